From an optimization exercise on the open Yosys and OpenROAD flow, aimed at small area, a short achievable clock period and few clock cycles per item; shortcuts taken in it are not production practice.
At most, simulation tests tie the RTL to the original design; equivalence was not proved.
Order is by start time. A run may have started before the one above it ended, and the first run may already hold edits.
Not every run is shown, and edits may drop behaviour that the tests do not exercise.
No functional check of the RTL was part of runs 1 to 6, 11, 13, 14, 18, 19, 21, 24, 27 and 28.
Power figures rest on the tool's default switching activity, not on a simulated workload.

`design.v`:
```
module map_unit (
    input  wire        clk,
    input  wire        rst,
    input  wire        in_valid,
    output wire        in_ready,
    input  wire [15:0] isize,     
    input  wire [15:0] osize,     
    output reg         out_valid,
    output reg  [15:0] out_idx,
    output reg  [15:0] out_fnum,
    output reg         out_last,
    output reg         out_err
);
    localparam [1:0] S_IDLE = 2'd0,
                     S_MUL  = 2'd1,
                     S_DIV  = 2'd2;
    reg  [1:0]  state;
    reg  [15:0] in_r, out_r;
    reg  [15:0] o;             
    reg  [31:0] dividend;      
    reg  [16:0] rem;
    reg  [5:0]  cnt;
    assign in_ready = (state == S_IDLE);
    wire [16:0] trial = {rem[15:0], dividend[31]};
    wire        take  = (trial >= {1'b0, out_r});
    wire [16:0] rem_n = take ? (trial - {1'b0, out_r}) : trial;
    wire [31:0] quot  = {dividend[30:0], take};
    always @(posedge clk) begin
        if (rst) begin
            state     <= S_IDLE;
            out_valid <= 1'b0;
            out_idx   <= 16'd0;
            out_fnum  <= 16'd0;
            out_last  <= 1'b0;
            out_err   <= 1'b0;
        end else begin
            out_valid <= 1'b0;
            case (state)
                S_IDLE: begin
                    if (in_valid) begin
                        in_r  <= isize;
                        out_r <= osize;
                        o     <= 16'd0;
                        if (isize == 16'd0 || osize == 16'd0) begin
                            out_valid <= 1'b1;
                            out_idx   <= 16'd0;
                            out_fnum  <= 16'd0;
                            out_last  <= 1'b1;
                            out_err   <= 1'b1;
                        end else begin
                            state <= S_MUL;
                        end
                    end
                end
                S_MUL: begin
                    dividend <= o * in_r;
                    rem      <= 17'd0;
                    cnt      <= 6'd32;
                    state    <= S_DIV;
                end
                S_DIV: begin
                    rem      <= rem_n;
                    dividend <= quot;
                    cnt      <= cnt - 6'd1;
                    if (cnt == 6'd1) begin
                        out_valid <= 1'b1;
                        out_idx   <= quot[15:0];
                        out_fnum  <= rem_n[15:0];
                        out_last  <= (o == out_r - 16'd1);
                        out_err   <= 1'b0;
                        if (o == out_r - 16'd1) begin
                            state <= S_IDLE;
                        end else begin
                            o     <= o + 16'd1;
                            state <= S_MUL;
                        end
                    end
                end
                default: state <= S_IDLE;
            endcase
        end
    end
endmodule
```
`constraint.sdc`:
```
create_clock -name core_clock -period 10.0 [get_ports {clk}]
set_input_delay 2.0000 -clock core_clock [delete_from_list [all_inputs] [get_ports {clk}]]
set_output_delay 2.0000 -clock core_clock [all_outputs]
set_load 0.01 [all_outputs]
```
`config.mk`:
```
export PLATFORM = sky130hd
export DESIGN_NAME = map_unit
export DESIGN_NICKNAME = map_unit
export VERILOG_FILES = /design/flow/design.v
export SDC_FILE = /design/flow/constraint.sdc
export NUM_CORES = 4
export LEC_CHECK = 0
export CAP_MARGIN = 20
export CORE_MARGIN = 2
export CORE_UTILIZATION = 40
export SLEW_MARGIN = 20
```
`run.sh`:
```
#!/bin/bash
# synth_recipe.tcl (not shown) runs the flow's synth.tcl, then flattens the netlist and writes it again
# the make line also repeats each setting of config.mk as NAME=value (left out here)
make -C /OpenROAD-flow-scripts/flow DESIGN_CONFIG=/design/flow/config.mk WORK_HOME=/design/flow/orfs CLKGATE_MAP_FILE= SYNTH_SCRIPT=/design/flow/synth_recipe.tcl finish
```
==> results.yml, run 1 <==
outcome:
  status: "complete, no violations"
sta:
  rsz0062_at_grt: "false"
  report.final.slew_viol_count: 0
  post-route-period-util_pct: 69.21
  finalSetupViolations: 0
  final_hold_viol_count: 0
  fin_crit_ps: 6921
  relSlewSlack_pct: 31.93
  tightest_slew_ps: 1021
  fin_worst_skew_ps: 14.03
  fmaxAchievable_mhz: 144.5
  tns_ps: 0
floorplanning:
  num_rows: 72
  ios: 71
  die_h_microns: 200.6
  start_util_pct: 40.28
  coreArea_sq_um: 38380
  die_x_microns: 200.6
  dieArea_sq_um: 40230
worst_setup_path:
  cp.arrival_ps: 7080
  crit_fanout: 23
  endpoint_kind: "register"
  critPathLaunchType: "register"
  r2r_slack_ps: 3080
  crit_required_ps: 10160
  critPathKind: "reg -> reg"
routing:
  drt-total-wl_microns: 38300
  route.detailed.drc: 0
  drt_iter0_drc: 812
  routed-wl-met3_microns: 1900
  wl_met2_microns: 17470
  top_layer: "met4"
  num_vias: 11290
  drt-vias-per-instance: 5.130
  met1_length_microns: 18060
  wire_per_inst_microns: 17.40
  ant_nets: 0
  first_pass_iters: 5
global_routing:
  grt_usage_pct: 19.96
  overflow: 0
  first_global_vias: 11840
  antenna_found_initial: 0
  grt_max_degree: 69
  grt_pass1_wl_microns: 64080
final_layout:
  nets: 2028
  drive_gt1_share_pct: 3.981
  syn2layout_area_growth_pct: 11.63
  diodes: 0
run:
  drv_cap: 0
synth:
  synth-async-reset-ratio_pct: 0
  yosysTopAreaCellShare_pct: 25.25
  avgSynthCellArea_sq_um: 9.386
  syn-num-nets: 2005
  synth_area_leaders: "fa_1 25%, edfxtp_1 20%, ha_1 10%"
  syn_inst: 1647
  synth.cell_area_sq_um: 15460
  ys_seq_area_share_pct: 24.61
  yosysTopAreaCell: "fa_1"
  synth_flop_cell: "edfxtp_1"
  synth.distinct_cells: 75
  ys_ff_latch: 139
  synth_edf_count: 102
  ys_warn_count: 1
clocking:
  post_cts_buffers: 0
  clock_path_buffers: 2
  cts-htree-levels: 4
  insertion_delay_ps: 440
  cts_tree: "done"
  clock-sinks: 139
  root_buffer: "clkbuf_16"
  post_cts_resized: 0
  path_clk_slew_ps: 80
  ctsHoldBuffers: 0
  cts_made_buffers: 17
hold_path:
  hold_path.class: "reg -> reg"
placed_design:
  place_hpwl_microns: 28920
  gp_congestion: 0.8299
  port_buffers: 70
critical path: stages, from the launching register on:
cell and delay, ps:
edfxtp_1 930, nand2_1 180, fa_1 580, inv_1 60, fa_1 510, inv_1 50, fa_1 480, inv_1 60
fa_1 530, fa_1 560, inv_1 60, fa_1 540, inv_1 50, ha_1 350, and4_1 280, and2_1 180
a221oi_1 340, o31ai_1 170, o221ai_1 350, o311ai_1 150, xnor2_1 160, o21ai_1 70
registers in the layout, summed over array words and instances (netlist names):
name       count
dividend      32
in_r          16
o             16
out_fnum      16
out_idx       16
out_r         16
rem           16
cnt            6
state          2
out_err        1
out_last       1
out_valid      1
cell usage after synthesis (all sizes together), types with 10 or more instances:
cell      n
xnor2    39
o21ai    61
xor2     33
a21o     22
nor2     69
nor4     14
and2    126
dfxtp    37
edfxtp  102
buf      13
a21oi    55
ha      128
fa      195
inv     258
nand2b   10
a211oi   13
clkbuf   64
nor3     15
nand2   232
nand3    32
nor2b    12
final cells by class:
class / instances / area (sq um)
Tap cell: 518 / 648.1
Timing Repair Buffer: 81 / 803.3
Inverter: 259 / 972.2
Clock inverter: 15 / 188.9
Sequential cell: 139 / 3804
Fill cell: 3730 / 21120
Multi-Input combinational cell: 1172 / 10420
Clock buffer: 17 / 425.4
cell families (layout without fill, tap and decap cells):
family          Yosys count  after routing  share of synthesized area, %
xor+xnor                 72             72                         4.201
compound gates          219            219                         9.243
fa+ha+maj               323            323                         35.61
flops                   139            139                         24.61
simple gates            544            544                         17.13
buf+inv                 336            372                         8.264
mux                      14             14                        0.9470
cells in the final DEF (no fill, tap or decap), types with 4 or more instances in the layout:
cell type,synthesis,routed
a211oi_1,12,11
a21o_1,22,22
a21oi_1,55,55
a22o_1,5,5
a22oi_1,6,6
a31oi_1,6,6
and2_1,126,126
and3_1,9,9
and4_1,4,4
buf_4,0,10
clkbuf_16,0,17
clkdlybuf4s50_1,0,70
dfxtp_1,37,37
edfxtp_1,102,102
fa_1,195,195
ha_1,128,127
inv_1,258,258
inv_6,0,4
inv_8,0,7
mux2_2,5,5
mux2i_1,9,9
nand2_1,232,232
nand2b_1,10,10
nand3_1,31,31
nand4_1,9,9
nor2_1,69,67
nor2b_1,12,11
nor3_1,14,14
nor4_1,13,13
o21a_1,5,5
o21ai_0,59,59
o21bai_1,5,5
o31ai_1,8,8
or3_1,5,5
xnor2_1,38,38
xor2_1,33,33
metrics by stage:
| step | util (%) | hold slack (ps) | std cells | instance area, sq um | setup WS, ps |
|---|---|---|---|---|---|
| after global routing | 44.97 | 477.0 | 2201 | 17260 | 2581 |
| after detailed placement | 43.29 | 435.1 | 2168 | 16610 | 3157 |
| after floorplan | - | 462.5 | 1647 | 15460 | 3647 |
| after global placement | 43.29 | 430.1 | 2168 | 16610 | 3287 |
| final | 44.97 | 443.1 | 2201 | 17260 | 3079 |
| after CTS | 44.89 | 444.6 | 2200 | 17230 | 3099 |
final timing paths:
check / start / to / cells after the start
worst min-delay path: out_fnum[13] / out_fnum[13] / 2
worst max register to register: o[7] / dividend[28] / 21
worst min register to register: out_fnum[13] / out_fnum[13] / 2
worst max-delay path: o[7] / dividend[28] / 21
metal layers:
layer	GRT usage, %	vias up
li1	-	5361
met1	28.56	5623
met4	5.503	0
met2	31.77	275
met3	2.776	33
met5	0	-
Power of run 1 is not shown: default switching activity piles up to over one toggle a cycle in this logic, so the estimate is an artifact.
==> inputs of run 2 (changes only) <==
==> design.v (replaced) <==
module map_unit (
    input  wire        clk,
    input  wire        rst,
    input  wire        in_valid,
    output wire        in_ready,
    input  wire [15:0] isize,     
    input  wire [15:0] osize,     
    output reg         out_valid,
    output reg  [15:0] out_idx,
    output reg  [15:0] out_fnum,
    output reg         out_last,
    output reg         out_err
);
    reg         busy;           
    reg         div;            
    reg  [3:0]  step;           
    reg  [15:0] q;              
    reg  [15:0] r;              
    reg  [15:0] osz;
    reg  [15:0] cnt;            
    assign in_ready = ~busy;
    wire [16:0] a   = div ? {out_fnum, q[15]} : {1'b0, out_fnum};
    wire [16:0] s   = a + {1'b0, r};
    wire [17:0] t   = {1'b0, s} - {2'b0, osz};
    wire        c   = ~t[17];                   
    wire [15:0] fn  = c ? t[15:0] : s[15:0];
    wire [15:0] qs  = {q[14:0], c};             
    wire [15:0] ix  = out_idx + q + {15'd0, c};
    wire        last_next = (cnt == 16'd2);
    wire        in_zero = (isize == 16'd0) || (osize == 16'd0);
    wire        in_one  = (osize == 16'd1);
    wire        in_small = (isize[15:8] == 8'd0);
    always @(posedge clk) begin
        if (rst) begin
            busy      <= 1'b0;
            div       <= 1'b0;
            out_valid <= 1'b0;
        end else if (!busy) begin
            out_valid <= in_valid;
            busy      <= in_valid & ~in_zero & ~in_one;
            div       <= 1'b1;
        end else if (div) begin
            out_valid <= (step == 4'd0);
            if (step == 4'd0) begin
                div  <= 1'b0;
                busy <= ~last_next;
            end
        end else begin
            out_valid <= 1'b1;
            busy      <= ~last_next;
        end
    end
    always @(posedge clk) begin
        if (!busy) begin
            out_idx  <= 16'd0;
            out_fnum <= 16'd0;
            out_last <= in_zero | in_one;
            out_err  <= in_zero;
            q        <= in_small ? {isize[7:0], 8'd0} : isize;
            step     <= in_small ? 4'd7 : 4'd15;
            r        <= 16'd0;
            osz      <= osize;
            cnt      <= osize;
        end else if (div) begin
            step     <= step - 4'd1;
            q        <= qs;
            out_idx  <= qs;
            out_fnum <= fn;
            if (step == 4'd0) begin
                r        <= fn;
                out_last <= last_next;
                cnt      <= cnt - 16'd1;
            end
        end else begin
            out_idx  <= ix;
            out_fnum <= fn;
            out_last <= last_next;
            cnt      <= cnt - 16'd1;
        end
    end
endmodule
==> results.yml, run 2 <==
final_layout:
  syn2layout_area_growth_pct: 17.75
  diodes: 0
  drive_gt1_share_pct: 7.198
  nets: 861
  layout_commonest_cell: "clkdlybuf4s50_1"
  final_cell_mix: "70 x clkdlybuf4s50_1, 65 x nor2_1, 55 x nand2_1, 54 x edfxtp_1, 53 x a21oi_1"
global_routing:
  overflow: 0
  grt_max_degree: 94
  first_global_vias: 5108
  grt_usage_pct: 18.53
  antenna_found_initial: 0
  grt_pass1_wl_microns: 26260
synth:
  synth.most_common_cell: "nor2_1"
  ys_seq_area_share_pct: 39.42
  synth_xor_area_share_pct: 5.879
  syn-num-nets: 803
  yosysTopAreaCellShare_pct: 24.19
  yosys.area_share.simple_pct: 16.16
  synth_comb_area_leader: "compound AO/OA/AOI/OAI gates"
  yosysTopAreaCell: "edfxtp_1"
  synth-async-reset-ratio_pct: 0
  synth_flop_cell: "edfxtp_1"
  synth_compound_area_share_pct: 19.17
  synth.distinct_cells: 69
  synthTopCellsByCount: "65 x nor2_1, 55 x nand2_1, 54 x edfxtp_1"
  synth_edf_count: 54
  avgSynthCellArea_sq_um: 9.376
  ys_warn_count: 1
  synth_mux_area_share_pct: 5.114
  yosys.area_share.adder_pct: 10.34
  syn_inst: 715
  synth_area_leaders: "edfxtp_1 24%, dfxtp_1 15%, ha_1 9.1%"
  ys_ff_latch: 105
  synth.cell_area_sq_um: 6704
routing:
  first_pass_iters: 5
  drt_iter0_drc: 337
  num_vias: 5493
  top_layer: "met4"
  met1_length_microns: 7845
  drt-total-wl_microns: 16350
  wl_met2_microns: 7658
  drt-vias-per-instance: 5.504
  wire_per_inst_microns: 16.38
  route.detailed.drc: 0
  routed-wl-met3_microns: 506
  ant_nets: 0
sta:
  rsz0062_at_grt: "false"
  fin_worst_skew_ps: 5.291
  finalSetupViolations: 0
  report.final.slew_viol_count: 0
  final_hold_viol_count: 0
  tns_ps: 0
  fin_ws_ps: 2838
  tightest_slew_ps: 1008
  fin_crit_ps: 7162
  fmaxAchievable_mhz: 139.6
  post-route-period-util_pct: 71.62
  relSlewSlack_pct: 32.79
worst_setup_path:
  crit_required_ps: 10250
  crit_fanout: 48
  r2r_slack_ps: 2840
  crit_top_cell: "a21o_1"
  crit_start: "div"
  endpoint_kind: "register"
  worst_path_max_delay_cell: "dfxtp_2"
  worstReg2RegEnd: "out_idx[13]"
  critPathKind: "reg -> reg"
  crit_chain: "mux2_2, ha_1, fa_1, a211oi_2, o21ai_0, a31o_2, a21oi_1, xnor2_1, ha_1, a21o_1, a21o_1, a221oi_2, a32oi_2, a221oi_4, inv_1, fa_1, a21o_1, a21o_1, a2111oi_2, nor2_1, o41ai_1, xnor2_1, o211a_1"
  critPathLaunchType: "register"
  critPathMaxStageDelay_ps: 980
  reg2reg_from: "div"
  reg2regPathDepth: 23
  cp.arrival_ps: 7410
  crit_end: "out_idx[13]"
hold_path:
  hold_path.class: "reg -> reg"
placed_design:
  place_ws_ps: 2865
  place_hpwl_microns: 12090
  port_buffers: 70
  gp_congestion: 0.8531
power_and_ir_drop:
  ir_worst_vdd_mv: 0.07785
  swShare_pct: 28.53
  total_leakage_power_nw: 3.262
  seqPwrFrac_pct: 46.4
  power_switching_mw: 0.3283
  p_clk_share_pct: 32.7
  cellPowerDensity_nw_per_um2: 145.8
  pwr-share-comb_pct: 20.9
  internal-power_mw: 0.8223
clocking:
  insertion_delay_ps: 360
  cts-htree-levels: 3
  post_cts_buffers: 0
  post_cts_resized: 0
  clock_path_buffers: 2
  cts_made_buffers: 9
  root_buffer: "clkbuf_16"
  clock-sinks: 105
  path_clk_slew_ps: 70
  cts_tree: "done"
  ctsHoldBuffers: 0
floorplanning:
  ios: 71
  die_h_microns: 133.5
  die_x_microns: 133.5
  coreArea_sq_um: 16470
  start_util_pct: 40.71
  dieArea_sq_um: 17810
  num_rows: 47
outcome:
  status: "complete, no violations"
run:
  drv_cap: 0
[run 2: worst min path at each step]
stage | from | end | cells after the start
final | r[2] | r[2] | 2
after global routing | r[13] | r[13] | 2
after CTS | r[13] | r[13] | 2
after detailed placement | r[13] | r[13] | 2
after global placement | r[14] | r[14] | 2
after floorplan | r[15] | r[15] | 2
[run 2: metal layers]
layer | up-vias | track usage (%)
met3 | 23 | 3.006
met4 | 0 | 6.206
li1 | 2745 | -
met1 | 2607 | 25.46
met5 | - | 0
met2 | 118 | 29.84
[run 2: through the flow]
stage	hold WS (ps)	cell area, sq um	power [mW]	util [%]	std cells
2_1_floorplan	431.8	6704	0.6966	-	715
3_3_place_gp	449.1	7581	0.7773	46.04	982
3_5_place_dp	454.2	7581	0.7831	46.04	982
4_1_cts	464.3	7894	1.160	47.94	998
5_1_grt	484.8	7894	1.209	47.94	998
6_report	463.6	7894	1.151	47.94	998
[run 2: power groups by stage]
| stage | Sequential, mW | Combinational (mW) | Clock, mW |
|---|---|---|---|
| after CTS | 0.535 | 0.241 | 0.384 |
| after global routing | 0.540 | 0.268 | 0.402 |
| after floorplan | 0.535 | 0.161 | 0 |
| after global placement | 0.543 | 0.234 | 0 |
| after detailed placement | 0.544 | 0.239 | 0 |
| final | 0.534 | 0.240 | 0.376 |
[run 2: kinds of logic after synthesis]
logic type | after synthesis
AO/OA/AOI/OAI | 196
XOR/XNOR | 45
adder cells (fa/ha/maj) | 53
buffers and inverters | 62
flip-flops | 105
multiplexers | 32
AND/OR/NAND/NOR | 222
[run 2: area by class of cell]
type,instances,area [sq um]
clock buffer,12,256.5
clock inverter,4,56.30
fill,1563,8572
inverter,35,131.4
multi-input combinational,548,3799
sequential,105,2645
tap,220,275.3
timing repair buffer,74,730.7
[run 2: critical path, delay by kind of cell (launching register included)]
kind	cells	cell delay, ps
simple gates	1	140
flops	1	980
xor+xnor	2	300
fa+ha+maj	4	1360
buf+inv	1	90
mux	1	420
compound gates	14	3760
==> inputs of run 3 (changes only) <==
--- a/config.mk
+++ b/config.mk
@@ -8,4 +8,5 @@
 export CAP_MARGIN = 20
 export CORE_MARGIN = 2
 export CORE_UTILIZATION = 40
+export SETUP_SLACK_MARGIN = 5
 export SLEW_MARGIN = 20
==> results.yml, run 3 <==
sta:
  report.final.slew_viol_count: 0
  final_hold_viol_count: 0
  rsz0062_at_grt: "true"
  fin_ws_ps: 4300
  fin_worst_skew_ps: 9.508
  fmaxAchievable_mhz: 175.4
  finalSetupViolations: 0
  tns_ps: 0
  relSlewSlack_pct: 39.92
  post-route-period-util_pct: 57.00
  tightest_slew_ps: 898.6
  fin_crit_ps: 5700
worst_setup_path:
  critPathMaxStageDelay_ps: 480
  cp.depth: 25
  crit_family: "compound AO/OA/AOI/OAI gates"
  critPathLaunchType: "register"
  cp.arrival_ps: 5950
  worst_path_max_delay_cell: "or4_4"
  critPathKind: "reg -> reg"
  crit_fanout: 6
  crit_required_ps: 10250
  reg2regPathDepth: 25
  critPathBufInv: 3
  endpoint_kind: "register"
global_routing:
  first_global_vias: 5422
  antenna_found_initial: 0
  overflow: 0
  grt_usage_pct: 20.08
  grt_pass1_wl_microns: 28300
  grt_max_degree: 94
synth:
  synth_area_leaders: "edfxtp_1 24%, dfxtp_1 15%, ha_1 9.1%"
  synth.cell_area_sq_um: 6704
  synth.most_common_cell: "nor2_1"
  synth.distinct_cells: 69
  synth_flop_cell: "edfxtp_1"
  ys_warn_count: 1
  ys_seq_area_share_pct: 39.42
  avgSynthCellArea_sq_um: 9.376
  syn_inst: 715
  synthTopCellsByCount: "65 x nor2_1, 55 x nand2_1, 54 x edfxtp_1"
  syn-num-nets: 803
  ys_ff_latch: 105
  synth_edf_count: 54
  yosysTopAreaCellShare_pct: 24.19
  synth-async-reset-ratio_pct: 0
  yosysTopAreaCell: "edfxtp_1"
routing:
  drt-total-wl_microns: 17650
  drt_iter0_drc: 436
  route.detailed.drc: 0
  first_pass_iters: 5
  drt-vias-per-instance: 5.505
  ant_nets: 0
  num_vias: 5637
  wire_per_inst_microns: 17.24
clocking:
  clock-sinks: 105
  path_clk_slew_ps: 80
  cts_tree: "done"
  ctsHoldBuffers: 0
  insertion_delay_ps: 370
  cts_made_buffers: 9
  cts-htree-levels: 3
  root_buffer: "clkbuf_16"
  clock_path_buffers: 2
hold_path:
  hold_path_depth: 2
  hold_path.class: "reg -> reg"
power_and_ir_drop:
  total_power_mw: 1.164
  total_leakage_power_nw: 3.457
  cellPowerDensity_nw_per_um2: 139.0
  ir_worst_vdd_mv: 0.08480
floorplanning:
  num_rows: 47
  dieArea_sq_um: 17810
  die_x_microns: 133.5
  ios: 71
  die_h_microns: 133.5
  start_util_pct: 40.71
  coreArea_sq_um: 16470
final_layout:
  layout_commonest_cell: "clkdlybuf4s50_1"
  syn2layout_area_growth_pct: 24.95
  fill_cells: 1545
  design_area_sq_um: 8377
  final_cell_mix: "70 x clkdlybuf4s50_1, 63 x nor2_1, 54 x nand2_1, 54 x edfxtp_1, 49 x dfxtp_1"
  fin_util_pct: 50.87
  diodes: 0
  drive_gt1_share_pct: 15.92
  nets: 887
placed_design:
  gp_congestion: 0.8713
  place_ws_ps: 3393
  placed_cell_area_sq_um: 7654
  port_buffers: 70
  place_hpwl_microns: 12260
run:
  drv_cap: 0
outcome:
  status: "complete, no violations"
run 3: cell types whose count changed in the layout (fill, tap and decap cells not counted), moves of 4 or more:
cell and change:
a21oi_1 -6, a21oi_2 +6, ha_4 +4, o21ai_0 -8, buf_4 +23, ha_2 +4
o21ai_2 +4, ha_1 -8
run 3: where the power goes:
group | leakage [nW] | total, mW | switching [mW] | internal (mW)
Clock | 0.143 | 0.357 | 0.181 | 0.176
Sequential | 0.963 | 0.530 | 0.0303 | 0.500
Combinational | 2.35 | 0.277 | 0.148 | 0.129
Total | 3.46 | 1.16 | 0.359 | 0.805
run 3: cell type report:
cell class              count  area (sq um)  area share [%]
multi-input cells         548          4093           48.86
clock inverters             6         60.06          0.7170
flip-flops and latches    105          2648           31.61
clock buffers              10         229.0           2.733
inverters                  35         131.4           1.568
well taps                 220         275.3           3.286
repair buffers            100         940.9           11.23
run 3: path summary, 6_finish.rpt:
check | from | endpoint | slack [ps]
min reg2reg | r[14] | r[14] | 460
max reg2reg | div | out_idx[14] | 4300
min | r[14] | r[14] | 460
max | div | out_idx[14] | 4300
run 3: what timing repair did:
item | 4_1_cts | 5_1_grt
setup buffers | 21 | 5
setup endpoints to repair | 47 | 15
endpoints found under the hold margin | 0 | 0
pin swaps | 24 | 10
gates resized for setup | 34 | 22
run 3: worst reg2reg max path, stage by stage (launching register included):
cell and delay, ps:
dfxtp_4 400, buf_4 170, mux2_2 370, ha_4 180, a21oi_1 160, o22ai_1 110, or4_4 480, a21boi_2 180
xnor2_1 110, ha_2 230, a21o_1 180, a21o_1 180, a221oi_2 320, a32oi_2 210, a221oi_4 290, inv_2 60
fa_2 350, inv_2 60, fa_2 200, nor2b_2 50, o21a_1 170, o21a_1 190, o31a_1 350, o41ai_2 300
xor2_1 180, o21ai_0 90
run 3: cell families after synthesis:
family	share of synthesized area [%]
adder cells (fa/ha/maj)	10.34
buffers and inverters	3.919
AND/OR/NAND/NOR	16.16
AO/OA/AOI/OAI	19.17
flip-flops	39.42
multiplexers	5.114
XOR/XNOR	5.879
run 3: metal layers:
layer  track usage [%]  routed length (microns)  vias up  part of all wire [%]
li1                  -                        -     2796                     -
met1             27.19                     8061     2675                    46
met2             32.02                     8352      136                    47
met3             3.843                      822       30                   4.7
met4             7.447                      415        0                   2.4
met5                 0                        0        -                     0
run 3: per-stage QoR:
step / cells / hold WS [ps]
after floorplan: 715 / 431.8
after global placement: 982 / 446.5
after detailed placement: 982 / 449.2
after CTS: 1019 / 459.1
after global routing: 1024 / 489.7
final: 1024 / 462.0
==> inputs of run 4 (changes only) <==
--- a/design.v
+++ b/design.v
@@ -20,12 +20,28 @@
     reg  [15:0] cnt;            
     assign in_ready = ~busy;
     wire [16:0] a   = div ? {out_fnum, q[15]} : {1'b0, out_fnum};
-    wire [16:0] s   = a + {1'b0, r};
-    wire [17:0] t   = {1'b0, s} - {2'b0, osz};
-    wire        c   = ~t[17];                   
-    wire [15:0] fn  = c ? t[15:0] : s[15:0];
+    function [17:0] radd;      
+        input [16:0] x, y;
+        input        ci;
+        integer k;
+        reg cy;
+        begin
+            cy = ci;
+            for (k = 0; k < 17; k = k + 1) begin
+                radd[k] = x[k] ^ y[k] ^ cy;
+                cy = (x[k] & y[k]) | (cy & (x[k] ^ y[k]));
+            end
+            radd[17] = cy;
+        end
+    endfunction
+    wire [17:0] s18 = radd(a, {1'b0, r}, 1'b0);
+    wire [16:0] s   = s18[16:0];
+    wire [17:0] t18 = radd(s, {1'b1, ~osz}, 1'b1);    
+    wire        c   = t18[17];                  
+    wire [15:0] fn  = c ? t18[15:0] : s[15:0];
     wire [15:0] qs  = {q[14:0], c};             
-    wire [15:0] ix  = out_idx + q + {15'd0, c};
+    wire [17:0] ix18 = radd({1'b0, out_idx}, {1'b0, q}, c);
+    wire [15:0] ix  = ix18[15:0];
     wire        last_next = (cnt == 16'd2);
     wire        in_zero = (isize == 16'd0) || (osize == 16'd0);
     wire        in_one  = (osize == 16'd1);
==> results.yml, run 4 <==
worst_setup_path:
  worst_path_max_delay_cell: "fa_1"
  endpoint_kind: "register"
  critPathMaxStageDelay_ps: 470
  crit_start: "div"
  cp.arrival_ps: 12840
  critPathLaunchType: "register"
  critPathKind: "reg -> reg"
  crit_required_ps: 10220
  crit_fanout: 3
  reg2reg_from: "div"
  r2r_slack_ps: -2630
  worstReg2RegEnd: "out_idx[15]"
  reg2regPathDepth: 43
  crit_top_cell: "fa_2"
hold_path:
  hold_path.class: "reg -> reg"
  hp-start: "r[6]"
  hold_path_depth: 2
  holdPathEnd: "r[6]"
routing:
  wire_per_inst_microns: 15.58
  drt_iter0_drc: 220
  num_vias: 3870
  first_pass_iters: 5
  ant_nets: 0
  drt-total-wl_microns: 12090
  route.detailed.drc: 0
  drt-vias-per-instance: 4.987
final_layout:
  layout_commonest_cell: "clkdlybuf4s50_1"
  diodes: 0
  syn2layout_area_growth_pct: 26.56
  nets: 676
  design_area_sq_um: 7083
  stdcell_count: 776
  fin_util_pct: 51.43
  final_cell_mix: "70 x clkdlybuf4s50_1, 54 x nor2_1, 54 x edfxtp_1, 50 x inv_1, 49 x dfxtp_1"
  drive_gt1_share_pct: 18.29
outcome:
  status: "complete, but fails checks"
  so.violations: "negative setup slack"
synth:
  yosysTopAreaCellShare_pct: 28.97
  syn_inst: 513
  synthTopCellsByCount: "57 x inv_1, 54 x edfxtp_1, 54 x nor2_1"
  synth_flop_cell: "edfxtp_1"
  ys_ff_latch: 105
  syn-num-nets: 598
  avgSynthCellArea_sq_um: 10.91
  synth.distinct_cells: 40
  ys_warn_count: 1
  yosysTopAreaCell: "edfxtp_1"
  ys_seq_area_share_pct: 47.22
  synth_edf_count: 54
  synth-async-reset-ratio_pct: 0
  synth.most_common_cell: "inv_1"
  synth.cell_area_sq_um: 5597
  synth_area_leaders: "edfxtp_1 29%, dfxtp_1 18%, fa_1 16%"
sta:
  fin_crit_ps: 12630
  tns_ps: -12800
  fin_worst_skew_ps: 6.879
  post-route-period-util_pct: 126.3
  final_hold_viol_count: 0
  finalSetupViolations: 9
  rsz0062_at_grt: "true"
  fin_ws_ps: -2627
  fmaxAchievable_mhz: 79.20
  relSlewSlack_pct: 34.06
  report.final.slew_viol_count: 0
  tightest_slew_ps: 989.2
placed_design:
  gp_congestion: 0.8116
  port_buffers: 70
  placed_cell_area_sq_um: 6676
  place_hpwl_microns: 8536
  dp.cells: 754
global_routing:
  grt_pass1_wl_microns: 19730
  grt_usage_pct: 17.26
  overflow: 0
  antenna_found_initial: 0
  grt_max_degree: 98
  first_global_vias: 3842
floorplanning:
  start_util_pct: 40.63
  die_h_microns: 122.3
  dieArea_sq_um: 14950
  die_x_microns: 122.3
  num_rows: 43
  coreArea_sq_um: 13770
  ios: 71
power_and_ir_drop:
  cellPowerDensity_nw_per_um2: 156.7
  total_power_mw: 1.110
  ir_worst_vdd_mv: 0.07189
  total_leakage_power_nw: 2.643
clocking:
  cts-htree-levels: 3
  insertion_delay_ps: 350
  ctsHoldBuffers: 0
  cts_made_buffers: 9
  cts_tree: "done"
  path_clk_slew_ps: 70
  clock-sinks: 105
  clock_path_buffers: 2
  root_buffer: "clkbuf_16"
run:
  drv_cap: 0
run 4: cell types whose count changed after synthesis, sizes merged, moves of 21 or more:
cell   change
ha        -44
fa        +41
mux2i     +26
o21ai     -25
xnor2     -25
inv       +23
nand2     -21
run 4: cell families after synthesis:
kind of cell / after synthesis / synth area share (%)
buf+inv: 84 / 5.746
compound gates: 87 / 8.719
flops: 105 / 47.22
xor+xnor: 15 / 2.347
fa+ha+maj: 50 / 17.21
simple gates: 129 / 11.00
mux: 43 / 7.758
run 4: final cells by class:
type                       instances  area [sq um]
clock buffer                      11         232.7
clock inverter                     5         47.55
fill                            1237          6690
inverter                          58         220.2
multi-input combinational        324          2831
sequential                       105          2645
tap                              180         225.2
timing repair buffer              93         880.8
run 4: how the worst max path moves through the flow:
stage,end,slack [ps],cells after the start
finish,out_idx[15],-2630,43
global route,out_idx[15],-3000,43
CTS,out_idx[15],-2630,43
detailed placement,out_idx[15],-2580,43
global placement,out_idx[15],-2460,43
floorplan,out_idx[15],-2480,45
run 4: repair_timing:
action / 4_1_cts / 5_1_grt
setup buffers: 4 / 2
resized for setup: 8 / 13
setup endpoints to repair: 49 / 49
pin swaps: 3 / 0
run 4: critical path, delay by kind of cell, from the launching register on:
| kind | cells | cell delay, ps |
|---|---|---|
| DFF | 1 | 340 |
| buffers and inverters | 5 | 240 |
| and+or+nand+nor | 1 | 50 |
| xor gates and xnor gates | 2 | 270 |
| adders and majority gates | 32 | 11040 |
| muxes | 2 | 330 |
| AOI/OAI and AO/OA | 1 | 240 |
run 4: metal layers:
| layer | share of wire [%] | routed length (microns) | vias up | GRT usage (%) |
|---|---|---|---|---|
| met5 | 0 | 0 | - | 0 |
| met4 | 2.2 | 261 | 0 | 8.333 |
| met3 | 3.3 | 394 | 13 | 2.788 |
| met2 | 47 | 5640 | 64 | 25.83 |
| met1 | 48 | 5794 | 1882 | 24.52 |
| li1 | - | - | 1911 | - |
run 4: through the flow:
step | hold WS, ps | worst slack, ps
after global placement | 521.8 | -2458
after detailed placement | 542.8 | -2575
after CTS | 555.3 | -2628
after floorplan | 504.5 | -2480
final | 556.1 | -2627
after global routing | 584.8 | -2996
run 4: report_power, final:
part | switching, mW | internal [mW]
clock network | 0.153 | 0.192
registers | 0.0427 | 0.507
logic | 0.109 | 0.107
==> inputs of run 5 (changes only) <==
--- a/design.v
+++ b/design.v
@@ -19,32 +19,21 @@
     reg  [15:0] osz;
     reg  [15:0] cnt;            
     assign in_ready = ~busy;
-    wire [16:0] a   = div ? {out_fnum, q[15]} : {1'b0, out_fnum};
-    function [17:0] radd;      
-        input [16:0] x, y;
-        input        ci;
-        integer k;
-        reg cy;
-        begin
-            cy = ci;
-            for (k = 0; k < 17; k = k + 1) begin
-                radd[k] = x[k] ^ y[k] ^ cy;
-                cy = (x[k] & y[k]) | (cy & (x[k] ^ y[k]));
-            end
-            radd[17] = cy;
-        end
-    endfunction
-    wire [17:0] s18 = radd(a, {1'b0, r}, 1'b0);
-    wire [16:0] s   = s18[16:0];
-    wire [17:0] t18 = radd(s, {1'b1, ~osz}, 1'b1);    
-    wire        c   = t18[17];                  
-    wire [15:0] fn  = c ? t18[15:0] : s[15:0];
+    wire        cin = div & q[15];
+    wire [15:0] s   = out_fnum + r + {15'd0, cin};
+    wire [15:0] no  = ~osz;
+    wire [15:0] xs  = out_fnum ^ r ^ no;
+    wire [15:0] xc  = (out_fnum & r) | (out_fnum & no) | (r & no);
+    wire [17:0] t   = {2'b0, xs} + {1'b0, xc, cin} + 18'd1;
+    wire        c   = t[17] | t[16];            
+    wire [15:0] fn  = c ? t[15:0] : s;
     wire [15:0] qs  = {q[14:0], c};             
-    wire [17:0] ix18 = radd({1'b0, out_idx}, {1'b0, q}, c);
-    wire [15:0] ix  = ix18[15:0];
+    wire [15:0] ix0 = out_idx + q;
+    wire [15:0] ix1 = ix0 + 16'd1;
+    wire [15:0] ix  = c ? ix1 : ix0;
     wire        last_next = (cnt == 16'd2);
-    wire        in_zero = (isize == 16'd0) || (osize == 16'd0);
-    wire        in_one  = (osize == 16'd1);
+    wire        in_zero  = (isize == 16'd0) || (osize == 16'd0);
+    wire        in_one   = (osize == 16'd1);
     wire        in_small = (isize[15:8] == 8'd0);
     always @(posedge clk) begin
         if (rst) begin
@@ -80,10 +69,10 @@
         end else if (div) begin
             step     <= step - 4'd1;
             q        <= qs;
+            r        <= fn;
             out_idx  <= qs;
             out_fnum <= fn;
             if (step == 4'd0) begin
-                r        <= fn;
                 out_last <= last_next;
                 cnt      <= cnt - 16'd1;
             end
==> results.yml, run 5 <==
clocking:
  path_clk_slew_ps: 80
  post_cts_resized: 0
  cts_made_buffers: 9
  clock-sinks: 105
  ctsHoldBuffers: 0
  insertion_delay_ps: 360
  cts-htree-levels: 3
  clock_path_buffers: 2
  root_buffer: "clkbuf_16"
  post_cts_buffers: 0
  cts_tree: "done"
worst_setup_path:
  critPathLaunchType: "register"
  crit_fanout: 15
  critPathBufInv: 2
  reg2reg_from: "out_fnum[3]"
  cp.arrival_ps: 4530
  endpoint_kind: "register"
  crit_family: "compound AO/OA/AOI/OAI gates"
  critPathKind: "reg -> reg"
  crit_required_ps: 10290
  crit_start: "out_fnum[3]"
  worst_path_max_delay_cell: "a211oi_4"
  crit_chain: "inv_1, fa_1, inv_1, ha_1, and2_1, a22o_1, or3_1, a211o_1, a211oi_4, nor2_2, or3b_1, a31oi_1"
  critPathMaxStageDelay_ps: 660
  crit_top_cell: "inv_1"
synth:
  synth.distinct_cells: 69
  ys_warn_count: 1
  synth.cell_area_sq_um: 7402
  synth.most_common_cell: "inv_1"
  avgSynthCellArea_sq_um: 8.729
  synth_area_leaders: "edfxtp_1 22%, dfxtp_1 14%, ha_1 8.5%"
  ys_ff_latch: 105
  synth_flop_cell: "edfxtp_1"
  ys_seq_area_share_pct: 35.70
  syn-num-nets: 953
  yosysTopAreaCell: "edfxtp_1"
  synth_edf_count: 54
  synth-async-reset-ratio_pct: 0
  syn_inst: 848
  yosysTopAreaCellShare_pct: 21.91
  synthTopCellsByCount: "81 x inv_1, 73 x nor2_1, 71 x a21oi_1"
hold_path:
  hp-start: "r[0]"
  hold_path.class: "reg -> reg"
routing:
  drt-vias-per-instance: 5.530
  wire_per_inst_microns: 17.00
  num_vias: 6282
  drt-total-wl_microns: 19310
  route.detailed.drc: 0
  first_pass_iters: 23
  drt_iter0_drc: 359
  ant_nets: 0
placed_design:
  placed_cell_area_sq_um: 8298
  place_hpwl_microns: 14550
  port_buffers: 70
  gp_congestion: 0.8561
floorplanning:
  coreArea_sq_um: 18090
  num_rows: 49
  ios: 71
  dieArea_sq_um: 19610
  die_h_microns: 140.0
  die_x_microns: 140.0
  start_util_pct: 40.93
global_routing:
  grt_pass1_wl_microns: 31020
  overflow: 0
  first_global_vias: 5900
  grt_max_degree: 63
  grt_usage_pct: 19.88
  antenna_found_initial: 0
power_and_ir_drop:
  cellPowerDensity_nw_per_um2: 203.8
  total_leakage_power_nw: 3.460
  ir_worst_vdd_mv: 0.09510
sta:
  rsz0062_at_grt: "false"
  fin_worst_skew_ps: 7.516
  relSlewSlack_pct: 30.87
  post-route-period-util_pct: 42.34
  fmaxAchievable_mhz: 236.2
  fin_crit_ps: 4234
  final_hold_viol_count: 0
  tightest_slew_ps: 1034
  finalSetupViolations: 0
  tns_ps: 0
  report.final.slew_viol_count: 0
outcome:
  status: "complete, no violations"
final_layout:
  drive_gt1_share_pct: 3.528
  diodes: 0
  layout_commonest_cell: "inv_1"
  regArea_sq_um: 2644
  fill_cells: 1770
  design_area_sq_um: 8607
  final_cell_mix: "80 x inv_1, 73 x nor2_1, 71 x a21oi_1, 70 x clkdlybuf4s50_1, 68 x nand2_1"
  nets: 1007
  multiInputGateArea_sq_um: 4340
  syn2layout_area_growth_pct: 16.28
run:
  drv_cap: 0
==> run 5: cell types whose count changed after synthesis, moves of 25 or more <==
| cell | delta |
|---|---|
| ha_1 | +45 |
| a21oi_1 | +34 |
| mux2i_1 | -34 |
| nand2_1 | +34 |
| o21ai_0 | +26 |
| fa_1 | -25 |
| xnor2_1 | +25 |
==> run 5: worst reg2reg max path, stage by stage (launching register included) <==
cell and delay, ps:
dfxtp_1 360, inv_1 70, fa_1 540, inv_1 50, ha_1 350, and2_1 190
a22o_1 200, or3_1 360, a211o_1 400, a211oi_4 660, nor2_2 350, or3b_1 480
a31oi_1 160
==> run 5: cell type report <==
type	count	area share [%]
clock buffers	9	2.617
multi-input cells	632	50.43
repair buffers	73	8.402
well taps	229	3.329
flip-flops and latches	105	30.72
inverters	81	3.532
clock inverters	7	0.9740
==> run 5: cells by family after synthesis <==
logic type,after synthesis,synth area share [%]
compound gates,228,19.64
xor+xnor,46,5.443
simple gates,279,18.42
flops,105,35.70
buf+inv,111,5.663
mux,9,1.268
fa+ha+maj,70,13.86
==> run 5: path summary, 6_finish.rpt <==
path	slack (ps)	cells past startpoint	endpoint
min reg2reg	470	2	r[0]
max reg2reg	5770	12	r[15]
max	5770	12	r[15]
min	470	2	r[0]
==> run 5: through the flow <==
stage	hold slack [ps]	power (mW)	instances	worst slack, ps	utilization, %
6_report	469.7	1.754	1136	5766	47.59
5_1_grt	520.4	1.885	1136	5560	47.59
4_1_cts	469.9	1.760	1136	5721	47.59
3_5_place_dp	458.9	1.376	1120	5678	45.88
3_3_place_gp	456.2	1.369	1120	5725	45.88
2_1_floorplan	445.3	1.146	848	6283	-
==> run 5: where the power goes <==
part / switching [mW] / internal, mW / total (mW)
clock: 0.181 / 0.200 / 0.381
combinational: 0.453 / 0.335 / 0.788
sequential: 0.0615 / 0.523 / 0.585
==> run 5: metal layers <==
| layer | part of all wire, % | track usage, % |
|---|---|---|
| met5 | 0 | 0 |
| met4 | 1.3 | 4.944 |
| met3 | 4.3 | 2.359 |
| met2 | 43 | 30.44 |
| met1 | 51 | 29.97 |
==> inputs of run 6 (changes only) <==
--- a/design.v
+++ b/design.v
@@ -20,17 +20,12 @@
     reg  [15:0] cnt;            
     assign in_ready = ~busy;
     wire        cin = div & q[15];
-    wire [15:0] s   = out_fnum + r + {15'd0, cin};
-    wire [15:0] no  = ~osz;
-    wire [15:0] xs  = out_fnum ^ r ^ no;
-    wire [15:0] xc  = (out_fnum & r) | (out_fnum & no) | (r & no);
-    wire [17:0] t   = {2'b0, xs} + {1'b0, xc, cin} + 18'd1;
-    wire        c   = t[17] | t[16];            
-    wire [15:0] fn  = c ? t[15:0] : s;
+    wire [16:0] s   = {1'b0, out_fnum} + {1'b0, r} + {16'd0, cin};
+    wire [17:0] t   = {1'b0, s} - {2'b0, osz};
+    wire        c   = ~t[17];                   
+    wire [15:0] fn  = c ? t[15:0] : s[15:0];
     wire [15:0] qs  = {q[14:0], c};             
-    wire [15:0] ix0 = out_idx + q;
-    wire [15:0] ix1 = ix0 + 16'd1;
-    wire [15:0] ix  = c ? ix1 : ix0;
+    wire [15:0] ix  = out_idx + q + {15'd0, c};
     wire        last_next = (cnt == 16'd2);
     wire        in_zero  = (isize == 16'd0) || (osize == 16'd0);
     wire        in_one   = (osize == 16'd1);
==> results.yml, run 6 <==
final_layout:
  stdcell_count: 1007
  fill_cells: 1450
  syn2layout_area_growth_pct: 26.12
  fin_util_pct: 51.34
  layout_commonest_cell: "nor2_1"
  multiInputGateArea_sq_um: 3807
  diodes: 0
  regArea_sq_um: 2649
  design_area_sq_um: 8127
  nets: 874
  drive_gt1_share_pct: 12.26
  final_cell_mix: "74 x nor2_1, 70 x clkdlybuf4s50_1, 60 x a21oi_1, 55 x nand2_1, 54 x edfxtp_1"
floorplanning:
  die_h_microns: 130.9
  ios: 71
  num_rows: 46
  dieArea_sq_um: 17140
  start_util_pct: 40.71
  die_x_microns: 130.9
  coreArea_sq_um: 15830
sta:
  fin_worst_skew_ps: 9.024
  whs_ps: 507.7
  post-route-period-util_pct: 55.58
  final_hold_viol_count: 0
  fin_ws_ps: 4442
  report.final.slew_viol_count: 0
  tns_ps: 0
  relSlewSlack_pct: 45.43
  fin_crit_ps: 5558
  finalSetupViolations: 0
  tightest_slew_ps: 818.5
  fmaxAchievable_mhz: 179.9
  rsz0062_at_grt: "true"
routing:
  num_vias: 5427
  drt_iter0_drc: 341
  route.detailed.drc: 0
  drt-vias-per-instance: 5.389
  ant_nets: 0
  drt-total-wl_microns: 16840
  wire_per_inst_microns: 16.72
  first_pass_iters: 5
synth:
  synth.most_common_cell: "nor2_1"
  synth_edf_count: 54
  ys_warn_count: 1
  synth_area_leaders: "edfxtp_1 25%, dfxtp_1 16%, ha_1 9.3%"
  yosysTopAreaCellShare_pct: 25.17
  syn-num-nets: 791
  synth.distinct_cells: 59
  yosysTopAreaCell: "edfxtp_1"
  synth_flop_cell: "edfxtp_1"
  ys_ff_latch: 105
  synth.cell_area_sq_um: 6444
  syn_inst: 703
  ys_seq_area_share_pct: 41.01
  synth-async-reset-ratio_pct: 0
  synthTopCellsByCount: "76 x nor2_1, 63 x a21oi_1, 56 x nand2_1"
  avgSynthCellArea_sq_um: 9.166
clocking:
  root_buffer: "clkbuf_16"
  path_clk_slew_ps: 70
  cts_tree: "done"
  cts_made_buffers: 9
  cts-htree-levels: 3
  clock_path_buffers: 2
  insertion_delay_ps: 350
  clock-sinks: 105
global_routing:
  globalRouteMet2Util_pct: 32.05
  top_usage_layer: "met2"
  first_global_vias: 5372
  antenna_found_initial: 0
  use_met3_pct: 2.809
  use_met1_pct: 28.03
  grt_pass1_wl_microns: 26860
  grt_usage_pct: 20.18
  grt_max_degree: 91
  overflow: 0
power_and_ir_drop:
  total_leakage_power_nw: 3.231
  cellPowerDensity_nw_per_um2: 263.6
  ir_worst_vdd_mv: 0.1081
  total_power_mw: 2.142
worst_setup_path:
  endpoint_kind: "register"
  r2r_slack_ps: 4440
  crit_fanout: 4
  critPathKind: "reg -> reg"
  cp.arrival_ps: 5770
  critPathLaunchType: "register"
  crit_required_ps: 10210
placed_design:
  place_hpwl_microns: 11410
  placed_cell_area_sq_um: 7398
  dp.cells: 966
  gp_congestion: 0.8637
  place_ws_ps: 3330
  port_buffers: 70
hold_path:
  hold_path.class: "reg -> reg"
outcome:
  status: "complete, no violations"
run:
  drv_cap: 0
==> run 6: final cells by class <==
| cell class | count | area share [%] |
|---|---|---|
| tap | 216 | 3.326 |
| clock buffer | 10 | 2.818 |
| inverter | 36 | 1.663 |
| timing repair buffer | 97 | 11.64 |
| multi-input combinational | 537 | 46.85 |
| sequential | 105 | 32.59 |
| clock inverter | 6 | 1.109 |
==> run 6: worst paths after layout <==
check | to | from | cells after the start
max | out_idx[12] | q[15] | 26
min | r[2] | r[2] | 2
max reg2reg | out_idx[12] | q[15] | 26
min reg2reg | r[2] | r[2] | 2
==> run 6: power breakdown <==
group	switching, mW	internal [mW]
logic	0.619	0.537
clock network	0.168	0.221
registers	0.0550	0.541
==> run 6: critical path: stages, from the launching register on <==
cell      delay [ps]
edfxtp_1         410
nand2_2           80
fa_2             350
fa_2             370
nor2b_2          130
o31a_1           230
o21a_1           150
nor2_2            50
xnor2_2          150
ha_2             190
or4_4            550
o221ai_4         200
or3b_4           420
nand3_4           80
nand3_4           90
inv_2             80
fa_2             220
fa_2             240
nor2b_2           50
o31a_1           270
o211ai_1         290
a21oi_2          140
nor3b_2          280
buf_4            160
nor3_1            40
o21ai_1          150
a21oi_1           80
==> run 6: cell families (layout without fill, tap and decap cells) <==
group | Yosys count | after routing | share of synthesized area (%)
AND/OR/NAND/NOR | 236 | 236 | 17.65
buffers and inverters | 61 | 149 | 3.728
multiplexers | 21 | 21 | 3.379
AO/OA/AOI/OAI | 182 | 182 | 17.24
flip-flops | 105 | 105 | 41.01
adder cells (fa/ha/maj) | 53 | 53 | 10.87
XOR/XNOR | 45 | 45 | 6.117
==> run 6: what timing repair did <==
| action | 4_1_cts | 5_1_grt |
|---|---|---|
| pin swaps | 23 | 14 |
| hold buffers | 0 | 0 |
| setup buffers | 20 | 4 |
| endpoints found under the setup margin | 49 | 13 |
| gates resized for setup | 26 | 12 |
==> run 6: routing by layer <==
layer,share of wire (%),vias to the layer above
met2,46,118
li1,-,2717
met1,48,2562
met4,2.2,0
met5,0,-
met3,3.5,30
==> inputs of run 7 (changes only) <==
==> design.v (replaced) <==
module map_unit (
    input  wire        clk,
    input  wire        rst,
    input  wire        in_valid,
    output wire        in_ready,
    input  wire [15:0] isize,     
    input  wire [15:0] osize,     
    output reg         out_valid,
    output reg  [15:0] out_idx,
    output reg  [15:0] out_fnum,
    output reg         out_last,
    output reg         out_err
);
    reg         busy;           
    reg         div;            
    reg         p2;             
    reg  [3:0]  step;           
    reg  [15:0] q;              
    reg  [15:0] r;              
    reg  [15:0] nd;             
    reg  [15:0] cnt;            
    assign in_ready = ~busy;
    wire        dv  = div | p2;
    wire [16:0] x   = dv ? {out_fnum, div & q[15]} : {1'b0, out_fnum};
    wire [17:0] t   = {1'b0, x} + {2'b01, nd} + 18'd1;    
    wire        c   = t[17];                              
    wire [15:0] s   = out_fnum + r;
    wire [15:0] z   = dv ? x[15:0] : s;
    wire [15:0] fn  = c ? t[15:0] : z;
    wire [15:0] qs  = {q[14:0], c};
    wire [15:0] ix0 = out_idx + q;
    wire [15:0] ix1 = ix0 + 16'd1;
    wire [15:0] ix  = c ? ix1 : ix0;
    wire        last_next = (cnt == 16'd2);
    wire        in_zero  = (isize == 16'd0) || (osize == 16'd0);
    wire        in_one   = (osize == 16'd1);
    wire        in_small = (isize[15:8] == 8'd0);
    always @(posedge clk) begin
        if (rst) begin
            busy      <= 1'b0;
            div       <= 1'b0;
            p2        <= 1'b0;
            out_valid <= 1'b0;
        end else if (!busy) begin
            out_valid <= in_valid;
            busy      <= in_valid & ~in_zero & ~in_one;
            div       <= 1'b1;
            p2        <= 1'b0;
        end else if (div) begin
            out_valid <= (step == 4'd0);
            if (step == 4'd0) begin
                div  <= 1'b0;
                p2   <= ~last_next;
                busy <= ~last_next;
            end
        end else begin
            out_valid <= 1'b1;
            p2        <= 1'b0;
            busy      <= ~last_next;
        end
    end
    always @(posedge clk) begin
        if (!busy) begin
            out_idx  <= 16'd0;
            out_fnum <= 16'd0;
            out_last <= in_zero | in_one;
            out_err  <= in_zero;
            q        <= in_small ? {isize[7:0], 8'd0} : isize;
            step     <= in_small ? 4'd7 : 4'd15;
            r        <= ~osize;
            nd       <= ~osize;
            cnt      <= osize;
        end else if (div) begin
            step     <= step - 4'd1;
            q        <= qs;
            out_idx  <= qs;
            out_fnum <= fn;
            if (step == 4'd0) begin
                out_last <= last_next;
                cnt      <= cnt - 16'd1;
            end
        end else begin
            out_idx  <= p2 ? qs : ix;
            out_fnum <= fn;
            out_last <= last_next;
            cnt      <= cnt - 16'd1;
            if (p2) begin
                r  <= out_fnum;
                nd <= s;
            end
        end
    end
endmodule
--- a/config.mk
+++ b/config.mk
@@ -5,8 +5,8 @@
 export SDC_FILE = /design/flow/constraint.sdc
 export NUM_CORES = 4
 export LEC_CHECK = 0
-export CAP_MARGIN = 20
+export CAP_MARGIN = 80
 export CORE_MARGIN = 2
 export CORE_UTILIZATION = 40
 export SETUP_SLACK_MARGIN = 5
-export SLEW_MARGIN = 20
+export SLEW_MARGIN = 80
==> results.yml, run 7 <==
outcome:
  status: "complete, no violations"
power_and_ir_drop:
  cellPowerDensity_nw_per_um2: 241.4
  seqPwrFrac_pct: 29.8
  internal-power_mw: 1.339
  power_switching_mw: 0.9077
  pwr-share-comb_pct: 52.3
  total_power_mw: 2.246
  swShare_pct: 40.41
  ir_worst_vdd_mv: 0.1012
  p_clk_share_pct: 17.9
  total_leakage_power_nw: 3.665
global_routing:
  grt_max_degree: 34
  overflow: 0
  grt_usage_pct: 20.41
  grt_pass1_wl_microns: 31690
  first_global_vias: 5933
  antenna_found_initial: 0
synth:
  synth_area_leaders: "edfxtp_1 29%, dfxtp_1 9.9%, ha_1 8.6%"
  ys_ff_latch: 106
  syn_inst: 808
  synth-async-reset-ratio_pct: 0
  synth.most_common_cell: "nand2_1"
  ys_warn_count: 1
  synth_edf_count: 70
  avgSynthCellArea_sq_um: 9.002
  synth.distinct_cells: 72
  synth.cell_area_sq_um: 7273
  ys_seq_area_share_pct: 38.81
  synth_flop_cell: "edfxtp_1"
  synthTopCellsByCount: "99 x nand2_1, 73 x a21oi_1, 73 x nor2_1"
  syn-num-nets: 896
  yosysTopAreaCell: "edfxtp_1"
  yosysTopAreaCellShare_pct: 28.90
clocking:
  insertion_delay_ps: 360
  cts_tree: "done"
  clock_path_buffers: 2
  ctsHoldBuffers: 0
  post_cts_buffers: 0
  post_cts_resized: 0
  clock-sinks: 106
  path_clk_slew_ps: 80
  cts-htree-levels: 3
  root_buffer: "clkbuf_16"
  cts_made_buffers: 9
placed_design:
  port_buffers: 70
  gp_congestion: 0.8527
  place_ws_ps: 5777
  place_hpwl_microns: 14880
sta:
  fin_worst_skew_ps: 11.78
  tightest_slew_ps: 307.7
  fin_crit_ps: 4299
  fin_ws_ps: 5701
  fmaxAchievable_mhz: 232.6
  relSlewSlack_pct: 79.31
  tns_ps: 0
  report.final.slew_viol_count: 0
  post-route-period-util_pct: 42.99
  rsz0062_at_grt: "false"
  whs_ps: 556.7
  final_hold_viol_count: 0
  finalSetupViolations: 0
worst_setup_path:
  endpoint_kind: "register"
  critPathKind: "reg -> reg"
  crit_required_ps: 10120
  critPathLaunchType: "register"
  cp.arrival_ps: 4420
  crit_fanout: 5
final_layout:
  multiInputGateArea_sq_um: 4682
  drive_gt1_share_pct: 14.41
  final_cell_mix: "96 x nand2_1, 76 x clkdlybuf4s50_1, 70 x edfxtp_1, 69 x a21oi_1, 68 x nor2_1"
  syn2layout_area_growth_pct: 27.94
  fill_cells: 1645
  layout_commonest_cell: "nand2_1"
  nets: 978
  diodes: 0
  regArea_sq_um: 2829
routing:
  drt-total-wl_microns: 19840
  wire_per_inst_microns: 17.65
  route.detailed.drc: 0
  drt_iter0_drc: 471
  num_vias: 6221
  ant_nets: 0
  first_pass_iters: 5
  drt-vias-per-instance: 5.535
hold_path:
  hold_path.class: "reg -> reg"
floorplanning:
  die_x_microns: 138.8
  die_h_microns: 138.8
  coreArea_sq_um: 17900
  dieArea_sq_um: 19280
  start_util_pct: 40.63
  num_rows: 49
  ios: 71
run:
  drv_cap: 0
## run 7: cell types whose count changed in the layout (fill, tap and decap cells not counted), sizes merged, moves of 13 or more
cell,before,now
a21o,6,33
a21oi,63,77
dfxtp,51,36
edfxtp,54,70
mux2i,18,5
nand2,56,99
xnor2,34,47
## run 7: metal layers
| metal | global-route usage (%) | up-vias | wire length (microns) |
|---|---|---|---|
| li1 | - | 3103 | - |
| met1 | 30.01 | 2976 | 9703 |
| met2 | 31.86 | 123 | 9079 |
| met3 | 2.314 | 19 | 747 |
| met4 | 5.848 | 0 | 305 |
| met5 | 0 | - | 0 |
## run 7: final cells by class
class / instances / share of cell area, %
multi-input cells: 641 / 50.32
flip-flops and latches: 106 / 30.40
repair buffers: 104 / 11.56
well taps: 229 / 3.079
clock buffers: 10 / 2.461
inverters: 28 / 1.156
clock inverters: 6 / 1.022
## run 7: worst paths after layout
check / start / end / slack [ps] / cells past startpoint
hold / removal: out_fnum[2] / out_fnum[3] / 560 / 2
hold reg to reg: out_fnum[2] / out_fnum[3] / 560 / 2
setup reg to reg: r[4] / nd[13] / 5700 / 13
setup / recovery: r[4] / nd[13] / 5700 / 13
## run 7: kinds of logic (layout without fill, tap and decap cells)
family	after synthesis	count (layout)	synth area share (%)
flops	106	106	38.81
fa+ha+maj	53	53	9.427
compound gates	240	240	21.25
buf+inv	61	148	3.888
mux	5	5	0.6881
xor+xnor	64	64	7.810
simple gates	279	279	18.13
## run 7: critical path, cell delays in order (launching register included)
cell	delay [ps]
edfxtp_1	400
ha_1	390
o21a_1	230
o21ai_0	180
inv_1	110
a2111oi_4	330
clkdlybuf4s50_1	560
clkdlybuf4s50_1	520
clkdlybuf4s50_1	490
o31a_1	260
o21bai_1	100
a21oi_1	180
xnor2_1	110
a21o_1	190
## run 7: power by group through the flow
stage	Sequential (mW)	Combinational, mW	Clock (mW)
6_report	0.669	1.17	0.402
3_5_place_dp	0.677	1.12	0
2_1_floorplan	0.658	0.744	0
3_3_place_gp	0.676	1.01	0
4_1_cts	0.668	1.13	0.405
5_1_grt	0.683	1.30	0.424
## run 7: per-stage QoR
stage | area [sq um] | util (%) | std cells
6_report | 9305 | 51.98 | 1124
5_1_grt | 9305 | 51.98 | 1124
4_1_cts | 9086 | 50.75 | 1122
3_5_place_dp | 8762 | 48.94 | 1106
3_3_place_gp | 8143 | 45.49 | 1079
2_1_floorplan | 7273 | - | 808
Testbench counts for the RTL of run 7, summed over its fixed seeds: cycles 12,861, items 10,186.
==> inputs of run 8 (changes only) <==
==> design.v (replaced) <==
module map_unit (
    input  wire        clk,
    input  wire        rst,
    input  wire        in_valid,
    output reg         in_ready,
    input  wire [15:0] isize,     
    input  wire [15:0] osize,     
    output reg         out_valid,
    output reg  [15:0] out_idx,
    output reg  [15:0] out_fnum,
    output reg         out_last,
    output reg         out_err
);
    reg         busy;           
    reg         div;            
    reg         p2;             
    reg         dvl, dvh;       
    reg         short;          
    reg  [3:0]  step;           
    reg  [15:0] q;              
    reg  [15:0] r;              
    reg  [15:0] nd;             
    reg  [15:0] cnt;            
    wire        bit_in = short ? q[7] : q[15];
    wire [16:0] x   = {dvh ? out_fnum[15:8] : {1'b0, out_fnum[15:9]},
                       dvl ? {out_fnum[7:0], div & bit_in} : out_fnum[8:0]};
    wire [17:0] t   = {1'b0, x} + {2'b01, nd} + 18'd1;    
    wire        c   = t[17];                              
    wire [15:0] s   = out_fnum + r;
    wire [15:0] z   = {dvh ? x[15:8] : s[15:8], dvl ? x[7:0] : s[7:0]};
    wire [15:0] fn  = c ? t[15:0] : z;
    wire [15:0] qn  = short ? {q[15:8], q[6:0], c} : {q[14:0], c};
    wire [15:0] ix0 = out_idx + q;
    wire [15:0] ix1 = ix0 + 16'd1;
    wire [15:0] i0  = p2 ? {q[14:0], 1'b0} : ix0;
    wire [15:0] i1  = p2 ? {q[14:0], 1'b1} : ix1;
    wire [15:0] ix  = c ? i1 : i0;
    wire        last_next = (cnt == 16'd2);
    wire        div_done  = (step[2:0] == 3'd0) & (short | ~step[3]);
    wire        in_zero = (isize == 16'd0) || (osize == 16'd0);
    wire        in_last = in_zero || (osize[15:1] == 15'd0);
    always @(posedge clk) begin
        if (rst) begin
            busy      <= 1'b0;
            in_ready  <= 1'b1;
            div       <= 1'b0;
            p2        <= 1'b0;
            dvl       <= 1'b0;
            dvh       <= 1'b0;
            out_valid <= 1'b0;
        end else if (!busy) begin
            out_valid <= in_valid;
            busy      <= in_valid;
            in_ready  <= ~in_valid;
            div       <= 1'b1;
            p2        <= 1'b0;
            dvl       <= 1'b1;
            dvh       <= 1'b1;
        end else if (div) begin
            out_valid <= div_done & ~out_last;
            if (out_last) begin
                busy     <= 1'b0;
                in_ready <= 1'b1;
                div      <= 1'b0;
                dvl      <= 1'b0;
                dvh      <= 1'b0;
            end else if (div_done) begin
                div      <= 1'b0;
                p2       <= ~last_next;
                dvl      <= ~last_next;
                dvh      <= ~last_next;
                busy     <= ~last_next;
                in_ready <= last_next;
            end
        end else begin
            out_valid <= 1'b1;
            p2        <= 1'b0;
            dvl       <= 1'b0;
            dvh       <= 1'b0;
            busy      <= ~last_next;
            in_ready  <= last_next;
        end
    end
    always @(posedge clk) begin
        if (!busy) begin
            out_idx  <= 16'd0;
            out_fnum <= 16'd0;
            out_last <= in_last;
            out_err  <= in_zero;
            short    <= (isize[15:8] == 8'd0);
            q        <= isize;
            step     <= 4'd15;
            r        <= ~osize;
            nd       <= ~osize;
            cnt      <= osize;
        end else if (div) begin
            step     <= step - 4'd1;
            q        <= qn;
            out_idx  <= qn;
            out_fnum <= fn;
            if (div_done) begin
                out_last <= last_next;
                cnt      <= cnt - 16'd1;
            end
        end else begin
            out_idx  <= ix;
            out_fnum <= fn;
            out_last <= last_next;
            cnt      <= cnt - 16'd1;
            if (p2) begin
                r  <= out_fnum;
                nd <= s;
            end
        end
    end
endmodule
--- a/config.mk
+++ b/config.mk
@@ -5,8 +5,8 @@
 export SDC_FILE = /design/flow/constraint.sdc
 export NUM_CORES = 4
 export LEC_CHECK = 0
-export CAP_MARGIN = 80
+export CAP_MARGIN = 20
 export CORE_MARGIN = 2
 export CORE_UTILIZATION = 40
 export SETUP_SLACK_MARGIN = 5
-export SLEW_MARGIN = 80
+export SLEW_MARGIN = 20
==> results.yml, run 8 <==
sta:
  relSlewSlack_pct: 33.63
  tns_ps: 0
  fin_ws_ps: 5444
  fmaxAchievable_mhz: 219.5
  tightest_slew_ps: 994.1
  finalSetupViolations: 0
  rsz0062_at_grt: "false"
  fin_crit_ps: 4556
  fin_worst_skew_ps: 5.488
  report.final.slew_viol_count: 0
  final_hold_viol_count: 0
  post-route-period-util_pct: 45.56
global_routing:
  antenna_found_initial: 0
  overflow: 0
  first_global_vias: 5759
  grt_usage_pct: 19.89
  grt_max_degree: 71
  grt_pass1_wl_microns: 30950
synth:
  synth_area_leaders: "edfxtp_1 27%, dfxtp_1 11%, ha_1 8.6%"
  synth.distinct_cells: 68
  syn-num-nets: 898
  ys_seq_area_share_pct: 38.43
  avgSynthCellArea_sq_um: 9.176
  synth.most_common_cell: "nor2_1"
  synth.cell_area_sq_um: 7423
  synth-async-reset-ratio_pct: 0
  synth_edf_count: 67
  yosysTopAreaCell: "edfxtp_1"
  ys_ff_latch: 109
  ys_warn_count: 1
  yosysTopAreaCellShare_pct: 27.10
  synth_flop_cell: "edfxtp_1"
  syn_inst: 809
  synthTopCellsByCount: "90 x nor2_1, 73 x a21oi_1, 67 x edfxtp_1"
routing:
  wl_met2_microns: 9021
  drt-vias-per-instance: 5.559
  num_vias: 6082
  met1_length_microns: 9478
  routed-wl-met3_microns: 788
  ant_nets: 0
  route.detailed.drc: 0
  first_pass_iters: 5
  drt_iter0_drc: 457
  top_layer: "met4"
  drt-total-wl_microns: 19500
  wire_per_inst_microns: 17.83
final_layout:
  layout_commonest_cell: "nor2_1"
  diodes: 0
  final_cell_mix: "89 x nor2_1, 73 x a21oi_1, 70 x clkdlybuf4s50_1, 67 x edfxtp_1, 59 x nand2_1"
  fill_cells: 1737
  syn2layout_area_growth_pct: 16.38
  fin_util_pct: 47.77
  nets: 949
  drive_gt1_share_pct: 5.896
clocking:
  cts_made_buffers: 9
  insertion_delay_ps: 360
  cts_tree: "done"
  post_cts_buffers: 0
  clock-sinks: 109
  clock_path_buffers: 2
  path_clk_slew_ps: 80
  cts-htree-levels: 3
  root_buffer: "clkbuf_16"
worst_setup_path:
  cp.arrival_ps: 4840
  endpoint_kind: "register"
  critPathLaunchType: "register"
  crit_fanout: 28
  critPathKind: "reg -> reg"
  reg2regPathDepth: 13
  crit_required_ps: 10290
floorplanning:
  die_x_microns: 140.2
  num_rows: 49
  die_h_microns: 140.2
  start_util_pct: 41.04
  ios: 71
  dieArea_sq_um: 19660
  coreArea_sq_um: 18090
run:
  drv_cap: 0
placed_design:
  place_hpwl_microns: 14230
  place_ws_ps: 4991
  port_buffers: 70
  gp_congestion: 0.8776
power_and_ir_drop:
  ir_worst_vdd_mv: 0.1056
  cellPowerDensity_nw_per_um2: 209.1
  total_leakage_power_nw: 3.504
hold_path:
  hold_path_depth: 2
  hold_path.class: "reg -> reg"
outcome:
  status: "complete, no violations"
## run 8: worst max-delay path, cell delays in order (launching register included)
cell,delay (ps)
dfxtp_2,680
inv_1,520
nor3_1,430
a21oi_1,80
ha_1,240
nor2b_1,150
o31a_1,220
o2111ai_1,220
o211ai_1,350
nand2_1,630
nor3_1,350
nor2_1,50
or4_1,400
a21oi_1,140
## run 8: path summary, 6_finish.rpt
check / startpoint / to / slack, ps
setup / recovery: dvl / out_idx[6] / 5440
hold / removal: in_ready / in_ready / 470
setup reg to reg: dvl / out_idx[6] / 5440
hold reg to reg: in_ready / in_ready / 470
## run 8: layout make-up
cell class / count / area (sq um) / share of cell area [%]
clock buffers: 9 / 225.2 / 2.607
clock inverters: 7 / 100.1 / 1.159
inverters: 33 / 123.9 / 1.434
multi-input cells: 634 / 4323 / 50.04
flip-flops and latches: 109 / 2858 / 33.08
well taps: 229 / 286.5 / 3.316
repair buffers: 73 / 723.2 / 8.371
## run 8: per-layer routing
layer	up-vias	track usage, %
li1	3068	-
met1	2872	27.59
met2	128	32.43
met3	14	3.966
met4	0	4.040
met5	-	0
## run 8: cells by family (layout without fill, tap and decap cells)
logic type / count (synthesis) / in the layout / synth area share, %
AND/OR/NAND/NOR: 250 / 250 / 16.20
AO/OA/AOI/OAI: 230 / 230 / 19.96
flip-flops: 109 / 109 / 38.43
buffers and inverters: 66 / 122 / 3.371
XOR/XNOR: 64 / 64 / 7.551
adder cells (fa/ha/maj): 54 / 54 / 9.405
multiplexers: 36 / 36 / 5.090
## run 8: stage by stage
step	total power [mW]	hold slack [ps]	std cells	cell area [sq um]
after floorplan	1.182	466.2	809	7423
after global placement	1.405	464.0	1078	8310
after detailed placement	1.406	468.5	1078	8310
after CTS	1.815	480.7	1094	8637
after global routing	1.927	525.2	1094	8640
final	1.806	469.0	1094	8640
## run 8: what timing repair did
| action | 4_1_cts | 5_1_grt |
|---|---|---|
| hold buffers | 0 | 0 |
| endpoints found under the setup margin | 1 | 0 |
| gates resized for setup | 1 | 0 |
| endpoints found under the hold margin | 0 | 0 |
## run 8: where the power goes
part | total, mW | internal (mW) | switching, mW
Combinational | 0.773 | 0.347 | 0.426
Clock | 0.401 | 0.221 | 0.180
Sequential | 0.632 | 0.562 | 0.0706
Testbench counts for the RTL of run 8, summed over its fixed seeds: cycles 12,864, items 10,186.
==> inputs of run 9 (changes only) <==
==> design.v: back to that of run 7 <==
==> results.yml, run 9 <==
synth:
  ys_seq_area_share_pct: 38.81
  yosysTopAreaCell: "edfxtp_1"
  synth-async-reset-ratio_pct: 0
  avgSynthCellArea_sq_um: 9.002
  synth.cell_area_sq_um: 7273
  synth.most_common_cell: "nand2_1"
  synthTopCellsByCount: "99 x nand2_1, 73 x a21oi_1, 73 x nor2_1"
  syn-num-nets: 896
  syn_inst: 808
  yosysTopAreaCellShare_pct: 28.90
  synth_area_leaders: "edfxtp_1 29%, dfxtp_1 9.9%, ha_1 8.6%"
  synth_edf_count: 70
  synth_flop_cell: "edfxtp_1"
  synth.distinct_cells: 72
  ys_warn_count: 1
  ys_ff_latch: 106
global_routing:
  grt_usage_pct: 20.13
  grt_max_degree: 78
  antenna_found_initial: 0
  overflow: 0
  grt_pass1_wl_microns: 31010
  first_global_vias: 5830
worst_setup_path:
  crit_fanout: 32
  endpoint_kind: "register"
  crit_family: "simple AND/OR/NAND/NOR gates"
  worst_path_max_delay_cell: "dfxtp_1"
  critPathLaunchType: "register"
  critPathMaxStageDelay_ps: 580
  critPathBufInv: 2
  cp.arrival_ps: 4060
  crit_required_ps: 10290
  crit_chain: "inv_1, nand2_1, buf_4, nand2_1, o21ai_0, ha_1, a21o_1, nor3_1, a21o_1, a21oi_1, o21ai_1, and2_4, nor2_1, or3_1, a21oi_1"
  critPathKind: "reg -> reg"
hold_path:
  hold_path.class: "reg -> reg"
power_and_ir_drop:
  seqPwrFrac_pct: 32.8
  cellPowerDensity_nw_per_um2: 241.0
  pwr-share-comb_pct: 49.8
  internal-power_mw: 1.207
  power_switching_mw: 0.8240
  p_clk_share_pct: 17.4
  total_power_mw: 2.031
  total_leakage_power_nw: 3.355
  ir_worst_vdd_mv: 0.1020
  swShare_pct: 40.58
final_layout:
  layout_commonest_cell: "nand2_1"
  syn2layout_area_growth_pct: 15.86
  nets: 949
  final_cell_mix: "99 x nand2_1, 73 x a21oi_1, 72 x nor2_1, 70 x edfxtp_1, 70 x clkdlybuf4s50_1"
  drive_gt1_share_pct: 5.543
  diodes: 0
sta:
  fmaxAchievable_mhz: 265.1
  rsz0062_at_grt: "false"
  post-route-period-util_pct: 37.72
  report.final.slew_viol_count: 0
  finalSetupViolations: 0
  final_hold_viol_count: 0
  tns_ps: 0
  tightest_slew_ps: 849.1
  relSlewSlack_pct: 43.26
  fin_crit_ps: 3772
  fin_worst_skew_ps: 9.221
floorplanning:
  ios: 71
  dieArea_sq_um: 19280
  start_util_pct: 40.63
  die_h_microns: 138.8
  coreArea_sq_um: 17900
  num_rows: 49
  die_x_microns: 138.8
routing:
  drt-vias-per-instance: 5.514
  first_pass_iters: 5
  drt-total-wl_microns: 18930
  num_vias: 6038
  wire_per_inst_microns: 17.28
  drt_iter0_drc: 383
  ant_nets: 0
  route.detailed.drc: 0
placed_design:
  port_buffers: 70
  gp_congestion: 0.8527
  place_hpwl_microns: 14040
run:
  drv_cap: 0
outcome:
  status: "complete, no violations"
clocking:
  cts_tree: "done"
  ctsHoldBuffers: 0
  path_clk_slew_ps: 80
  clock_path_buffers: 2
  cts_made_buffers: 9
  post_cts_resized: 0
  cts-htree-levels: 3
  clock-sinks: 106
  post_cts_buffers: 0
  insertion_delay_ps: 360
  root_buffer: "clkbuf_16"
[run 9: power groups by stage]
| stage | combinational (mW) | clock, mW | sequential [mW] |
|---|---|---|---|
| after floorplan | 0.744 | 0 | 0.658 |
| after global placement | 1.01 | 0 | 0.676 |
| after detailed placement | 1.01 | 0 | 0.676 |
| after CTS | 1.01 | 0.360 | 0.667 |
| after global routing | 1.14 | 0.376 | 0.680 |
| final | 1.01 | 0.353 | 0.667 |
[run 9: final timing paths]
path | slack, ps | endpoint | start | cells after the start
worst max register to register | 6230 | out_idx[2] | div | 15
worst max-delay path | 6230 | out_idx[2] | div | 15
worst min register to register | 550 | out_fnum[6] | out_fnum[5] | 2
worst min-delay path | 550 | out_fnum[6] | out_fnum[5] | 2
[run 9: per-layer routing]
layer / global-route usage, % / routed length [microns] / up-vias
li1: - / - / 3059
met1: 29.04 / 9385 / 2843
met2: 31.92 / 8565 / 114
met3: 2.106 / 645 / 22
met4: 6.326 / 330 / 0
met5: 0 / 0 / -
[run 9: area by class of cell]
class,count,area (sq um)
fillers,1795,9475
multi-input cells,641,4187
flip-flops and latches,106,2826
repair buffers,75,738.2
well taps,229,286.5
clock buffers,13,261.5
inverters,28,105.1
clock inverters,3,22.52
[run 9: cell families after synthesis]
group | after synthesis | share of synthesized area [%]
muxes | 5 | 0.6881
adders and majority gates | 53 | 9.427
DFF | 106 | 38.81
buffers and inverters | 61 | 3.888
and+or+nand+nor | 279 | 18.13
AOI/OAI and AO/OA | 240 | 21.25
xor gates and xnor gates | 64 | 7.810
[run 9: through the flow]
step / hold WS, ps / util (%) / cells / area [sq um] / setup slack [ps]
after floorplan: 500.7 / - / 808 / 7273 / 6629
after global placement: 547.5 / 45.49 / 1079 / 8143 / 5978
after detailed placement: 543.8 / 45.49 / 1079 / 8143 / 5978
after CTS: 556.4 / 47.07 / 1095 / 8427 / 6208
after global routing: 590.0 / 47.07 / 1095 / 8427 / 5845
final: 547.8 / 47.07 / 1095 / 8427 / 6228
[run 9: worst reg2reg max path, stage by stage (launching register included)]
cell	delay, ps
dfxtp_1	580
inv_1	130
nand2_1	90
buf_4	330
nand2_1	140
o21ai_0	110
ha_1	300
a21o_1	180
nor3_1	180
a21o_1	210
a21oi_1	100
o21ai_1	250
and2_4	420
nor2_1	180
or3_1	360
a21oi_1	140
Testbench counts for the RTL of run 9, summed over its fixed seeds: cycles 12,861, items 10,186.
==> inputs of run 10 (changes only) <==
==> design.v: back to that of run 8 <==
==> flow/run.sh (new file) <==
#!/bin/bash
set -euo pipefail
sed 's/SETUP_SLACK_MARGIN=[0-9.]*/SETUP_SLACK_MARGIN=7/' standard.sh > standard_margin.sh
bash standard_margin.sh > standard.log 2>&1
==> standard.sh (new file) <==
#!/bin/bash
# synth_recipe.tcl (not shown) runs the flow's synth.tcl, then flattens the netlist and writes it again
# the make line also repeats each setting of config.mk as NAME=value (left out here)
make -C /OpenROAD-flow-scripts/flow DESIGN_CONFIG=/design/flow/config.mk WORK_HOME=/design/flow/orfs CLKGATE_MAP_FILE= SYNTH_SCRIPT=/design/flow/synth_recipe.tcl "${@:-finish}"
removed: run.sh
==> results.yml, run 10 <==
outcome:
  status: "complete, no violations"
synth:
  yosysTopAreaCell: "edfxtp_1"
  synth_edf_count: 67
  synth_area_leaders: "edfxtp_1 27%, dfxtp_1 11%, ha_1 8.6%"
  yosysTopAreaCellShare_pct: 27.10
  synth.distinct_cells: 68
  synth-async-reset-ratio_pct: 0
  ys_warn_count: 1
  avgSynthCellArea_sq_um: 9.176
  ys_seq_area_share_pct: 38.43
  synthTopCellsByCount: "90 x nor2_1, 73 x a21oi_1, 67 x edfxtp_1"
  synth_flop_cell: "edfxtp_1"
  syn_inst: 809
  synth.cell_area_sq_um: 7423
  synth.most_common_cell: "nor2_1"
  syn-num-nets: 898
  ys_ff_latch: 109
power_and_ir_drop:
  p_clk_share_pct: 19.5
  ir_worst_vdd_mv: 0.1092
  pwr-share-comb_pct: 47.7
  cellPowerDensity_nw_per_um2: 205.5
  total_leakage_power_nw: 3.971
  power_switching_mw: 0.7459
  swShare_pct: 38.53
  internal-power_mw: 1.190
  seqPwrFrac_pct: 32.8
hold_path:
  hold_path.class: "reg -> reg"
clocking:
  cts_tree: "done"
  clock-sinks: 109
  path_clk_slew_ps: 70
  cts-htree-levels: 3
  root_buffer: "clkbuf_16"
  clock_path_buffers: 2
  insertion_delay_ps: 360
  cts_made_buffers: 9
sta:
  relSlewSlack_pct: 30.58
  fin_worst_skew_ps: 8.425
  fmaxAchievable_mhz: 294.8
  fin_ws_ps: 6608
  rsz0062_at_grt: "true"
  final_hold_viol_count: 0
  tightest_slew_ps: 1040
  whs_ps: 468.2
  tns_ps: 0
  report.final.slew_viol_count: 0
  post-route-period-util_pct: 33.92
  fin_crit_ps: 3392
  finalSetupViolations: 0
routing:
  first_pass_iters: 5
  drt-vias-per-instance: 5.632
  drt-total-wl_microns: 21270
  drt_iter0_drc: 478
  wire_per_inst_microns: 18.62
  route.detailed.drc: 0
  num_vias: 6432
  ant_nets: 0
global_routing:
  first_global_vias: 6166
  grt_max_degree: 71
  overflow: 0
  grt_pass1_wl_microns: 33220
  antenna_found_initial: 0
  grt_usage_pct: 21.44
worst_setup_path:
  crit_required_ps: 8000
  critPathMaxStageDelay_ps: 590
  crit_fanout: 5
  worst_path_max_delay_cell: "clkdlybuf4s50_1"
  critPathLaunchType: "register"
  critPathKind: "reg -> out"
  critPathBufInv: 1
  crit_family: "buffers and inverters"
  crit_chain: "clkdlybuf4s50_1"
  cp.arrival_ps: 1390
  endpoint_kind: "output pin"
run:
  drv_cap: 0
final_layout:
  diodes: 0
  fill_cells: 1659
  layout_commonest_cell: "nor2_1"
  final_cell_mix: "88 x nor2_1, 67 x edfxtp_1, 64 x a21oi_1, 54 x nand2_1, 48 x ha_1"
  drive_gt1_share_pct: 22.23
  syn2layout_area_growth_pct: 26.87
  nets: 997
floorplanning:
  die_x_microns: 140.2
  coreArea_sq_um: 18090
  start_util_pct: 41.04
  die_h_microns: 140.2
  ios: 71
  dieArea_sq_um: 19660
  num_rows: 49
placed_design:
  place_ws_ps: 5536
  port_buffers: 70
  gp_congestion: 0.8340
  place_hpwl_microns: 14180
## run 10: metrics by stage
step                cell area [sq um]  utilization [%]  power (mW)  instances
floorplan                        7485                -       1.191        809
global placement                 8343            46.13       1.408       1079
detailed placement               8343            46.13       1.409       1079
CTS                              9128            50.47       1.866       1126
global route                     9418            52.07       2.059       1142
finish                           9418            52.07       1.936       1142
## run 10: power by group through the flow
stage | registers (mW) | clock network, mW | logic (mW)
after detailed placement | 0.640 | 0 | 0.768
after CTS | 0.634 | 0.385 | 0.847
after global placement | 0.641 | 0 | 0.766
after floorplan | 0.626 | 0 | 0.564
final | 0.634 | 0.377 | 0.924
after global routing | 0.645 | 0.399 | 1.01
## run 10: path summary, 6_finish.rpt
kind | slack (ps) | startpoint | end | cells after the start
worst max-delay path | 6610 | out_fnum[14] | out_fnum[14] | 1
worst min-delay path | 470 | in_ready | in_ready | 2
worst max register to register | 6610 | short | out_fnum[14] | 14
worst min register to register | 470 | in_ready | in_ready | 2
## run 10: area by class of cell
cell class,count,area [sq um],share of cell area (%)
clock buffer,13,250.2,2.657
clock inverter,3,46.29,0.4916
inverter,33,135.1,1.435
multi-input combinational,636,4726,50.18
sequential,109,2903,30.82
tap,229,286.5,3.042
timing repair buffer,119,1071,11.37
## run 10: cell families after synthesis
kind of cell,synth area share [%]
AOI/OAI and AO/OA,19.96
xor gates and xnor gates,7.551
buffers and inverters,3.371
adders and majority gates,9.405
muxes,5.090
DFF,38.43
and+or+nand+nor,16.20
## run 10: routing by layer
layer / vias to the layer above / track usage [%] / routed length [microns]
met5: - / 0 / 0
met4: 0 / 5.316 / 374
met3: 22 / 3.453 / 1022
met2: 169 / 35.96 / 10250
met1: 3071 / 29.01 / 9621
li1: 3170 / - / -
## run 10: what timing repair did
action	in CTS	in global routing
setup endpoints to repair	74	52
hold buffers	0	0
pin swaps	42	31
setup buffers	29	15
gates resized for setup	198	82
cloned	2	1
Testbench counts for the RTL of run 10, summed over its fixed seeds: cycles 12,864, items 10,186.
==> inputs of run 11 (changes only) <==
--- a/design.v
+++ b/design.v
@@ -15,30 +15,34 @@
     reg         div;            
     reg         p2;             
     reg         dvl, dvh;       
-    reg         short;          
+    reg  [4:0]  nz;             
+    reg         b;              
     reg  [3:0]  step;           
     reg  [15:0] q;              
     reg  [15:0] r;              
     reg  [15:0] nd;             
     reg  [15:0] cnt;            
-    wire        bit_in = short ? q[7] : q[15];
     wire [16:0] x   = {dvh ? out_fnum[15:8] : {1'b0, out_fnum[15:9]},
-                       dvl ? {out_fnum[7:0], div & bit_in} : out_fnum[8:0]};
+                       dvl ? {out_fnum[7:0], b} : out_fnum[8:0]};
     wire [17:0] t   = {1'b0, x} + {2'b01, nd} + 18'd1;    
     wire        c   = t[17];                              
     wire [15:0] s   = out_fnum + r;
     wire [15:0] z   = {dvh ? x[15:8] : s[15:8], dvl ? x[7:0] : s[7:0]};
     wire [15:0] fn  = c ? t[15:0] : z;
-    wire [15:0] qn  = short ? {q[15:8], q[6:0], c} : {q[14:0], c};
     wire [15:0] ix0 = out_idx + q;
     wire [15:0] ix1 = ix0 + 16'd1;
-    wire [15:0] i0  = p2 ? {q[14:0], 1'b0} : ix0;
-    wire [15:0] i1  = p2 ? {q[14:0], 1'b1} : ix1;
-    wire [15:0] ix  = c ? i1 : i0;
+    wire [15:0] ix  = c ? ix1 : ix0;           
+    wire [15:0] sh  = {{4{nz[4]}}, {2{nz[3]}}, {2{nz[2]}}, {2{nz[1]}},
+                       {2{nz[0]}}, 4'b1111};
+    wire [15:0] qn  = (sh & {q[14:0], c}) | (~sh & q);
+    wire        bn  = nz[4] ? q[14] : nz[3] ? q[10] : nz[2] ? q[8] :
+                      nz[1] ? q[6]  : nz[0] ? q[4]  : q[2];
     wire        last_next = (cnt == 16'd2);
-    wire        div_done  = (step[2:0] == 3'd0) & (short | ~step[3]);
+    wire        div_done  = (step == 4'd0);
     wire        in_zero = (isize == 16'd0) || (osize == 16'd0);
     wire        in_last = in_zero || (osize[15:1] == 15'd0);
+    wire [4:0]  in_nz   = {|isize[15:12], |isize[15:10], |isize[15:8],
+                           |isize[15:6], |isize[15:4]};
     always @(posedge clk) begin
         if (rst) begin
             busy      <= 1'b0;
@@ -87,14 +91,19 @@
             out_fnum <= 16'd0;
             out_last <= in_last;
             out_err  <= in_zero;
-            short    <= (isize[15:8] == 8'd0);
+            nz       <= in_nz;
+            b        <= in_nz[4] ? isize[15] : in_nz[3] ? isize[11] :
+                        in_nz[2] ? isize[9]  : in_nz[1] ? isize[7]  :
+                        in_nz[0] ? isize[5]  : isize[3];
+            step     <= in_nz[4] ? 4'd15 : in_nz[3] ? 4'd11 : in_nz[2] ? 4'd9 :
+                        in_nz[1] ? 4'd7  : in_nz[0] ? 4'd5  : 4'd3;
             q        <= isize;
-            step     <= 4'd15;
             r        <= ~osize;
             nd       <= ~osize;
             cnt      <= osize;
         end else if (div) begin
             step     <= step - 4'd1;
+            b        <= ~div_done & bn;
             q        <= qn;
             out_idx  <= qn;
             out_fnum <= fn;
==> results.yml, run 11 <==
clocking:
  cts_tree: "done"
  root_buffer: "clkbuf_16"
  ctsHoldBuffers: 0
  clock-sinks: 114
  cts_made_buffers: 17
  cts-htree-levels: 4
  path_clk_slew_ps: 50
  clock_path_buffers: 2
  insertion_delay_ps: 420
worst_setup_path:
  critPathLaunchType: "input pin"
  crit_required_ps: 10280
  critPathKind: "in -> reg"
  endpoint_kind: "register"
  reg2regPathDepth: 12
  cp.arrival_ps: 3650
  crit_fanout: 4
  reg2reg_from: "q[0]"
  r2r_slack_ps: 6830
  worstReg2RegEnd: "out_idx[15]"
final_layout:
  final_cell_mix: "92 x nor2_1, 76 x a21oi_1, 76 x edfxtp_1, 47 x xnor2_1, 46 x buf_4"
  syn2layout_area_growth_pct: 30.93
  drive_gt1_share_pct: 24.45
  fill_cells: 1652
  fin_util_pct: 53.55
  regArea_sq_um: 3114
  multiInputGateArea_sq_um: 4798
  design_area_sq_um: 10020
  nets: 1024
  diodes: 0
  layout_commonest_cell: "nor2_1"
outcome:
  status: "complete, no violations"
power_and_ir_drop:
  cellPowerDensity_nw_per_um2: 253.3
  ir_worst_vdd_mv: 0.1348
  total_power_mw: 2.537
  seqPwrFrac_pct: 27.6
  pwr-share-comb_pct: 48.4
  internal-power_mw: 1.585
  swShare_pct: 37.53
  p_clk_share_pct: 24.0
  power_switching_mw: 0.9521
  total_leakage_power_nw: 4.052
sta:
  post-route-period-util_pct: 33.70
  finalSetupViolations: 0
  fmaxAchievable_mhz: 296.7
  report.final.slew_viol_count: 0
  relSlewSlack_pct: 42.71
  fin_crit_ps: 3370
  tightest_slew_ps: 856.9
  rsz0062_at_grt: "true"
  tns_ps: 0
  fin_worst_skew_ps: 11.09
  final_hold_viol_count: 0
synth:
  syn_inst: 820
  synth.cell_area_sq_um: 7650
  synth_flop_cell: "edfxtp_1"
  ys_ff_latch: 114
  synth.most_common_cell: "nor2_1"
  synthTopCellsByCount: "95 x nor2_1, 84 x a21oi_1, 76 x edfxtp_1"
  avgSynthCellArea_sq_um: 9.329
  synth_area_leaders: "edfxtp_1 30%, dfxtp_1 9.9%, ha_1 8.2%"
  yosysTopAreaCell: "edfxtp_1"
  ys_warn_count: 1
  synth.distinct_cells: 60
  yosysTopAreaCellShare_pct: 29.83
  ys_seq_area_share_pct: 39.78
  syn-num-nets: 908
  synth_edf_count: 76
  synth-async-reset-ratio_pct: 0
placed_design:
  port_buffers: 70
  gp_congestion: 0.8347
  placed_cell_area_sq_um: 8628
  place_hpwl_microns: 13910
routing:
  ant_nets: 0
  drt-vias-per-instance: 5.529
  drt_iter0_drc: 375
  drt-total-wl_microns: 21290
  num_vias: 6541
  route.detailed.drc: 0
  first_pass_iters: 5
  wire_per_inst_microns: 18.00
global_routing:
  grt_usage_pct: 20.79
  first_global_vias: 6379
  grt_pass1_wl_microns: 32910
  overflow: 0
  grt_max_degree: 58
  antenna_found_initial: 0
floorplanning:
  die_x_microns: 142.3
  die_h_microns: 142.3
  num_rows: 50
  ios: 71
  start_util_pct: 40.90
  dieArea_sq_um: 20250
  coreArea_sq_um: 18710
hold_path:
  hold_path.class: "reg -> reg"
  hold_path_depth: 2
  hp-start: "in_ready"
  holdPathEnd: "in_ready"
run:
  drv_cap: 0
==> run 11: cell count changes after synthesis, sizes merged, moves of 6 or more <==
cell	delta
a21o	-6
a21oi	+11
edfxtp	+9
mux2i	+6
nand2	-16
o21bai	+8
xnor2	+10
xor2	-6
==> run 11: through the flow <==
| stage | instances | setup slack (ps) | hold slack, ps |
|---|---|---|---|
| after global routing | 1183 | 6608 | 529.6 |
| final | 1183 | 6630 | 470.9 |
| after floorplan | 820 | 6429 | 474.1 |
| after global placement | 1098 | 5864 | 460.6 |
| after CTS | 1168 | 6540 | 478.8 |
| after detailed placement | 1098 | 5824 | 471.9 |
==> run 11: worst max-delay path, stage by stage <==
cell and delay [ps]:
buf_6 90, or4_4 530, or3_4 360, nor3_4 150, buf_6 150, nand3_4 70, and3_4 200, a21oi_2 90
==> run 11: repair_timing <==
item | 4_1_cts | 5_1_grt
resized for setup | 223 | 58
pin swaps | 37 | 33
setup buffers | 38 | 14
gates cloned | 0 | 1
setup endpoints to repair | 82 | 48
==> run 11: final cells by class <==
type                       instances  share of cell area (%)
tap                              234                   2.923
timing repair buffer             127                   10.82
inverter                          37                   1.387
clock inverter                     5                  0.7495
multi-input combinational        639                   47.91
sequential                       114                   31.09
clock buffer                      27                   5.122
==> run 11: worst max path at each step <==
stage | from | endpoint | slack, ps | cells after the start
floorplan | isize[14] | b | 6430 | 7
global placement | isize[14] | out_last | 5860 | 7
detailed placement | isize[14] | out_last | 5820 | 7
CTS | isize[12] | out_last | 6540 | 8
global route | isize[12] | out_last | 6610 | 8
finish | isize[12] | out_last | 6630 | 8
==> run 11: cells by family (layout without fill, tap and decap cells) <==
group	after synthesis	count (layout)	synth area share, %
simple gates	241	242	15.06
fa+ha+maj	53	53	8.963
flops	114	114	39.78
buf+inv	68	196	3.337
compound gates	239	239	19.79
xor+xnor	68	68	8.031
mux	37	37	5.038
==> run 11: layer usage <==
metal  vias up  wire [microns]  global-route usage [%]
met3        21            1017                   4.778
met5         -               0                       0
li1       3243               -                       -
met2       144           10200                   35.01
met4         0             342                   5.211
met1      3133            9737                   27.14
==> run 11: power groups by stage <==
stage               Combinational (mW)  Clock, mW  Sequential, mW
floorplan                        0.747          0           0.688
global placement                  1.00          0           0.705
detailed placement                1.00          0           0.704
CTS                               1.13      0.617           0.700
global route                      1.35      0.635           0.711
finish                            1.23      0.609           0.700
==> inputs of run 12 (changes only) <==
--- a/design.v
+++ b/design.v
@@ -15,9 +15,7 @@
     reg         div;            
     reg         p2;             
     reg         dvl, dvh;       
-    reg  [4:0]  nz;             
     reg         b;              
-    reg  [3:0]  step;           
     reg  [15:0] q;              
     reg  [15:0] r;              
     reg  [15:0] nd;             
@@ -32,17 +30,20 @@
     wire [15:0] ix0 = out_idx + q;
     wire [15:0] ix1 = ix0 + 16'd1;
     wire [15:0] ix  = c ? ix1 : ix0;           
-    wire [15:0] sh  = {{4{nz[4]}}, {2{nz[3]}}, {2{nz[2]}}, {2{nz[1]}},
-                       {2{nz[0]}}, 4'b1111};
-    wire [15:0] qn  = (sh & {q[14:0], c}) | (~sh & q);
-    wire        bn  = nz[4] ? q[14] : nz[3] ? q[10] : nz[2] ? q[8] :
-                      nz[1] ? q[6]  : nz[0] ? q[4]  : q[2];
+    wire [15:0] above;                         
+    assign above[15] = 1'b0;
+    genvar k;
+    generate
+        for (k = 14; k >= 0; k = k - 1) begin : g_above
+            assign above[k] = above[k+1] | r[k+1];
+        end
+    endgenerate
+    wire [15:0] ptr = r & ~above;
+    wire        bn  = |(q & {1'b0, ptr[15:1]});      
+    wire        div_done = ~|r[15:1];
     wire        last_next = (cnt == 16'd2);
-    wire        div_done  = (step == 4'd0);
     wire        in_zero = (isize == 16'd0) || (osize == 16'd0);
     wire        in_last = in_zero || (osize[15:1] == 15'd0);
-    wire [4:0]  in_nz   = {|isize[15:12], |isize[15:10], |isize[15:8],
-                           |isize[15:6], |isize[15:4]};
     always @(posedge clk) begin
         if (rst) begin
             busy      <= 1'b0;
@@ -85,27 +86,26 @@
             in_ready  <= last_next;
         end
     end
+    integer i;
     always @(posedge clk) begin
         if (!busy) begin
             out_idx  <= 16'd0;
             out_fnum <= 16'd0;
             out_last <= in_last;
             out_err  <= in_zero;
-            nz       <= in_nz;
-            b        <= in_nz[4] ? isize[15] : in_nz[3] ? isize[11] :
-                        in_nz[2] ? isize[9]  : in_nz[1] ? isize[7]  :
-                        in_nz[0] ? isize[5]  : isize[3];
-            step     <= in_nz[4] ? 4'd15 : in_nz[3] ? 4'd11 : in_nz[2] ? 4'd9 :
-                        in_nz[1] ? 4'd7  : in_nz[0] ? 4'd5  : 4'd3;
+            b        <= 1'b1;              
             q        <= isize;
-            r        <= ~osize;
+            r        <= isize;
             nd       <= ~osize;
             cnt      <= osize;
         end else if (div) begin
-            step     <= step - 4'd1;
-            b        <= ~div_done & bn;
-            q        <= qn;
-            out_idx  <= qn;
+            for (i = 0; i < 16; i = i + 1)
+                if (ptr[i]) begin
+                    q[i]       <= c;
+                    out_idx[i] <= c;
+                end
+            b        <= bn;
+            r        <= div_done ? nd : {1'b0, r[15:1]};
             out_fnum <= fn;
             if (div_done) begin
                 out_last <= last_next;
==> results.yml, run 12 <==
routing:
  ant_nets: 0
  first_pass_iters: 5
  drt-total-wl_microns: 24060
  drt-vias-per-instance: 5.636
  num_vias: 7039
  wire_per_inst_microns: 19.26
  route.detailed.drc: 0
  drt_iter0_drc: 584
placed_design:
  place_ws_ps: 6382
  dp.cells: 1190
  place_hpwl_microns: 16740
  port_buffers: 70
  gp_congestion: 0.8875
  placed_cell_area_sq_um: 8671
global_routing:
  grt_pass1_wl_microns: 37000
  grt_usage_pct: 23.53
  first_global_vias: 6680
  overflow: 0
  grt_max_degree: 90
  antenna_found_initial: 0
worst_setup_path:
  critPathLaunchType: "register"
  crit_chain: "clkdlybuf4s15_1"
  worst_path_max_delay_cell: "dfxtp_2"
  critPathKind: "reg -> out"
  crit_family: "flip-flops"
  critPathMaxStageDelay_ps: 400
  crit_required_ps: 8000
  crit_fanout: 3
  critPathBufInv: 1
  cp.arrival_ps: 1010
  endpoint_kind: "output pin"
sta:
  fin_ws_ps: 6989
  relSlewSlack_pct: 35.65
  post-route-period-util_pct: 30.11
  report.final.slew_viol_count: 0
  fmaxAchievable_mhz: 332.1
  fin_crit_ps: 3011
  fin_worst_skew_ps: 10.56
  tns_ps: 0
  whs_ps: 479.4
  final_hold_viol_count: 0
  tightest_slew_ps: 965.2
  rsz0062_at_grt: "true"
  finalSetupViolations: 0
run:
  drv_cap: 0
power_and_ir_drop:
  total_power_mw: 2.194
  ir_worst_vdd_mv: 0.1125
  total_leakage_power_nw: 4.000
  cellPowerDensity_nw_per_um2: 224.0
synth:
  yosys.area_share.simple_pct: 17.04
  synth_area_leaders: "edfxtp_1 26%, dfxtp_1 10%, ha_1 7.9%"
  synth_mux_area_share_pct: 1.523
  yosysTopAreaCellShare_pct: 25.66
  synth.most_common_cell: "nor2_1"
  ys_ff_latch: 105
  syn_inst: 897
  yosys.area_share.adder_pct: 8.717
  synth_comb_area_leader: "compound AO/OA/AOI/OAI gates"
  avgSynthCellArea_sq_um: 8.609
  synth_compound_area_share_pct: 25.63
  yosysTopAreaCell: "edfxtp_1"
  synth_edf_count: 66
  ys_seq_area_share_pct: 35.77
  synth_xor_area_share_pct: 7.145
  synth_flop_cell: "edfxtp_1"
  ys_warn_count: 1
  synth.cell_area_sq_um: 7722
  syn-num-nets: 984
  synth.distinct_cells: 65
  synthTopCellsByCount: "86 x nor2_1, 85 x nand2_1, 82 x a21oi_1"
  synth-async-reset-ratio_pct: 0
clocking:
  clock_path_buffers: 2
  cts-htree-levels: 3
  insertion_delay_ps: 360
  cts_tree: "done"
  ctsHoldBuffers: 0
  clock-sinks: 105
  cts_made_buffers: 9
  path_clk_slew_ps: 70
  root_buffer: "clkbuf_16"
final_layout:
  fill_cells: 1782
  stdcell_count: 1249
  layout_commonest_cell: "nand2_1"
  diodes: 0
  syn2layout_area_growth_pct: 26.80
  fin_util_pct: 52.00
  nets: 1071
  final_cell_mix: "84 x nand2_1, 82 x nor2_1, 73 x a21oi_1, 66 x edfxtp_1, 48 x o21ai_0"
  drive_gt1_share_pct: 20.42
  design_area_sq_um: 9792
floorplanning:
  num_rows: 50
  start_util_pct: 41.01
  dieArea_sq_um: 20430
  ios: 71
  die_h_microns: 142.9
  coreArea_sq_um: 18830
  die_x_microns: 142.9
hold_path:
  hold_path.class: "reg -> reg"
outcome:
  status: "complete, no violations"
[run 12: cell count changes after synthesis, moves of 11 or more]
cell      before  now
o21ai_0       46   60
clkbuf_1      24   35
a211oi_1      13   33
nand2_1       43   85
a21o_1        22   45
o21a_1         6   25
mux2i_1       28    5
[run 12: layout make-up]
class,instances,area [sq um],share of cell area [%]
Multi-Input combinational cell,710,5116,52.25
Clock buffer,13,250.2,2.556
Timing Repair Buffer,118,1082,11.05
Tap cell,260,325.3,3.322
Inverter,40,162.7,1.661
Clock inverter,3,20.02,0.2044
Sequential cell,105,2835,28.95
[run 12: tightest hold or removal path, stage by stage, from the launching register on]
cell	delay (ps)
dfxtp_1	310
nand2b_1	60
o21ai_0	60
[run 12: cell families (layout without fill, tap and decap cells)]
| group | after synthesis | after routing |
|---|---|---|
| and+or+nand+nor | 277 | 277 |
| AOI/OAI and AO/OA | 306 | 307 |
| adders and majority gates | 52 | 52 |
| muxes | 11 | 11 |
| xor gates and xnor gates | 63 | 63 |
| buffers and inverters | 83 | 174 |
| DFF | 105 | 105 |
[run 12: worst paths after layout]
path	startpoint	slack, ps	end	cells after the start
min reg2reg	in_ready	480	in_ready	2
max reg2reg	r[0]	7030	out_fnum[14]	12
min	in_ready	480	in_ready	2
max	out_idx[0]	6990	out_idx[0]	1
[run 12: per-layer routing]
metal | wire (microns) | vias up | global-route usage, %
met5 | 0 | - | 0
met4 | 742 | 0 | 9.432
met3 | 1107 | 40 | 2.314
met2 | 11090 | 188 | 37.70
met1 | 11110 | 3339 | 32.66
li1 | - | 3472 | -
[run 12: timing repair]
action / 4_1_cts / 5_1_grt
endpoints found under the setup margin: 121 / 89
pin swaps: 21 / 36
cloned: 2 / 1
setup buffers: 16 / 24
resized for setup: 166 / 92
[run 12: power by group]
| group | total (mW) | internal [mW] | leakage [nW] | switching, mW |
|---|---|---|---|---|
| Sequential | 0.689 | 0.574 | 1.02 | 0.115 |
| Combinational | 1.16 | 0.527 | 2.86 | 0.632 |
| Clock | 0.346 | 0.176 | 0.126 | 0.170 |
Testbench counts for the RTL of run 12, summed over its fixed seeds: cycles 12,028, items 10,186.
==> inputs of run 13 (changes only) <==
--- a/design.v
+++ b/design.v
@@ -20,15 +20,42 @@
     reg  [15:0] r;              
     reg  [15:0] nd;             
     reg  [15:0] cnt;            
+    function [16:0] bk16;
+        input [15:0] a, bb;
+        input        ci;
+        reg   [15:0] g, p, gg, pp;
+        integer d, j;
+        begin
+            g  = a & bb;
+            p  = a ^ bb;
+            gg = g;
+            pp = p;
+            gg[0] = g[0] | (p[0] & ci);
+            for (d = 1; d < 16; d = d * 2)
+                for (j = 2 * d - 1; j < 16; j = j + 2 * d) begin
+                    gg[j] = gg[j] | (pp[j] & gg[j-d]);
+                    pp[j] = pp[j] & pp[j-d];
+                end
+            for (d = 4; d >= 1; d = d / 2)
+                for (j = 3 * d - 1; j < 16; j = j + 2 * d) begin
+                    gg[j] = gg[j] | (pp[j] & gg[j-d]);
+                    pp[j] = pp[j] & pp[j-d];
+                end
+            bk16 = {gg[15], p ^ {gg[14:0], ci}};
+        end
+    endfunction
     wire [16:0] x   = {dvh ? out_fnum[15:8] : {1'b0, out_fnum[15:9]},
                        dvl ? {out_fnum[7:0], b} : out_fnum[8:0]};
     wire [17:0] t   = {1'b0, x} + {2'b01, nd} + 18'd1;    
     wire        c   = t[17];                              
-    wire [15:0] s   = out_fnum + r;
+    wire [16:0] s17 = bk16(out_fnum, r, 1'b0);
+    wire [15:0] s   = s17[15:0];
     wire [15:0] z   = {dvh ? x[15:8] : s[15:8], dvl ? x[7:0] : s[7:0]};
     wire [15:0] fn  = c ? t[15:0] : z;
-    wire [15:0] ix0 = out_idx + q;
-    wire [15:0] ix1 = ix0 + 16'd1;
+    wire [16:0] i17 = bk16(out_idx, q, 1'b0);
+    wire [15:0] ix0 = i17[15:0];
+    wire [16:0] j17 = bk16(ix0, 16'd0, 1'b1);
+    wire [15:0] ix1 = j17[15:0];
     wire [15:0] ix  = c ? ix1 : ix0;           
     wire [15:0] above;                         
     assign above[15] = 1'b0;
@@ -42,6 +69,16 @@
     wire        bn  = |(q & {1'b0, ptr[15:1]});      
     wire        div_done = ~|r[15:1];
     wire        last_next = (cnt == 16'd2);
+    reg  [15:0] cdec;
+    reg         zb;
+    integer m;
+    always @(*) begin
+        zb = 1'b1;
+        for (m = 0; m < 16; m = m + 1) begin
+            cdec[m] = cnt[m] ^ zb;
+            zb      = zb & ~cnt[m];
+        end
+    end
     wire        in_zero = (isize == 16'd0) || (osize == 16'd0);
     wire        in_last = in_zero || (osize[15:1] == 15'd0);
     always @(posedge clk) begin
@@ -109,13 +146,13 @@
             out_fnum <= fn;
             if (div_done) begin
                 out_last <= last_next;
-                cnt      <= cnt - 16'd1;
+                cnt      <= cdec;
             end
         end else begin
             out_idx  <= ix;
             out_fnum <= fn;
             out_last <= last_next;
-            cnt      <= cnt - 16'd1;
+            cnt      <= cdec;
             if (p2) begin
                 r  <= out_fnum;
                 nd <= s;
==> flow/run.sh (replaced) <==
#!/bin/bash
set -euo pipefail
MARGIN=7
BUFCELL=sky130_fd_sc_hd__buf_2
sed -e 's/ SETUP_SLACK_MARGIN=[0-9.]*//' \
    -e "s/\"\${@:-finish}\"/SETUP_SLACK_MARGIN=$MARGIN BUFFER_PORTS_ARGS='-buffer_cell $BUFCELL' &/" \
    standard.sh > standard_margin.sh
bash standard_margin.sh > standard.log 2>&1
--- a/config.mk
+++ b/config.mk
@@ -7,6 +7,5 @@
 export LEC_CHECK = 0
 export CAP_MARGIN = 20
 export CORE_MARGIN = 2
-export CORE_UTILIZATION = 40
-export SETUP_SLACK_MARGIN = 5
+export CORE_UTILIZATION = 65
 export SLEW_MARGIN = 20
==> results.yml, run 13 <==
global_routing:
  grt_max_degree: 59
  grt_usage_pct: 36.13
  overflow: 0
  antenna_found_initial: 0
  grt_pass1_wl_microns: 35220
  first_global_vias: 6591
worst_setup_path:
  crit_required_ps: 10250
  endpoint_kind: "register"
  crit_chain: "ha_2, inv_2, fa_2, nor2b_1, o21ai_1, nand2b_1, inv_2, fa_2, xor2_2, nor3b_2, nand2_1, or3_4, buf_6, buf_6, buf_6, buf_6, buf_6, inv_4, ha_4, a21oi_2, o311a_1"
  cp.arrival_ps: 4120
  crit_top_cell: "buf_6"
  reg2reg_from: "q[0]"
  r2r_slack_ps: 6140
  critPathMaxStageDelay_ps: 410
  critPathKind: "reg -> reg"
  crit_fanout: 3
  crit_start: "q[0]"
  critPathLaunchType: "register"
  worst_path_max_delay_cell: "or3_4"
routing:
  drt-vias-per-instance: 6.728
  ant_nets: 0
  first_pass_iters: 7
  route.detailed.drc: 0
  drt_iter0_drc: 951
  num_vias: 7172
  wire_per_inst_microns: 22.29
  drt-total-wl_microns: 23760
floorplanning:
  dieArea_sq_um: 12600
  num_rows: 39
  start_util_pct: 66.69
  coreArea_sq_um: 11420
  ios: 71
  die_h_microns: 112.2
  die_x_microns: 112.2
sta:
  finalSetupViolations: 0
  post-route-period-util_pct: 38.63
  tns_ps: 0
  rsz0062_at_grt: "true"
  fin_worst_skew_ps: 10.63
  tightest_slew_ps: 870.7
  report.final.slew_viol_count: 0
  final_hold_viol_count: 0
  relSlewSlack_pct: 41.79
  fin_crit_ps: 3863
  fmaxAchievable_mhz: 258.9
  whs_ps: 459.5
synth:
  syn_inst: 825
  ys_ff_latch: 105
  yosysTopAreaCellShare_pct: 26.03
  ys_seq_area_share_pct: 36.28
  synth.cell_area_sq_um: 7615
  synth_compound_area_share_pct: 19.80
  synthTopCellsByCount: "71 x inv_1, 70 x nand2_1, 66 x edfxtp_1, 66 x nor2_1, 65 x ha_1"
  synth_area_leaders: "edfxtp_1 26%, ha_1 11%, dfxtp_1 10%"
  synth_comb_area_leader: "compound AO/OA/AOI/OAI gates"
  synth.distinct_cells: 73
  avgSynthCellArea_sq_um: 9.230
  synth_flop_cell: "edfxtp_1"
  synth.most_common_cell: "inv_1"
  yosysTopAreaCell: "edfxtp_1"
  synth_edf_count: 66
  ys_warn_count: 1
  syn-num-nets: 942
  synth-async-reset-ratio_pct: 0
  synth_mux_area_share_pct: 3.713
  synth_xor_area_share_pct: 3.451
  yosys.area_share.simple_pct: 15.61
  yosys.area_share.adder_pct: 15.15
final_layout:
  final_cell_mix: "70 x buf_2, 66 x inv_1, 66 x nor2_1, 66 x nand2_1, 66 x edfxtp_1"
  drive_gt1_share_pct: 28.49
  diodes: 0
  nets: 1035
  layout_commonest_cell: "buf_2"
  syn2layout_area_growth_pct: 23.18
  fill_cells: 693
power_and_ir_drop:
  cellPowerDensity_nw_per_um2: 237.8
  ir_worst_vdd_mv: 0.1912
  total_leakage_power_nw: 4.016
clocking:
  path_clk_slew_ps: 80
  insertion_delay_ps: 370
  ctsHoldBuffers: 0
  cts_tree: "done"
  clock-sinks: 105
  cts-htree-levels: 3
  root_buffer: "clkbuf_16"
  clock_path_buffers: 2
  cts_made_buffers: 9
outcome:
  status: "complete, no violations"
placed_design:
  port_buffers: 70
  place_hpwl_microns: 15550
  gp_congestion: 0.9380
hold_path:
  hold_path.class: "reg -> reg"
  hp-start: "in_ready"
run:
  drv_cap: 0
[run 13: cell count changes in the layout (fill, tap and decap cells not counted), sizes merged, moves of 20 or more]
cell,delta
inv,+34
a21o,-22
buf,+68
xnor2,-20
nor2,-21
o21a,-21
a21oi,-23
[run 13: final cells by class]
class / count / area [sq um] / share of cell area, %
Tap cell: 143 / 178.9 / 1.907
Multi-Input combinational cell: 612 / 5040 / 53.73
Clock buffer: 12 / 246.5 / 2.628
Sequential cell: 105 / 2785 / 29.69
Timing Repair Buffer: 118 / 798.3 / 8.510
Inverter: 72 / 277.8 / 2.961
Clock inverter: 4 / 53.80 / 0.5736
[run 13: final timing paths]
check,to,cells after the start
hold reg to reg,in_ready,1
setup reg to reg,out_idx[11],21
setup / recovery,out_idx[11],21
hold / removal,in_ready,1
[run 13: power breakdown]
| group | internal, mW | switching [mW] | total, mW |
|---|---|---|---|
| clock | 0.203 | 0.172 | 0.375 |
| combinational | 0.509 | 0.637 | 1.15 |
| sequential | 0.576 | 0.133 | 0.709 |
[run 13: cells by family (layout without fill, tap and decap cells)]
group	Yosys count	in the layout
xor+xnor	30	30
buf+inv	112	206
simple gates	238	238
mux	27	27
fa+ha+maj	82	82
flops	105	105
compound gates	231	235
[run 13: metal layers]
layer | vias to the layer above | GRT usage, % | wire length (microns)
met5 | - | 0 | 0
met4 | 0 | 13.66 | 901
li1 | 3225 | - | -
met2 | 446 | 59.84 | 11260
met3 | 73 | 5.400 | 2444
met1 | 3428 | 48.44 | 9149
[run 13: through the flow]
stage	util [%]	total power, mW	area [sq um]	cells	setup WS (ps)
after detailed placement	72.02	1.580	8224	1002	6001
after floorplan	-	1.336	7849	825	6482
after global routing	82.15	2.336	9380	1066	5975
after CTS	78.45	2.038	8957	1042	6253
final	82.15	2.231	9380	1066	6137
after global placement	72.02	1.540	8224	1002	6197
[run 13: what timing repair did]
item	CTS	global route
setup endpoints to repair	64	80
pin swaps	16	30
setup buffers	21	22
cloned	3	2
resized for setup	52	57
[run 13: critical path: cells and delay by family, from the launching register on]
family	cells	cell delay [ps]
AND/OR/NAND/NOR	5	1070
adder cells (fa/ha/maj)	4	1010
buffers and inverters	8	670
AO/OA/AOI/OAI	3	460
flip-flops	1	370
XOR/XNOR	1	170
==> inputs of run 14 (changes only) <==
--- a/config.mk
+++ b/config.mk
@@ -7,5 +7,5 @@
 export LEC_CHECK = 0
 export CAP_MARGIN = 20
 export CORE_MARGIN = 2
-export CORE_UTILIZATION = 65
+export CORE_UTILIZATION = 40
 export SLEW_MARGIN = 20
==> results.yml, run 14 <==
power_and_ir_drop:
  ir_worst_vdd_mv: 0.1019
  cellPowerDensity_nw_per_um2: 230.0
  power_switching_mw: 0.9075
  p_clk_share_pct: 17.3
  swShare_pct: 41.50
  pwr-share-comb_pct: 50.3
  internal-power_mw: 1.279
  total_leakage_power_nw: 4.043
  seqPwrFrac_pct: 32.5
floorplanning:
  dieArea_sq_um: 20160
  die_x_microns: 142.0
  coreArea_sq_um: 18710
  die_h_microns: 142.0
  ios: 71
  start_util_pct: 40.71
  num_rows: 50
global_routing:
  antenna_found_initial: 0
  use_met1_pct: 32.51
  use_met3_pct: 2.624
  top_usage_layer: "met2"
  globalRouteMet2Util_pct: 37.69
  grt_max_degree: 56
  grt_pass1_wl_microns: 35540
  first_global_vias: 6254
  overflow: 0
  grt_usage_pct: 23.14
sta:
  final_hold_viol_count: 0
  tightest_slew_ps: 864.9
  rsz0062_at_grt: "true"
  fin_worst_skew_ps: 10.47
  post-route-period-util_pct: 36.81
  tns_ps: 0
  fin_crit_ps: 3681
  fmaxAchievable_mhz: 271.6
  report.final.slew_viol_count: 0
  finalSetupViolations: 0
  relSlewSlack_pct: 42.34
synth:
  yosysTopAreaCellShare_pct: 26.03
  synth_flop_cell: "edfxtp_1"
  syn-num-nets: 942
  ys_ff_latch: 105
  avgSynthCellArea_sq_um: 9.230
  synth_edf_count: 66
  synth.most_common_cell: "inv_1"
  synth-async-reset-ratio_pct: 0
  syn_inst: 825
  ys_warn_count: 1
  synth.cell_area_sq_um: 7615
  synthTopCellsByCount: "71 x inv_1, 70 x nand2_1, 66 x edfxtp_1, 66 x nor2_1, 65 x ha_1"
  synth_area_leaders: "edfxtp_1 26%, ha_1 11%, dfxtp_1 10%"
  synth.distinct_cells: 73
  ys_seq_area_share_pct: 36.28
  yosysTopAreaCell: "edfxtp_1"
routing:
  drt-vias-per-instance: 5.744
  drt_iter0_drc: 554
  num_vias: 6686
  wire_per_inst_microns: 20.13
  drt-total-wl_microns: 23430
  route.detailed.drc: 0
  first_pass_iters: 5
  ant_nets: 0
placed_design:
  dp.cells: 1094
  gp_congestion: 0.8829
  place_hpwl_microns: 16180
  port_buffers: 70
clocking:
  cts_tree: "done"
  path_clk_slew_ps: 80
  insertion_delay_ps: 370
  cts_made_buffers: 9
  clock-sinks: 105
  clock_path_buffers: 2
  cts-htree-levels: 3
  root_buffer: "clkbuf_16"
final_layout:
  syn2layout_area_growth_pct: 24.86
  drive_gt1_share_pct: 28.82
  final_cell_mix: "70 x buf_2, 67 x nand2_1, 66 x edfxtp_1, 65 x inv_1, 65 x nor2_1"
  fill_cells: 1706
  diodes: 0
  layout_commonest_cell: "buf_2"
  nets: 1042
  fin_util_pct: 50.83
  stdcell_count: 1164
worst_setup_path:
  critPathMaxStageDelay_ps: 400
  worst_path_max_delay_cell: "or3_4"
  critPathLaunchType: "register"
  critPathKind: "reg -> reg"
  cp.arrival_ps: 3940
  crit_chain: "ha_2, inv_2, fa_2, nor2b_1, o21ai_1, nand2b_1, inv_2, fa_2, xor2_2, nor3b_2, nand2_1, or3_4, nor3_4, nor3b_2, ha_1, and3_1, o31a_1"
  crit_fanout: 3
  crit_required_ps: 10260
  endpoint_kind: "register"
run:
  drv_cap: 0
outcome:
  status: "complete, no violations"
hold_path:
  hold_path.class: "reg -> reg"
-- run 14: cell counts after synthesis --
No cell type changed its count.
-- run 14: worst paths after layout --
check	start	end	slack (ps)	depth (start not counted)
worst max-delay path	q[0]	out_idx[14]	6320	17
worst min-delay path	in_ready	in_ready	460	1
worst max register to register	q[0]	out_idx[14]	6320	17
worst min register to register	in_ready	in_ready	460	1
-- run 14: kinds of logic after synthesis --
family | after synthesis | share of synthesized area, %
XOR/XNOR | 30 | 3.451
AND/OR/NAND/NOR | 238 | 15.61
adder cells (fa/ha/maj) | 82 | 15.15
buffers and inverters | 112 | 5.997
AO/OA/AOI/OAI | 231 | 19.80
multiplexers | 27 | 3.713
flip-flops | 105 | 36.28
-- run 14: layout make-up --
| class | instances | area, sq um | area share, % |
|---|---|---|---|
| sequential | 105 | 2789 | 29.33 |
| inverter | 72 | 272.8 | 2.869 |
| clock inverter | 6 | 67.56 | 0.7106 |
| timing repair buffer | 125 | 858.3 | 9.028 |
| clock buffer | 10 | 229.0 | 2.408 |
| multi-input combinational | 612 | 4999 | 52.57 |
| tap | 234 | 292.8 | 3.079 |
-- run 14: routing by layer --
metal / vias up / wire [microns]
met3: 26 / 1312
met1: 3232 / 10610
met2: 200 / 11120
met4: 0 / 384
met5: - / 0
li1: 3228 / -
-- run 14: power by group through the flow --
stage	clock network [mW]	registers [mW]	logic, mW
after CTS	0.379	0.704	0.965
final	0.378	0.710	1.10
after global placement	0	0.709	0.858
after detailed placement	0	0.709	0.865
after global routing	0.395	0.726	1.21
after floorplan	0	0.665	0.671
-- run 14: what timing repair did --
item	CTS	global route
pin swaps	20	37
setup endpoints to repair	66	71
gates cloned	3	3
hold buffers	0	0
gates resized for setup	51	43
setup buffers	18	30
-- run 14: through the flow --
step                      hold WS (ps)  worst slack, ps  total power, mW  instance area [sq um]
final                            463.9             6319            2.187                   9508
after detailed placement         446.4             5993            1.575                   8346
after global routing             490.8             6144            2.332                   9508
after global placement           447.6             6120            1.567                   8346
after floorplan                  461.1             6482            1.336                   7849
after CTS                        464.2             6217            2.048                   9010
-- run 14: worst max-delay path, delay by kind of cell (launching register included) --
kind	cells	cell delay (ps)
compound gates	2	340
buf+inv	2	100
fa+ha+maj	4	1130
simple gates	8	1500
xor+xnor	1	160
flops	1	360
==> inputs of run 15 (changes only) <==
==> design.v: back to that of run 12 <==
==> results.yml, run 15 <==
routing:
  num_vias: 7019
  wire_per_inst_microns: 18.75
  first_pass_iters: 5
  route.detailed.drc: 0
  drt-vias-per-instance: 5.611
  ant_nets: 0
  drt-total-wl_microns: 23450
  drt_iter0_drc: 547
worst_setup_path:
  r2r_slack_ps: 7020
  worstReg2RegEnd: "out_idx[15]"
  reg2regPathDepth: 13
  critPathBufInv: 1
  critPathMaxStageDelay_ps: 450
  endpoint_kind: "output pin"
  cp.arrival_ps: 990
  crit_chain: "buf_2"
  crit_required_ps: 8000
  critPathLaunchType: "register"
  worst_path_max_delay_cell: "edfxtp_1"
  critPathKind: "reg -> out"
  crit_fanout: 1
  reg2reg_from: "dvh"
  crit_family: "flip-flops"
synth:
  synth_mux_area_share_pct: 1.523
  yosysTopAreaCellShare_pct: 25.66
  synth_area_leaders: "edfxtp_1 26%, dfxtp_1 10%, ha_1 7.9%"
  synth_comb_area_leader: "compound AO/OA/AOI/OAI gates"
  synth.most_common_cell: "nor2_1"
  avgSynthCellArea_sq_um: 8.609
  yosys.area_share.simple_pct: 17.04
  synth-async-reset-ratio_pct: 0
  yosysTopAreaCell: "edfxtp_1"
  synth.cell_area_sq_um: 7722
  yosys.area_share.adder_pct: 8.717
  synth_xor_area_share_pct: 7.145
  syn_inst: 897
  ys_warn_count: 1
  ys_ff_latch: 105
  synth.distinct_cells: 65
  synthTopCellsByCount: "86 x nor2_1, 85 x nand2_1, 82 x a21oi_1"
  synth_edf_count: 66
  syn-num-nets: 984
  synth_flop_cell: "edfxtp_1"
  synth_compound_area_share_pct: 25.63
  ys_seq_area_share_pct: 35.77
clocking:
  clock-sinks: 105
  path_clk_slew_ps: 70
  cts_tree: "done"
  root_buffer: "clkbuf_16"
  insertion_delay_ps: 360
  clock_path_buffers: 2
  cts_made_buffers: 9
  ctsHoldBuffers: 0
  cts-htree-levels: 3
final_layout:
  design_area_sq_um: 9330
  syn2layout_area_growth_pct: 20.82
  drive_gt1_share_pct: 22.30
  fin_util_pct: 49.55
  diodes: 0
  layout_commonest_cell: "nand2_1"
  final_cell_mix: "84 x nand2_1, 82 x nor2_1, 76 x a21oi_1, 70 x buf_2, 66 x edfxtp_1"
  nets: 1073
  stdcell_count: 1251
sta:
  fmaxAchievable_mhz: 334.4
  finalSetupViolations: 0
  relSlewSlack_pct: 26.79
  rsz0062_at_grt: "true"
  report.final.slew_viol_count: 0
  tns_ps: 0
  fin_worst_skew_ps: 8.858
  tightest_slew_ps: 1098
  whs_ps: 472.3
  post-route-period-util_pct: 29.90
  fin_crit_ps: 2990
  final_hold_viol_count: 0
floorplanning:
  die_x_microns: 142.9
  start_util_pct: 41.01
  die_h_microns: 142.9
  dieArea_sq_um: 20430
  num_rows: 50
  ios: 71
  coreArea_sq_um: 18830
global_routing:
  grt_max_degree: 96
  antenna_found_initial: 0
  overflow: 0
  grt_usage_pct: 22.91
  grt_pass1_wl_microns: 36110
  first_global_vias: 6467
power_and_ir_drop:
  total_leakage_power_nw: 3.878
  cellPowerDensity_nw_per_um2: 233.7
  ir_worst_vdd_mv: 0.1106
run:
  drv_cap: 0
placed_design:
  dp.cells: 1189
  gp_congestion: 0.8893
  placed_cell_area_sq_um: 8313
  place_hpwl_microns: 16290
  port_buffers: 70
hold_path:
  hold_path_depth: 2
  hold_path.class: "reg -> reg"
  hp-start: "in_ready"
  holdPathEnd: "in_ready"
outcome:
  status: "complete, no violations"
run 15: worst max path at each step:
stage                       from            to  slack (ps)  cells past startpoint
global placement             dvh          q[1]        6290                     12
detailed placement           dvh          q[1]        6190                     12
floorplan                    dvh   out_idx[13]        7010                     14
CTS                 out_fnum[15]  out_fnum[15]        7000                      1
finish                   out_err       out_err        7010                      1
global route                 dvh   out_idx[15]        6890                     15
run 15: what timing repair did:
action,4_1_cts,5_1_grt
cloned,2,1
pin swaps,19,19
setup buffers,21,22
gates resized for setup,43,42
setup endpoints to repair,83,63
run 15: layout make-up:
| type | instances | area (sq um) |
|---|---|---|
| Clock buffer | 11 | 232.7 |
| Clock inverter | 5 | 56.30 |
| Fill cell | 1796 | 9500 |
| Inverter | 40 | 162.7 |
| Multi-Input combinational cell | 710 | 4964 |
| Sequential cell | 105 | 2784 |
| Tap cell | 260 | 325.3 |
| Timing Repair Buffer | 120 | 805.8 |
run 15: through the flow:
step	worst slack, ps	power [mW]
after CTS	7002	2.079
after global routing	6888	2.336
final	7010	2.180
after detailed placement	6189	1.607
after global placement	6288	1.605
after floorplan	7009	1.380
run 15: logic make-up (layout without fill, tap and decap cells):
logic type,Yosys count,in the layout
DFF,105,105
and+or+nand+nor,277,277
adders and majority gates,52,52
AOI/OAI and AO/OA,306,307
buffers and inverters,83,176
muxes,11,11
xor gates and xnor gates,63,63
run 15: worst register-to-register path: stages (launching register included):
cell     delay, ps
dfxtp_4        400
buf_12         130
mux2_2         370
ha_4           300
o21a_1         140
o31ai_2         90
a21oi_2        250
a21oi_4        110
o21a_4         240
buf_12         140
nor4_4         230
nand4_1        180
xnor2_1        190
o22ai_1         90
run 15: routing by layer:
metal / vias up / track usage, % / wire length [microns]
met1: 3336 / 32.98 / 11000
met3: 25 / 1.945 / 927
met2: 167 / 36.46 / 10980
li1: 3491 / - / -
met4: 0 / 7.295 / 541
met5: - / 0 / 0
run 15: power breakdown:
| group | total [mW] | leakage (nW) | switching [mW] | internal (mW) |
|---|---|---|---|---|
| Combinational | 1.14 | 2.73 | 0.622 | 0.515 |
| Clock | 0.367 | 0.139 | 0.173 | 0.195 |
| Sequential | 0.676 | 1.01 | 0.112 | 0.564 |
Testbench counts for the RTL of run 15, summed over its fixed seeds: cycles 12,028, items 10,186.
==> inputs of run 16 (changes only) <==
--- a/flow/run.sh
+++ b/flow/run.sh
@@ -1,6 +1,6 @@
 #!/bin/bash
 set -euo pipefail
-MARGIN=7
+MARGIN=6.5
 BUFCELL=sky130_fd_sc_hd__buf_2
 sed -e 's/ SETUP_SLACK_MARGIN=[0-9.]*//' \
     -e "s/\"\${@:-finish}\"/SETUP_SLACK_MARGIN=$MARGIN BUFFER_PORTS_ARGS='-buffer_cell $BUFCELL' &/" \
==> results.yml, run 16 <==
synth:
  syn_inst: 897
  synth.cell_area_sq_um: 7722
  synthTopCellsByCount: "86 x nor2_1, 85 x nand2_1, 82 x a21oi_1"
  ys_warn_count: 1
  ys_seq_area_share_pct: 35.77
  synth_edf_count: 66
  synth.distinct_cells: 65
  avgSynthCellArea_sq_um: 8.609
  synth_area_leaders: "edfxtp_1 26%, dfxtp_1 10%, ha_1 7.9%"
  syn-num-nets: 984
  yosysTopAreaCell: "edfxtp_1"
  ys_ff_latch: 105
  synth-async-reset-ratio_pct: 0
  synth_flop_cell: "edfxtp_1"
  yosysTopAreaCellShare_pct: 25.66
  synth.most_common_cell: "nor2_1"
final_layout:
  regArea_sq_um: 2770
  nets: 1029
  syn2layout_area_growth_pct: 11.57
  drive_gt1_share_pct: 12.78
  fin_util_pct: 45.75
  layout_commonest_cell: "nor2_1"
  multiInputGateArea_sq_um: 4683
  fill_cells: 1919
  stdcell_count: 1207
  final_cell_mix: "86 x nor2_1, 84 x nand2_1, 80 x a21oi_1, 70 x buf_2, 66 x edfxtp_1"
  diodes: 0
  design_area_sq_um: 8616
routing:
  num_vias: 6626
  first_pass_iters: 5
  route.detailed.drc: 0
  wire_per_inst_microns: 17.06
  drt-vias-per-instance: 5.490
  drt_iter0_drc: 392
  ant_nets: 0
  drt-total-wl_microns: 20590
floorplanning:
  coreArea_sq_um: 18830
  die_h_microns: 142.9
  dieArea_sq_um: 20430
  num_rows: 50
  start_util_pct: 41.01
  ios: 71
  die_x_microns: 142.9
sta:
  tightest_slew_ps: 704.3
  tns_ps: 0
  fmaxAchievable_mhz: 294.3
  finalSetupViolations: 0
  final_hold_viol_count: 0
  report.final.slew_viol_count: 0
  relSlewSlack_pct: 53.05
  fin_ws_ps: 6602
  whs_ps: 471.1
  rsz0062_at_grt: "true"
  fin_crit_ps: 3398
  post-route-period-util_pct: 33.98
  fin_worst_skew_ps: 11.86
placed_design:
  port_buffers: 70
  placed_cell_area_sq_um: 8277
  place_hpwl_microns: 15780
  place_ws_ps: 6013
  gp_congestion: 0.8332
  dp.cells: 1190
power_and_ir_drop:
  ir_worst_vdd_mv: 0.1101
  total_power_mw: 1.956
  cellPowerDensity_nw_per_um2: 227.0
  total_leakage_power_nw: 3.548
worst_setup_path:
  endpoint_kind: "register"
  worst_path_max_delay_cell: "fa_1"
  crit_chain: "buf_6, clkinv_4, a21oi_1, ha_1, inv_1, fa_1, a21o_1, a21oi_1, o21bai_1, a21oi_1, nor2_1, o41ai_2, o21ai_0, xor2_1, o221a_2"
  critPathLaunchType: "register"
  crit_top_cell: "a21oi_1"
  critPathKind: "reg -> reg"
  cp.arrival_ps: 3640
  critPathMaxStageDelay_ps: 390
  crit_required_ps: 10240
  crit_fanout: 34
global_routing:
  antenna_found_initial: 0
  overflow: 0
  grt_pass1_wl_microns: 33270
  grt_usage_pct: 20.82
  first_global_vias: 6291
  grt_max_degree: 63
clocking:
  cts_made_buffers: 9
  clock_path_buffers: 2
  insertion_delay_ps: 360
  cts-htree-levels: 3
  cts_tree: "done"
  root_buffer: "clkbuf_16"
  path_clk_slew_ps: 70
  ctsHoldBuffers: 0
  clock-sinks: 105
outcome:
  status: "complete, no violations"
run:
  drv_cap: 0
hold_path:
  hold_path.class: "reg -> reg"
==> run 16: cell counts after synthesis <==
No cell type changed its count.
==> run 16: worst paths after layout <==
kind,start,to,slack [ps],cells after the start
min reg2reg,in_ready,in_ready,470,2
min,in_ready,in_ready,470,2
max reg2reg,dvh,out_fnum[14],6600,15
max,dvh,out_fnum[14],6600,15
==> run 16: kinds of logic after synthesis <==
| kind of cell | count (synthesis) | synth area share (%) |
|---|---|---|
| adder cells (fa/ha/maj) | 52 | 8.717 |
| XOR/XNOR | 63 | 7.145 |
| AO/OA/AOI/OAI | 306 | 25.63 |
| buffers and inverters | 83 | 4.164 |
| AND/OR/NAND/NOR | 277 | 17.05 |
| multiplexers | 11 | 1.523 |
| flip-flops | 105 | 35.77 |
==> run 16: repair_timing <==
action	CTS	global route
setup buffers	0	1
endpoints found under the setup margin	37	48
pin swaps	0	2
resized for setup	8	9
==> run 16: cell type report <==
cell class                      instances  area share (%)
Clock inverter                          3          0.2033
Inverter                               40           1.801
Tap cell                              260           3.776
Timing Repair Buffer                   77           4.807
Multi-Input combinational cell        709           54.36
Sequential cell                       105           32.15
Clock buffer                           13           2.904
==> run 16: power by group <==
group / leakage (nW) / switching, mW / internal, mW
sequential: 1.00 / 0.119 / 0.561
clock: 0.130 / 0.162 / 0.176
combinational: 2.42 / 0.538 / 0.400
total: 3.55 / 0.819 / 1.14
==> run 16: critical path, delay by kind of cell (launching register included) <==
kind	cells	cell delay (ps)
simple gates	1	80
buf+inv	3	470
compound gates	8	1620
flops	1	330
xor+xnor	1	170
fa+ha+maj	2	570
==> run 16: routing by layer <==
layer	global-route usage, %	part of all wire [%]	up-vias
li1	-	-	3394
met1	29.39	49	3094
met2	33.57	46	116
met3	3.052	3.7	22
met4	5.159	1.6	0
met5	0	0	-
==> inputs of run 17 (changes only) <==
--- a/flow/run.sh
+++ b/flow/run.sh
@@ -1,6 +1,6 @@
 #!/bin/bash
 set -euo pipefail
-MARGIN=6.5
+MARGIN=7.5
 BUFCELL=sky130_fd_sc_hd__buf_2
 sed -e 's/ SETUP_SLACK_MARGIN=[0-9.]*//' \
     -e "s/\"\${@:-finish}\"/SETUP_SLACK_MARGIN=$MARGIN BUFFER_PORTS_ARGS='-buffer_cell $BUFCELL' &/" \
==> results.yml, run 17 <==
outcome:
  status: "complete, no violations"
sta:
  fmaxAchievable_mhz: 321.2
  final_hold_viol_count: 0
  fin_worst_skew_ps: 9.329
  rsz0062_at_grt: "true"
  tightest_slew_ps: 740.6
  whs_ps: 480.7
  relSlewSlack_pct: 50.62
  post-route-period-util_pct: 31.13
  finalSetupViolations: 0
  fin_crit_ps: 3113
  report.final.slew_viol_count: 0
  tns_ps: 0
synth:
  yosysTopAreaCellShare_pct: 25.66
  synth_comb_area_leader: "compound AO/OA/AOI/OAI gates"
  synthTopCellsByCount: "86 x nor2_1, 85 x nand2_1, 82 x a21oi_1"
  yosysTopAreaCell: "edfxtp_1"
  synth_xor_area_share_pct: 7.145
  synth_mux_area_share_pct: 1.523
  syn-num-nets: 984
  synth_edf_count: 66
  yosys.area_share.adder_pct: 8.717
  ys_ff_latch: 105
  synth_area_leaders: "edfxtp_1 26%, dfxtp_1 10%, ha_1 7.9%"
  synth.cell_area_sq_um: 7722
  synth.distinct_cells: 65
  ys_seq_area_share_pct: 35.77
  ys_warn_count: 1
  synth-async-reset-ratio_pct: 0
  synth_compound_area_share_pct: 25.63
  avgSynthCellArea_sq_um: 8.609
  syn_inst: 897
  synth_flop_cell: "edfxtp_1"
  synth.most_common_cell: "nor2_1"
  yosys.area_share.simple_pct: 17.04
routing:
  first_pass_iters: 7
  ant_nets: 0
  wire_per_inst_microns: 20.27
  route.detailed.drc: 0
  drt-total-wl_microns: 27220
  drt-vias-per-instance: 5.783
  num_vias: 7767
  drt_iter0_drc: 581
final_layout:
  layout_commonest_cell: "buf_4"
  syn2layout_area_growth_pct: 45.50
  fin_util_pct: 59.67
  stdcell_count: 1343
  nets: 1165
  final_cell_mix: "102 x buf_4, 80 x nor2_1, 74 x nand2_1, 66 x a21oi_1, 66 x edfxtp_1"
  drive_gt1_share_pct: 38.13
  diodes: 0
global_routing:
  grt_max_degree: 64
  grt_usage_pct: 24.76
  overflow: 0
  grt_pass1_wl_microns: 39110
  antenna_found_initial: 0
  first_global_vias: 7174
run:
  drv_cap: 0
power_and_ir_drop:
  ir_worst_vdd_mv: 0.1263
  p_clk_share_pct: 14.7
  pwr-share-comb_pct: 61.0
  power_switching_mw: 1.134
  swShare_pct: 40.24
  internal-power_mw: 1.685
  total_leakage_power_nw: 4.660
  cellPowerDensity_nw_per_um2: 250.9
  seqPwrFrac_pct: 24.4
floorplanning:
  start_util_pct: 41.01
  dieArea_sq_um: 20430
  die_x_microns: 142.9
  ios: 71
  num_rows: 50
  coreArea_sq_um: 18830
  die_h_microns: 142.9
worst_setup_path:
  crit_top_cell: "a21oi_2"
  endpoint_kind: "register"
  worst_path_max_delay_cell: "dfxtp_4"
  crit_family: "compound AO/OA/AOI/OAI gates"
  critPathKind: "reg -> reg"
  cp.arrival_ps: 3360
  critPathMaxStageDelay_ps: 360
  crit_required_ps: 10250
  crit_fanout: 8
  crit_chain: "buf_12, buf_6, and2_4, a21oi_2, ha_2, inv_2, fa_2, a21o_1, a21oi_2, o21bai_2, a21oi_2, nor2_2, o41ai_2, o21ai_1, xor2_1, o221a_2"
  critPathLaunchType: "register"
  critPathBufInv: 3
clocking:
  path_clk_slew_ps: 70
  root_buffer: "clkbuf_16"
  insertion_delay_ps: 360
  cts-htree-levels: 3
  clock-sinks: 105
  clock_path_buffers: 2
  cts_tree: "done"
  ctsHoldBuffers: 0
  cts_made_buffers: 9
hold_path:
  hold_path.class: "reg -> reg"
placed_design:
  gp_congestion: 0.8816
  port_buffers: 70
  place_hpwl_microns: 16220
  dp.cells: 1190
-- run 17: cell counts after synthesis --
No cell type changed its count.
-- run 17: cell families after synthesis --
family,count (synthesis)
multiplexers,11
flip-flops,105
adder cells (fa/ha/maj),52
buffers and inverters,83
AO/OA/AOI/OAI,306
AND/OR/NAND/NOR,277
XOR/XNOR,63
-- run 17: area by class of cell --
cell class	instances	area, sq um
timing repair inverter	1	5.005
tap	260	325.3
sequential	105	2856
multi-input combinational	712	5562
clock buffer	11	232.7
timing repair buffer	209	1992
fill	1511	7595
inverter	40	158.9
clock inverter	5	103.9
-- run 17: worst register-to-register path, delay by kind of cell (launching register included) --
family	cells	cell delay (ps)
xor+xnor	1	160
compound gates	8	1420
fa+ha+maj	2	540
buf+inv	3	300
simple gates	2	210
flops	1	360
-- run 17: power by group through the flow --
| stage | Clock [mW] | Combinational [mW] | Sequential, mW |
|---|---|---|---|
| 3_5_place_dp | 0 | 0.955 | 0.687 |
| 5_1_grt | 0.436 | 1.83 | 0.691 |
| 3_3_place_gp | 0 | 0.949 | 0.687 |
| 2_1_floorplan | 0 | 0.764 | 0.651 |
| 6_report | 0.413 | 1.72 | 0.686 |
| 4_1_cts | 0.417 | 1.41 | 0.677 |
-- run 17: layer usage --
metal  wire [microns]  GRT usage, %  up-vias
li1                 -             -     3674
met4             1011         7.712        0
met1            11490         33.62     3682
met2            12830         41.27      329
met5                0             0        -
met3             1890         2.951       82
-- run 17: worst paths after layout --
kind / start / slack, ps / cells after the start / end
worst min-delay path: in_ready / 480 / 2 / in_ready
worst max register to register: dvh / 6890 / 16 / out_fnum[14]
worst min register to register: in_ready / 480 / 2 / in_ready
worst max-delay path: dvh / 6890 / 16 / out_fnum[14]
-- run 17: per-stage QoR --
step           total power, mW  setup WS, ps  instance area (sq um)
6_report                 2.819          6887                  11240
5_1_grt                  2.960          6793                  11240
4_1_cts                  2.504          6970                  10340
3_5_place_dp             1.642          6482                   8468
3_3_place_gp             1.636          6607                   8468
2_1_floorplan            1.415          7110                   8001
-- run 17: what timing repair did --
| item | in CTS | in global routing |
|---|---|---|
| resized for setup | 184 | 109 |
| gates cloned | 8 | 3 |
| setup buffers | 78 | 48 |
| pin swaps | 56 | 71 |
| hold endpoints to repair | 0 | 0 |
| setup endpoints to repair | 136 | 125 |
==> inputs of run 18 (changes only) <==
--- a/design.v
+++ b/design.v
@@ -20,16 +20,34 @@
     reg  [15:0] r;              
     reg  [15:0] nd;             
     reg  [15:0] cnt;            
+    function [31:0] skl16;
+        input [15:0] a, bb;
+        reg   [15:0] g, p;
+        integer l, j, m;
+        begin
+            g = a & bb;
+            p = a ^ bb;
+            for (l = 0; l < 4; l = l + 1)
+                for (j = 0; j < 16; j = j + 1)
+                    if ((j >> l) & 1) begin
+                        m = ((j >> l) << l) - 1;
+                        g[j] = g[j] | (p[j] & g[m]);
+                        p[j] = p[j] & p[m];
+                    end
+            skl16 = {g, p};
+        end
+    endfunction
     wire [16:0] x   = {dvh ? out_fnum[15:8] : {1'b0, out_fnum[15:9]},
                        dvl ? {out_fnum[7:0], b} : out_fnum[8:0]};
     wire [17:0] t   = {1'b0, x} + {2'b01, nd} + 18'd1;    
     wire        c   = t[17];                              
-    wire [15:0] s   = out_fnum + r;
+    wire [31:0] sgp = skl16(out_fnum, r);
+    wire [15:0] s   = (out_fnum ^ r) ^ {sgp[30:16], 1'b0};
     wire [15:0] z   = {dvh ? x[15:8] : s[15:8], dvl ? x[7:0] : s[7:0]};
     wire [15:0] fn  = c ? t[15:0] : z;
-    wire [15:0] ix0 = out_idx + q;
-    wire [15:0] ix1 = ix0 + 16'd1;
-    wire [15:0] ix  = c ? ix1 : ix0;           
+    wire [31:0] igp = skl16(out_idx, q);
+    wire [15:0] icy = {igp[30:16] | (igp[14:0] & {15{c}}), c};
+    wire [15:0] ix  = (out_idx ^ q) ^ icy;     
     wire [15:0] above;                         
     assign above[15] = 1'b0;
     genvar k;
@@ -42,6 +60,16 @@
     wire        bn  = |(q & {1'b0, ptr[15:1]});      
     wire        div_done = ~|r[15:1];
     wire        last_next = (cnt == 16'd2);
+    reg  [15:0] cdec;
+    reg         zb;
+    integer m;
+    always @(*) begin
+        zb = 1'b1;
+        for (m = 0; m < 16; m = m + 1) begin
+            cdec[m] = cnt[m] ^ zb;
+            zb      = zb & ~cnt[m];
+        end
+    end
     wire        in_zero = (isize == 16'd0) || (osize == 16'd0);
     wire        in_last = in_zero || (osize[15:1] == 15'd0);
     always @(posedge clk) begin
@@ -109,13 +137,13 @@
             out_fnum <= fn;
             if (div_done) begin
                 out_last <= last_next;
-                cnt      <= cnt - 16'd1;
+                cnt      <= cdec;
             end
         end else begin
             out_idx  <= ix;
             out_fnum <= fn;
             out_last <= last_next;
-            cnt      <= cnt - 16'd1;
+            cnt      <= cdec;
             if (p2) begin
                 r  <= out_fnum;
                 nd <= s;
--- a/flow/run.sh
+++ b/flow/run.sh
@@ -1,6 +1,6 @@
 #!/bin/bash
 set -euo pipefail
-MARGIN=7.5
+MARGIN=7
 BUFCELL=sky130_fd_sc_hd__buf_2
 sed -e 's/ SETUP_SLACK_MARGIN=[0-9.]*//' \
     -e "s/\"\${@:-finish}\"/SETUP_SLACK_MARGIN=$MARGIN BUFFER_PORTS_ARGS='-buffer_cell $BUFCELL' &/" \
==> results.yml, run 18 <==
floorplanning:
  dieArea_sq_um: 19030
  coreArea_sq_um: 17420
  start_util_pct: 41.21
  ios: 71
  die_h_microns: 138.0
  die_x_microns: 138.0
  num_rows: 48
routing:
  first_pass_iters: 5
  ant_nets: 0
  drt_iter0_drc: 440
  num_vias: 6532
  drt-total-wl_microns: 22740
  route.detailed.drc: 0
  wire_per_inst_microns: 20.09
  drt-vias-per-instance: 5.770
worst_setup_path:
  crit_family: "adder cells"
  worst_path_max_delay_cell: "fa_2"
  reg2reg_from: "dvl"
  critPathMaxStageDelay_ps: 520
  reg2regPathDepth: 14
  crit_fanout: 7
  cp.depth: 14
  endpoint_kind: "register"
  r2r_slack_ps: 6860
  critPathBufInv: 4
  cp.arrival_ps: 3360
  crit_chain: "buf_12, buf_6, mux2_4, ha_4, nand4_1, a211oi_2, o21ai_4, a21oi_4, o21ai_4, nand2_4, clkinvlp_4, buf_12, fa_2, o22ai_2"
  crit_required_ps: 10220
  worstReg2RegEnd: "out_idx[0]"
  critPathLaunchType: "register"
  critPathKind: "reg -> reg"
synth:
  synth.cell_area_sq_um: 7177
  synth_mux_area_share_pct: 2.214
  synth.distinct_cells: 60
  yosys.area_share.simple_pct: 13.53
  synth_edf_count: 66
  yosysTopAreaCellShare_pct: 27.62
  synth_comb_area_leader: "compound AO/OA/AOI/OAI gates"
  yosysTopAreaCell: "edfxtp_1"
  ys_warn_count: 1
  avgSynthCellArea_sq_um: 9.073
  syn_inst: 791
  synth_area_leaders: "edfxtp_1 28%, dfxtp_1 11%, ha_1 10%"
  syn-num-nets: 892
  synth_xor_area_share_pct: 4.515
  ys_ff_latch: 105
  synthTopCellsByCount: "74 x nand2_1, 67 x a21oi_1, 66 x edfxtp_1"
  synth.most_common_cell: "nand2_1"
  synth-async-reset-ratio_pct: 0
  synth_compound_area_share_pct: 23.59
  yosys.area_share.adder_pct: 12.13
  ys_seq_area_share_pct: 38.49
  synth_flop_cell: "edfxtp_1"
clocking:
  insertion_delay_ps: 370
  ctsHoldBuffers: 0
  clock_path_buffers: 2
  cts_made_buffers: 9
  cts-htree-levels: 3
  path_clk_slew_ps: 80
  cts_tree: "done"
  root_buffer: "clkbuf_16"
  clock-sinks: 105
power_and_ir_drop:
  power_switching_mw: 0.9237
  internal-power_mw: 1.345
  pwr-share-comb_pct: 51.1
  swShare_pct: 40.71
  ir_worst_vdd_mv: 0.1515
  p_clk_share_pct: 17.6
  cellPowerDensity_nw_per_um2: 246.0
  total_leakage_power_nw: 3.866
  seqPwrFrac_pct: 31.3
sta:
  rsz0062_at_grt: "true"
  tns_ps: 0
  post-route-period-util_pct: 31.37
  fmaxAchievable_mhz: 318.8
  fin_worst_skew_ps: 11.54
  final_hold_viol_count: 0
  finalSetupViolations: 0
  fin_crit_ps: 3137
  relSlewSlack_pct: 28.36
  report.final.slew_viol_count: 0
  whs_ps: 480.7
  tightest_slew_ps: 1071
global_routing:
  top_usage_layer: "met2"
  use_met3_pct: 3.984
  overflow: 0
  grt_usage_pct: 24.19
  globalRouteMet2Util_pct: 39.11
  grt_pass1_wl_microns: 34600
  use_met1_pct: 33.07
  antenna_found_initial: 0
  grt_max_degree: 62
  first_global_vias: 6174
final_layout:
  multiInputGateArea_sq_um: 4639
  design_area_sq_um: 9225
  drive_gt1_share_pct: 29.11
  final_cell_mix: "70 x buf_2, 69 x nand2_1, 66 x edfxtp_1, 59 x inv_1, 58 x buf_4"
  regArea_sq_um: 2790
  stdcell_count: 1132
  layout_commonest_cell: "buf_2"
  fin_util_pct: 52.97
  syn2layout_area_growth_pct: 28.54
  nets: 1003
  diodes: 0
  fill_cells: 1595
hold_path:
  holdPathEnd: "b"
  hold_path_depth: 1
  hp-start: "b"
  hold_path.class: "reg -> reg"
run:
  drv_cap: 0
placed_design:
  port_buffers: 70
  gp_congestion: 0.8902
  place_hpwl_microns: 15440
  dp.cells: 1053
  placed_cell_area_sq_um: 7951
outcome:
  status: "complete, no violations"
[run 18: cells by family after synthesis]
kind of cell             Yosys count
buffers and inverters            103
adder cells (fa/ha/maj)           66
AND/OR/NAND/NOR                  198
flip-flops                       105
XOR/XNOR                          37
AO/OA/AOI/OAI                    267
multiplexers                      15
[run 18: layer usage]
layer	vias up	share of wire, %
met5	-	0
met3	41	4.9
met1	3139	45
met4	0	2.8
li1	3146	-
met2	206	47
[run 18: worst register-to-register path: cells and delay by family, from the launching register on]
family / cells / cell delay (ps)
AOI/OAI and AO/OA: 5 / 800
adders and majority gates: 2 / 820
buffers and inverters: 4 / 510
DFF: 1 / 370
muxes: 1 / 300
and+or+nand+nor: 2 / 200
[run 18: worst max-delay path by stage]
stage          start      endpoint  slack (ps)
2_1_floorplan    dvl    out_idx[0]        6980
3_3_place_gp     dvl         q[12]        5430
3_5_place_dp     dvl         q[11]        5230
4_1_cts          dvl  out_fnum[14]        6860
5_1_grt          dvl   out_idx[14]        6780
6_report         dvl    out_idx[0]        6860
[run 18: cell type report]
type | count | share of cell area [%]
multi-input combinational | 585 | 50.29
clock inverter | 4 | 0.8273
clock buffer | 12 | 2.672
timing repair buffer | 137 | 10.23
tap | 225 | 3.052
sequential | 105 | 30.25
inverter | 64 | 2.685
[run 18: stage by stage]
| stage | setup WS [ps] | total power [mW] |
|---|---|---|
| 2_1_floorplan | 6977 | 1.377 |
| 3_3_place_gp | 5432 | 1.617 |
| 3_5_place_dp | 5230 | 1.629 |
| 4_1_cts | 6856 | 2.159 |
| 5_1_grt | 6777 | 2.412 |
| 6_report | 6863 | 2.269 |
[run 18: power groups by stage]
stage | sequential (mW) | clock, mW | combinational [mW]
4_1_cts | 0.702 | 0.406 | 1.05
6_report | 0.709 | 0.400 | 1.16
5_1_grt | 0.721 | 0.420 | 1.27
3_3_place_gp | 0.713 | 0 | 0.904
3_5_place_dp | 0.713 | 0 | 0.916
2_1_floorplan | 0.676 | 0 | 0.701
[run 18: repair_timing]
| action | CTS | global route |
|---|---|---|
| cloned | 3 | 0 |
| resized for setup | 58 | 59 |
| setup endpoints to repair | 100 | 95 |
| pin swaps | 36 | 38 |
| setup buffers | 42 | 18 |
==> inputs of run 19 (changes only) <==
--- a/design.v
+++ b/design.v
@@ -45,9 +45,9 @@
     wire [15:0] s   = (out_fnum ^ r) ^ {sgp[30:16], 1'b0};
     wire [15:0] z   = {dvh ? x[15:8] : s[15:8], dvl ? x[7:0] : s[7:0]};
     wire [15:0] fn  = c ? t[15:0] : z;
-    wire [31:0] igp = skl16(out_idx, q);
-    wire [15:0] icy = {igp[30:16] | (igp[14:0] & {15{c}}), c};
-    wire [15:0] ix  = (out_idx ^ q) ^ icy;     
+    wire [15:0] ix0 = out_idx + q;
+    wire [15:0] ix1 = ix0 + 16'd1;
+    wire [15:0] ix  = c ? ix1 : ix0;           
     wire [15:0] above;                         
     assign above[15] = 1'b0;
     genvar k;
==> results.yml, run 19 <==
outcome:
  status: "complete, no violations"
global_routing:
  overflow: 0
  antenna_found_initial: 0
  grt_pass1_wl_microns: 35400
  grt_max_degree: 73
  use_met1_pct: 30.74
  top_usage_layer: "met2"
  globalRouteMet2Util_pct: 36.79
  first_global_vias: 6434
  use_met3_pct: 3.588
  grt_usage_pct: 22.68
synth:
  synth_area_leaders: "edfxtp_1 26%, dfxtp_1 10%, ha_1 9.9%"
  synth.most_common_cell: "nor2_1"
  yosysTopAreaCell: "edfxtp_1"
  synth_edf_count: 66
  ys_ff_latch: 105
  synth_flop_cell: "edfxtp_1"
  synth-async-reset-ratio_pct: 0
  synth.distinct_cells: 71
  synth.cell_area_sq_um: 7739
  ys_warn_count: 1
  yosysTopAreaCellShare_pct: 25.61
  syn_inst: 864
  avgSynthCellArea_sq_um: 8.957
  ys_seq_area_share_pct: 35.70
  synthTopCellsByCount: "80 x nor2_1, 74 x a21oi_1, 68 x nand2_1"
  syn-num-nets: 966
sta:
  finalSetupViolations: 0
  post-route-period-util_pct: 32.13
  fin_worst_skew_ps: 10.78
  fmaxAchievable_mhz: 311.2
  fin_crit_ps: 3213
  relSlewSlack_pct: 43.88
  tns_ps: 0
  tightest_slew_ps: 841.8
  report.final.slew_viol_count: 0
  rsz0062_at_grt: "true"
  final_hold_viol_count: 0
  fin_ws_ps: 6787
worst_setup_path:
  r2r_slack_ps: 6790
  critPathMaxStageDelay_ps: 460
  worstReg2RegEnd: "out_idx[10]"
  crit_family: "compound AO/OA/AOI/OAI gates"
  crit_start: "dvl"
  crit_end: "out_idx[10]"
  critPathLaunchType: "register"
  cp.arrival_ps: 3480
  endpoint_kind: "register"
  reg2regPathDepth: 13
  cp.depth: 13
  reg2reg_from: "dvl"
  crit_required_ps: 10270
  critPathKind: "reg -> reg"
  critPathBufInv: 3
  crit_chain: "buf_6, mux2_4, ha_4, o21a_1, o31a_1, o41a_1, o2111ai_4, a21oi_4, buf_6, nor2_4, buf_12, nor4_1, o311a_1"
  worst_path_max_delay_cell: "o41a_1"
  crit_fanout: 8
  crit_top_cell: "buf_6"
final_layout:
  layout_commonest_cell: "nor2_1"
  drive_gt1_share_pct: 29.30
  final_cell_mix: "76 x nor2_1, 70 x buf_2, 67 x nand2_1, 66 x edfxtp_1, 63 x a21oi_1"
  syn2layout_area_growth_pct: 27.53
  fill_cells: 1734
  diodes: 0
  nets: 1073
routing:
  ant_nets: 0
  num_vias: 7100
  wire_per_inst_microns: 19.43
  drt-vias-per-instance: 5.744
  drt_iter0_drc: 500
  drt-total-wl_microns: 24010
  first_pass_iters: 5
  route.detailed.drc: 0
floorplanning:
  die_h_microns: 143.1
  die_x_microns: 143.1
  dieArea_sq_um: 20470
  coreArea_sq_um: 18830
  start_util_pct: 41.10
  num_rows: 50
  ios: 71
power_and_ir_drop:
  ir_worst_vdd_mv: 0.1341
  total_leakage_power_nw: 4.090
  cellPowerDensity_nw_per_um2: 252.9
clocking:
  clock_path_buffers: 2
  cts-htree-levels: 3
  path_clk_slew_ps: 80
  insertion_delay_ps: 370
  root_buffer: "clkbuf_16"
  clock-sinks: 105
  cts_tree: "done"
  ctsHoldBuffers: 0
  cts_made_buffers: 9
run:
  drv_cap: 0
placed_design:
  port_buffers: 70
  place_ws_ps: 5674
  gp_congestion: 0.8682
  place_hpwl_microns: 15880
hold_path:
  hold_path.class: "reg -> reg"
==> run 19: cell count changes in the layout (fill, tap and decap cells not counted), moves of 12 or more <==
cell / previous run / this run
buf_4: 58 / 46
nor2_1: 53 / 76
a21o_1: 17 / 35
inv_1: 59 / 40
o21ai_0: 48 / 36
o22ai_1: 20 / 4
o21a_1: 7 / 25
nor3_1: 6 / 18
a21oi_1: 49 / 63
==> run 19: tightest hold or removal path, cell delays in order, from the launching register on <==
cell and delay (ps):
dfxtp_1 310, nand2b_1 60, o21ai_0 60
==> run 19: where the power goes <==
| group | switching (mW) | internal (mW) | total [mW] |
|---|---|---|---|
| logic | 0.766 | 0.617 | 1.38 |
| registers | 0.127 | 0.578 | 0.705 |
| clock network | 0.173 | 0.235 | 0.407 |
| total | 1.07 | 1.43 | 2.50 |
==> run 19: what timing repair did <==
action / in CTS / in global routing
pin swaps: 38 / 29
endpoints found under the hold margin: 0 / 0
setup buffers: 27 / 31
setup endpoints to repair: 99 / 93
gates resized for setup: 67 / 59
gates cloned: 6 / 3
==> run 19: worst min-delay path by stage <==
stage	from	end	slack, ps	depth (start not counted)
final	in_ready	in_ready	480	2
after global routing	b	b	540	2
after CTS	in_ready	in_ready	480	2
after detailed placement	in_ready	in_ready	460	2
after global placement	in_ready	in_ready	460	2
after floorplan	b	b	460	2
==> run 19: final cells by class <==
class                           instances  area, sq um  share of cell area [%]
Tap cell                              260        325.3                   3.296
Sequential cell                       105         2791                   28.28
Multi-Input combinational cell        679         5341                   54.12
Clock buffer                           10        250.2                   2.535
Timing Repair Buffer                  131        890.9                   9.026
Clock inverter                          6        88.84                  0.9001
Inverter                               45        181.4                   1.838
==> run 19: cells by family after synthesis <==
kind of cell    count (synthesis)  synth area share [%]
compound gates                281                 24.09
simple gates                  259                 16.59
flops                         105                 35.70
buf+inv                        89                 4.705
fa+ha+maj                      67                 11.41
xor+xnor                       46                 5.206
mux                            17                 2.296
==> run 19: layer usage <==
layer  wire length [microns]  vias to the layer above  share of wire (%)
met5                       0                        -                  0
met4                     605                        0                2.5
met3                    1217                       34                5.1
met2                   11450                      192                 48
met1                   10740                     3446                 45
li1                        -                     3428                  -
==> run 19: stage by stage <==
| step | power [mW] | std cells | instance area (sq um) | utilization [%] | hold slack [ps] |
|---|---|---|---|---|---|
| 6_report | 2.496 | 1236 | 9869 | 52.41 | 478.1 |
| 2_1_floorplan | 1.506 | 864 | 8028 | - | 461.1 |
| 4_1_cts | 2.334 | 1202 | 9378 | 49.80 | 476.7 |
| 3_5_place_dp | 1.755 | 1153 | 8458 | 44.92 | 463.1 |
| 3_3_place_gp | 1.749 | 1153 | 8458 | 44.92 | 464.6 |
| 5_1_grt | 2.649 | 1236 | 9869 | 52.41 | 540.8 |
==> inputs of run 20 (changes only) <==
--- a/design.v
+++ b/design.v
@@ -45,8 +45,10 @@
     wire [15:0] s   = (out_fnum ^ r) ^ {sgp[30:16], 1'b0};
     wire [15:0] z   = {dvh ? x[15:8] : s[15:8], dvl ? x[7:0] : s[7:0]};
     wire [15:0] fn  = c ? t[15:0] : z;
-    wire [15:0] ix0 = out_idx + q;
-    wire [15:0] ix1 = ix0 + 16'd1;
+    wire [31:0] igp = skl16(out_idx, q);
+    wire [15:0] ipx = out_idx ^ q;
+    wire [15:0] ix0 = ipx ^ {igp[30:16], 1'b0};
+    wire [15:0] ix1 = ipx ^ {igp[30:16] | igp[14:0], 1'b1};
     wire [15:0] ix  = c ? ix1 : ix0;           
     wire [15:0] above;                         
     assign above[15] = 1'b0;
==> results.yml, run 20 <==
global_routing:
  grt_usage_pct: 22.12
  overflow: 0
  grt_pass1_wl_microns: 33410
  first_global_vias: 6080
  grt_max_degree: 51
  antenna_found_initial: 0
sta:
  final_hold_viol_count: 0
  report.final.slew_viol_count: 0
  finalSetupViolations: 0
  fin_worst_skew_ps: 12.34
  rsz0062_at_grt: "true"
  post-route-period-util_pct: 30.57
  fin_crit_ps: 3057
  relSlewSlack_pct: 53.88
  tightest_slew_ps: 691.8
  tns_ps: 0
  fmaxAchievable_mhz: 327.1
power_and_ir_drop:
  cellPowerDensity_nw_per_um2: 181.5
  ir_worst_vdd_mv: 0.09152
  total_leakage_power_nw: 3.781
floorplanning:
  die_h_microns: 138.3
  num_rows: 49
  die_x_microns: 138.3
  ios: 71
  start_util_pct: 40.44
  coreArea_sq_um: 17840
  dieArea_sq_um: 19130
worst_setup_path:
  r2r_slack_ps: 6940
  crit_required_ps: 10100
  reg2reg_from: "cnt[1]"
  reg2regPathDepth: 17
  worst_path_max_delay_cell: "edfxtp_1"
  crit_end: "cnt[15]"
  crit_chain: "inv_2, ha_4, ha_4, ha_4, ha_4, ha_4, ha_4, ha_4, ha_4, ha_4, ha_4, ha_4, ha_4, ha_4, ha_4, xnor2_2, a21oi_1"
  critPathMaxStageDelay_ps: 370
  crit_top_cell: "ha_4"
  critPathLaunchType: "register"
  crit_fanout: 2
  cp.arrival_ps: 3160
  critPathKind: "reg -> reg"
  endpoint_kind: "register"
  crit_start: "cnt[1]"
  worstReg2RegEnd: "cnt[15]"
final_layout:
  diodes: 0
  final_cell_mix: "97 x nand2_1, 77 x o21ai_0, 70 x buf_2, 66 x edfxtp_1, 59 x nor2_1"
  drive_gt1_share_pct: 25.36
  fill_cells: 1696
  stdcell_count: 1140
  layout_commonest_cell: "nand2_1"
  syn2layout_area_growth_pct: 22.91
  design_area_sq_um: 8867
  nets: 1007
synth:
  ys_ff_latch: 105
  ys_seq_area_share_pct: 38.29
  synthTopCellsByCount: "99 x nand2_1, 87 x o21ai_0, 66 x edfxtp_1"
  avgSynthCellArea_sq_um: 8.907
  synth.cell_area_sq_um: 7214
  syn-num-nets: 911
  synth_edf_count: 66
  synth-async-reset-ratio_pct: 0
  yosysTopAreaCell: "edfxtp_1"
  ys_warn_count: 1
  synth_flop_cell: "edfxtp_1"
  synth.most_common_cell: "nand2_1"
  synth.distinct_cells: 63
  syn_inst: 810
  yosysTopAreaCellShare_pct: 27.47
  synth_area_leaders: "edfxtp_1 27%, dfxtp_1 11%, ha_1 11%"
clocking:
  insertion_delay_ps: 370
  root_buffer: "clkbuf_16"
  cts-htree-levels: 3
  cts_tree: "done"
  clock_path_buffers: 2
  path_clk_slew_ps: 70
  cts_made_buffers: 9
  clock-sinks: 105
  ctsHoldBuffers: 0
routing:
  first_pass_iters: 5
  drt-vias-per-instance: 5.691
  ant_nets: 0
  drt-total-wl_microns: 21800
  drt_iter0_drc: 435
  wire_per_inst_microns: 19.12
  route.detailed.drc: 0
  num_vias: 6488
placed_design:
  dp.cells: 1081
  gp_congestion: 0.9000
  place_hpwl_microns: 15160
  placed_cell_area_sq_um: 7814
  port_buffers: 70
outcome:
  status: "complete, no violations"
run:
  drv_cap: 0
hold_path:
  hold_path.class: "reg -> reg"
run 20: changes by cell type after synthesis, moves of 5 or more:
cell and delta:
a21o_1 -14, a21oi_1 -12, o21a_1 -18, nand3b_1 +5, nand2_1 +31, o21ai_0 +43
nor2b_1 -6, nor2_1 -21, xnor2_1 -10, clkbuf_1 -9, nor3_1 -13, o211ai_1 -5
run 20: kinds of logic after synthesis:
| group | Yosys count | share of synthesized area [%] |
|---|---|---|
| and+or+nand+nor | 248 | 16.60 |
| DFF | 105 | 38.29 |
| adders and majority gates | 66 | 11.97 |
| xor gates and xnor gates | 35 | 4.249 |
| muxes | 13 | 1.890 |
| buffers and inverters | 83 | 4.717 |
| AOI/OAI and AO/OA | 260 | 22.29 |
run 20: per-layer routing:
metal	vias to the layer above	wire (microns)	global-route usage, %
met5	-	0	0
met4	0	402	5.156
met3	28	1154	4.468
met2	194	9987	35.17
met1	3082	10260	31.20
li1	3184	-	-
run 20: worst min-delay path by stage:
stage / from / to / slack (ps) / cells past startpoint
after floorplan: b / b / 460 / 2
after global placement: in_ready / in_ready / 490 / 1
after detailed placement: in_ready / in_ready / 500 / 1
after CTS: in_ready / in_ready / 520 / 1
after global routing: in_ready / in_ready / 540 / 1
final: in_ready / in_ready / 520 / 1
run 20: layout make-up:
type	count	area, sq um	share of cell area [%]
Multi-Input combinational cell	623	4554	51.36
Sequential cell	105	2793	31.49
Timing Repair Buffer	119	768.2	8.664
Tap cell	229	286.5	3.231
Clock buffer	9	225.2	2.540
Inverter	48	186.4	2.102
Clock inverter	7	53.80	0.6067
run 20: per-stage QoR:
stage	setup slack (ps)	total power, mW	utilization [%]	hold slack (ps)
after detailed placement	5254	1.137	43.80	498.4
final	6943	1.610	49.70	519.2
after global routing	6834	1.704	49.70	539.5
after global placement	5428	1.127	43.80	493.3
after floorplan	6961	0.9793	-	461.1
after CTS	6958	1.538	47.73	515.9
run 20: critical path: cells and delay by family (launching register included):
kind / cells / cell delay (ps)
fa+ha+maj: 14 / 2140
flops: 1 / 370
xor+xnor: 1 / 120
compound gates: 1 / 80
buf+inv: 1 / 60
run 20: power breakdown:
part	leakage, nW	internal, mW	total, mW	switching (mW)
clock network	0.136	0.172	0.352	0.180
logic	2.63	0.280	0.638	0.358
registers	1.02	0.540	0.620	0.0804
run 20: what timing repair did:
item	in CTS	in global routing
setup endpoints to repair	98	40
setup buffers	20	22
gates cloned	1	0
pin swaps	8	29
resized for setup	51	52
Testbench counts for the RTL of run 20, summed over its fixed seeds: cycles 12,028, items 10,186.
==> inputs of run 21 (changes only) <==
--- a/design.v
+++ b/design.v
@@ -13,8 +13,8 @@
 );
     reg         busy;           
     reg         div;            
-    reg         p2;             
-    reg         dvl, dvh;       
+    reg         dv;             
+    wire        p2 = dv & ~div;             
     reg         b;              
     reg  [15:0] q;              
     reg  [15:0] r;              
@@ -37,13 +37,13 @@
             skl16 = {g, p};
         end
     endfunction
-    wire [16:0] x   = {dvh ? out_fnum[15:8] : {1'b0, out_fnum[15:9]},
-                       dvl ? {out_fnum[7:0], b} : out_fnum[8:0]};
+    wire [16:0] x   = {dv ? out_fnum[15:8] : {1'b0, out_fnum[15:9]},
+                       dv ? {out_fnum[7:0], b} : out_fnum[8:0]};
     wire [17:0] t   = {1'b0, x} + {2'b01, nd} + 18'd1;    
     wire        c   = t[17];                              
     wire [31:0] sgp = skl16(out_fnum, r);
     wire [15:0] s   = (out_fnum ^ r) ^ {sgp[30:16], 1'b0};
-    wire [15:0] z   = {dvh ? x[15:8] : s[15:8], dvl ? x[7:0] : s[7:0]};
+    wire [15:0] z   = {dv ? x[15:8] : s[15:8], dv ? x[7:0] : s[7:0]};
     wire [15:0] fn  = c ? t[15:0] : z;
     wire [31:0] igp = skl16(out_idx, q);
     wire [15:0] ipx = out_idx ^ q;
@@ -79,39 +79,30 @@
             busy      <= 1'b0;
             in_ready  <= 1'b1;
             div       <= 1'b0;
-            p2        <= 1'b0;
-            dvl       <= 1'b0;
-            dvh       <= 1'b0;
+            dv        <= 1'b0;
             out_valid <= 1'b0;
         end else if (!busy) begin
             out_valid <= in_valid;
             busy      <= in_valid;
             in_ready  <= ~in_valid;
             div       <= 1'b1;
-            p2        <= 1'b0;
-            dvl       <= 1'b1;
-            dvh       <= 1'b1;
+            dv        <= 1'b1;
         end else if (div) begin
             out_valid <= div_done & ~out_last;
             if (out_last) begin
                 busy     <= 1'b0;
                 in_ready <= 1'b1;
                 div      <= 1'b0;
-                dvl      <= 1'b0;
-                dvh      <= 1'b0;
+                dv       <= 1'b0;
             end else if (div_done) begin
                 div      <= 1'b0;
-                p2       <= ~last_next;
-                dvl      <= ~last_next;
-                dvh      <= ~last_next;
+                dv       <= ~last_next;
                 busy     <= ~last_next;
                 in_ready <= last_next;
             end
         end else begin
             out_valid <= 1'b1;
-            p2        <= 1'b0;
-            dvl       <= 1'b0;
-            dvh       <= 1'b0;
+            dv        <= 1'b0;
             busy      <= ~last_next;
             in_ready  <= last_next;
         end
==> results.yml, run 21 <==
final_layout:
  syn2layout_area_growth_pct: 24.92
  design_area_sq_um: 9175
  diodes: 0
  stdcell_count: 1147
  layout_commonest_cell: "nand2_1"
  nets: 1014
  final_cell_mix: "71 x nand2_1, 70 x buf_2, 66 x edfxtp_1, 60 x nor2_1, 60 x o21ai_0"
  drive_gt1_share_pct: 25.60
hold_path:
  hold_path.class: "reg -> reg"
  hp-start: "in_ready"
  hold_path_depth: 2
  holdPathEnd: "in_ready"
clocking:
  cts_tree: "done"
  insertion_delay_ps: 370
  cts_made_buffers: 9
  cts-htree-levels: 3
  clock_path_buffers: 2
  root_buffer: "clkbuf_16"
  ctsHoldBuffers: 0
  path_clk_slew_ps: 70
  clock-sinks: 104
placed_design:
  gp_congestion: 0.8984
  place_ws_ps: 5786
  placed_cell_area_sq_um: 7979
  place_hpwl_microns: 15560
  port_buffers: 70
  dp.cells: 1084
synth:
  synth_mux_area_share_pct: 2.981
  synth_comb_area_leader: "compound AO/OA/AOI/OAI gates"
  synth.cell_area_sq_um: 7345
  synth.most_common_cell: "nand2_1"
  syn-num-nets: 919
  yosys.area_share.adder_pct: 11.75
  ys_warn_count: 1
  yosysTopAreaCell: "edfxtp_1"
  synth-async-reset-ratio_pct: 0
  synth.distinct_cells: 65
  avgSynthCellArea_sq_um: 8.979
  synthTopCellsByCount: "76 x nand2_1, 70 x o21ai_0, 66 x edfxtp_1"
  yosys.area_share.simple_pct: 15.40
  synth_xor_area_share_pct: 3.935
  synth_edf_count: 66
  ys_ff_latch: 104
  yosysTopAreaCellShare_pct: 26.98
  synth_compound_area_share_pct: 23.83
  ys_seq_area_share_pct: 37.34
  synth_flop_cell: "edfxtp_1"
  synth_area_leaders: "edfxtp_1 27%, ha_1 10%, dfxtp_1 10%"
  syn_inst: 818
sta:
  relSlewSlack_pct: 46.01
  post-route-period-util_pct: 30.94
  fin_crit_ps: 3094
  tns_ps: 0
  final_hold_viol_count: 0
  fin_worst_skew_ps: 10.14
  tightest_slew_ps: 809.8
  rsz0062_at_grt: "true"
  finalSetupViolations: 0
  fin_ws_ps: 6906
  report.final.slew_viol_count: 0
  fmaxAchievable_mhz: 323.2
routing:
  drt-vias-per-instance: 5.891
  drt-total-wl_microns: 22950
  num_vias: 6757
  drt_iter0_drc: 538
  wire_per_inst_microns: 20.01
  ant_nets: 0
  first_pass_iters: 5
  route.detailed.drc: 0
outcome:
  status: "complete, no violations"
run:
  drv_cap: 0
worst_setup_path:
  cp.arrival_ps: 3180
  reg2regPathDepth: 17
  crit_required_ps: 10090
  endpoint_kind: "register"
  worstReg2RegEnd: "cnt[15]"
  reg2reg_from: "cnt[1]"
  critPathKind: "reg -> reg"
  critPathLaunchType: "register"
  crit_fanout: 2
  r2r_slack_ps: 6910
power_and_ir_drop:
  pwr-share-comb_pct: 53.0
  total_leakage_power_nw: 3.763
  ir_worst_vdd_mv: 0.1237
  cellPowerDensity_nw_per_um2: 257.7
  internal-power_mw: 1.379
  power_switching_mw: 0.9856
  p_clk_share_pct: 16.6
  seqPwrFrac_pct: 30.4
  swShare_pct: 41.68
floorplanning:
  dieArea_sq_um: 19460
  num_rows: 49
  ios: 71
  coreArea_sq_um: 17960
  die_h_microns: 139.5
  start_util_pct: 40.89
  die_x_microns: 139.5
global_routing:
  antenna_found_initial: 0
  grt_pass1_wl_microns: 34840
  grt_max_degree: 75
  overflow: 0
  first_global_vias: 6413
  grt_usage_pct: 22.69
[run 21: cell families (layout without fill, tap and decap cells)]
family / after synthesis / count (layout)
AO/OA/AOI/OAI: 270 / 271
XOR/XNOR: 33 / 33
adder cells (fa/ha/maj): 66 / 66
buffers and inverters: 88 / 187
flip-flops: 104 / 104
multiplexers: 21 / 21
AND/OR/NAND/NOR: 236 / 236
[run 21: critical path: stages, from the launching register on]
cell and delay [ps]:
edfxtp_1 360, inv_1 70, ha_4 170, ha_4 160, ha_4 150, ha_4 160
ha_4 150, ha_4 150, ha_4 150, ha_4 150, ha_4 150, ha_4 160
ha_4 160, ha_4 150, ha_4 150, ha_4 160, xnor2_2 130, a21oi_1 80
[run 21: worst max path at each step]
stage,start,to,slack (ps),depth (start not counted)
after floorplan,cnt[0],cnt[15],7000,17
after global placement,dv,q[5],5860,12
after detailed placement,dv,q[5],5790,12
after CTS,dv,out_fnum[14],6880,14
after global routing,cnt[0],cnt[15],6820,17
final,cnt[1],cnt[15],6910,17
[run 21: layout make-up]
type                       instances  area, sq um
fill                            1689         8788
multi-input combinational        627         4796
sequential                       104         2766
timing repair buffer             123        829.5
tap                              229        286.5
clock buffer                      10        229.0
inverter                          48        183.9
clock inverter                     6        83.83
[run 21: stage by stage]
step	hold slack, ps	power, mW	util [%]
floorplan	459.7	1.407	-
global placement	462.4	1.678	44.42
detailed placement	479.4	1.680	44.42
CTS	490.1	2.146	48.52
global route	517.7	2.516	51.08
finish	486.3	2.365	51.08
[run 21: what timing repair did]
action / 4_1_cts / 5_1_grt
gates resized for setup: 53 / 49
setup buffers: 24 / 19
cloned: 0 / 4
pin swaps: 19 / 23
endpoints found under the setup margin: 80 / 83
[run 21: power groups by stage]
stage / Combinational [mW] / Sequential (mW) / Clock (mW)
6_report: 1.25 / 0.718 / 0.393
3_3_place_gp: 0.963 / 0.715 / 0
5_1_grt: 1.37 / 0.733 / 0.413
2_1_floorplan: 0.731 / 0.676 / 0
4_1_cts: 1.04 / 0.708 / 0.398
3_5_place_dp: 0.966 / 0.714 / 0
[run 21: layer usage]
metal | up-vias | GRT usage (%) | part of all wire (%)
li1 | 3254 | - | -
met1 | 3238 | 31.74 | 46
met2 | 221 | 36.30 | 46
met3 | 44 | 3.785 | 5.4
met4 | 0 | 6.539 | 2.5
met5 | - | 0 | 0
==> inputs of run 22 (changes only) <==
==> design.v: back to that of run 20 <==
--- a/config.mk
+++ b/config.mk
@@ -8,4 +8,5 @@
 export CAP_MARGIN = 20
 export CORE_MARGIN = 2
 export CORE_UTILIZATION = 40
+export CTS_BUF_LIST = sky130_fd_sc_hd__clkbuf_8
 export SLEW_MARGIN = 20
==> results.yml, run 22 <==
synth:
  yosysTopAreaCell: "edfxtp_1"
  synth_area_leaders: "edfxtp_1 27%, dfxtp_1 11%, ha_1 11%"
  synth_xor_area_share_pct: 4.249
  syn_inst: 810
  synth-async-reset-ratio_pct: 0
  yosys.area_share.simple_pct: 16.60
  syn-num-nets: 911
  synth_edf_count: 66
  yosys.area_share.adder_pct: 11.97
  synth_compound_area_share_pct: 22.29
  ys_warn_count: 1
  synth.distinct_cells: 63
  synth.cell_area_sq_um: 7214
  synth_mux_area_share_pct: 1.890
  ys_seq_area_share_pct: 38.29
  synth.most_common_cell: "nand2_1"
  synth_comb_area_leader: "compound AO/OA/AOI/OAI gates"
  yosysTopAreaCellShare_pct: 27.47
  synth_flop_cell: "edfxtp_1"
  synthTopCellsByCount: "99 x nand2_1, 87 x o21ai_0, 66 x edfxtp_1"
  avgSynthCellArea_sq_um: 8.907
  ys_ff_latch: 105
run:
  drv_cap: 0
global_routing:
  use_met1_pct: 31.33
  top_usage_layer: "met2"
  globalRouteMet2Util_pct: 35.41
  first_global_vias: 6132
  overflow: 0
  grt_max_degree: 51
  grt_pass1_wl_microns: 33430
  antenna_found_initial: 0
  use_met3_pct: 3.429
  grt_usage_pct: 22.08
power_and_ir_drop:
  total_leakage_power_nw: 3.735
  ir_worst_vdd_mv: 0.08024
  pwr-share-comb_pct: 41.9
  cellPowerDensity_nw_per_um2: 171.8
  p_clk_share_pct: 17.1
  swShare_pct: 39.99
  power_switching_mw: 0.6050
  internal-power_mw: 0.9080
  total_power_mw: 1.513
  seqPwrFrac_pct: 40.9
final_layout:
  nets: 1006
  drive_gt1_share_pct: 26.26
  layout_commonest_cell: "nand2_1"
  diodes: 0
  fin_util_pct: 49.37
  final_cell_mix: "94 x nand2_1, 75 x o21ai_0, 70 x buf_2, 66 x edfxtp_1, 59 x nor2_1"
  syn2layout_area_growth_pct: 22.10
routing:
  drt-vias-per-instance: 5.673
  first_pass_iters: 6
  ant_nets: 0
  drt_iter0_drc: 388
  wire_per_inst_microns: 18.96
  num_vias: 6462
  route.detailed.drc: 0
  drt-total-wl_microns: 21590
clocking:
  root_buffer: "clkbuf_8"
  cts_tree: "done"
  clock_path_buffers: 2
  insertion_delay_ps: 400
  cts-htree-levels: 3
  cts_made_buffers: 9
  path_clk_slew_ps: 110
  clock-sinks: 105
worst_setup_path:
  worst_path_max_delay_cell: "edfxtp_1"
  crit_top_cell: "ha_4"
  critPathKind: "reg -> reg"
  critPathMaxStageDelay_ps: 380
  crit_fanout: 2
  cp.arrival_ps: 3190
  endpoint_kind: "register"
  critPathLaunchType: "register"
  crit_required_ps: 10130
  crit_chain: "inv_2, ha_4, ha_4, ha_4, ha_4, ha_4, ha_4, ha_4, ha_4, ha_4, ha_4, ha_4, ha_4, ha_4, ha_4, xnor2_2, a21oi_1"
floorplanning:
  die_h_microns: 138.3
  num_rows: 49
  coreArea_sq_um: 17840
  dieArea_sq_um: 19130
  start_util_pct: 40.44
  die_x_microns: 138.3
  ios: 71
sta:
  final_hold_viol_count: 0
  fin_worst_skew_ps: 16.24
  report.final.slew_viol_count: 0
  tns_ps: 0
  fmaxAchievable_mhz: 326.4
  relSlewSlack_pct: 53.56
  fin_ws_ps: 6936
  tightest_slew_ps: 696.6
  fin_crit_ps: 3064
  rsz0062_at_grt: "true"
  post-route-period-util_pct: 30.64
  finalSetupViolations: 0
hold_path:
  hold_path.class: "reg -> reg"
placed_design:
  gp_congestion: 0.9000
  port_buffers: 70
  place_ws_ps: 5254
  place_hpwl_microns: 15160
outcome:
  status: "complete, no violations"
-- run 22: worst max-delay path: cells and delay by family (launching register included) --
| family | cells | cell delay, ps |
|---|---|---|
| fa+ha+maj | 14 | 2130 |
| flops | 1 | 380 |
| xor+xnor | 1 | 120 |
| compound gates | 1 | 80 |
| buf+inv | 1 | 60 |
-- run 22: layout make-up --
| type | instances | area [sq um] |
|---|---|---|
| Clock buffer | 9 | 123.9 |
| Clock inverter | 7 | 53.80 |
| Fill cell | 1680 | 9032 |
| Inverter | 48 | 186.4 |
| Multi-Input combinational cell | 623 | 4603 |
| Sequential cell | 105 | 2805 |
| Tap cell | 229 | 286.5 |
| Timing Repair Buffer | 118 | 749.5 |
-- run 22: worst paths after layout --
| kind | startpoint | end | slack, ps | cells after the start |
|---|---|---|---|---|
| setup reg to reg | cnt[1] | cnt[15] | 6940 | 17 |
| hold / removal | in_ready | in_ready | 530 | 1 |
| hold reg to reg | in_ready | in_ready | 530 | 1 |
| setup / recovery | cnt[1] | cnt[15] | 6940 | 17 |
-- run 22: cell families after synthesis --
| family | count (synthesis) |
|---|---|
| and+or+nand+nor | 248 |
| adders and majority gates | 66 |
| buffers and inverters | 83 |
| xor gates and xnor gates | 35 |
| muxes | 13 |
| AOI/OAI and AO/OA | 260 |
| DFF | 105 |
-- run 22: power by group through the flow --
stage          logic (mW)  clock network (mW)  registers [mW]
6_report            0.635               0.259           0.619
5_1_grt             0.702               0.279           0.626
4_1_cts             0.568               0.266           0.616
3_5_place_dp        0.507                   0           0.630
3_3_place_gp        0.499                   0           0.628
2_1_floorplan       0.379                   0           0.600
-- run 22: what timing repair did --
item                                   CTS  global route
endpoints found under the hold margin    0             0
setup endpoints to repair              104            43
hold buffers                             0             0
gates resized for setup                 62            56
pin swaps                                9            30
gates cloned                             1             0
setup buffers                           21            20
-- run 22: through the flow --
| step | std cells | instance area, sq um | hold WS (ps) |
|---|---|---|---|
| after global routing | 1139 | 8808 | 547.1 |
| after CTS | 1119 | 8457 | 523.1 |
| after detailed placement | 1081 | 7814 | 498.4 |
| after floorplan | 810 | 7282 | 461.1 |
| final | 1139 | 8808 | 525.2 |
| after global placement | 1081 | 7814 | 493.3 |
-- run 22: per-layer routing --
metal / routed length [microns] / vias to the layer above
met5: 0 / -
met4: 322 / 0
met3: 1129 / 20
met2: 9935 / 190
met1: 10200 / 3072
li1: - / 3180
Testbench counts for the RTL of run 22, summed over its fixed seeds: cycles 12,028, items 10,186.
==> inputs of run 23 (changes only) <==
==> flow/run.sh (replaced) <==
#!/bin/bash
set -euo pipefail
MARGIN=7
BUFCELL=sky130_fd_sc_hd__buf_1
sed -e 's/ SETUP_SLACK_MARGIN=[0-9.]*//' \
    -e "s/\"\${@:-finish}\"/SETUP_SLACK_MARGIN=$MARGIN BUFFER_PORTS_ARGS='-buffer_cell $BUFCELL' &/" \
    standard.sh > standard_margin.sh
bash standard_margin.sh > standard.log 2>&1
--- a/config.mk
+++ b/config.mk
@@ -8,5 +8,4 @@
 export CAP_MARGIN = 20
 export CORE_MARGIN = 2
 export CORE_UTILIZATION = 40
-export CTS_BUF_LIST = sky130_fd_sc_hd__clkbuf_8
 export SLEW_MARGIN = 20
==> results.yml, run 23 <==
floorplanning:
  coreArea_sq_um: 17840
  num_rows: 49
  die_h_microns: 138.3
  dieArea_sq_um: 19130
  die_x_microns: 138.3
  start_util_pct: 40.44
  ios: 71
global_routing:
  top_usage_layer: "met2"
  overflow: 0
  globalRouteMet2Util_pct: 33.74
  grt_pass1_wl_microns: 32830
  antenna_found_initial: 0
  grt_usage_pct: 21.59
  first_global_vias: 5986
  use_met3_pct: 4.191
  grt_max_degree: 49
  use_met1_pct: 31.32
worst_setup_path:
  crit_top_cell: "ha_4"
  crit_fanout: 2
  cp.arrival_ps: 3180
  crit_chain: "inv_2, ha_4, ha_4, ha_4, ha_4, ha_4, ha_4, ha_4, ha_4, ha_4, ha_4, ha_4, ha_4, ha_4, ha_4, xnor2_2, a21oi_2"
  crit_start: "cnt[0]"
  reg2reg_from: "cnt[0]"
  crit_required_ps: 10100
  crit_end: "cnt[15]"
  critPathKind: "reg -> reg"
  worstReg2RegEnd: "cnt[15]"
  critPathLaunchType: "register"
  critPathMaxStageDelay_ps: 370
  worst_path_max_delay_cell: "edfxtp_1"
  endpoint_kind: "register"
  reg2regPathDepth: 17
  r2r_slack_ps: 6930
routing:
  drt_iter0_drc: 525
  drt-total-wl_microns: 21250
  wire_per_inst_microns: 18.53
  num_vias: 6481
  route.detailed.drc: 0
  first_pass_iters: 5
  drt-vias-per-instance: 5.650
  ant_nets: 0
synth:
  yosysTopAreaCell: "edfxtp_1"
  syn_inst: 810
  synth_area_leaders: "edfxtp_1 27%, dfxtp_1 11%, ha_1 11%"
  avgSynthCellArea_sq_um: 8.907
  yosysTopAreaCellShare_pct: 27.47
  synthTopCellsByCount: "99 x nand2_1, 87 x o21ai_0, 66 x edfxtp_1"
  synth_edf_count: 66
  synth.cell_area_sq_um: 7214
  synth.distinct_cells: 63
  ys_warn_count: 1
  ys_seq_area_share_pct: 38.29
  ys_ff_latch: 105
  synth_flop_cell: "edfxtp_1"
  synth-async-reset-ratio_pct: 0
  synth.most_common_cell: "nand2_1"
  syn-num-nets: 911
sta:
  report.final.slew_viol_count: 0
  tightest_slew_ps: 711.2
  fin_crit_ps: 3074
  rsz0062_at_grt: "true"
  fmaxAchievable_mhz: 325.3
  relSlewSlack_pct: 52.59
  fin_worst_skew_ps: 6.988
  whs_ps: 513.0
  final_hold_viol_count: 0
  finalSetupViolations: 0
  post-route-period-util_pct: 30.74
  tns_ps: 0
run:
  drv_cap: 0
clocking:
  cts-htree-levels: 3
  cts_tree: "done"
  ctsHoldBuffers: 0
  path_clk_slew_ps: 80
  cts_made_buffers: 9
  clock-sinks: 105
  root_buffer: "clkbuf_16"
  clock_path_buffers: 2
  insertion_delay_ps: 370
final_layout:
  nets: 1014
  layout_commonest_cell: "nand2_1"
  fill_cells: 1682
  diodes: 0
  final_cell_mix: "96 x nand2_1, 76 x o21ai_0, 68 x buf_1, 66 x edfxtp_1, 59 x nor2_1"
  drive_gt1_share_pct: 19.28
  syn2layout_area_growth_pct: 23.31
  stdcell_count: 1147
placed_design:
  port_buffers: 70
  place_hpwl_microns: 14820
  dp.cells: 1081
  gp_congestion: 0.9087
hold_path:
  hold_path_depth: 1
  hold_path.class: "reg -> reg"
power_and_ir_drop:
  total_leakage_power_nw: 3.592
  ir_worst_vdd_mv: 0.1144
  cellPowerDensity_nw_per_um2: 183.4
outcome:
  status: "complete, no violations"
==> run 23: cell count changes in the layout (fill, tap and decap cells not counted), moves of 3 or more <==
cell / before / now
dfxtp_2: 13 / 16
buf_1: 0 / 68
clkbuf_16: 0 / 9
dfxtp_4: 7 / 2
buf_4: 42 / 50
clkbuf_8: 9 / 0
buf_2: 70 / 0
==> run 23: report_power, final <==
group,switching (mW),internal (mW)
clock network,0.178,0.197
registers,0.0794,0.540
logic,0.360,0.277
total,0.618,1.01
==> run 23: metrics by stage <==
stage | utilization [%] | total power [mW] | cell area (sq um) | worst slack [ps]
floorplan | - | 0.9793 | 7282 | 6961
detailed placement | 43.31 | 1.126 | 7726 | 5293
global route | 49.86 | 1.731 | 8896 | 6831
finish | 49.86 | 1.632 | 8896 | 6926
CTS | 47.33 | 1.548 | 8444 | 6940
global placement | 43.31 | 1.122 | 7726 | 5435
==> run 23: worst max-delay path: cells and delay by family (launching register included) <==
kind / cells / cell delay, ps
flip-flops: 1 / 370
XOR/XNOR: 1 / 150
buffers and inverters: 1 / 60
adder cells (fa/ha/maj): 14 / 2150
AO/OA/AOI/OAI: 1 / 70
==> run 23: metal layers <==
layer	vias to the layer above	wire, microns
met1	3046	9979
met4	0	235
met3	24	1316
met2	213	9717
met5	-	0
li1	3198	-
==> run 23: repair_timing <==
item,in CTS,in global routing
pin swaps,9,27
setup buffers,18,31
setup endpoints to repair,101,69
gates cloned,1,0
resized for setup,50,61
==> run 23: how the worst min path moves through the flow <==
stage / from / to / slack, ps
after floorplan: b / b / 460
after global placement: in_ready / in_ready / 490
after detailed placement: in_ready / in_ready / 490
after CTS: in_ready / in_ready / 510
after global routing: in_ready / in_ready / 520
final: in_ready / in_ready / 510
==> run 23: final cells by class <==
| class | instances | area (sq um) | share of cell area, % |
|---|---|---|---|
| Clock buffer | 9 | 225.2 | 2.532 |
| Clock inverter | 7 | 77.57 | 0.8720 |
| Inverter | 48 | 186.4 | 2.096 |
| Multi-Input combinational cell | 623 | 4609 | 51.81 |
| Sequential cell | 105 | 2790 | 31.36 |
| Tap cell | 229 | 286.5 | 3.221 |
| Timing Repair Buffer | 126 | 720.7 | 8.101 |
==> run 23: cell families (layout without fill, tap and decap cells) <==
logic type                 count (synthesis)  in the layout  share of synthesized area [%]
muxes                                     13             13                          1.890
DFF                                      105            105                          38.29
adders and majority gates                 66             66                          11.97
AOI/OAI and AO/OA                        260            261                          22.29
buffers and inverters                     83            190                          4.717
and+or+nand+nor                          248            248                          16.60
xor gates and xnor gates                  35             35                          4.249
==> inputs of run 24 (changes only) <==
--- a/design.v
+++ b/design.v
@@ -15,7 +15,9 @@
     reg         div;            
     reg         p2;             
     reg         dvl, dvh;       
-    reg         b;              
+    reg         first;          
+    reg         big;            
+    reg  [3:0]  step;           
     reg  [15:0] q;              
     reg  [15:0] r;              
     reg  [15:0] nd;             
@@ -38,7 +40,7 @@
         end
     endfunction
     wire [16:0] x   = {dvh ? out_fnum[15:8] : {1'b0, out_fnum[15:9]},
-                       dvl ? {out_fnum[7:0], b} : out_fnum[8:0]};
+                       dvl ? {out_fnum[7:0], div & q[15]} : out_fnum[8:0]};
     wire [17:0] t   = {1'b0, x} + {2'b01, nd} + 18'd1;    
     wire        c   = t[17];                              
     wire [31:0] sgp = skl16(out_fnum, r);
@@ -50,17 +52,9 @@
     wire [15:0] ix0 = ipx ^ {igp[30:16], 1'b0};
     wire [15:0] ix1 = ipx ^ {igp[30:16] | igp[14:0], 1'b1};
     wire [15:0] ix  = c ? ix1 : ix0;           
-    wire [15:0] above;                         
-    assign above[15] = 1'b0;
-    genvar k;
-    generate
-        for (k = 14; k >= 0; k = k - 1) begin : g_above
-            assign above[k] = above[k+1] | r[k+1];
-        end
-    endgenerate
-    wire [15:0] ptr = r & ~above;
-    wire        bn  = |(q & {1'b0, ptr[15:1]});      
-    wire        div_done = ~|r[15:1];
+    wire        skip = first & big & (step >= 4'd5);    
+    wire        div_done = ~skip & (step == 4'd0);
+    wire [15:0] qn  = {q[14:0], c};
     wire        last_next = (cnt == 16'd2);
     reg  [15:0] cdec;
     reg         zb;
@@ -74,6 +68,11 @@
     end
     wire        in_zero = (isize == 16'd0) || (osize == 16'd0);
     wire        in_last = in_zero || (osize[15:1] == 15'd0);
+    wire        g12 = |isize[15:12];
+    wire        g10 = |isize[15:10];
+    wire        g8  = |isize[15:8];
+    wire        g6  = |isize[15:6];
+    wire        g4  = |isize[15:4];
     always @(posedge clk) begin
         if (rst) begin
             busy      <= 1'b0;
@@ -116,30 +115,39 @@
             in_ready  <= last_next;
         end
     end
-    integer i;
     always @(posedge clk) begin
         if (!busy) begin
             out_idx  <= 16'd0;
             out_fnum <= 16'd0;
             out_last <= in_last;
             out_err  <= in_zero;
-            b        <= 1'b1;              
-            q        <= isize;
-            r        <= isize;
+            first    <= 1'b1;
+            big      <= |osize[15:4];
+            q        <= g12 ? isize :
+                        g10 ? {isize[11:0], 4'd0} :
+                        g8  ? {isize[9:0], 6'd0} :
+                        g6  ? {isize[7:0], 8'd0} :
+                        g4  ? {isize[5:0], 10'd0} : {isize[3:0], 12'd0};
+            step     <= g12 ? 4'd15 : g10 ? 4'd11 : g8 ? 4'd9 :
+                        g6  ? 4'd7  : g4  ? 4'd5  : 4'd3;
+            r        <= ~osize;
             nd       <= ~osize;
             cnt      <= osize;
         end else if (div) begin
-            for (i = 0; i < 16; i = i + 1)
-                if (ptr[i]) begin
-                    q[i]       <= c;
-                    out_idx[i] <= c;
+            first    <= 1'b0;
+            if (skip) begin
+                step     <= step - 4'd4;
+                q        <= {q[11:0], 4'd0};
+                out_fnum <= {12'd0, q[15:12]};
+            end else begin
+                step     <= step - 4'd1;
+                q        <= qn;
+                out_idx  <= qn;
+                out_fnum <= fn;
+                if (div_done) begin
+                    out_last <= last_next;
+                    cnt      <= cdec;
                 end
-            b        <= bn;
-            r        <= div_done ? nd : {1'b0, r[15:1]};
-            out_fnum <= fn;
-            if (div_done) begin
-                out_last <= last_next;
-                cnt      <= cdec;
             end
         end else begin
             out_idx  <= ix;
==> flow/run.sh (replaced) <==
#!/bin/bash
set -euo pipefail
MARGIN=7
BUFCELL=sky130_fd_sc_hd__buf_2
sed -e 's/ SETUP_SLACK_MARGIN=[0-9.]*//' \
    -e "s/\"\${@:-finish}\"/SETUP_SLACK_MARGIN=$MARGIN BUFFER_PORTS_ARGS='-buffer_cell $BUFCELL' &/" \
    standard.sh > standard_margin.sh
bash standard_margin.sh > standard.log 2>&1
==> results.yml, run 24 <==
sta:
  fmaxAchievable_mhz: 295.9
  final_hold_viol_count: 0
  fin_crit_ps: 3380
  relSlewSlack_pct: 35.93
  tns_ps: 0
  post-route-period-util_pct: 33.80
  report.final.slew_viol_count: 0
  finalSetupViolations: 0
  fin_worst_skew_ps: 11.72
  tightest_slew_ps: 958.4
  rsz0062_at_grt: "true"
  fin_ws_ps: 6621
final_layout:
  syn2layout_area_growth_pct: 24.06
  multiInputGateArea_sq_um: 4975
  diodes: 0
  fin_util_pct: 50.77
  final_cell_mix: "92 x nand2_1, 71 x edfxtp_1, 68 x a21oi_1, 68 x buf_2"
  fill_cells: 1798
  drive_gt1_share_pct: 25.21
  nets: 1053
  regArea_sq_um: 2924
  layout_commonest_cell: "nand2_1"
power_and_ir_drop:
  total_power_mw: 1.609
  total_leakage_power_nw: 4.052
  ir_worst_vdd_mv: 0.08721
  cellPowerDensity_nw_per_um2: 168.3
synth:
  synth_edf_count: 71
  synth.cell_area_sq_um: 7706
  yosysTopAreaCellShare_pct: 27.67
  synth_area_leaders: "edfxtp_1 28%, ha_1 11%, dfxtp_1 10%"
  synth.distinct_cells: 72
  avgSynthCellArea_sq_um: 8.992
  ys_ff_latch: 110
  ys_warn_count: 1
  yosysTopAreaCell: "edfxtp_1"
  synth_flop_cell: "edfxtp_1"
  synth-async-reset-ratio_pct: 0
  synthTopCellsByCount: "96 x nand2_1, 73 x a21oi_1, 71 x edfxtp_1"
  syn_inst: 857
  ys_seq_area_share_pct: 37.80
  syn-num-nets: 963
  synth.most_common_cell: "nand2_1"
worst_setup_path:
  worstReg2RegEnd: "cnt[15]"
  endpoint_kind: "register"
  crit_start: "isize[14]"
  cp.arrival_ps: 3590
  critPathLaunchType: "input pin"
  crit_end: "q[10]"
  reg2regPathDepth: 17
  crit_fanout: 3
  crit_required_ps: 10210
  reg2reg_from: "cnt[0]"
  r2r_slack_ps: 6870
  critPathKind: "in -> reg"
placed_design:
  port_buffers: 70
  place_hpwl_microns: 15480
  gp_congestion: 0.8721
  place_ws_ps: 5987
floorplanning:
  die_h_microns: 142.8
  num_rows: 50
  dieArea_sq_um: 20390
  coreArea_sq_um: 18830
  start_util_pct: 40.92
  die_x_microns: 142.8
  ios: 71
clocking:
  clock_path_buffers: 2
  cts_tree: "done"
  ctsHoldBuffers: 0
  insertion_delay_ps: 370
  path_clk_slew_ps: 80
  clock-sinks: 110
  root_buffer: "clkbuf_16"
  cts_made_buffers: 9
  cts-htree-levels: 3
routing:
  drt_iter0_drc: 371
  ant_nets: 0
  wire_per_inst_microns: 18.29
  num_vias: 6758
  route.detailed.drc: 0
  drt-total-wl_microns: 22170
  first_pass_iters: 5
  drt-vias-per-instance: 5.576
global_routing:
  first_global_vias: 6723
  overflow: 0
  grt_max_degree: 53
  grt_pass1_wl_microns: 35740
  antenna_found_initial: 0
  grt_usage_pct: 22.51
outcome:
  status: "complete, no violations"
hold_path:
  hold_path.class: "reg -> reg"
  hp-start: "in_ready"
run:
  drv_cap: 0
run 24: cell types whose count changed after synthesis, moves of 11 or more:
cell	change
o21ai_0	-43
a211oi_1	-16
nor2b_1	+12
a21oi_1	+11
nor3_1	+11
run 24: metal layers:
metal	GRT usage [%]	vias to the layer above	wire length, microns
li1	-	3358	-
met1	28.44	3216	9792
met2	37.17	144	10540
met3	5.064	40	951
met4	9.484	0	884
met5	0	-	0
run 24: per-stage QoR:
stage	instances	hold slack, ps	cell area (sq um)
2_1_floorplan	857	445.4	7969
3_3_place_gp	1155	454.9	8516
3_5_place_dp	1155	455.7	8516
4_1_cts	1201	464.9	9271
5_1_grt	1212	491.2	9560
6_report	1212	460.9	9560
run 24: worst min path at each step:
stage                          end  slack (ps)  depth (start not counted)
after floorplan              first         450                          2
after global placement    in_ready         450                          2
after detailed placement  in_ready         460                          2
after CTS                 in_ready         460                          2
after global routing      in_ready         490                          2
final                     in_ready         460                          2
run 24: worst max-delay path, cell delays in order:
cell and delay (ps):
buf_8 90, or4_4 560, nor3_4 170, nand2_2 120, nor2_4 120, nand2_1 60, a311oi_1 250, a211oi_1 80
a31oi_1 150
run 24: logic make-up (layout without fill, tap and decap cells):
| family | Yosys count | count (layout) | share of synthesized area [%] |
|---|---|---|---|
| AOI/OAI and AO/OA | 273 | 273 | 23.75 |
| xor gates and xnor gates | 31 | 31 | 3.523 |
| adders and majority gates | 71 | 71 | 12.01 |
| buffers and inverters | 95 | 190 | 4.692 |
| DFF | 110 | 110 | 37.80 |
| muxes | 16 | 16 | 2.143 |
| and+or+nand+nor | 261 | 261 | 16.07 |
run 24: layout make-up:
type	instances	share of cell area (%)
Inverter	55	2.199
Clock inverter	6	0.5366
Multi-Input combinational cell	652	52.04
Clock buffer	10	2.500
Tap cell	260	3.403
Timing Repair Buffer	119	8.742
Sequential cell	110	30.58
run 24: report_power, final:
part           internal, mW  switching [mW]
registers             0.560          0.0514
clock network         0.181           0.186
logic                 0.274           0.356
run 24: timing repair:
| item | CTS | global route |
|---|---|---|
| setup buffers | 28 | 10 |
| gates cloned | 2 | 1 |
| gates resized for setup | 59 | 44 |
| setup endpoints to repair | 58 | 66 |
| pin swaps | 40 | 28 |
==> inputs of run 25 (changes only) <==
==> design.v: back to that of run 20 <==
--- a/config.mk
+++ b/config.mk
@@ -8,4 +8,5 @@
 export CAP_MARGIN = 20
 export CORE_MARGIN = 2
 export CORE_UTILIZATION = 40
+export PLACE_DENSITY = 0.85
 export SLEW_MARGIN = 20
==> results.yml, run 25 <==
global_routing:
  antenna_found_initial: 0
  grt_usage_pct: 21.68
  overflow: 0
  grt_pass1_wl_microns: 33210
  grt_max_degree: 92
  first_global_vias: 6446
clocking:
  path_clk_slew_ps: 70
  clock-sinks: 105
  clock_path_buffers: 2
  cts_tree: "done"
  ctsHoldBuffers: 0
  insertion_delay_ps: 370
  cts_made_buffers: 9
  root_buffer: "clkbuf_16"
  cts-htree-levels: 3
floorplanning:
  ios: 71
  dieArea_sq_um: 19130
  die_x_microns: 138.3
  start_util_pct: 40.44
  coreArea_sq_um: 17840
  num_rows: 49
  die_h_microns: 138.3
worst_setup_path:
  crit_chain: "buf_12, nand2_1, o21ai_0, ha_2, a21oi_2, o21a_1, o221ai_4, buf_12, o21ai_4, a21oi_4, a31o_4, or4_4, nand3_1"
  r2r_slack_ps: 6860
  critPathKind: "reg -> reg"
  crit_required_ps: 10320
  worst_path_max_delay_cell: "or4_4"
  endpoint_kind: "register"
  reg2reg_from: "dvl"
  crit_start: "dvl"
  crit_top_cell: "buf_12"
  crit_fanout: 15
  critPathMaxStageDelay_ps: 470
  cp.arrival_ps: 3460
  critPathLaunchType: "register"
synth:
  synth_flop_cell: "edfxtp_1"
  synth_area_leaders: "edfxtp_1 27%, dfxtp_1 11%, ha_1 11%"
  synth-async-reset-ratio_pct: 0
  synth.most_common_cell: "nand2_1"
  synth.distinct_cells: 63
  synth.cell_area_sq_um: 7214
  syn_inst: 810
  synthTopCellsByCount: "99 x nand2_1, 87 x o21ai_0, 66 x edfxtp_1"
  yosysTopAreaCellShare_pct: 27.47
  avgSynthCellArea_sq_um: 8.907
  ys_ff_latch: 105
  ys_seq_area_share_pct: 38.29
  ys_warn_count: 1
  synth_edf_count: 66
  syn-num-nets: 911
  yosysTopAreaCell: "edfxtp_1"
routing:
  drt_iter0_drc: 853
  num_vias: 7037
  ant_nets: 0
  first_pass_iters: 6
  drt-total-wl_microns: 22290
  route.detailed.drc: 0
  wire_per_inst_microns: 19.63
  drt-vias-per-instance: 6.195
sta:
  tightest_slew_ps: 953.6
  final_hold_viol_count: 0
  tns_ps: 0
  whs_ps: 495.7
  rsz0062_at_grt: "true"
  fin_crit_ps: 3141
  report.final.slew_viol_count: 0
  fin_ws_ps: 6859
  fmaxAchievable_mhz: 318.4
  fin_worst_skew_ps: 9.229
  relSlewSlack_pct: 36.43
  post-route-period-util_pct: 31.41
  finalSetupViolations: 0
power_and_ir_drop:
  internal-power_mw: 1.021
  total_leakage_power_nw: 3.775
  power_switching_mw: 0.6372
  p_clk_share_pct: 22.6
  pwr-share-comb_pct: 39.8
  cellPowerDensity_nw_per_um2: 186.3
  total_power_mw: 1.658
  ir_worst_vdd_mv: 0.1072
  swShare_pct: 38.43
  seqPwrFrac_pct: 37.6
final_layout:
  final_cell_mix: "98 x nand2_1, 76 x o21ai_0, 70 x buf_2, 66 x edfxtp_1, 59 x nor2_1"
  drive_gt1_share_pct: 25.03
  stdcell_count: 1136
  fill_cells: 1556
  fin_util_pct: 49.89
  syn2layout_area_growth_pct: 23.38
  layout_commonest_cell: "nand2_1"
  diodes: 0
  nets: 1003
  design_area_sq_um: 8901
run:
  drv_cap: 0
hold_path:
  hp-start: "in_ready"
  hold_path.class: "reg -> reg"
placed_design:
  placed_cell_area_sq_um: 7791
  dp.cells: 1078
  place_hpwl_microns: 14620
  port_buffers: 70
  place_ws_ps: 5480
  gp_congestion: 0.9710
outcome:
  status: "complete, no violations"
-- run 25: cell count changes in the layout (fill, tap and decap cells not counted), sizes merged, moves of 6 or more --
cell / previous run / this run
a21oi: 74 / 62
a31oi: 14 / 6
o21ai: 51 / 88
nor2b: 15 / 3
nor3: 19 / 7
inv: 56 / 49
a211oi: 19 / 32
nand3b: 1 / 7
nand4: 2 / 8
-- run 25: layer usage --
metal	part of all wire [%]	vias to the layer above	global-route usage (%)	routed length [microns]
li1	-	3163	-	-
met5	0	-	0	0
met1	39	3318	28.36	8599
met4	4.8	0	9.237	1069
met3	11	110	4.780	2386
met2	46	446	34.76	10240
-- run 25: power groups by stage --
stage | Combinational (mW) | Sequential, mW | Clock (mW)
2_1_floorplan | 0.379 | 0.600 | 0
3_3_place_gp | 0.488 | 0.624 | 0
4_1_cts | 0.550 | 0.616 | 0.375
6_report | 0.659 | 0.624 | 0.375
5_1_grt | 0.713 | 0.629 | 0.391
3_5_place_dp | 0.506 | 0.627 | 0
-- run 25: final timing paths --
path	to	cells after the start
worst max-delay path	out_idx[15]	13
worst min register to register	in_ready	1
worst min-delay path	in_ready	1
worst max register to register	out_idx[15]	13
-- run 25: critical path, delay by kind of cell, from the launching register on --
kind	cells	cell delay, ps
AOI/OAI and AO/OA	7	1340
and+or+nand+nor	3	630
DFF	1	430
adders and majority gates	1	350
buffers and inverters	2	320
-- run 25: repair_timing --
action                                  CTS  global route
pin swaps                                 6            28
hold endpoints to repair                  0             0
endpoints found under the setup margin   98            36
gates resized for setup                  51            53
setup buffers                            14            27
gates cloned                              1             0
-- run 25: cells by family (layout without fill, tap and decap cells) --
| family | after synthesis | count (layout) | share of synthesized area (%) |
|---|---|---|---|
| muxes | 13 | 13 | 1.890 |
| xor gates and xnor gates | 35 | 35 | 4.249 |
| DFF | 105 | 105 | 38.29 |
| adders and majority gates | 66 | 66 | 11.97 |
| and+or+nand+nor | 248 | 248 | 16.60 |
| buffers and inverters | 83 | 179 | 4.717 |
| AOI/OAI and AO/OA | 260 | 261 | 22.29 |
-- run 25: area by class of cell --
| cell class | instances | area (sq um) | share of cell area (%) |
|---|---|---|---|
| Clock buffer | 9 | 225.2 | 2.530 |
| Clock inverter | 7 | 78.83 | 0.8856 |
| Multi-Input combinational cell | 623 | 4576 | 51.41 |
| Timing Repair Buffer | 115 | 758.2 | 8.518 |
| Sequential cell | 105 | 2788 | 31.32 |
| Tap cell | 229 | 286.5 | 3.219 |
| Inverter | 48 | 188.9 | 2.123 |
Testbench counts for the RTL of run 25, summed over its fixed seeds: cycles 12,028, items 10,186.
==> inputs of run 26 (changes only) <==
--- a/config.mk
+++ b/config.mk
@@ -7,6 +7,6 @@
 export LEC_CHECK = 0
 export CAP_MARGIN = 20
 export CORE_MARGIN = 2
-export CORE_UTILIZATION = 40
-export PLACE_DENSITY = 0.85
+export CORE_UTILIZATION = 55
+export PLACE_DENSITY = 0.8
 export SLEW_MARGIN = 20
==> results.yml, run 26 <==
synth:
  avgSynthCellArea_sq_um: 8.907
  yosysTopAreaCell: "edfxtp_1"
  ys_warn_count: 1
  synth.distinct_cells: 63
  ys_ff_latch: 105
  ys_seq_area_share_pct: 38.29
  synth_area_leaders: "edfxtp_1 27%, dfxtp_1 11%, ha_1 11%"
  yosysTopAreaCellShare_pct: 27.47
  syn_inst: 810
  synth.most_common_cell: "nand2_1"
  synthTopCellsByCount: "99 x nand2_1, 87 x o21ai_0, 66 x edfxtp_1"
  synth.cell_area_sq_um: 7214
  synth_flop_cell: "edfxtp_1"
  synth-async-reset-ratio_pct: 0
  syn-num-nets: 911
  synth_edf_count: 66
routing:
  first_pass_iters: 5
  route.detailed.drc: 0
  drt-vias-per-instance: 6.428
  wire_per_inst_microns: 20.36
  drt-total-wl_microns: 21760
  ant_nets: 0
  num_vias: 6871
  drt_iter0_drc: 884
sta:
  fmaxAchievable_mhz: 323.1
  relSlewSlack_pct: 36.63
  fin_crit_ps: 3095
  final_hold_viol_count: 0
  fin_worst_skew_ps: 6.540
  post-route-period-util_pct: 30.95
  finalSetupViolations: 0
  report.final.slew_viol_count: 0
  tightest_slew_ps: 950.5
  rsz0062_at_grt: "true"
  tns_ps: 0
final_layout:
  diodes: 0
  fin_util_pct: 69.04
  final_cell_mix: "95 x nand2_1, 74 x o21ai_0, 70 x buf_2, 66 x edfxtp_1, 59 x nor2_1"
  design_area_sq_um: 8783
  nets: 993
  layout_commonest_cell: "nand2_1"
  multiInputGateArea_sq_um: 4599
  drive_gt1_share_pct: 24.53
  syn2layout_area_growth_pct: 21.75
  regArea_sq_um: 2781
  stdcell_count: 1069
  fill_cells: 981
worst_setup_path:
  worst_path_max_delay_cell: "edfxtp_1"
  reg2reg_from: "cnt[0]"
  crit_top_cell: "ha_4"
  cp.arrival_ps: 3170
  r2r_slack_ps: 6910
  critPathMaxStageDelay_ps: 370
  endpoint_kind: "register"
  crit_fanout: 2
  critPathKind: "reg -> reg"
  worstReg2RegEnd: "cnt[15]"
  crit_chain: "inv_2, ha_4, ha_4, ha_4, ha_4, ha_4, ha_4, ha_4, ha_4, ha_4, ha_4, ha_4, ha_4, ha_4, ha_4, xnor2_2, a21oi_1"
  critPathLaunchType: "register"
  crit_required_ps: 10080
  reg2regPathDepth: 17
hold_path:
  hold_path_depth: 1
  hp-start: "in_ready"
  hold_path.class: "reg -> reg"
  holdPathEnd: "in_ready"
global_routing:
  overflow: 0
  grt_pass1_wl_microns: 32640
  grt_max_degree: 91
  antenna_found_initial: 0
  grt_usage_pct: 29.39
  first_global_vias: 6308
placed_design:
  place_hpwl_microns: 14060
  gp_congestion: 0.9605
  port_buffers: 70
  dp.cells: 1021
  placed_cell_area_sq_um: 7720
clocking:
  root_buffer: "clkbuf_16"
  clock_path_buffers: 2
  clock-sinks: 105
  cts_made_buffers: 9
  insertion_delay_ps: 350
  cts-htree-levels: 3
  cts_tree: "done"
  path_clk_slew_ps: 70
floorplanning:
  dieArea_sq_um: 14050
  coreArea_sq_um: 12720
  num_rows: 41
  ios: 71
  die_h_microns: 118.5
  die_x_microns: 118.5
  start_util_pct: 56.71
run:
  drv_cap: 0
outcome:
  status: "complete, no violations"
power_and_ir_drop:
  p_clk_share_pct: 22.8
  power_switching_mw: 0.6110
  cellPowerDensity_nw_per_um2: 185.3
  ir_worst_vdd_mv: 0.1054
  internal-power_mw: 1.017
  seqPwrFrac_pct: 37.9
  swShare_pct: 37.54
  total_leakage_power_nw: 3.731
  pwr-share-comb_pct: 39.3
==> run 26: cell counts after synthesis <==
No cell type changed its count.
==> run 26: worst max path at each step <==
stage | to | depth (start not counted) | startpoint | slack (ps)
final | cnt[15] | 17 | cnt[0] | 6910
after global routing | cnt[15] | 17 | cnt[0] | 6840
after CTS | cnt[15] | 17 | cnt[0] | 6960
after detailed placement | out_fnum[13] | 9 | dvl | 5360
after global placement | out_fnum[13] | 9 | dvl | 5540
after floorplan | cnt[15] | 17 | cnt[0] | 6960
==> run 26: layout make-up <==
type                       instances  area share (%)
sequential                       105           31.67
clock inverter                     1         0.07123
clock buffer                      15           3.419
timing repair buffer             105           7.906
inverter                          48           2.123
tap                              172           2.450
multi-input combinational        623           52.36
==> run 26: critical path, delay by kind of cell, from the launching register on <==
family                   cells  cell delay (ps)
XOR/XNOR                     1              130
buffers and inverters        1               60
adder cells (fa/ha/maj)     14             2170
AO/OA/AOI/OAI                1               80
flip-flops                   1              370
==> run 26: stage by stage <==
step                      worst slack [ps]  hold slack [ps]  power, mW
after floorplan                       6961            461.1     0.9793
after global placement                5545            477.0      1.113
after detailed placement              5360            481.0      1.125
after CTS                             6960            497.9      1.532
after global routing                  6838            516.7      1.708
final                                 6905            491.2      1.628
==> run 26: routing by layer <==
| metal | vias to the layer above | global-route usage (%) | routed length (microns) |
|---|---|---|---|
| met2 | 392 | 47.09 | 10200 |
| li1 | 3147 | - | - |
| met5 | - | 0 | 0 |
| met3 | 82 | 4.681 | 1943 |
| met1 | 3250 | 39.29 | 8635 |
| met4 | 0 | 12.80 | 979 |
==> run 26: cell families after synthesis <==
group,share of synthesized area [%]
compound gates,22.29
simple gates,16.60
flops,38.29
buf+inv,4.717
fa+ha+maj,11.97
xor+xnor,4.249
mux,1.890
==> run 26: what timing repair did <==
action / CTS / global route
endpoints found under the setup margin: 88 / 41
gates cloned: 1 / 0
gates resized for setup: 44 / 65
hold buffers: 0 / 0
pin swaps: 6 / 25
setup buffers: 12 / 18
==> run 26: power groups by stage <==
stage	clock network, mW	logic, mW	registers [mW]
5_1_grt	0.387	0.697	0.624
4_1_cts	0.371	0.548	0.613
3_5_place_dp	0	0.501	0.624
6_report	0.370	0.640	0.617
2_1_floorplan	0	0.379	0.600
3_3_place_gp	0	0.490	0.622
==> inputs of run 27 (changes only) <==
--- a/design.v
+++ b/design.v
@@ -139,13 +139,13 @@
             out_fnum <= fn;
             if (div_done) begin
                 out_last <= last_next;
-                cnt      <= cdec;
+                cnt      <= cnt - 16'd1;
             end
         end else begin
             out_idx  <= ix;
             out_fnum <= fn;
             out_last <= last_next;
-            cnt      <= cdec;
+            cnt      <= cnt - 16'd1;
             if (p2) begin
                 r  <= out_fnum;
                 nd <= s;
--- a/config.mk
+++ b/config.mk
@@ -7,6 +7,5 @@
 export LEC_CHECK = 0
 export CAP_MARGIN = 20
 export CORE_MARGIN = 2
-export CORE_UTILIZATION = 55
-export PLACE_DENSITY = 0.8
+export CORE_UTILIZATION = 40
 export SLEW_MARGIN = 20
==> results.yml, run 27 <==
outcome:
  status: "complete, no violations"
sta:
  tns_ps: 0
  fin_crit_ps: 3179
  final_hold_viol_count: 0
  fmaxAchievable_mhz: 314.5
  rsz0062_at_grt: "true"
  tightest_slew_ps: 1004
  whs_ps: 466.3
  report.final.slew_viol_count: 0
  relSlewSlack_pct: 32.96
  post-route-period-util_pct: 31.79
  fin_worst_skew_ps: 10.53
  finalSetupViolations: 0
synth:
  ys_seq_area_share_pct: 37.42
  synth_comb_area_leader: "compound AO/OA/AOI/OAI gates"
  synth_mux_area_share_pct: 3.712
  synth_area_leaders: "edfxtp_1 27%, dfxtp_1 11%, ha_1 8.1%"
  syn-num-nets: 919
  ys_ff_latch: 105
  ys_warn_count: 1
  yosys.area_share.adder_pct: 9.492
  syn_inst: 831
  synth_compound_area_share_pct: 24.14
  synth.most_common_cell: "nor2_1"
  avgSynthCellArea_sq_um: 8.883
  yosys.area_share.simple_pct: 16.98
  synth_xor_area_share_pct: 4.390
  synth.distinct_cells: 65
  synth_edf_count: 66
  synth.cell_area_sq_um: 7382
  synth-async-reset-ratio_pct: 0
  synth_flop_cell: "edfxtp_1"
  yosysTopAreaCellShare_pct: 26.85
  yosysTopAreaCell: "edfxtp_1"
  synthTopCellsByCount: "84 x nor2_1, 79 x a21oi_1, 72 x nand2_1"
worst_setup_path:
  r2r_slack_ps: 6820
  critPathMaxStageDelay_ps: 450
  crit_chain: "buf_12, mux2_4, ha_4, a21oi_4, o211ai_1, a221o_2, nor3_4, a211oi_4, o21ai_2, buf_6, a211oi_2, or3_1, a31o_2"
  endpoint_kind: "register"
  cp.arrival_ps: 3450
  critPathLaunchType: "register"
  critPathKind: "reg -> reg"
  crit_required_ps: 10270
  crit_fanout: 6
  worst_path_max_delay_cell: "a221o_2"
  critPathBufInv: 2
  crit_family: "compound AO/OA/AOI/OAI gates"
routing:
  ant_nets: 0
  route.detailed.drc: 0
  num_vias: 6766
  drt-vias-per-instance: 5.823
  first_pass_iters: 5
  drt_iter0_drc: 563
  wire_per_inst_microns: 19.85
  drt-total-wl_microns: 23070
floorplanning:
  die_x_microns: 139.9
  dieArea_sq_um: 19560
  coreArea_sq_um: 18020
  num_rows: 49
  ios: 71
  die_h_microns: 139.9
  start_util_pct: 40.96
final_layout:
  nets: 1016
  diodes: 0
  design_area_sq_um: 9201
  fin_util_pct: 51.05
  layout_commonest_cell: "nor2_1"
  syn2layout_area_growth_pct: 24.64
  final_cell_mix: "82 x nor2_1, 74 x a21oi_1, 70 x buf_2, 67 x nand2_1, 66 x edfxtp_1"
  drive_gt1_share_pct: 25.29
placed_design:
  port_buffers: 70
  place_hpwl_microns: 15280
  placed_cell_area_sq_um: 7944
  gp_congestion: 0.9333
clocking:
  cts_made_buffers: 9
  insertion_delay_ps: 370
  clock_path_buffers: 2
  root_buffer: "clkbuf_16"
  cts-htree-levels: 3
  clock-sinks: 105
  cts_tree: "done"
  path_clk_slew_ps: 80
global_routing:
  overflow: 0
  globalRouteMet2Util_pct: 37.15
  grt_max_degree: 61
  use_met1_pct: 30.92
  antenna_found_initial: 0
  grt_usage_pct: 22.73
  use_met3_pct: 4.921
  first_global_vias: 6465
  top_usage_layer: "met2"
  grt_pass1_wl_microns: 35060
hold_path:
  hold_path.class: "reg -> reg"
run:
  drv_cap: 0
power_and_ir_drop:
  cellPowerDensity_nw_per_um2: 231.0
  ir_worst_vdd_mv: 0.1145
  total_leakage_power_nw: 3.794
==> run 27: cells by family after synthesis <==
group / after synthesis
compound gates: 276
xor+xnor: 37
fa+ha+maj: 53
buf+inv: 74
flops: 105
mux: 26
simple gates: 260
==> run 27: area by class of cell <==
type                            instances  area, sq um
Tap cell                              229        286.5
Fill cell                            1704         8823
Multi-Input combinational cell        654         4767
Clock inverter                          7        111.4
Inverter                               33        123.9
Timing Repair Buffer                  125        898.4
Sequential cell                       105         2789
Clock buffer                            9        225.2
==> run 27: power breakdown <==
| part | switching [mW] | internal [mW] |
|---|---|---|
| Combinational | 0.550 | 0.485 |
| Clock | 0.187 | 0.225 |
| Sequential | 0.115 | 0.564 |
==> run 27: final timing paths <==
path,from,depth (start not counted),to
setup / recovery,dvl,13,out_idx[12]
hold / removal,in_ready,2,in_ready
setup reg to reg,dvl,13,out_idx[12]
hold reg to reg,in_ready,2,in_ready
==> run 27: metrics by stage <==
stage | setup WS (ps) | std cells | power (mW)
6_report | 6821 | 1162 | 2.126
5_1_grt | 6676 | 1162 | 2.254
4_1_cts | 6838 | 1129 | 1.982
3_5_place_dp | 6057 | 1093 | 1.460
3_3_place_gp | 6152 | 1093 | 1.452
2_1_floorplan | 6841 | 831 | 1.241
==> run 27: repair_timing <==
action / in CTS / in global routing
gates cloned: 3 / 3
hold buffers: 0 / 0
gates resized for setup: 63 / 40
pin swaps: 12 / 23
endpoints found under the setup margin: 100 / 46
setup buffers: 17 / 30
==> run 27: tightest hold or removal path, stage by stage, from the launching register on <==
cell	delay (ps)
dfxtp_1	310
inv_1	50
o31ai_1	60
==> run 27: metal layers <==
layer	up-vias	routed length (microns)
met5	-	0
met4	0	278
met3	20	1413
met2	214	10970
met1	3262	10410
li1	3270	-
==> inputs of run 28 (changes only) <==
--- a/design.v
+++ b/design.v
@@ -2,7 +2,7 @@
     input  wire        clk,
     input  wire        rst,
     input  wire        in_valid,
-    output reg         in_ready,
+    output wire        in_ready,
     input  wire [15:0] isize,     
     input  wire [15:0] osize,     
     output reg         out_valid,
@@ -12,6 +12,7 @@
     output reg         out_err
 );
     reg         busy;           
+    assign in_ready = ~busy;
     reg         div;            
     reg         p2;             
     reg         dvl, dvh;       
@@ -77,7 +78,6 @@
     always @(posedge clk) begin
         if (rst) begin
             busy      <= 1'b0;
-            in_ready  <= 1'b1;
             div       <= 1'b0;
             p2        <= 1'b0;
             dvl       <= 1'b0;
@@ -86,7 +86,6 @@
         end else if (!busy) begin
             out_valid <= in_valid;
             busy      <= in_valid;
-            in_ready  <= ~in_valid;
             div       <= 1'b1;
             p2        <= 1'b0;
             dvl       <= 1'b1;
@@ -95,7 +94,6 @@
             out_valid <= div_done & ~out_last;
             if (out_last) begin
                 busy     <= 1'b0;
-                in_ready <= 1'b1;
                 div      <= 1'b0;
                 dvl      <= 1'b0;
                 dvh      <= 1'b0;
@@ -105,7 +103,6 @@
                 dvl      <= ~last_next;
                 dvh      <= ~last_next;
                 busy     <= ~last_next;
-                in_ready <= last_next;
             end
         end else begin
             out_valid <= 1'b1;
@@ -113,7 +110,6 @@
             dvl       <= 1'b0;
             dvh       <= 1'b0;
             busy      <= ~last_next;
-            in_ready  <= last_next;
         end
     end
     integer i;
@@ -139,13 +135,13 @@
             out_fnum <= fn;
             if (div_done) begin
                 out_last <= last_next;
-                cnt      <= cnt - 16'd1;
+                cnt      <= cdec;
             end
         end else begin
             out_idx  <= ix;
             out_fnum <= fn;
             out_last <= last_next;
-            cnt      <= cnt - 16'd1;
+            cnt      <= cdec;
             if (p2) begin
                 r  <= out_fnum;
                 nd <= s;
==> results.yml, run 28 <==
sta:
  relSlewSlack_pct: 44.10
  post-route-period-util_pct: 30.48
  fin_ws_ps: 6952
  tns_ps: 0
  fmaxAchievable_mhz: 328.1
  tightest_slew_ps: 838.5
  final_hold_viol_count: 0
  fin_worst_skew_ps: 12.80
  fin_crit_ps: 3048
  finalSetupViolations: 0
  report.final.slew_viol_count: 0
  rsz0062_at_grt: "true"
  whs_ps: 546.4
synth:
  synth.most_common_cell: "nor2_1"
  synth_compound_area_share_pct: 23.63
  yosys.area_share.adder_pct: 11.80
  synth_xor_area_share_pct: 3.830
  synth.cell_area_sq_um: 7317
  yosys.area_share.simple_pct: 14.93
  yosysTopAreaCell: "edfxtp_1"
  syn_inst: 799
  synth-async-reset-ratio_pct: 0
  ys_ff_latch: 104
  ys_seq_area_share_pct: 37.48
  synthTopCellsByCount: "69 x nor2_1, 67 x a21oi_1, 66 x edfxtp_1"
  synth_flop_cell: "edfxtp_1"
  avgSynthCellArea_sq_um: 9.158
  synth.distinct_cells: 61
  synth_comb_area_leader: "compound AO/OA/AOI/OAI gates"
  synth_area_leaders: "edfxtp_1 27%, ha_1 10%, dfxtp_1 10%"
  syn-num-nets: 900
  synth_edf_count: 66
  yosysTopAreaCellShare_pct: 27.09
  synth_mux_area_share_pct: 3.967
  ys_warn_count: 1
clocking:
  clock_path_buffers: 2
  cts_tree: "done"
  root_buffer: "clkbuf_16"
  clock-sinks: 104
  insertion_delay_ps: 360
  cts-htree-levels: 3
  cts_made_buffers: 9
  path_clk_slew_ps: 70
worst_setup_path:
  crit_required_ps: 10220
  critPathBufInv: 3
  critPathMaxStageDelay_ps: 400
  endpoint_kind: "register"
  crit_fanout: 8
  critPathLaunchType: "register"
  cp.arrival_ps: 3270
  critPathKind: "reg -> reg"
  worst_path_max_delay_cell: "dfxtp_4"
  crit_chain: "buf_12, buf_4, nand2_1, o21ai_0, ha_1, a21oi_2, o21ai_4, a221o_1, nor2b_1, o211ai_1, o211ai_1, buf_4, nor4_2, nor4_2"
  crit_family: "compound AO/OA/AOI/OAI gates"
routing:
  route.detailed.drc: 0
  num_vias: 7005
  drt-vias-per-instance: 6.049
  first_pass_iters: 5
  drt_iter0_drc: 673
  drt-total-wl_microns: 25280
  wire_per_inst_microns: 21.83
  ant_nets: 0
power_and_ir_drop:
  total_leakage_power_nw: 4.023
  internal-power_mw: 1.112
  power_switching_mw: 0.7039
  p_clk_share_pct: 22.0
  swShare_pct: 38.77
  ir_worst_vdd_mv: 0.1058
  seqPwrFrac_pct: 34.3
  pwr-share-comb_pct: 43.7
  cellPowerDensity_nw_per_um2: 190.4
placed_design:
  place_ws_ps: 5829
  port_buffers: 70
  gp_congestion: 0.8566
  place_hpwl_microns: 16010
  placed_cell_area_sq_um: 8003
outcome:
  status: "complete, no violations"
global_routing:
  grt_pass1_wl_microns: 37190
  grt_usage_pct: 24.70
  antenna_found_initial: 0
  first_global_vias: 6368
  overflow: 0
  grt_max_degree: 55
floorplanning:
  coreArea_sq_um: 17960
  start_util_pct: 40.73
  dieArea_sq_um: 19390
  num_rows: 49
  ios: 71
  die_h_microns: 139.3
  die_x_microns: 139.3
final_layout:
  nets: 1025
  drive_gt1_share_pct: 30.03
  design_area_sq_um: 9537
  final_cell_mix: "69 x buf_2, 66 x edfxtp_1, 66 x buf_4, 65 x nor2_1, 53 x nand2_1"
  fin_util_pct: 53.09
  diodes: 0
  syn2layout_area_growth_pct: 30.34
  fill_cells: 1587
  layout_commonest_cell: "buf_2"
hold_path:
  hold_path.class: "reg -> reg"
run:
  drv_cap: 0
[run 28: cell types whose count changed after synthesis, sizes merged, moves of 6 or more]
cell | before | now
o21ai | 58 | 45
a211oi | 23 | 38
clkbuf | 39 | 31
xnor2 | 25 | 15
inv | 33 | 43
a21oi | 79 | 67
nor2 | 84 | 69
nor2b | 9 | 2
o211ai | 5 | 11
nand2 | 73 | 55
ha | 48 | 61
[run 28: worst min-delay path: cells and delay by family (launching register included)]
| family | cells | cell delay (ps) |
|---|---|---|
| simple gates | 1 | 110 |
| flops | 1 | 340 |
| compound gates | 1 | 50 |
[run 28: power groups by stage]
stage               logic (mW)  clock network (mW)  registers, mW
floorplan                0.441                   0          0.604
global placement         0.585                   0          0.631
detailed placement       0.590                   0          0.631
CTS                      0.659               0.402          0.621
global route             0.861               0.421          0.629
finish                   0.793               0.400          0.623
[run 28: final timing paths]
kind	start	end	slack, ps	depth (start not counted)
setup reg to reg	dvl	out_idx[15]	6950	14
hold / removal	b	b	550	2
hold reg to reg	b	b	550	2
setup / recovery	dvl	out_idx[15]	6950	14
[run 28: cell type report]
type,count,area [sq um],area share [%]
clock buffers,10,229.0,2.401
inverters,44,182.7,1.916
clock inverters,6,91.34,0.9578
multi-input cells,616,4875,51.12
flip-flops and latches,104,2768,29.02
repair buffers,149,1105,11.58
well taps,229,286.5,3.004
[run 28: metrics by stage]
stage | std cells | power, mW
global placement | 1065 | 1.215
floorplan | 799 | 1.045
finish | 1158 | 1.816
global route | 1158 | 1.912
detailed placement | 1065 | 1.221
CTS | 1107 | 1.682
[run 28: cells by family (layout without fill, tap and decap cells)]
family,count (synthesis),in the layout
AO/OA/AOI/OAI,266,266
XOR/XNOR,32,32
adder cells (fa/ha/maj),66,66
buffers and inverters,82,209
flip-flops,104,104
multiplexers,28,28
AND/OR/NAND/NOR,221,224
[run 28: what timing repair did]
action                                  in CTS  in global routing
endpoints found under the setup margin     101                 88
setup buffers                               21                 50
cloned                                       5                  1
pin swaps                                   14                 36
resized for setup                           52                 76
hold buffers                                 0                  0
[run 28: metal layers]
layer / wire [microns] / part of all wire [%] / track usage (%) / vias to the layer above
met3: 1406 / 5.6 / 2.684 / 67
met2: 11800 / 47 / 39.19 / 259
li1: - / - / - / 3254
met1: 11060 / 44 / 34.32 / 3425
met5: 0 / 0 / 0 / -
met4: 1007 / 4.0 / 10.58 / 0
==> inputs of run 29 (changes only) <==
--- a/design.v
+++ b/design.v
@@ -2,7 +2,7 @@
     input  wire        clk,
     input  wire        rst,
     input  wire        in_valid,
-    output wire        in_ready,
+    output reg         in_ready,
     input  wire [15:0] isize,     
     input  wire [15:0] osize,     
     output reg         out_valid,
@@ -12,7 +12,6 @@
     output reg         out_err
 );
     reg         busy;           
-    assign in_ready = ~busy;
     reg         div;            
     reg         p2;             
     reg         dvl, dvh;       
@@ -78,6 +77,7 @@
     always @(posedge clk) begin
         if (rst) begin
             busy      <= 1'b0;
+            in_ready  <= 1'b1;
             div       <= 1'b0;
             p2        <= 1'b0;
             dvl       <= 1'b0;
@@ -86,6 +86,7 @@
         end else if (!busy) begin
             out_valid <= in_valid;
             busy      <= in_valid;
+            in_ready  <= ~in_valid;
             div       <= 1'b1;
             p2        <= 1'b0;
             dvl       <= 1'b1;
@@ -94,6 +95,7 @@
             out_valid <= div_done & ~out_last;
             if (out_last) begin
                 busy     <= 1'b0;
+                in_ready <= 1'b1;
                 div      <= 1'b0;
                 dvl      <= 1'b0;
                 dvh      <= 1'b0;
@@ -103,6 +105,7 @@
                 dvl      <= ~last_next;
                 dvh      <= ~last_next;
                 busy     <= ~last_next;
+                in_ready <= last_next;
             end
         end else begin
             out_valid <= 1'b1;
@@ -110,6 +113,7 @@
             dvl       <= 1'b0;
             dvh       <= 1'b0;
             busy      <= ~last_next;
+            in_ready  <= last_next;
         end
     end
     integer i;
==> run.sh (new file) <==
#!/bin/bash
# synth_recipe.tcl (not shown) runs the flow's synth.tcl, then flattens the netlist and writes it again
# the make line also repeats each setting of config.mk as NAME=value (left out here)
make -C /OpenROAD-flow-scripts/flow DESIGN_CONFIG=/design/flow/config.mk WORK_HOME=/design/flow/orfs CLKGATE_MAP_FILE= SYNTH_SCRIPT=/design/flow/synth_recipe.tcl finish
--- a/config.mk
+++ b/config.mk
@@ -8,4 +8,5 @@
 export CAP_MARGIN = 20
 export CORE_MARGIN = 2
 export CORE_UTILIZATION = 40
+export SETUP_SLACK_MARGIN = 5
 export SLEW_MARGIN = 20
removed: flow/run.sh
removed: standard.sh
==> results.yml, run 29 <==
worst_setup_path:
  crit_chain: "buf_4, mux2_2, ha_1, and3_1, and3_1, o311a_1, o21a_1, nand2_1, or4_1, nand3_1"
  critPathMaxStageDelay_ps: 740
  critPathKind: "reg -> reg"
  crit_fanout: 32
  crit_family: "simple AND/OR/NAND/NOR gates"
  crit_top_cell: "and3_1"
  endpoint_kind: "register"
  cp.arrival_ps: 4490
  critPathLaunchType: "register"
  crit_required_ps: 10300
  critPathBufInv: 1
  worst_path_max_delay_cell: "o21a_1"
clocking:
  root_buffer: "clkbuf_16"
  clock_path_buffers: 2
  insertion_delay_ps: 360
  post_cts_resized: 0
  cts-htree-levels: 3
  post_cts_buffers: 0
  cts_made_buffers: 9
  path_clk_slew_ps: 70
  cts_tree: "done"
  ctsHoldBuffers: 0
  clock-sinks: 105
synth:
  avgSynthCellArea_sq_um: 8.907
  ys_seq_area_share_pct: 38.29
  synth_area_leaders: "edfxtp_1 27%, dfxtp_1 11%, ha_1 11%"
  yosysTopAreaCell: "edfxtp_1"
  synth-async-reset-ratio_pct: 0
  ys_warn_count: 1
  syn-num-nets: 911
  synth.most_common_cell: "nand2_1"
  synth.distinct_cells: 63
  syn_inst: 810
  yosysTopAreaCellShare_pct: 27.47
  ys_ff_latch: 105
  synthTopCellsByCount: "99 x nand2_1, 87 x o21ai_0, 66 x edfxtp_1"
  synth_flop_cell: "edfxtp_1"
  synth_edf_count: 66
  synth.cell_area_sq_um: 7214
floorplanning:
  ios: 71
  num_rows: 49
  die_x_microns: 138.3
  start_util_pct: 40.44
  coreArea_sq_um: 17840
  die_h_microns: 138.3
  dieArea_sq_um: 19130
power_and_ir_drop:
  ir_worst_vdd_mv: 0.1016
  power_switching_mw: 0.5502
  pwr-share-comb_pct: 34.8
  total_leakage_power_nw: 3.475
  cellPowerDensity_nw_per_um2: 184.0
  p_clk_share_pct: 25.5
  seqPwrFrac_pct: 39.8
  internal-power_mw: 1.000
  swShare_pct: 35.49
final_layout:
  diodes: 0
  stdcell_count: 1097
  design_area_sq_um: 8427
  syn2layout_area_growth_pct: 16.81
  layout_commonest_cell: "nand2_1"
  drive_gt1_share_pct: 5.300
  final_cell_mix: "99 x nand2_1, 87 x o21ai_0, 70 x clkdlybuf4s50_1, 66 x edfxtp_1, 62 x a21oi_1"
  nets: 965
placed_design:
  gp_congestion: 0.8855
  port_buffers: 70
  placed_cell_area_sq_um: 8107
  dp.cells: 1082
  place_hpwl_microns: 15060
routing:
  drt_iter0_drc: 512
  num_vias: 6218
  route.detailed.drc: 0
  drt-total-wl_microns: 19920
  wire_per_inst_microns: 18.15
  drt-vias-per-instance: 5.668
  ant_nets: 0
  first_pass_iters: 5
global_routing:
  antenna_found_initial: 0
  first_global_vias: 5827
  grt_max_degree: 49
  grt_usage_pct: 21.18
  overflow: 0
  grt_pass1_wl_microns: 32110
outcome:
  status: "complete, no violations"
sta:
  report.final.slew_viol_count: 0
  relSlewSlack_pct: 40.93
  rsz0062_at_grt: "false"
  finalSetupViolations: 0
  fmaxAchievable_mhz: 238.8
  tns_ps: 0
  final_hold_viol_count: 0
  fin_crit_ps: 4188
  fin_worst_skew_ps: 7.591
  tightest_slew_ps: 886.0
  post-route-period-util_pct: 41.88
hold_path:
  hold_path.class: "reg -> reg"
run:
  drv_cap: 0
[run 29: changes by cell type in the layout (fill, tap and decap cells not counted), sizes merged, moves of 13 or more]
cell / before / now
clkdlybuf4s50: 0 / 70
nor3: 22 / 7
o21a: 23 / 7
buf: 146 / 8
a21o: 34 / 21
o21ai: 45 / 88
nand2: 55 / 99
[run 29: cell families (layout without fill, tap and decap cells)]
family          after synthesis  count (layout)  synth area share [%]
fa+ha+maj                    66              66                 11.97
xor+xnor                     35              35                 4.249
flops                       105             105                 38.29
mux                          13              13                 1.890
compound gates              260             260                 22.29
buf+inv                      83             141                 4.717
simple gates                248             248                 16.60
[run 29: cell type report]
| class | instances | area [sq um] |
|---|---|---|
| repair buffers | 78 | 760.7 |
| well taps | 229 | 286.5 |
| multi-input cells | 622 | 4115 |
| clock buffers | 11 | 242.7 |
| flip-flops and latches | 105 | 2764 |
| fillers | 1748 | 9414 |
| inverters | 48 | 180.2 |
| clock inverters | 4 | 77.57 |
[run 29: worst reg2reg max path, delay by kind of cell, from the launching register on]
family / cells / cell delay (ps)
compound gates: 2 / 1010
fa+ha+maj: 1 / 330
buf+inv: 1 / 310
flops: 1 / 310
mux: 1 / 390
simple gates: 5 / 1790
[run 29: through the flow]
stage,util [%],setup slack (ps),total power [mW],hold WS [ps]
floorplan,-,6744,0.9769,461.1
global placement,45.44,5909,1.153,485.4
detailed placement,45.44,5830,1.161,493.5
CTS,47.23,5813,1.557,509.9
global route,47.23,5516,1.645,536.9
finish,47.23,5812,1.551,502.0
[run 29: final timing paths]
check / start / end / slack, ps / cells after the start
max: dvl / out_fnum[13] / 5810 / 10
min: in_ready / in_ready / 500 / 1
max reg2reg: dvl / out_fnum[13] / 5810 / 10
min reg2reg: in_ready / in_ready / 500 / 1
[run 29: routing by layer]
metal / vias up / GRT usage, % / routed length (microns) / part of all wire [%]
met4: 0 / 4.726 / 298 / 1.5
met2: 157 / 32.99 / 8959 / 45
li1: 3087 / - / - / -
met3: 19 / 4.087 / 999 / 5.0
met5: - / 0 / 0 / 0
met1: 2955 / 30.65 / 9658 / 48
[run 29: power by group through the flow]
stage / combinational [mW] / clock (mW) / sequential [mW]
2_1_floorplan: 0.377 / 0 / 0.600
3_3_place_gp: 0.528 / 0 / 0.625
3_5_place_dp: 0.536 / 0 / 0.625
4_1_cts: 0.539 / 0.403 / 0.615
5_1_grt: 0.603 / 0.416 / 0.626
6_report: 0.539 / 0.395 / 0.616
Testbench counts for the RTL of run 29, summed over its fixed seeds: cycles 12,028, items 10,186.
==> inputs of run 30 (changes only) <==
==> flow/run.sh (new file) <==
#!/bin/bash
set -euo pipefail
MARGIN=7
BUFCELL=sky130_fd_sc_hd__buf_2
sed -e 's/ SETUP_SLACK_MARGIN=[0-9.]*//' \
    -e "s/\"\${@:-finish}\"/SETUP_SLACK_MARGIN=$MARGIN BUFFER_PORTS_ARGS='-buffer_cell $BUFCELL' &/" \
    standard.sh > standard_margin.sh
bash standard_margin.sh > standard.log 2>&1
==> standard.sh (new file) <==
#!/bin/bash
# synth_recipe.tcl (not shown) runs the flow's synth.tcl, then flattens the netlist and writes it again
# the make line also repeats each setting of config.mk as NAME=value (left out here)
make -C /OpenROAD-flow-scripts/flow DESIGN_CONFIG=/design/flow/config.mk WORK_HOME=/design/flow/orfs CLKGATE_MAP_FILE= SYNTH_SCRIPT=/design/flow/synth_recipe.tcl "${@:-finish}"
--- a/config.mk
+++ b/config.mk
@@ -8,5 +8,6 @@
 export CAP_MARGIN = 20
 export CORE_MARGIN = 2
 export CORE_UTILIZATION = 40
-export SETUP_SLACK_MARGIN = 5
+export CTS_CLUSTER_DIAMETER = 100
+export CTS_CLUSTER_SIZE = 40
 export SLEW_MARGIN = 20
removed: run.sh
==> results.yml, run 30 <==
clocking:
  cts-htree-levels: 3
  path_clk_slew_ps: 70
  clock-sinks: 105
  cts_tree: "done"
  ctsHoldBuffers: 0
  cts_made_buffers: 9
  clock_path_buffers: 2
  root_buffer: "clkbuf_16"
  insertion_delay_ps: 370
sta:
  whs_ps: 519.2
  fmaxAchievable_mhz: 327.1
  finalSetupViolations: 0
  tightest_slew_ps: 691.8
  report.final.slew_viol_count: 0
  fin_worst_skew_ps: 12.34
  tns_ps: 0
  rsz0062_at_grt: "true"
  final_hold_viol_count: 0
  post-route-period-util_pct: 30.57
  fin_crit_ps: 3057
  relSlewSlack_pct: 53.88
run:
  drv_cap: 0
floorplanning:
  die_x_microns: 138.3
  num_rows: 49
  coreArea_sq_um: 17840
  dieArea_sq_um: 19130
  die_h_microns: 138.3
  start_util_pct: 40.44
  ios: 71
routing:
  route.detailed.drc: 0
  drt-total-wl_microns: 21800
  wire_per_inst_microns: 19.12
  ant_nets: 0
  drt_iter0_drc: 435
  drt-vias-per-instance: 5.691
  first_pass_iters: 5
  num_vias: 6488
final_layout:
  fill_cells: 1696
  final_cell_mix: "97 x nand2_1, 77 x o21ai_0, 70 x buf_2, 66 x edfxtp_1, 59 x nor2_1"
  drive_gt1_share_pct: 25.36
  diodes: 0
  nets: 1007
  layout_commonest_cell: "nand2_1"
  design_area_sq_um: 8867
  syn2layout_area_growth_pct: 22.91
synth:
  synth.cell_area_sq_um: 7214
  ys_warn_count: 1
  synth_flop_cell: "edfxtp_1"
  ys_ff_latch: 105
  synth-async-reset-ratio_pct: 0
  synth_edf_count: 66
  synth.distinct_cells: 63
  synth.most_common_cell: "nand2_1"
  ys_seq_area_share_pct: 38.29
  yosysTopAreaCellShare_pct: 27.47
  syn_inst: 810
  synth_area_leaders: "edfxtp_1 27%, dfxtp_1 11%, ha_1 11%"
  yosysTopAreaCell: "edfxtp_1"
  syn-num-nets: 911
  synthTopCellsByCount: "99 x nand2_1, 87 x o21ai_0, 66 x edfxtp_1"
  avgSynthCellArea_sq_um: 8.907
worst_setup_path:
  crit_fanout: 2
  crit_end: "cnt[15]"
  worstReg2RegEnd: "cnt[15]"
  critPathKind: "reg -> reg"
  crit_required_ps: 10100
  cp.arrival_ps: 3160
  r2r_slack_ps: 6940
  crit_start: "cnt[1]"
  reg2reg_from: "cnt[1]"
  critPathLaunchType: "register"
  reg2regPathDepth: 17
  endpoint_kind: "register"
global_routing:
  antenna_found_initial: 0
  grt_max_degree: 51
  grt_pass1_wl_microns: 33410
  first_global_vias: 6080
  grt_usage_pct: 22.12
  overflow: 0
hold_path:
  hold_path.class: "reg -> reg"
outcome:
  status: "complete, no violations"
power_and_ir_drop:
  total_leakage_power_nw: 3.781
  ir_worst_vdd_mv: 0.09152
  cellPowerDensity_nw_per_um2: 181.5
placed_design:
  place_hpwl_microns: 15160
  port_buffers: 70
  placed_cell_area_sq_um: 7814
  gp_congestion: 0.9000
## run 30: cell type report
| cell class | instances | area (sq um) | share of cell area, % |
|---|---|---|---|
| Tap cell | 229 | 286.5 | 3.231 |
| Multi-Input combinational cell | 623 | 4554 | 51.36 |
| Clock buffer | 9 | 225.2 | 2.540 |
| Sequential cell | 105 | 2793 | 31.49 |
| Timing Repair Buffer | 119 | 768.2 | 8.664 |
| Inverter | 48 | 186.4 | 2.102 |
| Clock inverter | 7 | 53.80 | 0.6067 |
## run 30: repair_timing
item                       CTS  global route
pin swaps                    8            29
setup buffers               20            22
gates cloned                 1             0
resized for setup           51            52
setup endpoints to repair   98            40
## run 30: where the power goes
part           total [mW]  leakage (nW)  internal [mW]  switching (mW)
logic               0.638          2.63          0.280           0.358
registers           0.620          1.02          0.540          0.0804
clock network       0.352         0.136          0.172           0.180
## run 30: stage by stage
| stage | util (%) | setup slack [ps] | power, mW | instances |
|---|---|---|---|---|
| after CTS | 47.73 | 6958 | 1.538 | 1118 |
| after global placement | 43.80 | 5428 | 1.127 | 1081 |
| final | 49.70 | 6943 | 1.610 | 1140 |
| after global routing | 49.70 | 6834 | 1.704 | 1140 |
| after detailed placement | 43.80 | 5254 | 1.137 | 1081 |
| after floorplan | - | 6961 | 0.9793 | 810 |
## run 30: cells by family (layout without fill, tap and decap cells)
group | Yosys count | count (layout) | synth area share [%]
AOI/OAI and AO/OA | 260 | 261 | 22.29
and+or+nand+nor | 248 | 248 | 16.60
DFF | 105 | 105 | 38.29
buffers and inverters | 83 | 183 | 4.717
adders and majority gates | 66 | 66 | 11.97
xor gates and xnor gates | 35 | 35 | 4.249
muxes | 13 | 13 | 1.890
## run 30: worst max-delay path: stages (launching register included)
cell	delay, ps
edfxtp_1	370
inv_2	60
ha_4	160
ha_4	160
ha_4	150
ha_4	150
ha_4	150
ha_4	160
ha_4	160
ha_4	150
ha_4	150
ha_4	150
ha_4	150
ha_4	150
ha_4	150
ha_4	150
xnor2_2	120
a21oi_1	80
## run 30: how the worst min path moves through the flow
stage / startpoint / endpoint / slack [ps] / cells past startpoint
5_1_grt: in_ready / in_ready / 540 / 1
6_report: in_ready / in_ready / 520 / 1
2_1_floorplan: b / b / 460 / 2
3_5_place_dp: in_ready / in_ready / 500 / 1
4_1_cts: in_ready / in_ready / 520 / 1
3_3_place_gp: in_ready / in_ready / 490 / 1
## run 30: metal layers
layer / track usage [%] / up-vias / routed length (microns)
met1: 31.20 / 3082 / 10260
met2: 35.17 / 194 / 9987
met4: 5.156 / 0 / 402
met5: 0 / - / 0
met3: 4.468 / 28 / 1154
li1: - / 3184 / -
==> inputs of run 31 (changes only) <==
==> config.mk (replaced) <==
export PLATFORM = sky130hd
export DESIGN_NAME = map_unit
export DESIGN_NICKNAME = map_unit
export VERILOG_FILES = /design/flow/design.v
export SDC_FILE = /design/flow/constraint.sdc
export NUM_CORES = 4
export LEC_CHECK = 0
export CAP_MARGIN = 0
export CORE_MARGIN = 2
export CORE_UTILIZATION = 40
export SLEW_MARGIN = 0
==> results.yml, run 31 <==
worst_setup_path:
  crit_top_cell: "ha_4"
  cp.arrival_ps: 3160
  r2r_slack_ps: 6940
  crit_fanout: 2
  critPathLaunchType: "register"
  crit_required_ps: 10100
  crit_start: "cnt[1]"
  reg2regPathDepth: 17
  endpoint_kind: "register"
  worstReg2RegEnd: "cnt[15]"
  critPathKind: "reg -> reg"
  reg2reg_from: "cnt[1]"
  crit_end: "cnt[15]"
  worst_path_max_delay_cell: "edfxtp_1"
  critPathMaxStageDelay_ps: 370
  crit_chain: "inv_2, ha_4, ha_4, ha_4, ha_4, ha_4, ha_4, ha_4, ha_4, ha_4, ha_4, ha_4, ha_4, ha_4, ha_4, xnor2_2, a21oi_1"
placed_design:
  place_hpwl_microns: 15160
  gp_congestion: 0.9000
  placed_cell_area_sq_um: 7814
  dp.cells: 1081
  port_buffers: 70
final_layout:
  final_cell_mix: "97 x nand2_1, 77 x o21ai_0, 70 x buf_2, 66 x edfxtp_1, 59 x nor2_1"
  fin_util_pct: 49.70
  drive_gt1_share_pct: 25.36
  layout_commonest_cell: "nand2_1"
  multiInputGateArea_sq_um: 4554
  fill_cells: 1696
  nets: 1007
  diodes: 0
  regArea_sq_um: 2793
  design_area_sq_um: 8867
  stdcell_count: 1140
  syn2layout_area_growth_pct: 22.91
routing:
  drt_iter0_drc: 435
  ant_nets: 0
  num_vias: 6488
  first_pass_iters: 5
  drt-total-wl_microns: 21800
  drt-vias-per-instance: 5.691
  route.detailed.drc: 0
  wire_per_inst_microns: 19.12
synth:
  synth_flop_cell: "edfxtp_1"
  yosysTopAreaCellShare_pct: 27.47
  synth-async-reset-ratio_pct: 0
  synth_area_leaders: "edfxtp_1 27%, dfxtp_1 11%, ha_1 11%"
  synthTopCellsByCount: "99 x nand2_1, 87 x o21ai_0, 66 x edfxtp_1"
  synth.distinct_cells: 63
  syn_inst: 810
  synth.most_common_cell: "nand2_1"
  ys_seq_area_share_pct: 38.29
  synth.cell_area_sq_um: 7214
  syn-num-nets: 911
  avgSynthCellArea_sq_um: 8.907
  ys_ff_latch: 105
  ys_warn_count: 1
  yosysTopAreaCell: "edfxtp_1"
  synth_edf_count: 66
hold_path:
  hold_path_depth: 1
  hold_path.class: "reg -> reg"
sta:
  tightest_slew_ps: 691.8
  tns_ps: 0
  fmaxAchievable_mhz: 327.1
  fin_crit_ps: 3057
  finalSetupViolations: 0
  final_hold_viol_count: 0
  whs_ps: 519.2
  fin_worst_skew_ps: 12.34
  rsz0062_at_grt: "true"
  relSlewSlack_pct: 53.88
  report.final.slew_viol_count: 0
  post-route-period-util_pct: 30.57
clocking:
  root_buffer: "clkbuf_16"
  path_clk_slew_ps: 70
  ctsHoldBuffers: 0
  insertion_delay_ps: 370
  cts_made_buffers: 9
  clock-sinks: 105
  cts_tree: "done"
  cts-htree-levels: 3
  clock_path_buffers: 2
floorplanning:
  start_util_pct: 40.44
  num_rows: 49
  ios: 71
  die_h_microns: 138.3
  dieArea_sq_um: 19130
  coreArea_sq_um: 17840
  die_x_microns: 138.3
global_routing:
  grt_usage_pct: 22.12
  overflow: 0
  grt_max_degree: 51
  grt_pass1_wl_microns: 33410
  first_global_vias: 6080
  antenna_found_initial: 0
power_and_ir_drop:
  total_leakage_power_nw: 3.781
  cellPowerDensity_nw_per_um2: 181.5
  ir_worst_vdd_mv: 0.09152
run:
  drv_cap: 0
outcome:
  status: "complete, no violations"
## run 31: what timing repair did
item                       4_1_cts  5_1_grt
pin swaps                        8       29
cloned                           1        0
setup endpoints to repair       98       40
setup buffers                   20       22
gates resized for setup         51       52
## run 31: per-stage QoR
stage,setup slack (ps),total power [mW]
after global routing,6834,1.704
final,6943,1.610
after global placement,5428,1.127
after detailed placement,5254,1.137
after CTS,6958,1.538
after floorplan,6961,0.9793
## run 31: worst min-delay path by stage
stage / slack (ps) / from / endpoint
after floorplan: 460 / b / b
after global placement: 490 / in_ready / in_ready
after detailed placement: 500 / in_ready / in_ready
after CTS: 520 / in_ready / in_ready
after global routing: 540 / in_ready / in_ready
final: 520 / in_ready / in_ready
## run 31: worst max-delay path: cells and delay by family (launching register included)
family	cells	cell delay, ps
compound gates	1	80
xor+xnor	1	120
fa+ha+maj	14	2140
buf+inv	1	60
flops	1	370
## run 31: cells by family after synthesis
| family | after synthesis | synth area share (%) |
|---|---|---|
| adders and majority gates | 66 | 11.97 |
| and+or+nand+nor | 248 | 16.60 |
| DFF | 105 | 38.29 |
| muxes | 13 | 1.890 |
| buffers and inverters | 83 | 4.717 |
| AOI/OAI and AO/OA | 260 | 22.29 |
| xor gates and xnor gates | 35 | 4.249 |
## run 31: final cells by class
type / count / share of cell area, %
clock buffer: 9 / 2.540
clock inverter: 7 / 0.6067
inverter: 48 / 2.102
multi-input combinational: 623 / 51.36
sequential: 105 / 31.49
tap: 229 / 3.231
timing repair buffer: 119 / 8.664
## run 31: power by group
| part | internal (mW) | switching [mW] |
|---|---|---|
| logic | 0.280 | 0.358 |
| registers | 0.540 | 0.0804 |
| clock network | 0.172 | 0.180 |
## run 31: metal layers
| layer | global-route usage [%] | vias up | share of wire (%) |
|---|---|---|---|
| met4 | 5.156 | 0 | 1.8 |
| li1 | - | 3184 | - |
| met5 | 0 | - | 0 |
| met2 | 35.17 | 194 | 46 |
| met3 | 4.468 | 28 | 5.3 |
| met1 | 31.20 | 3082 | 47 |
==> inputs of run 32 (changes only) <==
--- a/flow/run.sh
+++ b/flow/run.sh
@@ -1,6 +1,6 @@
 #!/bin/bash
 set -euo pipefail
-MARGIN=7
+MARGIN=6.85
 BUFCELL=sky130_fd_sc_hd__buf_2
 sed -e 's/ SETUP_SLACK_MARGIN=[0-9.]*//' \
     -e "s/\"\${@:-finish}\"/SETUP_SLACK_MARGIN=$MARGIN BUFFER_PORTS_ARGS='-buffer_cell $BUFCELL' &/" \
--- a/config.mk
+++ b/config.mk
@@ -5,7 +5,7 @@
 export SDC_FILE = /design/flow/constraint.sdc
 export NUM_CORES = 4
 export LEC_CHECK = 0
-export CAP_MARGIN = 0
+export CAP_MARGIN = 20
 export CORE_MARGIN = 2
 export CORE_UTILIZATION = 40
-export SLEW_MARGIN = 0
+export SLEW_MARGIN = 20
==> results.yml, run 32 <==
outcome:
  status: "complete, no violations"
routing:
  route.detailed.drc: 0
  drt-vias-per-instance: 5.635
  first_pass_iters: 5
  wire_per_inst_microns: 18.60
  num_vias: 6306
  drt-total-wl_microns: 20820
  ant_nets: 0
  drt_iter0_drc: 471
synth:
  synth_area_leaders: "edfxtp_1 27%, dfxtp_1 11%, ha_1 11%"
  syn-num-nets: 911
  ys_seq_area_share_pct: 38.29
  syn_inst: 810
  synth.cell_area_sq_um: 7214
  synth.distinct_cells: 63
  synth_edf_count: 66
  ys_ff_latch: 105
  yosysTopAreaCellShare_pct: 27.47
  synth.most_common_cell: "nand2_1"
  yosysTopAreaCell: "edfxtp_1"
  avgSynthCellArea_sq_um: 8.907
  synth-async-reset-ratio_pct: 0
  ys_warn_count: 1
  synthTopCellsByCount: "99 x nand2_1, 87 x o21ai_0, 66 x edfxtp_1"
  synth_flop_cell: "edfxtp_1"
global_routing:
  grt_pass1_wl_microns: 32670
  antenna_found_initial: 0
  grt_usage_pct: 21.53
  first_global_vias: 5988
  overflow: 0
  grt_max_degree: 52
clocking:
  cts_made_buffers: 9
  insertion_delay_ps: 370
  ctsHoldBuffers: 0
  path_clk_slew_ps: 80
  clock_path_buffers: 2
  clock-sinks: 105
  cts-htree-levels: 3
  cts_tree: "done"
  root_buffer: "clkbuf_16"
floorplanning:
  ios: 71
  coreArea_sq_um: 17840
  start_util_pct: 40.44
  die_h_microns: 138.3
  dieArea_sq_um: 19130
  die_x_microns: 138.3
  num_rows: 49
worst_setup_path:
  critPathMaxStageDelay_ps: 380
  critPathKind: "reg -> reg"
  cp.arrival_ps: 3210
  crit_chain: "inv_2, ha_4, ha_4, ha_4, ha_4, ha_4, ha_4, ha_4, ha_4, ha_4, ha_4, ha_4, ha_4, ha_4, ha_4, xnor2_2, a21oi_1"
  crit_fanout: 2
  endpoint_kind: "register"
  crit_top_cell: "ha_4"
  crit_required_ps: 10100
  critPathLaunchType: "register"
  worst_path_max_delay_cell: "edfxtp_1"
placed_design:
  place_ws_ps: 5867
  port_buffers: 70
  place_hpwl_microns: 15100
  gp_congestion: 0.9093
sta:
  tns_ps: 0
  fmaxAchievable_mhz: 320.9
  report.final.slew_viol_count: 0
  final_hold_viol_count: 0
  relSlewSlack_pct: 35.08
  fin_worst_skew_ps: 10.10
  fin_ws_ps: 6884
  rsz0062_at_grt: "true"
  fin_crit_ps: 3116
  finalSetupViolations: 0
  tightest_slew_ps: 972.7
  post-route-period-util_pct: 31.16
final_layout:
  diodes: 0
  final_cell_mix: "98 x nand2_1, 83 x o21ai_0, 70 x buf_2, 66 x edfxtp_1"
  syn2layout_area_growth_pct: 18.90
  drive_gt1_share_pct: 19.55
  nets: 986
  layout_commonest_cell: "nand2_1"
power_and_ir_drop:
  cellPowerDensity_nw_per_um2: 181.4
  total_leakage_power_nw: 3.652
  ir_worst_vdd_mv: 0.1024
run:
  drv_cap: 0
hold_path:
  hold_path.class: "reg -> reg"
run 32: power by group:
group	switching [mW]	total, mW	leakage (nW)	internal [mW]
clock	0.179	0.358	0.140	0.179
sequential	0.0774	0.614	1.01	0.537
combinational	0.337	0.584	2.50	0.247
run 32: area by class of cell:
cell class              count  area [sq um]
clock buffers              10         239.0
well taps                 229         286.5
inverters                  48         186.4
multi-input cells         623          4456
clock inverters             6         51.30
repair buffers             98         594.3
flip-flops and latches    105          2765
fillers                  1711          9263
run 32: cell families after synthesis:
family | after synthesis | synth area share [%]
buffers and inverters | 83 | 4.717
adder cells (fa/ha/maj) | 66 | 11.97
flip-flops | 105 | 38.29
AND/OR/NAND/NOR | 248 | 16.60
AO/OA/AOI/OAI | 260 | 22.29
XOR/XNOR | 35 | 4.249
multiplexers | 13 | 1.890
run 32: timing repair:
action                                  in CTS  in global routing
pin swaps                                    7                  9
endpoints found under the setup margin      69                 36
cloned                                       1                  1
setup buffers                                3                 16
endpoints found under the hold margin        0                  0
gates resized for setup                     39                 20
run 32: path summary, 6_finish.rpt:
| check | from | endpoint | slack, ps | depth (start not counted) |
|---|---|---|---|---|
| setup reg to reg | cnt[0] | cnt[15] | 6880 | 17 |
| hold / removal | in_ready | in_ready | 490 | 1 |
| hold reg to reg | in_ready | in_ready | 490 | 1 |
| setup / recovery | cnt[0] | cnt[15] | 6880 | 17 |
run 32: routing by layer:
| layer | GRT usage (%) | wire [microns] | vias up |
|---|---|---|---|
| li1 | - | - | 3141 |
| met1 | 30.63 | 9824 | 2946 |
| met2 | 34.18 | 9562 | 203 |
| met3 | 4.087 | 1191 | 16 |
| met4 | 4.834 | 237 | 0 |
| met5 | 0 | 0 | - |
run 32: stage by stage:
stage                     utilization (%)  hold WS, ps  area, sq um  power, mW  std cells
after global placement              43.57        480.2         7774      1.127       1082
after detailed placement            43.57        484.7         7774      1.133       1082
after global routing                48.08        525.0         8578      1.654       1119
after CTS                           46.57        501.9         8309      1.518       1102
final                               48.08        492.9         8578      1.557       1119
after floorplan                         -        461.1         7234     0.9775        810
run 32: critical path: cells and delay by family, from the launching register on:
kind / cells / cell delay, ps
compound gates: 1 / 70
buf+inv: 1 / 60
fa+ha+maj: 14 / 2190
xor+xnor: 1 / 150
flops: 1 / 380
==> inputs of run 33 (changes only) <==
--- a/flow/run.sh
+++ b/flow/run.sh
@@ -1,6 +1,6 @@
 #!/bin/bash
 set -euo pipefail
-MARGIN=6.85
+MARGIN=6.7
 BUFCELL=sky130_fd_sc_hd__buf_2
 sed -e 's/ SETUP_SLACK_MARGIN=[0-9.]*//' \
     -e "s/\"\${@:-finish}\"/SETUP_SLACK_MARGIN=$MARGIN BUFFER_PORTS_ARGS='-buffer_cell $BUFCELL' &/" \
==> results.yml, run 33 <==
outcome:
  status: "complete, no violations"
power_and_ir_drop:
  ir_worst_vdd_mv: 0.1050
  total_leakage_power_nw: 3.566
  cellPowerDensity_nw_per_um2: 182.2
final_layout:
  syn2layout_area_growth_pct: 15.59
  drive_gt1_share_pct: 17.52
  diodes: 0
  final_cell_mix: "98 x nand2_1, 84 x o21ai_0, 70 x buf_2, 66 x edfxtp_1, 60 x a21oi_1"
  nets: 975
  layout_commonest_cell: "nand2_1"
routing:
  route.detailed.drc: 0
  num_vias: 6331
  first_pass_iters: 6
  drt-total-wl_microns: 20320
  wire_per_inst_microns: 18.34
  ant_nets: 0
  drt_iter0_drc: 467
  drt-vias-per-instance: 5.714
sta:
  tns_ps: 0
  final_hold_viol_count: 0
  relSlewSlack_pct: 35.36
  fin_crit_ps: 3190
  post-route-period-util_pct: 31.90
  report.final.slew_viol_count: 0
  fin_ws_ps: 6810
  tightest_slew_ps: 968.6
  fin_worst_skew_ps: 10.81
  finalSetupViolations: 0
  rsz0062_at_grt: "true"
  fmaxAchievable_mhz: 313.5
worst_setup_path:
  crit_fanout: 2
  cp.arrival_ps: 3290
  crit_required_ps: 10100
  critPathKind: "reg -> reg"
  critPathLaunchType: "register"
  endpoint_kind: "register"
synth:
  ys_seq_area_share_pct: 38.29
  ys_ff_latch: 105
  synth.distinct_cells: 63
  yosysTopAreaCell: "edfxtp_1"
  synth_area_leaders: "edfxtp_1 27%, dfxtp_1 11%, ha_1 11%"
  ys_warn_count: 1
  synth.cell_area_sq_um: 7214
  synth_flop_cell: "edfxtp_1"
  syn_inst: 810
  avgSynthCellArea_sq_um: 8.907
  synth.most_common_cell: "nand2_1"
  syn-num-nets: 911
  synthTopCellsByCount: "99 x nand2_1, 87 x o21ai_0, 66 x edfxtp_1"
  synth-async-reset-ratio_pct: 0
  yosysTopAreaCellShare_pct: 27.47
  synth_edf_count: 66
floorplanning:
  start_util_pct: 40.44
  die_h_microns: 138.3
  die_x_microns: 138.3
  dieArea_sq_um: 19130
  num_rows: 49
  ios: 71
  coreArea_sq_um: 17840
clocking:
  cts_made_buffers: 9
  root_buffer: "clkbuf_16"
  insertion_delay_ps: 370
  clock_path_buffers: 2
  cts_tree: "done"
  ctsHoldBuffers: 0
  path_clk_slew_ps: 80
  cts-htree-levels: 3
  clock-sinks: 105
placed_design:
  place_hpwl_microns: 15040
  gp_congestion: 0.9010
  port_buffers: 70
  place_ws_ps: 5854
global_routing:
  antenna_found_initial: 0
  globalRouteMet2Util_pct: 33.92
  grt_usage_pct: 21.59
  grt_pass1_wl_microns: 32660
  overflow: 0
  top_usage_layer: "met2"
  grt_max_degree: 50
  use_met1_pct: 30.65
  use_met3_pct: 3.914
  first_global_vias: 6007
hold_path:
  hold_path.class: "reg -> reg"
run:
  drv_cap: 0
## run 33: worst max-delay path: stages, from the launching register on
cell and delay, ps:
edfxtp_1 380, inv_2 50, ha_2 180, ha_2 160
ha_2 160, ha_2 160, ha_2 180, ha_2 170
ha_2 180, ha_4 170, ha_4 160, ha_4 160
ha_4 150, ha_4 150, ha_4 150, ha_4 150
xnor2_2 120, a21oi_1 70
## run 33: metal layers
metal	share of wire (%)	wire, microns
met5	0	0
met4	1.9	391
met3	5.6	1135
met2	44	9006
met1	48	9789
## run 33: logic make-up (layout without fill, tap and decap cells)
family	Yosys count	count (layout)	share of synthesized area, %
compound gates	260	261	22.29
xor+xnor	35	35	4.249
fa+ha+maj	66	66	11.97
buf+inv	83	151	4.717
flops	105	105	38.29
mux	13	13	1.890
simple gates	248	248	16.60
## run 33: worst paths after layout
kind                   end  slack [ps]  cells after the start     start
hold reg to reg   in_ready         500                      1  in_ready
hold / removal    in_ready         500                      1  in_ready
setup reg to reg   cnt[15]        6810                     17    cnt[0]
setup / recovery   cnt[15]        6810                     17    cnt[0]
## run 33: power by group
part           total, mW  internal, mW  switching (mW)
clock network      0.352         0.172           0.181
registers          0.616         0.537          0.0793
logic              0.551         0.229           0.322
total               1.52         0.937           0.582
## run 33: timing repair
action	in CTS	in global routing
resized for setup	27	23
gates cloned	1	0
setup buffers	3	6
endpoints found under the setup margin	46	36
pin swaps	4	7
## run 33: metrics by stage
step	util, %	hold slack [ps]	total power [mW]	cells	instance area, sq um
6_report	46.74	500.5	1.519	1108	8339
4_1_cts	45.76	503.5	1.503	1102	8164
5_1_grt	46.74	521.8	1.619	1108	8339
3_3_place_gp	43.47	479.5	1.126	1082	7756
2_1_floorplan	-	461.1	0.9769	810	7214
3_5_place_dp	43.47	485.9	1.132	1082	7756
## run 33: cell type report
class / count / area, sq um
clock buffer: 9 / 225.2
clock inverter: 7 / 51.30
fill: 1753 / 9502
inverter: 48 / 186.4
multi-input combinational: 623 / 4332
sequential: 105 / 2764
tap: 229 / 286.5
timing repair buffer: 87 / 494.2

[what the ideal ports hide]
How much do the figures lean on ideal ports? The routed layouts below were timed once more, with nothing changed but the port constraints.
Step 1 sets driving cells, clkbuf_16 on the clock port and buf_2 on the other inputs (assumed; they add their load-dependent delay and slew).
Step 2 moves the port delays by t, midway between the first and last clock arrival at a register: inputs arrive t later, outputs are due t later. That takes back most of the time a late clock gives input paths.
Three values: ideal ports, drivers, drivers and shift; two values: the first two.
run | t, ns | setup WS [ns] | worst register clock-pin slew, ns
run 1 | 0.482 | 3.079 / 3.079 / 3.079 | 0.08 / 0.08
run 2 | 0.397 | 2.838 / 2.838 / 2.838 | 0.07 / 0.07
run 3 | 0.402 | 4.300 / 4.300 / 4.300 | 0.08 / 0.08
run 4 | 0.390 | -2.627 / -2.627 / -2.627 | 0.07 / 0.07
run 5 | 0.399 | 5.766 / 5.763 / 5.652 | 0.08 / 0.08
run 6 | 0.389 | 4.442 / 4.442 / 4.442 | 0.07 / 0.07
run 7 | 0.396 | 5.701 / 5.701 / 5.701 | 0.08 / 0.08
run 8 | 0.406 | 5.444 / 5.444 / 5.444 | 0.08 / 0.08
run 9 | 0.396 | 6.228 / 6.228 / 5.966 | 0.08 / 0.08
run 10 | 0.400 | 6.608 / 6.566 / 6.612 | 0.08 / 0.08
run 11 | 0.453 | 6.630 / 6.639 / 6.186 | 0.06 / 0.06
run 12 | 0.404 | 6.989 / 6.945 / 6.707 | 0.08 / 0.08
run 13 | 0.405 | 6.137 / 6.137 / 6.137 | 0.08 / 0.08
run 14 | 0.406 | 6.319 / 6.319 / 6.319 | 0.08 / 0.08
run 15 | 0.400 | 7.010 / 6.965 / 6.714 | 0.08 / 0.08
run 16 | 0.396 | 6.602 / 6.602 / 6.400 | 0.07 / 0.07
run 17 | 0.397 | 6.887 / 6.887 / 6.866 | 0.08 / 0.08
run 18 | 0.403 | 6.863 / 6.863 / 6.692 | 0.08 / 0.08
run 19 | 0.407 | 6.787 / 6.787 / 6.647 | 0.08 / 0.08
run 20 | 0.407 | 6.943 / 6.943 / 6.675 | 0.08 / 0.08
run 21 | 0.405 | 6.906 / 6.906 / 6.727 | 0.08 / 0.08
run 22 | 0.427 | 6.936 / 6.936 / 6.678 | 0.12 / 0.12
run 23 | 0.402 | 6.926 / 6.926 / 6.661 | 0.08 / 0.08
run 24 | 0.407 | 6.620 / 6.628 / 6.221 | 0.08 / 0.08
run 25 | 0.410 | 6.859 / 6.859 / 6.578 | 0.08 / 0.08
run 26 | 0.384 | 6.905 / 6.905 / 6.670 | 0.07 / 0.07
run 27 | 0.407 | 6.821 / 6.821 / 6.685 | 0.08 / 0.08
run 28 | 0.404 | 6.952 / 6.952 / 6.611 | 0.08 / 0.08
run 29 | 0.401 | 5.812 / 5.812 / 5.812 | 0.07 / 0.07
run 30 | 0.407 | 6.943 / 6.943 / 6.675 | 0.08 / 0.08
run 31 | 0.407 | 6.943 / 6.943 / 6.675 | 0.08 / 0.08
run 32 | 0.404 | 6.884 / 6.872 / 6.612 | 0.08 / 0.08
run 33 | 0.402 | 6.810 / 6.810 / 6.501 | 0.08 / 0.08
For run 11, which loses most, drivers alone change the setup slack by +0.009 ns; drivers and shift together by -0.444 ns.
